Source: an optimization exercise on an open RTL-to-GDS flow (aim: small area, a short achievable clock period and few clock cycles). Production flows keep margins and buffers that such runs may drop. At most, simulation tests tie the RTL to the original design; equivalence was not proved. The runs stand in the order in which they began. Some may have run side by side, so a run need not build on the results above it, and the first need not be the original design. Not every run is shown, and edits may drop behaviour that the tests do not exercise. Only the layout flow was run in runs 5, 6, 9 to 11, 14, 15, 18 and 22; the RTL was not checked for function there. Power and IR drop assume default switching activity.

==> design/flow/design.v <==
module pwe_deframer (
    input  wire        clk,
    input  wire        rst,
    input  wire        in_valid,
    output wire        in_ready,
    input  wire [7:0]  in_data,
    input  wire        in_last,
    input  wire        in_close,
    output reg         pl_valid,
    output reg  [7:0]  pl_data,
    output reg         frm_valid,
    output reg  [15:0] frm_version,
    output reg  [15:0] frm_opcode,
    output reg  [31:0] frm_payload_size,
    output reg  [31:0] frm_request_id,
    output reg  [31:0] frm_crc,
    output reg         ev_valid,
    output reg  [7:0]  ev_code,
    output reg  [15:0] ev_opcode,
    output reg  [31:0] ev_request_id,
    output reg  [31:0] ev_detail
);
    localparam [1:0] S_HDR    = 2'd0;   
    localparam [1:0] S_PAY    = 2'd1;   
    localparam [1:0] S_DISC   = 2'd2;   
    localparam [1:0] S_CLOSED = 2'd3;   
    localparam [7:0] EV_FRAME_CRC_MISMATCH = 8'h01;
    localparam [7:0] EV_FRAME_TRUNCATED    = 8'h02;
    reg [1:0]   state;
    reg [3:0]   hdr_cnt;      
    reg [127:0] hdr;          
    reg [31:0]  pay_rem;      
    reg [31:0]  buf_len;      
    reg [31:0]  crc;          
    function [31:0] crc32_byte;
        input [31:0] c;
        input [7:0]  b;
        integer i;
        reg [31:0] r;
        begin
            r = c ^ {24'd0, b};
            for (i = 0; i < 8; i = i + 1)
                r = r[0] ? ((r >> 1) ^ 32'hEDB88320) : (r >> 1);
            crc32_byte = r;
        end
    endfunction
    assign in_ready = 1'b1;
    wire         take      = in_valid & in_ready;
    wire         take_byte = take & ~in_close;
    wire         take_cls  = take & in_close;
    wire [127:0] hdr_next  = {hdr[119:0], in_data};
    wire [7:0]   crc_in    = (state == S_HDR && hdr_cnt >= 4'd12) ? 8'h00 : in_data;
    wire [31:0]  crc_next  = crc32_byte(crc, crc_in);
    wire [31:0]  frame_crc = crc_next ^ 32'hFFFFFFFF;
    wire [127:0] hdr_cur   = (state == S_HDR) ? hdr_next : hdr;
    wire [31:0]  h_psz     = hdr_next[95:64];
    wire last_hdr_byte = (state == S_HDR) && (hdr_cnt == 4'd15);
    wire frame_done    = take_byte &&
                         ((last_hdr_byte && h_psz == 32'd0) ||
                          (state == S_PAY && pay_rem == 32'd1));
    wire crc_ok        = (frame_crc == hdr_cur[31:0]);
    always @(posedge clk) begin
        if (rst) begin
            state     <= S_HDR;
            hdr_cnt   <= 4'd0;
            hdr       <= 128'd0;
            pay_rem   <= 32'd0;
            buf_len   <= 32'd0;
            crc       <= 32'hFFFFFFFF;
            pl_valid  <= 1'b0;
            pl_data   <= 8'd0;
            frm_valid <= 1'b0;
            frm_version      <= 16'd0;
            frm_opcode       <= 16'd0;
            frm_payload_size <= 32'd0;
            frm_request_id   <= 32'd0;
            frm_crc          <= 32'd0;
            ev_valid      <= 1'b0;
            ev_code       <= 8'd0;
            ev_opcode     <= 16'd0;
            ev_request_id <= 32'd0;
            ev_detail     <= 32'd0;
        end else begin
            pl_valid  <= 1'b0;
            frm_valid <= 1'b0;
            ev_valid  <= 1'b0;
            if (take_cls) begin
                if (state != S_CLOSED) begin
                    if (buf_len != 32'd0) begin
                        ev_valid      <= 1'b1;
                        ev_code       <= EV_FRAME_TRUNCATED;
                        ev_opcode     <= 16'd0;
                        ev_request_id <= 32'd0;
                        ev_detail     <= buf_len;
                    end
                    state   <= S_CLOSED;
                    hdr_cnt <= 4'd0;
                    pay_rem <= 32'd0;
                    buf_len <= 32'd0;
                    crc     <= 32'hFFFFFFFF;
                end
            end else if (take_byte) begin
                case (state)
                    S_HDR, S_PAY: begin
                        buf_len <= buf_len + 32'd1;
                        crc     <= crc_next;
                        if (state == S_HDR) begin
                            hdr     <= hdr_next;
                            hdr_cnt <= hdr_cnt + 4'd1;
                            if (last_hdr_byte && h_psz != 32'd0) begin
                                state   <= S_PAY;
                                pay_rem <= h_psz;
                            end
                        end else begin
                            pay_rem  <= pay_rem - 32'd1;
                            pl_valid <= 1'b1;
                            pl_data  <= in_data;
                        end
                        if (frame_done) begin
                            if (crc_ok) begin
                                frm_valid        <= 1'b1;
                                frm_version      <= hdr_cur[127:112];
                                frm_opcode       <= hdr_cur[111:96];
                                frm_payload_size <= hdr_cur[95:64];
                                frm_request_id   <= hdr_cur[63:32];
                                frm_crc          <= hdr_cur[31:0];
                                state   <= S_HDR;
                                buf_len <= 32'd0;
                            end else if (in_last) begin
                                ev_valid      <= 1'b1;
                                ev_code       <= EV_FRAME_CRC_MISMATCH;
                                ev_opcode     <= hdr_cur[111:96];
                                ev_request_id <= hdr_cur[63:32];
                                ev_detail     <= buf_len + 32'd1;
                                state   <= S_HDR;
                                buf_len <= 32'd0;
                            end else begin
                                state   <= S_DISC;
                            end
                            hdr_cnt <= 4'd0;
                            crc     <= 32'hFFFFFFFF;
                        end
                    end
                    S_DISC: begin
                        buf_len <= buf_len + 32'd1;
                        if (in_last) begin
                            ev_valid      <= 1'b1;
                            ev_code       <= EV_FRAME_CRC_MISMATCH;
                            ev_opcode     <= hdr[111:96];
                            ev_request_id <= hdr[63:32];
                            ev_detail     <= buf_len + 32'd1;
                            state   <= S_HDR;
                            buf_len <= 32'd0;
                        end
                    end
                    default: ;  
                endcase
            end
        end
    end
endmodule
==> design/flow/run.sh <==
#!/bin/bash
# synth_recipe.tcl (not shown) runs the flow's synth.tcl, then flattens the netlist and writes it again
# the make line also repeats each setting of config.mk as NAME=value (left out here)
make -C /OpenROAD-flow-scripts/flow DESIGN_CONFIG=/design/flow/config.mk WORK_HOME=/design/flow/orfs CLKGATE_MAP_FILE= SYNTH_SCRIPT=/design/flow/synth_recipe.tcl finish
==> design/flow/config.mk <==
export PLATFORM = sky130hd
export DESIGN_NAME = pwe_deframer
export DESIGN_NICKNAME = pwe_deframer
export VERILOG_FILES = /design/flow/design.v
export SDC_FILE = /design/flow/constraint.sdc
export NUM_CORES = 4
export LEC_CHECK = 0
export CAP_MARGIN = 20
export CORE_MARGIN = 2
export CORE_UTILIZATION = 40
export PLACE_DENSITY = 0.6
export SLEW_MARGIN = 20
==> design/flow/constraint.sdc <==
create_clock -name core_clock -period 5.0 [get_ports {clk}]
set_input_delay 1.0000 -clock core_clock [delete_from_list [all_inputs] [get_ports {clk}]]
set_output_delay 1.0000 -clock core_clock [all_outputs]
set_load 0.01 [all_outputs]
==> flow_metrics.py, run 1 <==
metrics = {
    "cts": {
        "cts_tree": "built",
        "clock_path_buffers": 3,
        "clk_pin_slew_ns": 0.06,
        "htreeDepth": 2,
        "clockRootBuffer": "clkbuf_16",
        "cts.sinks": 451,
        "hold_buffers": 0,
        "clkLatencyLatePin_ns": 0.60,
        "cts_buffers": 50,
        "postCtsSetupRepairBufs": 0,
        "cts_resized": 0,
    },
    "setup_path": {
        "cp_top_family": "buffers and inverters",
        "rr_startpoint": "state[1]$_SDFFE_PP0P_",
        "crit_arrival_ns": 5.03,
        "critPathMaxFanout": 63,
        "timing.critical_path.buf_inv": 4,
        "startpoint_type": "flip-flop",
        "crit_chain": "buf_4, or2_4, buf_4, mux2i_1, xnor3_1, and3_1, and4_1, buf_12, a311oi_4, buf_4, or3b_1, o221ai_1",
        "criticalPathCategory": "flip-flop to flip-flop",
        "r2r-end": "buf_len[5]$_SDFFE_PP0P_",
        "critPathSlowestCell": "buf_4",
        "end_kind": "flip-flop",
        "ff2ff_path_depth": 12,
        "worstPathRequired_ns": 5.51,
        "slowest_delay_ns": 0.75,
        "ff2ff_setup_slack_ns": 0.48,
        "crit_top_cell": "buf_4",
    },
    "route": {
        "routed_wl_um": 72000,
        "postRouteAntennaNets": 0,
        "num_vias": 19828,
        "drt_iter0_markers": 1706,
        "wl_per_cell_um": 20.2,
        "drc": 0,
        "via_per_inst": 5.55,
        "first_pass_iters": 7,
    },
    "logic_synthesis": {
        "synth-edff-count": 0,
        "syn_inst": 2669,
        "ys_types": 81,
        "ys_async_sr_fraction": 0,
        "yosysTopAreaCell": "dfxtp_1",
        "syn-cell-area_mm2": 0.0218,
        "seq_area_frac_synth": 0.414,
        "synth_most_common_cell": "nand2_1",
        "synth.top_cells.by_area": "dfxtp_1 41%, nand2_1 9.8%, a21oi_1 6.1%",
        "ys_ff_latch": 451,
        "synth_warnings": 1,
        "synth_commonest_cells": "571 x nand2_1, 451 x dfxtp_1, 265 x a21oi_1",
        "avgSynthCellArea_um2": 8.16,
        "synth_top_area_share": 0.414,
        "ys.flop_type": "dfxtp_1",
    },
    "grt": {
        "grt_pass1_wl_um": 112000,
        "grt_pass1_vias": 18848,
        "grt_max_degree": 200,
        "grt_use_total": 0.250,
        "antenna_found_initial": 3,
        "overflow": 0,
    },
    "min_path": {
        "hold_class": "flip-flop to flip-flop",
        "hold_depth": 2,
        "holdPathEnd": "frm_request_id[6]$_SDFFE_PP0P_",
        "hold_start": "frm_request_id[6]$_SDFFE_PP0P_",
    },
    "floorplanning": {
        "fp.dieH_um": 237,
        "die_x_um": 237,
        "core-area_mm2": 0.0538,
        "rows": 85,
        "ios": 241,
        "die_area_mm2": 0.0564,
        "start_util": 0.405,
    },
    "layout": {
        "area_delta_synth_final_pct": 22.5,
        "seq_area_mm2": 0.00903,
        "final_util": 0.496,
        "fillers": 5142,
        "nets": 2855,
        "multi_input_area_mm2": 0.0118,
        "drive_above_1_share": 0.0738,
        "instances_no_fill": 3570,
    },
    "place": {
        "io_buffer_count": 233,
        "dp_hpwl_um": 50500,
        "globalplace.congestion": 0.904,
        "placedCellCount": 3481,
    },
    "sta": {
        "finalMaxSlewViolations": 0,
        "worstMarginPinSlew_ns": 1.08,
        "setup_viol_count_final": 0,
        "setup_tns_ns": 0,
        "relSlewSlack": 0.279,
        "holdWs_ns": 0.450,
        "max_freq_mhz": 221,
        "grt_setup_unrepaired": "no",
        "skew_ns": 0.0202,
        "hold_violations": 0,
        "min_period_ns": 4.52,
        "period_share": 0.905,
    },
    "outcome": {
        "outcome": "complete, no violations",
    },
    "power_and_ir_drop": {
        "p_per_area_mw_per_mm2": 354,
        "peakVddDrop_v": 0.000222,
        "power.static_leakage_nw": 9.31,
    },
    "job": {
        "drv_cap": 0,
    },
}
-- per-stage QoR --
| step | worst slack, ns | instance area, µm² | power, W |
|---|---|---|---|
| after floorplan | 0.998 | 21800 | 0.00515 |
| after global placement | 0.00357 | 25000 | 0.00572 |
| after detailed placement | 0.0865 | 25000 | 0.00572 |
| after CTS | 0.474 | 26700 | 0.00949 |
| after global routing | 0.251 | 26700 | 0.00981 |
| final | 0.476 | 26700 | 0.00944 |
-- registers in the layout, indices dropped and copies added, names as in the netlist --
name / flops
ev_request_id: 32
hdr: 128
crc: 32
state: 2
pay_rem: 32
ev_valid: 1
frm_valid: 1
frm_version: 16
pl_data: 8
ev_code: 2
frm_crc: 32
frm_request_id: 32
ev_detail: 32
hdr_cnt: 4
ev_opcode: 16
frm_opcode: 16
buf_len: 32
frm_payload_size: 32
pl_valid: 1
-- placed cells by master (no fill, tap or decap), types with 15 or more instances in the layout --
| cell | n |
|---|---|
| a211oi_1 | 77 |
| and3_1 | 18 |
| buf_4 | 88 |
| inv_1 | 15 |
| xnor2_1 | 50 |
| mux2i_1 | 83 |
| o221ai_1 | 23 |
| a21o_1 | 21 |
| clkbuf_1 | 15 |
| or2_0 | 63 |
| a31oi_1 | 26 |
| nor2_1 | 129 |
| o21ai_0 | 56 |
| a211o_1 | 25 |
| a21boi_0 | 15 |
| and2_1 | 19 |
| clkbuf_16 | 53 |
| nor3_1 | 44 |
| xor2_1 | 28 |
| or3_1 | 78 |
| a21oi_1 | 265 |
| xnor3_1 | 29 |
| clkdlybuf4s50_1 | 232 |
| nand2_1 | 569 |
| o22ai_1 | 19 |
| o211ai_1 | 42 |
| nand3_1 | 40 |
| nand4_1 | 40 |
| dfxtp_1 | 451 |
| nor4_1 | 37 |
| a22oi_1 | 23 |
-- power breakdown --
| group | leakage, nW | switching (W) | internal (W) |
|---|---|---|---|
| Sequential | 3.65 | 0.000118 | 0.00370 |
| Combinational | 4.86 | 0.00110 | 0.000764 |
| Clock | 0.802 | 0.00152 | 0.00224 |
| Total | 9.31 | 0.00274 | 0.00670 |
-- cell families (layout without fill, tap and decap cells) --
group	Yosys count	count (layout)	share of synthesized area
AND/OR/NAND/NOR	1124	1124	0.244
AO/OA/AOI/OAI	656	656	0.192
flip-flops	451	451	0.414
buffers and inverters	240	439	0.0469
XOR/XNOR	108	108	0.0621
multiplexers	83	83	0.0381
adder cells (fa/ha/maj)	5	5	0.00287
other	2	8	0.000345
-- worst reg2reg max path, delay by kind of cell, from the launching register on --
kind                      cells  cell delay (ns)
buffers and inverters         4             1.35
and+or+nand+nor               4             1.11
muxes                         1             0.67
AOI/OAI and AO/OA             2             0.51
xor gates and xnor gates      1             0.47
DFF                           1             0.32
-- worst max path at each step --
stage / startpoint / endpoint / depth (start not counted)
after floorplan: in_data[1] / buf_len[30]$_SDFFE_PP0P_ / 14
after detailed placement: in_data[5] / frm_crc[31]$_SDFFE_PP0P_ / 13
final: state[1]$_SDFFE_PP0P_ / buf_len[5]$_SDFFE_PP0P_ / 12
after global placement: in_data[3] / buf_len[5]$_SDFFE_PP0P_ / 14
after CTS: state[1]$_SDFFE_PP0P_ / buf_len[5]$_SDFFE_PP0P_ / 12
after global routing: state[1]$_SDFFE_PP0P_ / buf_len[5]$_SDFFE_PP0P_ / 12
-- cell type report --
type | instances | area share
Sequential cell | 451 | 0.338
Clock buffer | 75 | 0.0554
Clock inverter | 13 | 0.00647
Timing Repair Buffer | 334 | 0.122
Multi-Input combinational cell | 1983 | 0.443
Inverter | 17 | 0.00239
Tap cell | 696 | 0.0326
Antenna cell | 1 | 0.0000938
-- layer usage --
layer,track usage,routed length [µm],up-vias
met5,0,27,-
met4,0.0860,2380,4
met3,0.0366,3570,119
met2,0.408,33700,552
met1,0.338,32300,9433
li1,-,-,9720
Testbench counts, summed over its fixed seeds: cycles 173,067.
==> inputs of run 2 (changes only) <==
==> design/flow/design.v (replaced) <==
module pwe_deframer (
    input  wire        clk,
    input  wire        rst,
    input  wire        in_valid,
    output wire        in_ready,
    input  wire [7:0]  in_data,
    input  wire        in_last,
    input  wire        in_close,
    output reg         pl_valid,
    output wire [7:0]  pl_data,
    output reg         frm_valid,
    output wire [15:0] frm_version,
    output wire [15:0] frm_opcode,
    output wire [31:0] frm_payload_size,
    output wire [31:0] frm_request_id,
    output wire [31:0] frm_crc,
    output reg         ev_valid,
    output wire [7:0]  ev_code,
    output wire [15:0] ev_opcode,
    output wire [31:0] ev_request_id,
    output wire [31:0] ev_detail
);
    localparam [1:0] S_HDR    = 2'd0;   
    localparam [1:0] S_PAY    = 2'd1;   
    localparam [1:0] S_DISC   = 2'd2;   
    localparam [1:0] S_CLOSED = 2'd3;   
    function [31:0] crc32_byte;
        input [31:0] c;
        input [7:0]  b;
        integer i;
        reg [31:0] r;
        begin
            r = c ^ {24'd0, b};
            for (i = 0; i < 8; i = i + 1)
                r = r[0] ? ((r >> 1) ^ 32'hEDB88320) : (r >> 1);
            crc32_byte = r;
        end
    endfunction
    assign in_ready = 1'b1;
    reg        r_vb;      
    reg        r_vc;      
    reg        r_last;
    reg  [7:0] r_d;
    always @(posedge clk) begin
        r_vb   <= in_valid & ~in_close & ~rst;
        r_vc   <= in_valid &  in_close & ~rst;
        r_last <= in_last;
        r_d    <= in_data;
    end
    assign pl_data = r_d;
    reg [1:0]   state;
    reg         fresh;     
    reg         nl;        
    reg [31:0]  cnt;       
    reg [127:0] hdr;       
    reg [31:0]  crc;
    wire st_hdr = (state == S_HDR);
    wire st_pay = (state == S_PAY);
    wire st_dis = (state == S_DISC);
    wire closed = (state == S_CLOSED);
    wire [31:0] cnt_inc  = fresh ? 32'd1 : cnt + 32'd1;
    wire        hdr_last = st_hdr & ~fresh & (cnt[3:0] == 4'd15);
    wire        hdr_zero = st_hdr & ~fresh & cnt[3] & cnt[2];   
    wire [31:0] psz_pre  = hdr[87:56];                   
    wire [31:0] psz      = hdr[95:64];
    wire [127:0] hdr_sh  = {hdr[119:0], r_d};
    wire [7:0]  crc_in   = hdr_zero ? 8'h00 : r_d;
    wire [31:0] crc_nx   = crc32_byte(crc, crc_in);
    wire [31:0] fld_crc  = st_hdr ? hdr_sh[31:0] : hdr[31:0];
    wire        crc_ok   = ((crc_nx ^ 32'hFFFFFFFF) == fld_crc);
    wire        pre_zero = (psz_pre == 32'd0);
    wire        fdone    = (hdr_last & pre_zero) | (st_pay & nl);
    wire        nx_pay   = r_vc ? 1'b0 :
                           r_vb ? ((st_pay & ~nl) | (hdr_last & ~pre_zero)) : st_pay;
    always @(posedge clk) begin
        pl_valid <= in_valid & ~in_close & ~rst & nx_pay;
        if (rst) begin
            state     <= S_HDR;
            fresh     <= 1'b1;
            crc       <= 32'hFFFFFFFF;
            frm_valid <= 1'b0;
            ev_valid  <= 1'b0;
        end else begin
            frm_valid <= 1'b0;
            ev_valid  <= 1'b0;
            if (r_vc) begin
                if (!closed) begin
                    ev_valid <= ~fresh;
                    state    <= S_CLOSED;
                end
            end else if (r_vb && !closed) begin
                cnt   <= cnt_inc;
                fresh <= 1'b0;
                if (st_hdr)
                    hdr <= hdr_sh;
                if (!st_dis)
                    crc <= fdone ? 32'hFFFFFFFF : crc_nx;
                if (st_pay)
                    nl <= (cnt_inc == psz + 32'd15);
                else
                    nl <= (psz_pre == 32'd1);
                if (hdr_last & ~pre_zero)
                    state <= S_PAY;
                if (fdone) begin
                    if (crc_ok) begin
                        frm_valid <= 1'b1;
                        state     <= S_HDR;
                        fresh     <= 1'b1;
                    end else if (r_last) begin
                        ev_valid  <= 1'b1;
                        state     <= S_HDR;
                        fresh     <= 1'b1;
                    end else begin
                        state     <= S_DISC;
                    end
                end
                if (st_dis && r_last) begin
                    ev_valid <= 1'b1;
                    state    <= S_HDR;
                    fresh    <= 1'b1;
                end
            end
        end
    end
    assign frm_version      = hdr[127:112];
    assign frm_opcode       = hdr[111:96];
    assign frm_payload_size = hdr[95:64];
    assign frm_request_id   = hdr[63:32];
    assign frm_crc          = hdr[31:0];
    assign ev_code       = {6'd0, closed, ~closed};
    assign ev_opcode     = hdr[111:96];
    assign ev_request_id = hdr[63:32];
    assign ev_detail     = cnt;
endmodule
==> run 2 against run 1 <==
Against the previous run:
- still clean on timing, DRC and antenna
- sequential share of layout area is 4.5 points higher
- first-iteration DRC count is 60% lower
- final area is 43% lower
- clock power is 55% lower
- flip-flop and latch count is 241 lower
- critical endpoint is now frm_valid$_SDFF_PP0_
==> flow_metrics.py, run 2 <==
metrics = {
    "outcome": {
        "outcome": "complete, no violations",
    },
    "sta": {
        "relSlewSlack": 0.381,
        "skew_ns": 0.0221,
        "min_period_ns": 3.73,
        "grt_setup_unrepaired": "no",
        "setup_viol_count_final": 0,
        "setup_ws_ns": 1.27,
        "worstMarginPinSlew_ns": 0.929,
        "max_freq_mhz": 268,
        "finalMaxSlewViolations": 0,
        "hold_violations": 0,
        "setup_tns_ns": 0,
        "period_share": 0.746,
    },
    "logic_synthesis": {
        "synth_comb_area_leader": "XOR/XNOR gates",
        "ys_types": 80,
        "yosysTopAreaCell": "edfxtp_1",
        "avgSynthCellArea_um2": 11.7,
        "synth_simple_gate_area_frac": 0.136,
        "ys_ff_latch": 210,
        "ys.flop_type": "edfxtp_1",
        "muxShareOfSynthArea": 0.0245,
        "synth_xor_xnor_area_share": 0.225,
        "syn_inst": 1032,
        "ys_async_sr_fraction": 0,
        "synth_top_area_share": 0.399,
        "synth_commonest_cells": "161 x edfxtp_1, 136 x xnor2_1, 69 x nor2_1",
        "syn-cell-area_mm2": 0.0121,
        "synth_warnings": 1,
        "synthAdderAreaFrac": 0.00207,
        "synth-edff-count": 161,
        "seq_area_frac_synth": 0.481,
        "synth_compound_area_frac": 0.0723,
        "synth.top_cells.by_area": "edfxtp_1 40%, xnor2_1 9.8%, dfxtp_1 8.1%",
        "synth_most_common_cell": "edfxtp_1",
    },
    "cts": {
        "cts.sinks": 210,
        "clockRootBuffer": "clkbuf_16",
        "cts_tree": "built",
        "hold_buffers": 0,
        "postCtsSetupRepairBufs": 0,
        "cts_resized": 0,
        "clock_path_buffers": 3,
        "htreeDepth": 1,
        "clk_pin_slew_ns": 0.06,
        "clkLatencyLatePin_ns": 0.53,
        "cts_buffers": 23,
    },
    "floorplanning": {
        "die_area_mm2": 0.0317,
        "core-area_mm2": 0.0297,
        "die_x_um": 178,
        "ios": 241,
        "start_util": 0.407,
        "rows": 63,
        "fp.dieH_um": 178,
    },
    "grt": {
        "grt_pass1_vias": 8526,
        "grt_pass1_wl_um": 53300,
        "grt_max_degree": 76,
        "grt_use_total": 0.226,
        "antenna_found_initial": 0,
        "overflow": 0,
    },
    "place": {
        "globalplace.congestion": 0.972,
        "io_buffer_count": 233,
        "place_ws_ns": 1.51,
        "dp_hpwl_um": 27300,
    },
    "route": {
        "postRouteAntennaNets": 0,
        "num_vias": 8650,
        "routed_wl_um": 36100,
        "drc": 0,
        "drt_iter0_markers": 686,
        "first_pass_iters": 5,
        "via_per_inst": 5.37,
        "wl_per_cell_um": 22.4,
    },
    "layout": {
        "diodes": 0,
        "largest_reg_flops": 128,
        "layout_commonest_cell": "clkdlybuf4s50_1",
        "reg_top3": "hdr (128), cnt (32), crc (32)",
        "nets": 1220,
        "regMostFlops": "hdr",
        "area_delta_synth_final_pct": 25.4,
        "final_cell_mix": "233 x clkdlybuf4s50_1, 161 x edfxtp_1, 136 x xnor2_1",
        "drive_above_1_share": 0.0736,
    },
    "min_path": {
        "hold_start": "hdr[113]$_DFFE_PP_",
        "hold_class": "flip-flop to flip-flop",
        "holdPathEnd": "hdr[121]$_DFFE_PP_",
        "hold_depth": 0,
    },
    "setup_path": {
        "ff2ff_setup_slack_ns": 1.27,
        "critPathMaxFanout": 14,
        "slowest_delay_ns": 0.71,
        "end_kind": "flip-flop",
        "criticalPathCategory": "flip-flop to flip-flop",
        "crit_top_cell": "nor4_1",
        "rr_startpoint": "state[1]$_SDFFE_PP0P_",
        "critPathSlowestCell": "nor2_1",
        "crit_chain": "nor2_1, buf_4, a21boi_1, xnor3_1, nor4_1, o211ai_1, nor4_1, nand4_1, nor4_1",
        "cp_num_cells": 9,
        "cp_top_family": "simple AND/OR/NAND/NOR gates",
        "worstPathRequired_ns": 5.41,
        "ff2ff_path_depth": 9,
        "startpoint_type": "flip-flop",
        "crit_arrival_ns": 4.14,
        "r2r-end": "frm_valid$_SDFF_PP0_",
        "timing.critical_path.buf_inv": 1,
    },
    "job": {
        "drv_cap": 0,
    },
    "power_and_ir_drop": {
        "power.static_leakage_nw": 5.47,
        "peakVddDrop_v": 0.000248,
        "p_per_area_mw_per_mm2": 309,
    },
}
[run 2: changes by cell type after synthesis, sizes merged, moves of 59 or more]
cell / change
nor2: -66
xnor2: +94
or2: -65
mux2i: -59
a211oi: -76
a21oi: -241
edfxtp: +161
nand2: -531
dfxtp: -402
or3: -67
clkbuf: -155
[run 2: worst max path at each step]
stage                                      from              endpoint
after floorplan                             rst      hdr[0]$_DFFE_PP_
after global placement       fresh$_SDFFE_PP1P_   ev_valid$_SDFF_PP0_
after detailed placement     fresh$_SDFFE_PP1P_   ev_valid$_SDFF_PP0_
after CTS                    fresh$_SDFFE_PP1P_  frm_valid$_SDFF_PP0_
after global routing         fresh$_SDFFE_PP1P_  frm_valid$_SDFF_PP0_
final                     state[1]$_SDFFE_PP0P_  frm_valid$_SDFF_PP0_
[run 2: layout make-up]
| type | instances | area, µm² |
|---|---|---|
| Fill cell | 2658 | 14500 |
| Clock inverter | 15 | 166 |
| Clock buffer | 27 | 591 |
| Sequential cell | 210 | 5820 |
| Timing Repair Buffer | 248 | 2440 |
| Multi-Input combinational cell | 707 | 5620 |
| Tap cell | 390 | 488 |
| Inverter | 15 | 56.3 |
[run 2: cell families after synthesis]
family                   Yosys count
adder cells (fa/ha/maj)            2
flip-flops                       210
multiplexers                      29
AND/OR/NAND/NOR                  302
other                              2
AO/OA/AOI/OAI                    125
XOR/XNOR                         242
buffers and inverters            120
[run 2: metrics by stage]
| stage | hold slack, ns | instance area, µm² | total power, W | utilization | cells |
|---|---|---|---|---|---|
| after global routing | 0.461 | 15200 | 0.00487 | 0.511 | 1612 |
| after detailed placement | 0.435 | 14400 | 0.00300 | 0.485 | 1570 |
| after CTS | 0.448 | 15200 | 0.00473 | 0.511 | 1612 |
| after floorplan | 0.456 | 12100 | 0.00273 | - | 1037 |
| after global placement | 0.431 | 14400 | 0.00301 | 0.485 | 1570 |
| final | 0.446 | 15200 | 0.00469 | 0.511 | 1612 |
[run 2: where the power goes]
part | internal, W | switching (W)
logic | 0.000480 | 0.000522
registers | 0.00191 | 0.0000658
clock network | 0.00101 | 0.000710
total | 0.00339 | 0.00130
[run 2: routing by layer]
metal  part of all wire  wire (µm)  track usage
met5                  0          0            0
met4              0.041       1480       0.0874
met3              0.064       2300       0.0383
met2               0.50      18000        0.396
met1               0.39      14200        0.278
Testbench counts for the RTL of run 2, summed over its fixed seeds: cycles 173,075.
==> inputs of run 3 (changes only) <==
--- a/design/flow/config.mk
+++ b/design/flow/config.mk
@@ -11,2 +11,3 @@
 export PLACE_DENSITY = 0.6
+export SETUP_SLACK_MARGIN = 2.5
 export SLEW_MARGIN = 20
==> run 3 against run 2 <==
Against the previous run:
- still clean on timing, DRC and antenna
- routed wire length increased by 11%
- combinational power is 17% higher
- clock skew increased by 0.0019 ns
- worst setup slack better by 0.78 ns
- sequential share of layout area shrank 4.2 points
- global-route usage is 2.1 points higher
- via count grew 9.5%
- critical path type unchanged
- critical endpoint is now nl$_DFFE_PP_
==> flow_metrics.py, run 3 <==
metrics = {
    "layout": {
        "area_delta_synth_final_pct": 42.2,
        "drive_above_1_share": 0.249,
        "layout_commonest_cell": "edfxtp_1",
        "reg_top3": "hdr (128), cnt (32), crc (32)",
        "final_cell_mix": "161 x edfxtp_1, 150 x buf_4, 125 x xnor2_1",
        "final_util": 0.579,
        "largest_reg_flops": 128,
        "diodes": 0,
        "regMostFlops": "hdr",
        "nets": 1382,
        "final_area_mm2": 0.0172,
    },
    "logic_synthesis": {
        "synthAdderAreaFrac": 0.00207,
        "synth-edff-count": 161,
        "syn_inst": 1032,
        "synth_top_area_share": 0.399,
        "synth_simple_gate_area_frac": 0.136,
        "synth_compound_area_frac": 0.0723,
        "syn-cell-area_mm2": 0.0121,
        "avgSynthCellArea_um2": 11.7,
        "ys.flop_type": "edfxtp_1",
        "synth_commonest_cells": "161 x edfxtp_1, 136 x xnor2_1, 69 x nor2_1",
        "muxShareOfSynthArea": 0.0245,
        "synth_xor_xnor_area_share": 0.225,
        "synth_warnings": 1,
        "ys_ff_latch": 210,
        "ys_async_sr_fraction": 0,
        "synth_most_common_cell": "edfxtp_1",
        "ys_types": 80,
        "seq_area_frac_synth": 0.481,
        "synth_comb_area_leader": "XOR/XNOR gates",
        "synth.top_cells.by_area": "edfxtp_1 40%, xnor2_1 9.8%, dfxtp_1 8.1%",
        "yosysTopAreaCell": "edfxtp_1",
    },
    "setup_path": {
        "cp_top_family": "simple AND/OR/NAND/NOR gates",
        "critPathSlowestCell": "edfxtp_1",
        "ff2ff_path_depth": 9,
        "end_kind": "flip-flop",
        "ff2ff_setup_slack_ns": 2.05,
        "slowest_delay_ns": 0.49,
        "crit_chain": "and3_1, nand3_4, or3_1, a21oi_2, xor2_1, mux2_2, mux2i_1, nand4_1, o31ai_4",
        "r2r-end": "nl$_DFFE_PP_",
        "crit_arrival_ns": 3.28,
        "timing.critical_path.buf_inv": 0,
        "rr_startpoint": "cnt[1]$_DFFE_PP_",
        "criticalPathCategory": "flip-flop to flip-flop",
        "worstPathRequired_ns": 5.34,
        "critPathMaxFanout": 6,
        "startpoint_type": "flip-flop",
    },
    "power_and_ir_drop": {
        "power.static_leakage_nw": 7.00,
        "switching_share": 0.285,
        "peakVddDrop_v": 0.000222,
        "total_power_w": 0.00488,
        "p_comb_frac": 0.239,
        "p_seq_frac": 0.401,
        "p_switching_w": 0.00139,
        "intPower_w": 0.00349,
        "clockPowerShare": 0.359,
        "p_per_area_mw_per_mm2": 284,
    },
    "sta": {
        "setup_viol_count_final": 0,
        "max_freq_mhz": 339,
        "setup_tns_ns": 0,
        "hold_violations": 0,
        "relSlewSlack": 0.519,
        "grt_setup_unrepaired": "yes",
        "period_share": 0.590,
        "worstMarginPinSlew_ns": 0.721,
        "setup_ws_ns": 2.05,
        "skew_ns": 0.0239,
        "min_period_ns": 2.95,
        "finalMaxSlewViolations": 0,
    },
    "route": {
        "drc": 0,
        "first_pass_iters": 7,
        "postRouteAntennaNets": 0,
        "via_per_inst": 5.34,
        "routed_wl_um": 40100,
        "wl_per_cell_um": 22.6,
        "drt_iter0_markers": 798,
        "num_vias": 9474,
    },
    "outcome": {
        "outcome": "complete, no violations",
    },
    "place": {
        "globalplace.congestion": 0.920,
        "place_area_mm2": 0.0145,
        "dp_hpwl_um": 26400,
        "io_buffer_count": 233,
        "place_ws_ns": 1.37,
    },
    "cts": {
        "clockRootBuffer": "clkbuf_16",
        "htreeDepth": 1,
        "clk_pin_slew_ns": 0.06,
        "cts.sinks": 210,
        "clkLatencyLatePin_ns": 0.53,
        "hold_buffers": 0,
        "clock_path_buffers": 3,
        "cts_tree": "built",
        "cts_buffers": 25,
    },
    "min_path": {
        "holdPathEnd": "hdr[120]$_DFFE_PP_",
        "hold_depth": 0,
        "hold_start": "hdr[112]$_DFFE_PP_",
        "hold_class": "flip-flop to flip-flop",
    },
    "floorplanning": {
        "die_area_mm2": 0.0317,
        "rows": 63,
        "fp.dieH_um": 178,
        "start_util": 0.407,
        "die_x_um": 178,
        "ios": 241,
        "core-area_mm2": 0.0297,
    },
    "grt": {
        "grt_pass1_wl_um": 58500,
        "overflow": 0,
        "antenna_found_initial": 0,
        "grt_pass1_vias": 9366,
        "grt_use_total": 0.247,
        "grt_max_degree": 129,
    },
    "job": {
        "drv_cap": 0,
    },
}
## run 3: area by class of cell
cell class                 count  area [µm²]
timing repair buffer         404        3730
sequential                   210        5870
tap                          390         488
multi-input combinational    711        6290
inverter                      15        56.3
clock inverter                16         143
fill                        2569       12500
clock buffer                  29         641
## run 3: worst max path at each step
stage | from | to | slack [ns] | cells past startpoint
after floorplan | rst | hdr[0]$_DFFE_PP_ | 0.41 | 2
after global placement | crc[0]$_SDFFE_PP1P_ | ev_valid$_SDFF_PP0_ | 1.37 | 9
after detailed placement | state[1]$_SDFFE_PP0P_ | ev_valid$_SDFF_PP0_ | 1.37 | 10
after CTS | cnt[2]$_DFFE_PP_ | frm_valid$_SDFF_PP0_ | 2.04 | 10
after global routing | cnt[1]$_DFFE_PP_ | nl$_DFFE_PP_ | 1.93 | 9
final | cnt[1]$_DFFE_PP_ | nl$_DFFE_PP_ | 2.05 | 9
## run 3: timing repair
action,CTS,global route
cloned,3,3
setup endpoints to repair,165,64
resized for setup,193,87
endpoints found under the hold margin,0,0
setup buffers,140,15
pin swaps,27,13
## run 3: stage by stage
step	hold slack [ns]	cells
floorplan	0.456	1037
global placement	0.431	1569
detailed placement	0.432	1569
CTS	0.442	1757
global route	0.451	1775
finish	0.441	1775
## run 3: layer usage
layer,vias to the layer above,wire [µm],global-route usage
li1,4347,-,-
met1,4656,15600,0.292
met2,375,20200,0.439
met3,96,2380,0.0443
met4,0,1920,0.109
met5,-,0,0
## run 3: worst reg2reg max path, delay by kind of cell (launching register included)
kind / cells / cell delay [ns]
flops: 1 / 0.49
xor+xnor: 1 / 0.24
simple gates: 4 / 1.00
mux: 2 / 0.53
compound gates: 2 / 0.51
## run 3: logic make-up (layout without fill, tap and decap cells)
logic type,count (synthesis),count (layout)
AO/OA/AOI/OAI,125,125
flip-flops,210,210
other,2,7
multiplexers,29,29
AND/OR/NAND/NOR,302,306
adder cells (fa/ha/maj),2,2
buffers and inverters,120,464
XOR/XNOR,242,242
## run 3: power by group through the flow
stage	clock network [W]	registers (W)	logic, W
floorplan	0	0.00199	0.000747
global placement	0	0.00201	0.00101
detailed placement	0	0.00201	0.000999
CTS	0.00179	0.00196	0.00111
global route	0.00186	0.00196	0.00123
finish	0.00175	0.00196	0.00117
==> inputs of run 4 (changes only) <==
--- a/design/flow/config.mk
+++ b/design/flow/config.mk
@@ -7,2 +7,3 @@
 export LEC_CHECK = 0
+export ABC_CLOCK_PERIOD_IN_PS = 2000
 export CAP_MARGIN = 20
@@ -11,3 +12,3 @@
 export PLACE_DENSITY = 0.6
-export SETUP_SLACK_MARGIN = 2.5
+export SETUP_SLACK_MARGIN = 3.0
 export SLEW_MARGIN = 20
==> run 4 against run 3 <==
Against the previous run:
- worst setup slack got worse by 0.023 ns
- cell count increased by 11%
- register-to-register slack lost 0.02 ns
==> flow_metrics.py, run 4 <==
metrics = {
    "outcome": {
        "outcome": "complete, no violations",
    },
    "setup_path": {
        "crit_chain": "inv_2, ha_4, nor3b_4, nor4_4, nand4_1, xnor2_2, xor2_1, and4b_1, nand4_1, or4_4, o31ai_4",
        "criticalPathCategory": "flip-flop to flip-flop",
        "critPathSlowestCell": "edfxtp_1",
        "crit_arrival_ns": 3.34,
        "slowest_delay_ns": 0.48,
        "end_kind": "flip-flop",
        "ff2ff_setup_slack_ns": 2.03,
        "crit_top_cell": "nand4_1",
        "startpoint_type": "flip-flop",
        "timing.critical_path.buf_inv": 1,
        "cp_top_family": "simple AND/OR/NAND/NOR gates",
        "critPathMaxFanout": 5,
        "worstPathRequired_ns": 5.37,
    },
    "layout": {
        "area_delta_synth_final_pct": 61.6,
        "layout_commonest_cell": "buf_6",
        "diodes": 0,
        "fillers": 2198,
        "largest_reg_flops": 128,
        "final_cell_mix": "233 x buf_6, 220 x buf_4, 161 x edfxtp_1",
        "nets": 1582,
        "instances_no_fill": 1975,
        "multi_input_area_mm2": 0.00685,
        "drive_above_1_share": 0.522,
        "seq_area_mm2": 0.00589,
        "regMostFlops": "hdr",
        "final_util": 0.658,
        "reg_top3": "hdr (128), cnt (32), crc (32)",
    },
    "logic_synthesis": {
        "synth-edff-count": 161,
        "ys_async_sr_fraction": 0,
        "synth.top_cells.by_area": "edfxtp_1 40%, xnor2_1 9.8%, dfxtp_1 8.1%",
        "synth_warnings": 1,
        "syn_inst": 1032,
        "ys_ff_latch": 210,
        "avgSynthCellArea_um2": 11.7,
        "ys.flop_type": "edfxtp_1",
        "yosysTopAreaCell": "edfxtp_1",
        "syn-cell-area_mm2": 0.0121,
        "ys_types": 80,
        "synth_top_area_share": 0.399,
        "synth_commonest_cells": "161 x edfxtp_1, 136 x xnor2_1, 69 x nor2_1",
        "synth_most_common_cell": "edfxtp_1",
        "seq_area_frac_synth": 0.481,
    },
    "cts": {
        "hold_buffers": 0,
        "htreeDepth": 1,
        "clk_pin_slew_ns": 0.06,
        "clockRootBuffer": "clkbuf_16",
        "clock_path_buffers": 3,
        "clkLatencyLatePin_ns": 0.55,
        "cts.sinks": 210,
        "cts_buffers": 24,
        "cts_tree": "built",
    },
    "sta": {
        "setup_tns_ns": 0,
        "min_period_ns": 2.97,
        "period_share": 0.594,
        "setup_viol_count_final": 0,
        "finalMaxSlewViolations": 0,
        "grt_setup_unrepaired": "yes",
        "relSlewSlack": 0.516,
        "max_freq_mhz": 337,
        "skew_ns": 0.0242,
        "hold_violations": 0,
        "worstMarginPinSlew_ns": 0.725,
    },
    "grt": {
        "grt_pass1_vias": 10463,
        "grt_max_degree": 37,
        "antenna_found_initial": 0,
        "grt_use_total": 0.273,
        "overflow": 0,
        "grt_pass1_wl_um": 64600,
    },
    "route": {
        "postRouteAntennaNets": 0,
        "via_per_inst": 5.35,
        "routed_wl_um": 45400,
        "drc": 0,
        "drt_iter0_markers": 742,
        "wl_per_cell_um": 23.0,
        "num_vias": 10570,
        "first_pass_iters": 5,
    },
    "job": {
        "drv_cap": 0,
    },
    "power_and_ir_drop": {
        "p_per_area_mw_per_mm2": 263,
        "power.static_leakage_nw": 8.03,
        "peakVddDrop_v": 0.000277,
        "total_power_w": 0.00514,
    },
    "floorplanning": {
        "die_x_um": 178,
        "core-area_mm2": 0.0297,
        "start_util": 0.407,
        "rows": 63,
        "ios": 241,
        "fp.dieH_um": 178,
        "die_area_mm2": 0.0317,
    },
    "place": {
        "globalplace.congestion": 0.936,
        "io_buffer_count": 233,
        "dp_hpwl_um": 26900,
        "placedCellCount": 1568,
    },
    "min_path": {
        "hold_class": "flip-flop to flip-flop",
    },
}
-- run 4: cell counts after synthesis --
Identical to the previous run, type by type.
-- run 4: what timing repair did --
item / CTS / global route
endpoints found under the hold margin: 0 / 0
endpoints found under the setup margin: 440 / 382
cloned: 8 / 4
setup buffers: 299 / 52
resized for setup: 1159 / 215
pin swaps: 55 / 90
-- run 4: cells by family (layout without fill, tap and decap cells) --
group                      count (synthesis)  count (layout)  share of synthesized area
and+or+nand+nor                          302             305                      0.136
AOI/OAI and AO/OA                        125             126                     0.0723
other                                      2               7                   0.000621
buffers and inverters                    120             664                     0.0589
adders and majority gates                  2               2                    0.00207
DFF                                      210             210                      0.481
muxes                                     29              29                     0.0245
xor gates and xnor gates                 242             242                      0.225
-- run 4: worst register-to-register path: stages (launching register included) --
cell and delay [ns]:
edfxtp_1 0.48, inv_2 0.07, ha_4 0.16, nor3b_4 0.17, nor4_4 0.33, nand4_1 0.21, xnor2_2 0.20, xor2_1 0.16
and4b_1 0.25, nand4_1 0.08, or4_4 0.44, o31ai_4 0.24
-- run 4: cell type report --
cell class,instances,area share
timing repair buffer,605,0.280
sequential,210,0.301
multi-input combinational,711,0.350
tap,390,0.0250
clock inverter,13,0.00710
inverter,15,0.00288
clock buffer,31,0.0336
-- run 4: path summary, 6_finish.rpt --
check / startpoint / endpoint / depth (start not counted)
worst min register to register: hdr[119]$_DFFE_PP_ / hdr[127]$_DFFE_PP_ / 0
worst max-delay path: hdr[65]$_DFFE_PP_ / nl$_DFFE_PP_ / 11
worst min-delay path: hdr[119]$_DFFE_PP_ / hdr[127]$_DFFE_PP_ / 0
worst max register to register: hdr[65]$_DFFE_PP_ / nl$_DFFE_PP_ / 11
-- run 4: metal layers --
layer / track usage / vias to the layer above / routed length (µm)
met5: 0 / - / 0
met4: 0.118 / 0 / 2200
met2: 0.494 / 430 / 23200
li1: - / 4772 / -
met1: 0.325 / 5243 / 17500
met3: 0.0345 / 125 / 2510
-- run 4: power by group --
group	internal [W]	switching [W]
registers	0.00191	0.0000612
logic	0.000679	0.000705
clock network	0.00103	0.000753
-- run 4: through the flow --
stage          hold slack (ns)  setup WS (ns)  instance area [µm²]
2_1_floorplan            0.456          0.405                12300
3_3_place_gp             0.432           1.32                14600
3_5_place_dp             0.432           1.24                14600
4_1_cts                  0.441           2.14                18200
5_1_grt                  0.450           1.91                19600
6_report                 0.440           2.03                19600
==> inputs of run 5 (changes only) <==
==> design/flow/design.v (replaced) <==
module pwe_deframer (
    input  wire        clk,
    input  wire        rst,
    input  wire        in_valid,
    output wire        in_ready,
    input  wire [7:0]  in_data,
    input  wire        in_last,
    input  wire        in_close,
    output reg         pl_valid,
    output wire [7:0]  pl_data,
    output reg         frm_valid,
    output wire [15:0] frm_version,
    output wire [15:0] frm_opcode,
    output wire [31:0] frm_payload_size,
    output wire [31:0] frm_request_id,
    output wire [31:0] frm_crc,
    output reg         ev_valid,
    output wire [7:0]  ev_code,
    output wire [15:0] ev_opcode,
    output wire [31:0] ev_request_id,
    output wire [31:0] ev_detail
);
    function [31:0] crc32_byte;
        input [31:0] c;
        input [7:0]  b;
        integer i;
        reg [31:0] r;
        begin
            r = c ^ {24'd0, b};
            for (i = 0; i < 8; i = i + 1)
                r = r[0] ? ((r >> 1) ^ 32'hEDB88320) : (r >> 1);
            crc32_byte = r;
        end
    endfunction
    assign in_ready = 1'b1;
    reg        r_vb;      
    reg        r_vc;      
    reg        r_last;
    reg  [7:0] r_d;
    always @(posedge clk) begin
        r_vb   <= in_valid & ~in_close & ~rst;
        r_vc   <= in_valid &  in_close & ~rst;
        r_last <= in_last;
        r_d    <= in_data;
    end
    assign pl_data = r_d;
    reg         st_pay;    
    reg         st_dis;    
    reg         closed;    
    reg         fresh;     
    reg         zmask;     
    reg         h15;       
    reg         lastn;     
    reg [31:0]  cnt;       
    reg [127:0] hdr;       
    reg [31:0]  crc;
    wire        st_hdr   = ~st_pay & ~st_dis & ~closed;
    wire        act      = r_vb & ~closed;             
    wire [31:0] cnt_inc  = (fresh ? 32'd0 : cnt) + 32'd1;
    wire [127:0] hdr_sh  = {hdr[119:0], r_d};
    wire [31:0] psz_14   = hdr[79:48];     
    wire [31:0] psz_15   = hdr[87:56];     
    wire [31:0] psz      = hdr[95:64];
    wire [7:0]  crc_in   = zmask ? 8'h00 : r_d;
    wire [31:0] crc_nx   = crc32_byte(crc, crc_in);
    wire [31:0] fld_crc  = st_hdr ? hdr_sh[31:0] : hdr[31:0];
    wire        crc_ok   = ((crc_nx ^ 32'hFFFFFFFF) == fld_crc);
    wire        fdone    = lastn & ~st_dis;            
    wire        hdr_end  = st_hdr & h15;               
    wire        fin      = fdone & (crc_ok | r_last);  
    wire        dis_end  = st_dis & r_last;
    wire        nx_pay   = r_vc ? 1'b0 :
                           r_vb ? ((st_pay & ~lastn) | (hdr_end & ~lastn)) : st_pay;
    always @(posedge clk) begin
        pl_valid <= in_valid & ~in_close & ~rst & nx_pay;
        if (rst) begin
            st_pay    <= 1'b0;
            st_dis    <= 1'b0;
            closed    <= 1'b0;
            fresh     <= 1'b1;
            zmask     <= 1'b0;
            h15       <= 1'b0;
            lastn     <= 1'b0;
            crc       <= 32'hFFFFFFFF;
            frm_valid <= 1'b0;
            ev_valid  <= 1'b0;
        end else begin
            frm_valid <= act & fdone & crc_ok;
            ev_valid  <= (act & ((fdone & ~crc_ok & r_last) | dis_end)) |
                         (r_vc & ~closed & ~fresh);
            if (r_vc) begin
                closed <= 1'b1;
                st_pay <= 1'b0;
                st_dis <= 1'b0;
            end
            if (act) begin
                fresh  <= fin | dis_end;
                zmask  <= st_hdr & ~fdone & (cnt_inc[3:2] == 2'b11);
                h15    <= st_hdr & ~fdone & (cnt_inc[3:0] == 4'd15);
                if (st_hdr & ~h15)
                    lastn <= (cnt_inc[3:0] == 4'd15) & (psz_14 == 32'd0);
                else if (st_hdr)
                    lastn <= (psz_15 == 32'd1);
                else
                    lastn <= ~fdone & (cnt == psz + 32'd14);
                if (!st_dis)
                    crc <= fdone ? 32'hFFFFFFFF : crc_nx;
                st_pay <= (st_pay | hdr_end) & ~fdone;
                st_dis <= (st_dis & ~r_last) | (fdone & ~crc_ok & ~r_last);
            end
        end
    end
    always @(posedge clk) begin
        if (act)
            cnt <= cnt_inc;
        if (act & st_hdr)
            hdr <= hdr_sh;
    end
    assign frm_version      = hdr[127:112];
    assign frm_opcode       = hdr[111:96];
    assign frm_payload_size = hdr[95:64];
    assign frm_request_id   = hdr[63:32];
    assign frm_crc          = hdr[31:0];
    assign ev_code       = {6'd0, closed, ~closed};
    assign ev_opcode     = hdr[111:96];
    assign ev_request_id = hdr[63:32];
    assign ev_detail     = cnt;
endmodule
--- a/design/flow/config.mk
+++ b/design/flow/config.mk
@@ -7,3 +7,2 @@
 export LEC_CHECK = 0
-export ABC_CLOCK_PERIOD_IN_PS = 2000
 export CAP_MARGIN = 20
@@ -12,3 +11,3 @@
 export PLACE_DENSITY = 0.6
-export SETUP_SLACK_MARGIN = 3.0
+export SETUP_SLACK_MARGIN = 2.2
 export SLEW_MARGIN = 20
==> run 5 against run 4 <==
Against the previous run:
- flip-flop and latch count is 3 higher
- maximum frequency increased by 7.6%
- register-to-register slack improved by 0.21 ns
- critical path type unchanged
==> flow_metrics.py, run 5 <==
metrics = {
    "outcome": {
        "outcome": "complete, no violations",
    },
    "grt": {
        "grt_max_degree": 106,
        "antenna_found_initial": 0,
        "overflow": 0,
        "grt_pass1_wl_um": 49700,
        "grt_pass1_vias": 8056,
        "grt_use_total": 0.222,
    },
    "logic_synthesis": {
        "synth_warnings": 1,
        "avgSynthCellArea_um2": 11.6,
        "synth_xor_xnor_area_share": 0.183,
        "synth_most_common_cell": "edfxtp_1",
        "synthAdderAreaFrac": 0.00331,
        "ys.flop_type": "edfxtp_1",
        "yosysTopAreaCell": "edfxtp_1",
        "ys_types": 69,
        "synth_commonest_cells": "160 x edfxtp_1, 114 x xnor2_1, 75 x nor2_1",
        "ys_async_sr_fraction": 0,
        "muxShareOfSynthArea": 0.0323,
        "synth.top_cells.by_area": "edfxtp_1 42%, dfxtp_1 9.3%, xnor2_1 8.8%",
        "syn-cell-area_mm2": 0.0113,
        "synth_compound_area_frac": 0.0520,
        "synth_simple_gate_area_frac": 0.153,
        "syn_inst": 981,
        "seq_area_frac_synth": 0.517,
        "synth_top_area_share": 0.423,
        "ys_ff_latch": 213,
        "synth_comb_area_leader": "XOR/XNOR gates",
        "synth-edff-count": 160,
    },
    "route": {
        "drt_iter0_markers": 652,
        "m1WireLength_um": 15300,
        "wl_met2_um": 15300,
        "wl_met3_um": 2300,
        "drc": 0,
        "routed_wl_um": 33800,
        "highest_layer": "met4",
        "wl_per_cell_um": 21.0,
        "first_pass_iters": 5,
        "via_per_inst": 5.24,
        "postRouteAntennaNets": 0,
        "num_vias": 8451,
    },
    "cts": {
        "cts_buffers": 25,
        "clkLatencyLatePin_ns": 0.53,
        "clock_path_buffers": 3,
        "clk_pin_slew_ns": 0.06,
        "htreeDepth": 1,
        "hold_buffers": 0,
        "clockRootBuffer": "clkbuf_16",
        "cts_tree": "built",
        "cts.sinks": 213,
    },
    "setup_path": {
        "rr_startpoint": "zmask$_SDFFE_PP0P_",
        "startpoint_type": "flip-flop",
        "crit_arrival_ns": 3.24,
        "r2r-end": "fresh$_SDFFE_PP1P_",
        "endpoint": "fresh$_SDFFE_PP1P_",
        "timing.critical_path.from": "zmask$_SDFFE_PP0P_",
        "end_kind": "flip-flop",
        "crit_top_cell": "xnor2_2",
        "worstPathRequired_ns": 5.47,
        "crit_chain": "buf_6, nor2b_1, xnor2_2, xor3_2, xnor2_2, nand4_1, or3_4, nor4_4, a21o_1",
        "ff2ff_setup_slack_ns": 2.24,
        "critPathMaxFanout": 10,
        "ff2ff_path_depth": 9,
        "slowest_delay_ns": 0.56,
        "critPathSlowestCell": "xor3_2",
        "criticalPathCategory": "flip-flop to flip-flop",
    },
    "place": {
        "io_buffer_count": 233,
        "placedCellCount": 1510,
        "dp_hpwl_um": 23800,
        "globalplace.congestion": 0.896,
    },
    "layout": {
        "reg_top3": "hdr (128), cnt (32), crc (32)",
        "area_delta_synth_final_pct": 35.6,
        "final_util": 0.553,
        "diodes": 0,
        "final_cell_mix": "233 x clkdlybuf4s50_1, 160 x edfxtp_1, 99 x xnor2_1",
        "largest_reg_flops": 128,
        "drive_above_1_share": 0.170,
        "regMostFlops": "hdr",
        "fillers": 2422,
        "nets": 1233,
        "layout_commonest_cell": "clkdlybuf4s50_1",
        "instances_no_fill": 1614,
    },
    "sta": {
        "setup_viol_count_final": 0,
        "min_period_ns": 2.76,
        "finalMaxSlewViolations": 0,
        "skew_ns": 0.0108,
        "max_freq_mhz": 362,
        "setup_tns_ns": 0,
        "grt_setup_unrepaired": "yes",
        "relSlewSlack": 0.367,
        "worstMarginPinSlew_ns": 0.949,
        "hold_violations": 0,
        "period_share": 0.552,
    },
    "min_path": {
        "hold_class": "flip-flop to flip-flop",
    },
    "power_and_ir_drop": {
        "p_per_area_mw_per_mm2": 318,
        "p_comb_frac": 0.228,
        "intPower_w": 0.00355,
        "peakVddDrop_v": 0.000241,
        "p_seq_frac": 0.416,
        "clockPowerShare": 0.356,
        "total_power_w": 0.00490,
        "p_switching_w": 0.00135,
        "switching_share": 0.275,
        "power.static_leakage_nw": 5.45,
    },
    "floorplanning": {
        "rows": 61,
        "start_util": 0.407,
        "die_x_um": 172,
        "ios": 241,
        "die_area_mm2": 0.0297,
        "fp.dieH_um": 172,
        "core-area_mm2": 0.0279,
    },
    "job": {
        "drv_cap": 0,
    },
}
run 5: worst max-delay path: cells and delay by family, from the launching register on:
family                 cells  cell delay (ns)
AO/OA/AOI/OAI              1             0.15
XOR/XNOR                   3             1.03
buffers and inverters      1             0.19
flip-flops                 1             0.43
AND/OR/NAND/NOR            4             0.91
run 5: timing repair:
item                                   4_1_cts  5_1_grt
setup endpoints to repair                   15       11
resized for setup                           50       51
cloned                                       1        0
pin swaps                                    7       25
setup buffers                               24       33
endpoints found under the hold margin        0        0
run 5: layout make-up:
cell class	count	area [µm²]	share of cell area
flip-flops and latches	213	5920	0.385
multi-input cells	665	5280	0.343
repair buffers	298	2880	0.187
clock buffers	38	714	0.0464
well taps	378	473	0.0307
clock inverters	8	73.8	0.00480
inverters	14	52.6	0.00341
run 5: routing by layer:
layer / vias to the layer above / GRT usage
met4: 0 / 0.0661
met1: 4122 / 0.319
met2: 374 / 0.348
li1: 3893 / -
met3: 62 / 0.0343
met5: - / 0
run 5: worst min-delay path by stage:
stage,start,endpoint,depth (start not counted)
3_3_place_gp,hdr[112]$_DFFE_PP_,hdr[120]$_DFFE_PP_,0
3_5_place_dp,hdr[114]$_DFFE_PP_,hdr[122]$_DFFE_PP_,0
6_report,hdr[114]$_DFFE_PP_,hdr[122]$_DFFE_PP_,0
5_1_grt,hdr[114]$_DFFE_PP_,hdr[122]$_DFFE_PP_,0
2_1_floorplan,crc[13]$_SDFFE_PP1P_,crc[13]$_SDFFE_PP1P_,2
4_1_cts,hdr[114]$_DFFE_PP_,hdr[122]$_DFFE_PP_,0
run 5: power groups by stage:
stage	logic (W)	clock network, W	registers [W]
6_report	0.00112	0.00174	0.00204
5_1_grt	0.00118	0.00186	0.00205
4_1_cts	0.00100	0.00179	0.00204
3_5_place_dp	0.000926	0	0.00208
3_3_place_gp	0.000928	0	0.00208
2_1_floorplan	0.000670	0	0.00206
run 5: cell families after synthesis:
group	count (synthesis)
and+or+nand+nor	324
DFF	213
other	2
xor gates and xnor gates	199
adders and majority gates	3
buffers and inverters	109
muxes	36
AOI/OAI and AO/OA	95
run 5: per-stage QoR:
step | area [µm²] | hold WS (ns) | setup slack (ns)
2_1_floorplan | 11400 | 0.453 | 0.876
3_3_place_gp | 13700 | 0.429 | 1.55
3_5_place_dp | 13700 | 0.437 | 1.50
4_1_cts | 14800 | 0.451 | 2.20
5_1_grt | 15400 | 0.462 | 2.16
6_report | 15400 | 0.449 | 2.24
==> inputs of run 6 (changes only) <==
--- a/design/flow/config.mk
+++ b/design/flow/config.mk
@@ -11,3 +11,3 @@
 export PLACE_DENSITY = 0.6
-export SETUP_SLACK_MARGIN = 2.2
+export SETUP_SLACK_MARGIN = 2.6
 export SLEW_MARGIN = 20
==> run 6 against run 5 <==
Against the previous run:
- critical path depth unchanged
- final area increased by 7.3%
- flip-flop and latch count unchanged
- total power increased by 2.7%
==> flow_metrics.py, run 6 <==
metrics = {
    "outcome": {
        "outcome": "complete, no violations",
    },
    "sta": {
        "grt_setup_unrepaired": "yes",
        "hold_violations": 0,
        "min_period_ns": 2.96,
        "max_freq_mhz": 338,
        "period_share": 0.591,
        "skew_ns": 0.0151,
        "finalMaxSlewViolations": 0,
        "setup_viol_count_final": 0,
        "setup_tns_ns": 0,
        "setup_ws_ns": 2.04,
        "worstMarginPinSlew_ns": 0.897,
        "relSlewSlack": 0.402,
    },
    "logic_synthesis": {
        "syn_inst": 981,
        "synth_compound_area_frac": 0.0520,
        "synth_xor_xnor_area_share": 0.183,
        "synth_top_area_share": 0.423,
        "yosysTopAreaCell": "edfxtp_1",
        "ys.flop_type": "edfxtp_1",
        "synth-edff-count": 160,
        "synth_warnings": 1,
        "syn-cell-area_mm2": 0.0113,
        "avgSynthCellArea_um2": 11.6,
        "muxShareOfSynthArea": 0.0323,
        "synth_simple_gate_area_frac": 0.153,
        "synth.top_cells.by_area": "edfxtp_1 42%, dfxtp_1 9.3%, xnor2_1 8.8%",
        "synthAdderAreaFrac": 0.00331,
        "synth_commonest_cells": "160 x edfxtp_1, 114 x xnor2_1, 75 x nor2_1",
        "synth_comb_area_leader": "XOR/XNOR gates",
        "ys_ff_latch": 213,
        "synth_most_common_cell": "edfxtp_1",
        "ys_async_sr_fraction": 0,
        "ys_types": 69,
        "seq_area_frac_synth": 0.517,
    },
    "job": {
        "drv_cap": 0,
    },
    "setup_path": {
        "rr_startpoint": "r_d[3]$_DFF_P_",
        "r2r-end": "fresh$_SDFFE_PP1P_",
        "crit_arrival_ns": 3.42,
        "criticalPathCategory": "flip-flop to flip-flop",
        "end_kind": "flip-flop",
        "critPathSlowestCell": "xnor3_2",
        "ff2ff_path_depth": 9,
        "slowest_delay_ns": 0.50,
        "crit_chain": "xnor2_2, nor2_4, xor2_4, xnor3_2, xor2_1, a32oi_2, or4_4, nor4_4, a21o_1",
        "startpoint_type": "flip-flop",
        "worstPathRequired_ns": 5.46,
        "critPathMaxFanout": 6,
        "ff2ff_setup_slack_ns": 2.04,
    },
    "floorplanning": {
        "ios": 241,
        "start_util": 0.407,
        "die_x_um": 172,
        "fp.dieH_um": 172,
        "rows": 61,
        "core-area_mm2": 0.0279,
        "die_area_mm2": 0.0297,
    },
    "grt": {
        "grt_use_total": 0.234,
        "grt_pass1_vias": 8469,
        "grt_max_degree": 129,
        "grt_pass1_wl_um": 52100,
        "overflow": 0,
        "global_route.usage.met2": 0.413,
        "grtUsageMet3": 0.0387,
        "met1_usage": 0.295,
        "gr-max-usage-layer": "met2",
        "antenna_found_initial": 0,
    },
    "cts": {
        "clk_pin_slew_ns": 0.06,
        "cts_tree": "built",
        "cts_buffers": 24,
        "clockRootBuffer": "clkbuf_16",
        "cts.sinks": 213,
        "clkLatencyLatePin_ns": 0.53,
        "hold_buffers": 0,
        "clock_path_buffers": 3,
        "htreeDepth": 1,
    },
    "power_and_ir_drop": {
        "peakVddDrop_v": 0.000267,
        "p_per_area_mw_per_mm2": 305,
        "power.static_leakage_nw": 6.62,
    },
    "route": {
        "drt_iter0_markers": 600,
        "routed_wl_um": 36200,
        "via_per_inst": 5.16,
        "wl_per_cell_um": 20.6,
        "postRouteAntennaNets": 0,
        "first_pass_iters": 5,
        "num_vias": 9064,
        "drc": 0,
    },
    "layout": {
        "drive_above_1_share": 0.282,
        "nets": 1377,
        "area_delta_synth_final_pct": 45.6,
        "final_util": 0.593,
        "regMostFlops": "hdr",
        "layout_commonest_cell": "dlygate4sd2_1",
        "final_cell_mix": "210 x dlygate4sd2_1, 194 x buf_4, 160 x edfxtp_1",
        "diodes": 0,
        "reg_top3": "hdr (128), cnt (32), crc (32)",
        "largest_reg_flops": 128,
    },
    "min_path": {
        "hold_depth": 0,
        "hold_class": "flip-flop to flip-flop",
        "hold_start": "hdr[118]$_DFFE_PP_",
        "holdPathEnd": "hdr[126]$_DFFE_PP_",
    },
    "place": {
        "io_buffer_count": 233,
        "dp_hpwl_um": 23200,
        "place_ws_ns": 1.55,
        "globalplace.congestion": 0.892,
    },
}
[run 6: area by class of cell]
type	count	area [µm²]
Clock inverter	14	161
Multi-Input combinational cell	666	5510
Fill cell	2323	11300
Sequential cell	213	5930
Clock buffer	30	633
Tap cell	378	473
Timing Repair Buffer	442	3750
Inverter	14	55.1
[run 6: per-stage QoR]
step | total power (W) | hold slack [ns] | instances | cell area [µm²]
3_3_place_gp | 0.00302 | 0.430 | 1508 | 13800
5_1_grt | 0.00522 | 0.466 | 1757 | 16500
2_1_floorplan | 0.00275 | 0.453 | 986 | 11600
3_5_place_dp | 0.00302 | 0.432 | 1508 | 13800
4_1_cts | 0.00496 | 0.442 | 1703 | 15900
6_report | 0.00503 | 0.442 | 1757 | 16500
[run 6: worst max-delay path, delay by kind of cell, from the launching register on]
family           cells  cell delay [ns]
AND/OR/NAND/NOR      3             1.07
flip-flops           1             0.38
XOR/XNOR             4             1.11
AO/OA/AOI/OAI        2             0.33
[run 6: worst max-delay path by stage]
stage	end	from
floorplan	hdr[0]$_DFFE_PP_	closed$_SDFFE_PP0P_
global placement	fresh$_SDFFE_PP1P_	st_dis$_SDFFE_PP0P_
detailed placement	fresh$_SDFFE_PP1P_	st_dis$_SDFFE_PP0P_
CTS	fresh$_SDFFE_PP1P_	crc[0]$_SDFFE_PP1P_
global route	fresh$_SDFFE_PP1P_	r_d[3]$_DFF_P_
finish	fresh$_SDFFE_PP1P_	r_d[3]$_DFF_P_
[run 6: repair_timing]
item                       4_1_cts  5_1_grt
setup endpoints to repair      231       26
setup buffers                  149       54
pin swaps                       28       36
gates resized for setup        289       56
gates cloned                     2        0
[run 6: kinds of logic (layout without fill, tap and decap cells)]
logic type	after synthesis	after routing
muxes	36	36
other	2	7
xor gates and xnor gates	199	199
adders and majority gates	3	3
buffers and inverters	109	500
and+or+nand+nor	324	326
AOI/OAI and AO/OA	95	95
DFF	213	213
[run 6: routing by layer]
layer  vias to the layer above  share of wire
met4                         0          0.028
li1                       4193              -
met2                       366           0.50
met3                        61          0.062
met5                         -              0
met1                      4444           0.41
[run 6: where the power goes]
part           total, W  switching [W]  internal, W
logic           0.00123       0.000604     0.000630
registers       0.00202      0.0000644      0.00195
clock network   0.00178       0.000728      0.00106
==> inputs of run 7 (changes only) <==
--- a/design/flow/design.v
+++ b/design/flow/design.v
@@ -34,2 +34,37 @@
     endfunction
+    function [7:0] crc_m;
+        input [7:0] x;
+        reg [63:0] col;
+        integer j;
+        begin
+            col = 64'h95_ea_75_9a_4d_86_c3_41;    
+            crc_m = 8'd0;
+            for (j = 0; j < 8; j = j + 1)
+                if (x[j]) crc_m = crc_m ^ col[8*j +: 8];
+        end
+    endfunction
+    function [23:0] crc_l;
+        input [7:0] x;
+        reg [191:0] col;
+        integer j;
+        begin
+            col = {24'h6567cb, 24'hdf0b66, 24'h6f85b3, 24'hda7a5a,
+                   24'h6d3d2d, 24'hdb2615, 24'h6d930a, 24'hdb7106};   
+            crc_l = 24'd0;
+            for (j = 0; j < 8; j = j + 1)
+                if (x[j]) crc_l = crc_l ^ col[24*j +: 24];
+        end
+    endfunction
+    function eq_sum;
+        input [31:0] a;
+        input [31:0] b;
+        input [31:0] k;
+        reg   [31:0] s;
+        reg   [31:0] c;
+        begin
+            s = a ^ b ^ k;
+            c = (a & b) | ((a | b) & ~k);
+            eq_sum = (s == {c[30:0], 1'b0});
+        end
+    endfunction
     assign in_ready = 1'b1;
@@ -51,3 +86,2 @@
     reg         zmask;     
-    reg         h15;       
     reg         lastn;     
@@ -58,6 +92,4 @@
     wire        act      = r_vb & ~closed;             
-    wire [31:0] cnt_inc  = (fresh ? 32'd0 : cnt) + 32'd1;
-    wire [127:0] hdr_sh  = {hdr[119:0], r_d};
-    wire [31:0] psz_14   = hdr[79:48];     
-    wire [31:0] psz_15   = hdr[87:56];     
+    wire [3:0]  idx      = fresh ? 4'd0 : cnt[3:0];    
+    wire        hdr_end  = st_hdr & ~fresh & (cnt[3:0] == 4'd15);
     wire [31:0] psz      = hdr[95:64];
@@ -65,10 +97,12 @@
     wire [31:0] crc_nx   = crc32_byte(crc, crc_in);
-    wire [31:0] fld_crc  = st_hdr ? hdr_sh[31:0] : hdr[31:0];
-    wire        crc_ok   = ((crc_nx ^ 32'hFFFFFFFF) == fld_crc);
+    wire [7:0]  f_hi     = ~hdr[31:24];
+    wire [23:0] f_lo     = ~{hdr[23:8], (st_hdr ? r_d : hdr[7:0])};
+    wire        crc_ok   = ((crc[7:0] ^ crc_in) == crc_m(f_hi)) &
+                           (crc[31:8] == (f_lo ^ crc_l(f_hi)));
     wire        fdone    = lastn & ~st_dis;            
-    wire        hdr_end  = st_hdr & h15;               
     wire        fin      = fdone & (crc_ok | r_last);  
     wire        dis_end  = st_dis & r_last;
+    wire        near_end = eq_sum(cnt, ~psz, 32'd13);
     wire        nx_pay   = r_vc ? 1'b0 :
-                           r_vb ? ((st_pay & ~lastn) | (hdr_end & ~lastn)) : st_pay;
+                           r_vb ? ((st_pay | hdr_end) & ~lastn) : st_pay;
     always @(posedge clk) begin
@@ -81,3 +115,2 @@
             zmask     <= 1'b0;
-            h15       <= 1'b0;
             lastn     <= 1'b0;
@@ -97,10 +130,5 @@
                 fresh  <= fin | dis_end;
-                zmask  <= st_hdr & ~fdone & (cnt_inc[3:2] == 2'b11);
-                h15    <= st_hdr & ~fdone & (cnt_inc[3:0] == 4'd15);
-                if (st_hdr & ~h15)
-                    lastn <= (cnt_inc[3:0] == 4'd15) & (psz_14 == 32'd0);
-                else if (st_hdr)
-                    lastn <= (psz_15 == 32'd1);
-                else
-                    lastn <= ~fdone & (cnt == psz + 32'd14);
+                zmask  <= st_hdr & ~fdone & ~fresh & (cnt[3:0] >= 4'd11) & (cnt[3:0] != 4'd15);
+                lastn  <= ~fdone & near_end &
+                          (st_pay | (st_hdr & ~fresh & (cnt[3:1] == 3'b111)));
                 if (!st_dis)
@@ -112,7 +140,8 @@
     end
+    integer k;
     always @(posedge clk) begin
-        if (act)
-            cnt <= cnt_inc;
-        if (act & st_hdr)
-            hdr <= hdr_sh;
+        cnt <= (fresh ? 32'd0 : cnt) + {31'd0, act};
+        for (k = 0; k < 16; k = k + 1)
+            if (act && st_hdr && idx == k)
+                hdr[127-8*k -: 8] <= r_d;
     end
--- a/design/flow/config.mk
+++ b/design/flow/config.mk
@@ -11,3 +11,3 @@
 export PLACE_DENSITY = 0.6
-export SETUP_SLACK_MARGIN = 2.6
+export SETUP_SLACK_MARGIN = 2.5
 export SLEW_MARGIN = 20
==> run 7 against run 6 <==
Against the previous run:
- still clean on timing, DRC and antenna
- routed wire length fell by 13%
- worst setup slack better by 0.46 ns
- total power is 21% lower
- combinational power down 62%
- critical path type unchanged
- highest routed layer unchanged
==> flow_metrics.py, run 7 <==
metrics = {
    "layout": {
        "nets": 1153,
        "regMostFlops": "hdr",
        "area_delta_synth_final_pct": 35.8,
        "layout_commonest_cell": "edfxtp_1",
        "diodes": 0,
        "multi_input_area_mm2": 0.00441,
        "largest_reg_flops": 128,
        "final_cell_mix": "128 x edfxtp_1, 123 x clkdlybuf4s50_1, 122 x xnor2_1",
        "drive_above_1_share": 0.142,
        "reg_top3": "hdr (128), cnt (32), crc (32)",
        "fillers": 2207,
        "seq_area_mm2": 0.00557,
    },
    "power_and_ir_drop": {
        "p_per_area_mw_per_mm2": 283,
        "power.static_leakage_nw": 5.62,
        "peakVddDrop_v": 0.000205,
    },
    "setup_path": {
        "end_kind": "flip-flop",
        "endpoint": "ev_valid$_SDFF_PP0_",
        "r2r-end": "ev_valid$_SDFF_PP0_",
        "slowest_delay_ns": 0.42,
        "ff2ff_path_depth": 9,
        "ff2ff_setup_slack_ns": 2.50,
        "rr_startpoint": "hdr[29]$_DFFE_PP_",
        "cp_top_family": "simple AND/OR/NAND/NOR gates",
        "cp_num_cells": 9,
        "timing.critical_path.from": "hdr[29]$_DFFE_PP_",
        "criticalPathCategory": "flip-flop to flip-flop",
        "critPathSlowestCell": "edfxtp_1",
        "crit_arrival_ns": 2.91,
        "startpoint_type": "flip-flop",
        "crit_top_cell": "buf_4",
        "worstPathRequired_ns": 5.41,
        "timing.critical_path.buf_inv": 2,
        "critPathMaxFanout": 4,
        "crit_chain": "buf_4, buf_4, xor2_1, xnor2_1, and4bb_2, o22ai_2, nor4_4, a31oi_1, o21ba_1",
    },
    "route": {
        "postRouteAntennaNets": 0,
        "num_vias": 7364,
        "drc": 0,
        "via_per_inst": 5.07,
        "wl_per_cell_um": 21.6,
        "routed_wl_um": 31400,
        "first_pass_iters": 5,
        "drt_iter0_markers": 619,
    },
    "sta": {
        "hold_violations": 0,
        "skew_ns": 0.0212,
        "period_share": 0.500,
        "grt_setup_unrepaired": "yes",
        "setup_ws_ns": 2.50,
        "min_period_ns": 2.50,
        "setup_viol_count_final": 0,
        "finalMaxSlewViolations": 0,
        "relSlewSlack": 0.347,
        "worstMarginPinSlew_ns": 0.978,
        "max_freq_mhz": 400,
        "setup_tns_ns": 0,
    },
    "place": {
        "place_ws_ns": 2.01,
        "globalplace.congestion": 0.844,
        "dp_hpwl_um": 22400,
        "io_buffer_count": 233,
    },
    "grt": {
        "grt_pass1_wl_um": 45300,
        "grt_max_degree": 39,
        "overflow": 0,
        "grt_use_total": 0.226,
        "grt_pass1_vias": 7201,
        "antenna_found_initial": 2,
    },
    "floorplanning": {
        "die_area_mm2": 0.0273,
        "fp.dieH_um": 165,
        "core-area_mm2": 0.0253,
        "ios": 241,
        "die_x_um": 165,
        "rows": 58,
        "start_util": 0.410,
    },
    "logic_synthesis": {
        "yosysTopAreaCell": "edfxtp_1",
        "ys_types": 56,
        "synth_most_common_cell": "edfxtp_1",
        "ys_ff_latch": 212,
        "synth_top_area_share": 0.370,
        "syn-cell-area_mm2": 0.0104,
        "synth_warnings": 1,
        "avgSynthCellArea_um2": 11.9,
        "seq_area_frac_synth": 0.532,
        "synth_commonest_cells": "128 x edfxtp_1, 127 x xnor2_1, 84 x dfxtp_1",
        "synth.top_cells.by_area": "edfxtp_1 37%, dfxtp_1 16%, xnor2_1 11%",
        "ys.flop_type": "edfxtp_1",
        "synth-edff-count": 128,
        "ys_async_sr_fraction": 0,
        "syn_inst": 872,
    },
    "min_path": {
        "hold_depth": 0,
        "hold_class": "flip-flop to flip-flop",
    },
    "job": {
        "drv_cap": 0,
    },
    "cts": {
        "cts_tree": "built",
        "hold_buffers": 0,
        "clk_pin_slew_ns": 0.06,
        "clkLatencyLatePin_ns": 0.53,
        "htreeDepth": 1,
        "clockRootBuffer": "clkbuf_16",
        "clock_path_buffers": 3,
        "cts_buffers": 24,
        "cts.sinks": 212,
    },
    "outcome": {
        "outcome": "complete, no violations",
    },
}
run 7: cell count changes in the layout (fill, tap and decap cells not counted), sizes merged, moves of 17 or more:
| cell | change |
|---|---|
| nand3 | -21 |
| edfxtp | -32 |
| ha | +30 |
| clkdlybuf4s50 | +110 |
| dlymetal6s2s | +42 |
| dfxtp | +31 |
| dlygate4sd2 | -150 |
| buf | -153 |
| nand2 | -21 |
| inv | +23 |
| a21oi | -17 |
| mux2i | -24 |
run 7: timing repair:
item / 4_1_cts / 5_1_grt
setup endpoints to repair: 237 / 153
gates resized for setup: 119 / 73
setup buffers: 39 / 8
pin swaps: 7 / 5
run 7: worst min path at each step:
stage / startpoint / endpoint / slack (ns)
global route: r_d[1]$_DFF_P_ / hdr[25]$_DFFE_PP_ / 0.52
floorplan: r_last$_DFF_P_ / st_dis$_SDFFE_PP0P_ / 0.46
finish: r_d[1]$_DFF_P_ / hdr[25]$_DFFE_PP_ / 0.51
global placement: cnt[22]$_DFF_P_ / cnt[22]$_DFF_P_ / 0.50
detailed placement: cnt[22]$_DFF_P_ / cnt[22]$_DFF_P_ / 0.51
CTS: r_d[1]$_DFF_P_ / hdr[25]$_DFFE_PP_ / 0.51
run 7: where the power goes:
group	switching, W	internal (W)	total, W
clock network	0.000700	0.000907	0.00161
logic	0.000246	0.000220	0.000466
registers	0.0000402	0.00187	0.00192
run 7: layout make-up:
class / count / area share
multi-input cells: 543 / 0.312
clock buffers: 36 / 0.0464
repair buffers: 289 / 0.204
inverters: 37 / 0.0100
well taps: 330 / 0.0293
flip-flops and latches: 212 / 0.395
clock inverters: 6 / 0.00372
run 7: layer usage:
layer | routed length (µm) | GRT usage | vias up | part of all wire
met3 | 1920 | 0.0325 | 40 | 0.061
met2 | 15000 | 0.376 | 278 | 0.48
li1 | - | - | 3413 | -
met4 | 707 | 0.0577 | 0 | 0.023
met1 | 13800 | 0.310 | 3633 | 0.44
met5 | 0 | 0 | - | 0
run 7: cells by family (layout without fill, tap and decap cells):
group	after synthesis	after routing	share of synthesized area
AND/OR/NAND/NOR	223	223	0.117
flip-flops	212	212	0.532
XOR/XNOR	200	200	0.189
buffers and inverters	122	368	0.0662
AO/OA/AOI/OAI	70	70	0.0461
adder cells (fa/ha/maj)	33	33	0.0397
multiplexers	10	10	0.00963
other	2	7	0.000723
run 7: worst register-to-register path, cell delays in order, from the launching register on:
cell and delay, ns:
edfxtp_1 0.42, buf_4 0.18, buf_4 0.15, xor2_1 0.29
xnor2_1 0.17, and4bb_2 0.32, o22ai_2 0.09, nor4_4 0.42
a31oi_1 0.14, o21ba_1 0.19
run 7: metrics by stage:
step	instances	instance area, µm²	power (W)	hold slack, ns	util
after floorplan	877	10400	0.00227	0.456	-
after global placement	1364	12700	0.00239	0.495	0.501
after detailed placement	1364	12700	0.00239	0.506	0.501
after CTS	1445	13800	0.00400	0.511	0.545
after global routing	1453	14100	0.00413	0.524	0.557
final	1453	14100	0.00399	0.511	0.557
Testbench counts for the RTL of run 7, summed over its fixed seeds: cycles 173,075.
==> inputs of run 8 (changes only) <==
==> design/flow/flow/run.sh (new file) <==
#!/bin/bash
# Standard layout, with each port buffered by a plain buffer cell
# instead of the clock delay buffer that buffer_ports picks by default.
set -o pipefail
export BUFFER_PORTS_ARGS="-buffer_cell sky130_fd_sc_hd__buf_2"
cat standard.sh > standard_sh_copy.log
bash standard.sh > standard.log 2>&1
==> design/flow/standard.sh (new file) <==
#!/bin/bash
# synth_recipe.tcl (not shown) runs the flow's synth.tcl, then flattens the netlist and writes it again
# the make line also repeats each setting of config.mk as NAME=value (left out here)
make -C /OpenROAD-flow-scripts/flow DESIGN_CONFIG=/design/flow/config.mk WORK_HOME=/design/flow/orfs CLKGATE_MAP_FILE= SYNTH_SCRIPT=/design/flow/synth_recipe.tcl "${@:-finish}"
removed: design/flow/run.sh
==> run 8 against run 7 <==
Against the previous run:
- non-clock buffer count shrank 17
- global-route usage shrank 1.1 points
- flip-flop and latch count is the same
- synthesized area is the same
- register-to-register slack gained 0.08 ns
- worst setup slack gained 0.058 ns
- utilization shrank 5.4 points
- clock-buffer cell count shrank 6
- worst hold slack lost 0.0051 ns
- cell count shrank 1.2%
- synthesized cell count is the same
- critical endpoint is now pl_data[1]
- largest cell class unchanged
==> flow_metrics.py, run 8 <==
metrics = {
    "floorplanning": {
        "start_util": 0.410,
        "core-area_mm2": 0.0253,
        "die_x_um": 165,
        "rows": 58,
        "ios": 241,
        "die_area_mm2": 0.0273,
        "fp.dieH_um": 165,
    },
    "route": {
        "postRouteAntennaNets": 0,
        "drc": 0,
        "routed_wl_um": 29700,
        "via_per_inst": 5.05,
        "drt_iter0_markers": 673,
        "first_pass_iters": 5,
        "wl_per_cell_um": 20.7,
        "num_vias": 7254,
    },
    "setup_path": {
        "startpoint_type": "flip-flop",
        "ff2ff_path_depth": 8,
        "rr_startpoint": "hdr[27]$_DFFE_PP_",
        "worstPathRequired_ns": 4.00,
        "r2r-end": "ev_valid$_SDFF_PP0_",
        "crit_arrival_ns": 1.44,
        "criticalPathCategory": "flip-flop to output port",
        "ff2ff_setup_slack_ns": 2.58,
        "critPathMaxFanout": 18,
        "end_kind": "output port",
    },
    "power_and_ir_drop": {
        "p_per_area_mw_per_mm2": 316,
        "p_seq_frac": 0.476,
        "clockPowerShare": 0.414,
        "intPower_w": 0.00306,
        "total_power_w": 0.00402,
        "peakVddDrop_v": 0.000197,
        "switching_share": 0.239,
        "p_switching_w": 0.000961,
        "power.static_leakage_nw": 4.95,
        "p_comb_frac": 0.110,
    },
    "layout": {
        "reg_top3": "hdr (128), cnt (32), crc (32)",
        "regMostFlops": "hdr",
        "largest_reg_flops": 128,
        "nets": 1135,
        "final_cell_mix": "233 x buf_2, 128 x edfxtp_1, 120 x xnor2_1",
        "area_delta_synth_final_pct": 22.5,
        "drive_above_1_share": 0.335,
        "fillers": 2287,
        "diodes": 0,
        "final_util": 0.503,
        "instances_no_fill": 1436,
        "layout_commonest_cell": "buf_2",
    },
    "sta": {
        "finalMaxSlewViolations": 0,
        "skew_ns": 0.0130,
        "max_freq_mhz": 410,
        "hold_violations": 0,
        "setup_viol_count_final": 0,
        "relSlewSlack": 0.398,
        "min_period_ns": 2.44,
        "grt_setup_unrepaired": "no",
        "worstMarginPinSlew_ns": 0.901,
        "setup_tns_ns": 0,
        "period_share": 0.488,
    },
    "grt": {
        "grt_pass1_vias": 6830,
        "grt_pass1_wl_um": 43700,
        "antenna_found_initial": 0,
        "grt_max_degree": 48,
        "overflow": 0,
        "grt_use_total": 0.215,
    },
    "cts": {
        "cts_tree": "built",
        "hold_buffers": 0,
        "cts.sinks": 212,
        "htreeDepth": 1,
        "cts_buffers": 23,
        "clkLatencyLatePin_ns": 0.52,
        "clock_path_buffers": 3,
        "clk_pin_slew_ns": 0.06,
        "clockRootBuffer": "clkbuf_16",
    },
    "logic_synthesis": {
        "ys.flop_type": "edfxtp_1",
        "synth_commonest_cells": "128 x edfxtp_1, 127 x xnor2_1, 84 x dfxtp_1",
        "ys_ff_latch": 212,
        "synth.top_cells.by_area": "edfxtp_1 37%, dfxtp_1 16%, xnor2_1 11%",
        "syn-cell-area_mm2": 0.0104,
        "avgSynthCellArea_um2": 11.9,
        "synth-edff-count": 128,
        "yosysTopAreaCell": "edfxtp_1",
        "synth_warnings": 1,
        "ys_types": 56,
        "synth_top_area_share": 0.370,
        "seq_area_frac_synth": 0.532,
        "synth_most_common_cell": "edfxtp_1",
        "ys_async_sr_fraction": 0,
        "syn_inst": 872,
    },
    "place": {
        "dp_hpwl_um": 21400,
        "io_buffer_count": 233,
        "placedCellCount": 1365,
        "globalplace.congestion": 0.866,
    },
    "min_path": {
        "holdPathEnd": "cnt[15]$_DFF_P_",
        "hold_start": "cnt[15]$_DFF_P_",
        "hold_depth": 2,
        "hold_class": "flip-flop to flip-flop",
    },
    "job": {
        "drv_cap": 0,
    },
    "outcome": {
        "outcome": "complete, no violations",
    },
}
-- run 8: power by group through the flow --
stage	clock network (W)	registers, W	logic, W
final	0.00166	0.00191	0.000442
after global routing	0.00177	0.00192	0.000484
after CTS	0.00169	0.00191	0.000435
after detailed placement	0	0.00195	0.000424
after global placement	0	0.00195	0.000427
after floorplan	0	0.00195	0.000322
-- run 8: repair_timing --
item                       4_1_cts  5_1_grt
pin swaps                        3        8
setup buffers                   13       16
resized for setup               35       22
setup endpoints to repair      148       62
-- run 8: cell families after synthesis --
family / synth area share
and+or+nand+nor: 0.117
DFF: 0.532
xor gates and xnor gates: 0.189
buffers and inverters: 0.0662
AOI/OAI and AO/OA: 0.0461
adders and majority gates: 0.0397
muxes: 0.00963
other: 0.000723
-- run 8: per-stage QoR --
| step | worst slack (ns) | hold WS, ns | area [µm²] |
|---|---|---|---|
| 3_5_place_dp | 2.10 | 0.495 | 11500 |
| 2_1_floorplan | 2.56 | 0.456 | 10400 |
| 4_1_cts | 2.51 | 0.505 | 12500 |
| 3_3_place_gp | 2.19 | 0.494 | 11500 |
| 5_1_grt | 2.50 | 0.541 | 12700 |
| 6_report | 2.56 | 0.506 | 12700 |
-- run 8: worst max-delay path by stage --
stage,startpoint,end,slack (ns),cells past startpoint
finish,r_d[1]$_DFF_P_,pl_data[1],2.56,2
detailed placement,closed$_SDFFE_PP0P_,cnt[28]$_DFF_P_,2.10,12
global placement,closed$_SDFFE_PP0P_,cnt[28]$_DFF_P_,2.19,12
global route,hdr[31]$_DFFE_PP_,ev_valid$_SDFF_PP0_,2.50,8
CTS,hdr[28]$_DFFE_PP_,ev_valid$_SDFF_PP0_,2.51,7
floorplan,r_d[4]$_DFF_P_,ev_valid$_SDFF_PP0_,2.56,7
-- run 8: critical path, cell delays in order, from the launching register on --
cell and delay, ns:
dfxtp_1 0.43, buf_4 0.30, buf_2 0.18
-- run 8: layout make-up --
class / count / area (µm²) / share of cell area
sequential: 212 / 5530 / 0.434
multi-input combinational: 543 / 4440 / 0.349
tap: 330 / 413 / 0.0324
clock buffer: 30 / 622 / 0.0488
inverter: 37 / 139 / 0.0109
clock inverter: 12 / 111 / 0.00874
timing repair buffer: 272 / 1480 / 0.116
-- run 8: per-layer routing --
metal / vias to the layer above / share of wire / global-route usage / wire, µm
li1: 3383 / - / - / -
met1: 3581 / 0.46 / 0.315 / 13500
met2: 252 / 0.47 / 0.340 / 13800
met3: 38 / 0.062 / 0.0305 / 1840
met4: 0 / 0.017 / 0.0435 / 496
met5: - / 0 / 0 / 0
==> inputs of run 9 (changes only) <==
--- a/design/flow/design.v
+++ b/design/flow/design.v
@@ -70,13 +70,8 @@
     assign in_ready = 1'b1;
-    reg        r_vb;      
-    reg        r_vc;      
-    reg        r_last;
-    reg  [7:0] r_d;
-    always @(posedge clk) begin
-        r_vb   <= in_valid & ~in_close & ~rst;
-        r_vc   <= in_valid &  in_close & ~rst;
-        r_last <= in_last;
-        r_d    <= in_data;
-    end
-    assign pl_data = r_d;
+    wire       r_vb   = in_valid & ~in_close;    
+    wire       r_vc   = in_valid &  in_close;    
+    wire       r_last = in_last;
+    wire [7:0] r_d    = in_data;
+    reg  [7:0] pl_byte;
+    assign pl_data = pl_byte;
     reg         st_pay;    
@@ -105,6 +100,5 @@
     wire        near_end = eq_sum(cnt, ~psz, 32'd13);
-    wire        nx_pay   = r_vc ? 1'b0 :
-                           r_vb ? ((st_pay | hdr_end) & ~lastn) : st_pay;
     always @(posedge clk) begin
-        pl_valid <= in_valid & ~in_close & ~rst & nx_pay;
+        pl_valid <= act & st_pay & ~rst;
+        pl_byte  <= in_data;
         if (rst) begin
--- a/design/flow/flow/run.sh
+++ b/design/flow/flow/run.sh
@@ -4,3 +4,3 @@
 set -o pipefail
-export BUFFER_PORTS_ARGS="-buffer_cell sky130_fd_sc_hd__buf_2"
+export BUFFER_PORTS_ARGS="-buffer_cell sky130_fd_sc_hd__buf_1"
 cat standard.sh > standard_sh_copy.log
--- a/design/flow/config.mk
+++ b/design/flow/config.mk
@@ -10,4 +10,6 @@
 export CORE_UTILIZATION = 40
+export CTS_CLUSTER_DIAMETER = 100
+export CTS_CLUSTER_SIZE = 30
 export PLACE_DENSITY = 0.6
-export SETUP_SLACK_MARGIN = 2.5
+export SETUP_SLACK_MARGIN = 2.7
 export SLEW_MARGIN = 20
==> run 9 against run 8 <==
Against the previous run:
- clock power down 41%
- register-to-register slack lost 0.06 ns
- critical path depth is 6 higher
- synthesized area down 0.91%
- via count grew 1.2%
- final area up 1.7%
- die area down 0.89%
- sequential power hardly changed
- largest cell class unchanged
- largest power group unchanged
- highest routed layer unchanged
==> flow_metrics.py, run 9 <==
metrics = {
    "outcome": {
        "outcome": "complete, no violations",
    },
    "logic_synthesis": {
        "synth-edff-count": 128,
        "ys_types": 53,
        "seq_area_frac_synth": 0.531,
        "syn_inst": 875,
        "ys_ff_latch": 209,
        "synth_top_area_share": 0.373,
        "synth_commonest_cells": "168 x xnor2_1, 128 x edfxtp_1, 81 x dfxtp_1",
        "synth.top_cells.by_area": "edfxtp_1 37%, dfxtp_1 16%, xnor2_1 14%",
        "syn-cell-area_mm2": 0.0103,
        "yosysTopAreaCell": "edfxtp_1",
        "ys.flop_type": "edfxtp_1",
        "ys_async_sr_fraction": 0,
        "avgSynthCellArea_um2": 11.8,
        "synth_warnings": 1,
        "synth_most_common_cell": "xnor2_1",
    },
    "grt": {
        "grt_max_degree": 40,
        "grt_use_total": 0.214,
        "overflow": 0,
        "grt_pass1_vias": 6881,
        "grt_pass1_wl_um": 42900,
        "antenna_found_initial": 0,
    },
    "layout": {
        "regMostFlops": "hdr",
        "diodes": 0,
        "drive_above_1_share": 0.193,
        "fillers": 2272,
        "final_cell_mix": "224 x buf_1, 147 x xnor2_1, 128 x edfxtp_1",
        "instances_no_fill": 1458,
        "area_delta_synth_final_pct": 25.8,
        "reg_top3": "hdr (128), cnt (32), crc (32)",
        "layout_commonest_cell": "buf_1",
        "largest_reg_flops": 128,
        "nets": 1170,
    },
    "power_and_ir_drop": {
        "p_per_area_mw_per_mm2": 290,
        "peakVddDrop_v": 0.000231,
        "power.static_leakage_nw": 4.51,
    },
    "route": {
        "drt_iter0_markers": 586,
        "drc": 0,
        "routed_wl_um": 29900,
        "postRouteAntennaNets": 0,
        "num_vias": 7340,
        "wl_per_cell_um": 20.5,
        "first_pass_iters": 5,
        "via_per_inst": 5.03,
    },
    "place": {
        "placedCellCount": 1372,
        "dp_hpwl_um": 20900,
        "globalplace.congestion": 0.836,
        "io_buffer_count": 233,
    },
    "setup_path": {
        "cp_top_family": "compound AO/OA/AOI/OAI gates",
        "end_kind": "flip-flop",
        "critPathSlowestCell": "edfxtp_1",
        "startpoint_type": "flip-flop",
        "crit_arrival_ns": 2.86,
        "crit_chain": "buf_4, xnor2_4, xor2_2, and4_1, o221ai_2, a2111oi_4, nand4_4, a32o_1",
        "criticalPathCategory": "flip-flop to flip-flop",
        "critPathMaxFanout": 4,
        "worstPathRequired_ns": 5.38,
        "timing.critical_path.buf_inv": 1,
        "slowest_delay_ns": 0.48,
    },
    "sta": {
        "hold_violations": 0,
        "finalMaxSlewViolations": 0,
        "grt_setup_unrepaired": "yes",
        "min_period_ns": 2.48,
        "setup_tns_ns": 0,
        "period_share": 0.496,
        "relSlewSlack": 0.391,
        "skew_ns": 0.0303,
        "max_freq_mhz": 403,
        "holdWs_ns": 0.538,
        "worstMarginPinSlew_ns": 0.912,
        "setup_viol_count_final": 0,
    },
    "floorplanning": {
        "rows": 58,
        "core-area_mm2": 0.0253,
        "start_util": 0.408,
        "die_x_um": 164,
        "ios": 241,
        "die_area_mm2": 0.0270,
        "fp.dieH_um": 164,
    },
    "cts": {
        "hold_buffers": 0,
        "clk_pin_slew_ns": 0.11,
        "clockRootBuffer": "clkbuf_16",
        "cts.sinks": 209,
        "htreeDepth": 1,
        "clkLatencyLatePin_ns": 0.48,
        "cts_buffers": 11,
        "cts_tree": "built",
        "clock_path_buffers": 3,
    },
    "min_path": {
        "hold_class": "flip-flop to flip-flop",
    },
    "job": {
        "drv_cap": 0,
    },
}
## run 9: cell types whose count changed after synthesis, sizes merged, moves of 4 or more
| cell | delta |
|---|---|
| xnor2 | +38 |
| nand2b | -26 |
| xor2 | -10 |
| nand4 | -4 |
| nand2 | +31 |
| a22oi | -4 |
| a21oi | -9 |
## run 9: cells by family after synthesis
group	count (synthesis)	share of synthesized area
xor gates and xnor gates	226	0.209
buffers and inverters	122	0.0669
muxes	12	0.0117
other	2	0.000729
and+or+nand+nor	217	0.104
AOI/OAI and AO/OA	54	0.0363
adders and majority gates	33	0.0401
DFF	209	0.531
## run 9: final timing paths
path                        startpoint                    to  slack, ns  depth (start not counted)
hold reg to reg   crc[19]$_SDFFE_PP1P_  crc[19]$_SDFFE_PP1P_       0.54                          2
hold / removal    crc[19]$_SDFFE_PP1P_  crc[19]$_SDFFE_PP1P_       0.54                          2
setup reg to reg     hdr[24]$_DFFE_PP_   st_dis$_SDFFE_PP0P_       2.52                          8
setup / recovery     hdr[24]$_DFFE_PP_   st_dis$_SDFFE_PP0P_       2.52                          8
## run 9: per-layer routing
| layer | vias up | global-route usage | part of all wire |
|---|---|---|---|
| li1 | 3417 | - | - |
| met1 | 3593 | 0.302 | 0.44 |
| met2 | 285 | 0.347 | 0.47 |
| met3 | 45 | 0.0276 | 0.062 |
| met4 | 0 | 0.0621 | 0.026 |
| met5 | - | 0 | 0 |
## run 9: tightest hold or removal path: stages (launching register included)
cell     delay (ns)
dfxtp_1        0.37
nand2_1        0.07
nand3_1        0.06
## run 9: report_power, final
group	internal, W	switching [W]	total [W]
Combinational	0.000422	0.000411	0.000833
Sequential	0.00187	0.0000720	0.00194
Clock	0.000424	0.000560	0.000984
Total	0.00272	0.00104	0.00376
## run 9: cell type report
cell class	count	area (µm²)	area share
clock buffer	14	287	0.0221
clock inverter	3	38.8	0.00299
inverter	37	141	0.0109
multi-input combinational	549	4940	0.382
sequential	209	5470	0.422
tap	330	413	0.0319
timing repair buffer	316	1660	0.128
## run 9: repair_timing
item | CTS | global route
pin swaps | 31 | 21
setup buffers | 49 | 20
setup endpoints to repair | 176 | 126
gates resized for setup | 70 | 29
## run 9: through the flow
stage               area, µm²  setup slack [ns]  power [W]  utilization
floorplan               10800              1.97    0.00255            -
global placement        11600              1.65    0.00272        0.459
detailed placement      11600              1.61    0.00272        0.459
CTS                     12600              2.53    0.00375        0.500
global route            13000              2.45    0.00390        0.513
finish                  13000              2.52    0.00376        0.513
==> inputs of run 10 (changes only) <==
--- a/design/flow/config.mk
+++ b/design/flow/config.mk
@@ -11,3 +11,3 @@
 export CTS_CLUSTER_DIAMETER = 100
-export CTS_CLUSTER_SIZE = 30
+export CTS_CLUSTER_SIZE = 24
 export PLACE_DENSITY = 0.6
==> run 10 against run 9 <==
Against the previous run:
- still clean on timing, DRC and antenna
- synthesized area unchanged
- utilization is 0.38 points higher
- worst hold slack worse by 0.0017 ns
- flip-flop and latch count stayed put
- critical path depth is 1 lower
- cell count hardly changed
- non-clock buffer count fell by 6
- maximum frequency is 1.9% lower
- combinational power grew 0.5%
- via count fell by 0.72%
==> flow_metrics.py, run 10 <==
metrics = {
    "outcome": {
        "outcome": "complete, no violations",
    },
    "route": {
        "drt_iter0_markers": 664,
        "postRouteAntennaNets": 0,
        "routed_wl_um": 30100,
        "first_pass_iters": 5,
        "via_per_inst": 5.00,
        "num_vias": 7287,
        "drc": 0,
        "wl_per_cell_um": 20.6,
    },
    "sta": {
        "worstMarginPinSlew_ns": 0.894,
        "setup_viol_count_final": 0,
        "grt_setup_unrepaired": "yes",
        "period_share": 0.506,
        "finalMaxSlewViolations": 0,
        "relSlewSlack": 0.402,
        "setup_tns_ns": 0,
        "hold_violations": 0,
        "min_period_ns": 2.53,
        "skew_ns": 0.0311,
        "max_freq_mhz": 395,
    },
    "logic_synthesis": {
        "syn_inst": 875,
        "syn-cell-area_mm2": 0.0103,
        "ys_types": 53,
        "synth_top_area_share": 0.373,
        "synth-edff-count": 128,
        "ys_ff_latch": 209,
        "seq_area_frac_synth": 0.531,
        "ys.flop_type": "edfxtp_1",
        "synth_commonest_cells": "168 x xnor2_1, 128 x edfxtp_1, 81 x dfxtp_1",
        "synth_most_common_cell": "xnor2_1",
        "ys_async_sr_fraction": 0,
        "avgSynthCellArea_um2": 11.8,
        "synth_warnings": 1,
        "yosysTopAreaCell": "edfxtp_1",
        "synth.top_cells.by_area": "edfxtp_1 37%, dfxtp_1 16%, xnor2_1 14%",
    },
    "cts": {
        "clkLatencyLatePin_ns": 0.50,
        "clockRootBuffer": "clkbuf_16",
        "htreeDepth": 1,
        "cts_tree": "built",
        "clock_path_buffers": 3,
        "hold_buffers": 0,
        "cts.sinks": 209,
        "clk_pin_slew_ns": 0.09,
        "cts_buffers": 13,
    },
    "setup_path": {
        "criticalPathCategory": "flip-flop to flip-flop",
        "crit_chain": "buf_4, xnor3_2, xnor2_2, or3_4, a2111oi_4, nand4_4, a32o_1",
        "worstPathRequired_ns": 5.37,
        "critPathSlowestCell": "edfxtp_1",
        "cp_top_family": "compound AO/OA/AOI/OAI gates",
        "ff2ff_setup_slack_ns": 2.47,
        "slowest_delay_ns": 0.49,
        "startpoint_type": "flip-flop",
        "end_kind": "flip-flop",
        "critPathMaxFanout": 4,
        "timing.critical_path.buf_inv": 1,
        "crit_arrival_ns": 2.90,
    },
    "layout": {
        "nets": 1166,
        "multi_input_area_mm2": 0.00496,
        "reg_top3": "hdr (128), cnt (32), crc (32)",
        "seq_area_mm2": 0.00547,
        "final_cell_mix": "221 x buf_1, 148 x xnor2_1, 128 x edfxtp_1",
        "diodes": 0,
        "largest_reg_flops": 128,
        "regMostFlops": "hdr",
        "drive_above_1_share": 0.193,
        "layout_commonest_cell": "buf_1",
        "fillers": 2270,
        "instances_no_fill": 1457,
        "area_delta_synth_final_pct": 26.7,
    },
    "grt": {
        "grt_pass1_vias": 6852,
        "antenna_found_initial": 0,
        "grt_max_degree": 40,
        "grt_pass1_wl_um": 43000,
        "grt_use_total": 0.215,
        "overflow": 0,
    },
    "min_path": {
        "hold_class": "flip-flop to flip-flop",
    },
    "power_and_ir_drop": {
        "p_comb_frac": 0.210,
        "p_per_area_mw_per_mm2": 306,
        "intPower_w": 0.00290,
        "peakVddDrop_v": 0.000252,
        "switching_share": 0.273,
        "p_seq_frac": 0.487,
        "p_switching_w": 0.00109,
        "power.static_leakage_nw": 4.54,
        "clockPowerShare": 0.303,
    },
    "place": {
        "globalplace.congestion": 0.836,
        "dp_hpwl_um": 20900,
        "io_buffer_count": 233,
        "placedCellCount": 1372,
    },
    "floorplanning": {
        "die_x_um": 164,
        "rows": 58,
        "core-area_mm2": 0.0253,
        "ios": 241,
        "start_util": 0.408,
        "fp.dieH_um": 164,
        "die_area_mm2": 0.0270,
    },
    "job": {
        "drv_cap": 0,
    },
}
-- run 10: logic make-up after synthesis --
group           share of synthesized area
mux                                0.0117
other cells                      0.000729
flops                               0.531
fa+ha+maj                          0.0401
compound gates                     0.0363
simple gates                        0.104
xor+xnor                            0.209
buf+inv                            0.0669
-- run 10: layout make-up --
type | count | share of cell area
Tap cell | 330 | 0.0316
Clock buffer | 17 | 0.0261
Timing Repair Buffer | 310 | 0.125
Inverter | 37 | 0.0108
Multi-Input combinational cell | 549 | 0.380
Sequential cell | 209 | 0.419
Clock inverter | 5 | 0.00738
-- run 10: routing by layer --
metal / share of wire / up-vias / global-route usage
li1: - / 3400 / -
met1: 0.44 / 3565 / 0.303
met2: 0.47 / 287 / 0.351
met3: 0.069 / 35 / 0.0329
met4: 0.021 / 0 / 0.0486
met5: 0 / - / 0
-- run 10: worst reg2reg max path, stage by stage (launching register included) --
cell and delay [ns]:
edfxtp_1 0.49, buf_4 0.18, xnor3_2 0.27, xnor2_2 0.20
or3_4 0.42, a2111oi_4 0.41, nand4_4 0.21, a32o_1 0.24
-- run 10: timing repair --
item                                    in CTS  in global routing
setup buffers                               49                 14
pin swaps                                   33                 18
endpoints found under the setup margin     174                130
gates resized for setup                     60                 51
-- run 10: worst paths after layout --
| kind | start | to | cells after the start |
|---|---|---|---|
| worst max register to register | hdr[24]$_DFFE_PP_ | st_dis$_SDFFE_PP0P_ | 7 |
| worst min register to register | crc[19]$_SDFFE_PP1P_ | crc[19]$_SDFFE_PP1P_ | 2 |
| worst max-delay path | hdr[24]$_DFFE_PP_ | st_dis$_SDFFE_PP0P_ | 7 |
| worst min-delay path | crc[19]$_SDFFE_PP1P_ | crc[19]$_SDFFE_PP1P_ | 2 |
-- run 10: power by group through the flow --
stage               clock network [W]  logic (W)  registers, W
floorplan                           0   0.000595       0.00196
global placement                    0   0.000738       0.00198
detailed placement                  0   0.000736       0.00198
CTS                           0.00124   0.000791       0.00194
global route                  0.00129   0.000891       0.00195
finish                        0.00121   0.000837       0.00194
-- run 10: through the flow --
stage	instance area [µm²]	hold WS [ns]	setup WS (ns)	power (W)	utilization
global route	13100	0.569	2.41	0.00413	0.517
finish	13100	0.536	2.47	0.00399	0.517
global placement	11600	0.519	1.65	0.00272	0.459
detailed placement	11600	0.528	1.61	0.00272	0.459
CTS	12700	0.544	2.50	0.00397	0.502
floorplan	10800	0.487	1.97	0.00255	-
==> inputs of run 11 (changes only) <==
--- a/design/flow/design.v
+++ b/design/flow/design.v
@@ -70,8 +70,13 @@
     assign in_ready = 1'b1;
-    wire       r_vb   = in_valid & ~in_close;    
-    wire       r_vc   = in_valid &  in_close;    
-    wire       r_last = in_last;
-    wire [7:0] r_d    = in_data;
-    reg  [7:0] pl_byte;
-    assign pl_data = pl_byte;
+    reg        r_vb;      
+    reg        r_vc;      
+    reg        r_last;
+    reg  [7:0] r_d;
+    always @(posedge clk) begin
+        r_vb   <= in_valid & ~in_close & ~rst;
+        r_vc   <= in_valid &  in_close & ~rst;
+        r_last <= in_last;
+        r_d    <= in_data;
+    end
+    assign pl_data = r_d;
     reg         st_pay;    
@@ -85,2 +90,3 @@
     reg [31:0]  crc;
+    reg [23:0]  qchk;      
     wire        st_hdr   = ~st_pay & ~st_dis & ~closed;
@@ -93,5 +99,6 @@
     wire [7:0]  f_hi     = ~hdr[31:24];
-    wire [23:0] f_lo     = ~{hdr[23:8], (st_hdr ? r_d : hdr[7:0])};
+    wire [7:0]  f_b15    = ~(st_hdr ? r_d : hdr[7:0]);
     wire        crc_ok   = ((crc[7:0] ^ crc_in) == crc_m(f_hi)) &
-                           (crc[31:8] == (f_lo ^ crc_l(f_hi)));
+                           (crc[31:16] == qchk[23:8]) &
+                           (crc[15:8] == (qchk[7:0] ^ f_b15));
     wire        fdone    = lastn & ~st_dis;            
@@ -100,5 +107,6 @@
     wire        near_end = eq_sum(cnt, ~psz, 32'd13);
+    wire        nx_pay   = r_vc ? 1'b0 :
+                           r_vb ? ((st_pay | hdr_end) & ~lastn) : st_pay;
     always @(posedge clk) begin
-        pl_valid <= act & st_pay & ~rst;
-        pl_byte  <= in_data;
+        pl_valid <= in_valid & ~in_close & ~rst & nx_pay;
         if (rst) begin
@@ -137,2 +145,4 @@
         cnt <= (fresh ? 32'd0 : cnt) + {31'd0, act};
+        if (act && st_hdr && idx == 4'd14)
+            qchk <= {~hdr[23:16], ~r_d, 8'h00} ^ crc_l(f_hi);
         for (k = 0; k < 16; k = k + 1)
--- a/design/flow/config.mk
+++ b/design/flow/config.mk
@@ -11,5 +11,5 @@
 export CTS_CLUSTER_DIAMETER = 100
-export CTS_CLUSTER_SIZE = 24
+export CTS_CLUSTER_SIZE = 30
 export PLACE_DENSITY = 0.6
-export SETUP_SLACK_MARGIN = 2.7
+export SETUP_SLACK_MARGIN = 2.9
 export SLEW_MARGIN = 20
==> run 11 against run 10 <==
Against the previous run:
- routed wire length up 6.2%
- utilization up 1.9 points
- critical path depth up 4
- largest cell class unchanged
- still clean
- critical endpoint is now cnt[28]$_DFF_P_
==> flow_metrics.py, run 11 <==
metrics = {
    "cts": {
        "cts_buffers": 12,
        "clock_path_buffers": 3,
        "cts_tree": "built",
        "clockRootBuffer": "clkbuf_16",
        "cts.sinks": 236,
        "clkLatencyLatePin_ns": 0.49,
        "clk_pin_slew_ns": 0.12,
        "htreeDepth": 1,
    },
    "floorplanning": {
        "rows": 60,
        "ios": 241,
        "core-area_mm2": 0.0270,
        "die_x_um": 170,
        "start_util": 0.408,
        "die_area_mm2": 0.0289,
        "fp.dieH_um": 170,
    },
    "place": {
        "io_buffer_count": 233,
        "dp_hpwl_um": 20500,
        "place_ws_ns": 1.98,
        "globalplace.congestion": 0.811,
    },
    "layout": {
        "diodes": 0,
        "largest_reg_flops": 128,
        "nets": 1250,
        "layout_commonest_cell": "buf_1",
        "final_cell_mix": "161 x buf_1, 152 x edfxtp_1, 143 x xnor2_1",
        "drive_above_1_share": 0.298,
        "area_delta_synth_final_pct": 31.3,
        "reg_top3": "hdr (128), cnt (32), crc (32)",
        "regMostFlops": "hdr",
    },
    "sta": {
        "min_period_ns": 2.26,
        "skew_ns": 0.0335,
        "hold_violations": 0,
        "setup_viol_count_final": 0,
        "relSlewSlack": 0.501,
        "worstMarginPinSlew_ns": 0.745,
        "setup_ws_ns": 2.74,
        "finalMaxSlewViolations": 0,
        "setup_tns_ns": 0,
        "period_share": 0.452,
        "grt_setup_unrepaired": "yes",
        "max_freq_mhz": 442,
    },
    "setup_path": {
        "ff2ff_path_depth": 11,
        "cp_num_cells": 11,
        "timing.critical_path.buf_inv": 3,
        "criticalPathCategory": "flip-flop to flip-flop",
        "r2r-end": "cnt[28]$_DFF_P_",
        "timing.critical_path.from": "fresh$_SDFFE_PP1P_",
        "ff2ff_setup_slack_ns": 2.74,
        "slowest_delay_ns": 0.38,
        "cp_top_family": "simple AND/OR/NAND/NOR gates",
        "startpoint_type": "flip-flop",
        "rr_startpoint": "fresh$_SDFFE_PP1P_",
        "end_kind": "flip-flop",
        "endpoint": "cnt[28]$_DFF_P_",
        "critPathSlowestCell": "dfxtp_4",
        "critPathMaxFanout": 4,
        "crit_arrival_ns": 2.65,
        "worstPathRequired_ns": 5.39,
        "crit_chain": "nand2b_1, inv_2, ha_4, nand4_1, nor4_4, nor3b_4, buf_4, buf_6, and2_4, nand2_2, xnor2_1",
    },
    "route": {
        "routed_wl_um": 31900,
        "postRouteAntennaNets": 0,
        "drt_iter0_markers": 520,
        "wl_per_cell_um": 20.6,
        "drc": 0,
        "first_pass_iters": 5,
        "via_per_inst": 4.97,
        "num_vias": 7704,
    },
    "power_and_ir_drop": {
        "peakVddDrop_v": 0.000240,
        "total_power_w": 0.00380,
        "power.static_leakage_nw": 5.18,
        "p_per_area_mw_per_mm2": 262,
    },
    "logic_synthesis": {
        "synth_comb_area_leader": "XOR/XNOR gates",
        "synth_warnings": 1,
        "synth_most_common_cell": "xnor2_1",
        "synth-edff-count": 152,
        "synth_compound_area_frac": 0.0293,
        "synth_xor_xnor_area_share": 0.194,
        "ys_ff_latch": 236,
        "syn-cell-area_mm2": 0.0110,
        "synthAdderAreaFrac": 0.0374,
        "synth.top_cells.by_area": "edfxtp_1 41%, dfxtp_1 15%, xnor2_1 13%",
        "ys.flop_type": "edfxtp_1",
        "avgSynthCellArea_um2": 12.2,
        "yosysTopAreaCell": "edfxtp_1",
        "synth_simple_gate_area_frac": 0.103,
        "ys_types": 45,
        "ys_async_sr_fraction": 0,
        "syn_inst": 903,
        "synth_top_area_share": 0.414,
        "muxShareOfSynthArea": 0.00817,
        "synth_commonest_cells": "163 x xnor2_1, 152 x edfxtp_1, 84 x dfxtp_1",
        "seq_area_frac_synth": 0.566,
    },
    "min_path": {
        "hold_depth": 2,
        "hold_class": "flip-flop to flip-flop",
    },
    "grt": {
        "grt_pass1_wl_um": 45900,
        "grt_use_total": 0.212,
        "grt_max_degree": 42,
        "overflow": 0,
        "antenna_found_initial": 0,
        "grt_pass1_vias": 7318,
    },
    "outcome": {
        "outcome": "complete, no violations",
    },
    "job": {
        "drv_cap": 0,
    },
}
[run 11: cell types whose count changed in the layout (fill, tap and decap cells not counted), moves of 9 or more]
cell,change
buf_1,-60
buf_4,+49
clkbuf_2,+45
nand2_1,-40
nand2b_1,+28
dfxtp_1,-26
edfxtp_1,+24
xor2_1,+19
dfxtp_4,+15
dfxtp_2,+14
o22ai_2,-10
buf_6,+9
[run 11: how the worst min path moves through the flow]
stage | startpoint | endpoint | slack (ns)
after floorplan | r_vc$_DFF_P_ | pl_valid$_DFF_P_ | 0.43
after global placement | cnt[27]$_DFF_P_ | cnt[27]$_DFF_P_ | 0.49
after detailed placement | cnt[27]$_DFF_P_ | cnt[27]$_DFF_P_ | 0.50
after CTS | cnt[23]$_DFF_P_ | cnt[24]$_DFF_P_ | 0.52
after global routing | cnt[23]$_DFF_P_ | cnt[24]$_DFF_P_ | 0.53
final | cnt[29]$_DFF_P_ | cnt[29]$_DFF_P_ | 0.52
[run 11: area by class of cell]
| type | count | area, µm² |
|---|---|---|
| Tap cell | 341 | 427 |
| Sequential cell | 236 | 6330 |
| Timing Repair Buffer | 366 | 2310 |
| Multi-Input combinational cell | 550 | 4880 |
| Fill cell | 2242 | 12500 |
| Inverter | 38 | 155 |
| Clock inverter | 3 | 47.5 |
| Clock buffer | 17 | 340 |
[run 11: routing by layer]
layer  vias up  wire length [µm]  GRT usage
met2       260             15300      0.356
li1       3616                 -          -
met3        35              1760     0.0316
met5         -                 0          0
met4         0               545     0.0398
met1      3793             14300      0.295
[run 11: repair_timing]
action / CTS / global route
gates resized for setup: 148 / 136
hold endpoints to repair: 0 / 0
setup endpoints to repair: 243 / 185
gates cloned: 3 / 0
hold buffers: 0 / 0
setup buffers: 73 / 47
pin swaps: 29 / 28
[run 11: power breakdown]
| group | switching (W) | internal [W] |
|---|---|---|
| sequential | 0.0000387 | 0.00209 |
| combinational | 0.000260 | 0.000266 |
| clock | 0.000647 | 0.000501 |
| total | 0.000946 | 0.00285 |
[run 11: through the flow]
| step | cell area (µm²) | instances | hold slack (ns) | util |
|---|---|---|---|---|
| after global placement | 12000 | 1408 | 0.488 | 0.445 |
| after floorplan | 11200 | 908 | 0.435 | - |
| after global routing | 14500 | 1551 | 0.532 | 0.536 |
| final | 14500 | 1551 | 0.518 | 0.536 |
| after detailed placement | 12000 | 1408 | 0.504 | 0.445 |
| after CTS | 13700 | 1504 | 0.518 | 0.506 |
[run 11: worst min-delay path, delay by kind of cell (launching register included)]
| kind | cells | cell delay [ns] |
|---|---|---|
| simple gates | 1 | 0.08 |
| flops | 1 | 0.36 |
| xor+xnor | 1 | 0.06 |
[run 11: kinds of logic after synthesis]
kind of cell / Yosys count
AOI/OAI and AO/OA: 51
xor gates and xnor gates: 236
adders and majority gates: 33
buffers and inverters: 123
DFF: 236
muxes: 9
other: 2
and+or+nand+nor: 213
==> inputs of run 12 (changes only) <==
--- a/design/flow/design.v
+++ b/design/flow/design.v
@@ -90,3 +90,2 @@
     reg [31:0]  crc;
-    reg [23:0]  qchk;      
     wire        st_hdr   = ~st_pay & ~st_dis & ~closed;
@@ -99,6 +98,5 @@
     wire [7:0]  f_hi     = ~hdr[31:24];
-    wire [7:0]  f_b15    = ~(st_hdr ? r_d : hdr[7:0]);
+    wire [23:0] f_lo     = ~{hdr[23:8], (st_hdr ? r_d : hdr[7:0])};
     wire        crc_ok   = ((crc[7:0] ^ crc_in) == crc_m(f_hi)) &
-                           (crc[31:16] == qchk[23:8]) &
-                           (crc[15:8] == (qchk[7:0] ^ f_b15));
+                           (crc[31:8] == (f_lo ^ crc_l(f_hi)));
     wire        fdone    = lastn & ~st_dis;            
@@ -145,4 +143,2 @@
         cnt <= (fresh ? 32'd0 : cnt) + {31'd0, act};
-        if (act && st_hdr && idx == 4'd14)
-            qchk <= {~hdr[23:16], ~r_d, 8'h00} ^ crc_l(f_hi);
         for (k = 0; k < 16; k = k + 1)
--- a/design/flow/config.mk
+++ b/design/flow/config.mk
@@ -13,3 +13,3 @@
 export PLACE_DENSITY = 0.6
-export SETUP_SLACK_MARGIN = 2.9
+export SETUP_SLACK_MARGIN = 2.7
 export SLEW_MARGIN = 20
==> run 12 against run 11 <==
Against the previous run:
- sequential share of layout area fell by 0.21 points
- critical path depth fell by 8
- register-to-register slack got worse by 0.06 ns
- largest power group unchanged
- clock-buffer cell count fell by 4
- via count fell by 6.4%
- clock skew fell by 0.018 ns
- combinational power fell by 4.8%
- worst hold slack got worse by 0.014 ns
- cell count fell by 7.4%
- sequential power fell by 9.9%
- worst setup slack got worse by 0.093 ns
- critical endpoint is now frm_crc[25]
- largest cell class unchanged
==> flow_metrics.py, run 12 <==
metrics = {
    "cts": {
        "clk_pin_slew_ns": 0.10,
        "cts_buffers": 11,
        "clockRootBuffer": "clkbuf_16",
        "clock_path_buffers": 3,
        "cts.sinks": 212,
        "cts_tree": "built",
        "clkLatencyLatePin_ns": 0.48,
        "htreeDepth": 1,
    },
    "logic_synthesis": {
        "synth_top_area_share": 0.370,
        "ys_ff_latch": 212,
        "seq_area_frac_synth": 0.532,
        "avgSynthCellArea_um2": 11.9,
        "ys.flop_type": "edfxtp_1",
        "yosysTopAreaCell": "edfxtp_1",
        "synth-edff-count": 128,
        "syn_inst": 872,
        "synth_most_common_cell": "edfxtp_1",
        "ys_types": 56,
        "synth.top_cells.by_area": "edfxtp_1 37%, dfxtp_1 16%, xnor2_1 11%",
        "synth_warnings": 1,
        "synth_commonest_cells": "128 x edfxtp_1, 127 x xnor2_1, 84 x dfxtp_1",
        "syn-cell-area_mm2": 0.0104,
        "ys_async_sr_fraction": 0,
    },
    "setup_path": {
        "startpoint_type": "flip-flop",
        "end_kind": "output port",
        "ff2ff_setup_slack_ns": 2.68,
        "critPathSlowestCell": "edfxtp_1",
        "crit_top_cell": "buf_6",
        "critPathMaxFanout": 4,
        "slowest_delay_ns": 0.51,
        "cp_top_family": "flip-flops",
        "worstPathRequired_ns": 4.00,
        "criticalPathCategory": "flip-flop to output port",
        "crit_chain": "buf_6, buf_6, buf_6",
        "timing.critical_path.buf_inv": 3,
        "crit_arrival_ns": 1.36,
    },
    "layout": {
        "final_cell_mix": "229 x buf_1, 128 x edfxtp_1, 112 x xnor2_1",
        "final_util": 0.504,
        "layout_commonest_cell": "buf_1",
        "regMostFlops": "hdr",
        "nets": 1149,
        "largest_reg_flops": 128,
        "drive_above_1_share": 0.177,
        "diodes": 0,
        "area_delta_synth_final_pct": 22.9,
        "reg_top3": "hdr (128), cnt (32), crc (32)",
        "fillers": 2264,
    },
    "sta": {
        "period_share": 0.471,
        "relSlewSlack": 0.414,
        "setup_viol_count_final": 0,
        "grt_setup_unrepaired": "yes",
        "min_period_ns": 2.36,
        "worstMarginPinSlew_ns": 0.879,
        "max_freq_mhz": 425,
        "skew_ns": 0.0156,
        "holdWs_ns": 0.504,
        "finalMaxSlewViolations": 0,
        "hold_violations": 0,
        "setup_tns_ns": 0,
    },
    "route": {
        "first_pass_iters": 5,
        "drt_iter0_markers": 563,
        "wl_per_cell_um": 20.7,
        "routed_wl_um": 29800,
        "num_vias": 7209,
        "drc": 0,
        "postRouteAntennaNets": 0,
        "via_per_inst": 5.02,
    },
    "floorplanning": {
        "die_area_mm2": 0.0273,
        "start_util": 0.410,
        "fp.dieH_um": 165,
        "die_x_um": 165,
        "ios": 241,
        "rows": 58,
        "core-area_mm2": 0.0253,
    },
    "power_and_ir_drop": {
        "peakVddDrop_v": 0.000204,
        "p_per_area_mw_per_mm2": 270,
        "total_power_w": 0.00345,
        "power.static_leakage_nw": 4.34,
    },
    "grt": {
        "grt_use_total": 0.211,
        "grt_max_degree": 40,
        "grt_pass1_vias": 6870,
        "overflow": 0,
        "grt_pass1_wl_um": 42800,
        "antenna_found_initial": 1,
    },
    "place": {
        "dp_hpwl_um": 20900,
        "io_buffer_count": 233,
        "globalplace.congestion": 0.879,
    },
    "min_path": {
        "hold_class": "flip-flop to flip-flop",
    },
    "outcome": {
        "outcome": "complete, no violations",
    },
    "job": {
        "drv_cap": 0,
    },
}
==> run 12: cell count changes after synthesis, moves of 4 or more <==
cell      previous run  this run
xnor2_1            163       127
edfxtp_1           152       128
xnor3_1              0        11
xor2_1              65        55
nand4_1              9        15
nor4_1              15         9
o21ai_0              5        10
a22oi_1              0         4
clkbuf_1            23        19
==> run 12: through the flow <==
step | setup slack [ns] | instances | area [µm²]
floorplan | 2.70 | 877 | 10400
global placement | 2.30 | 1365 | 11200
detailed placement | 2.20 | 1365 | 11200
CTS | 2.66 | 1419 | 12300
global route | 2.59 | 1437 | 12800
finish | 2.64 | 1437 | 12800
==> run 12: worst register-to-register path, delay by kind of cell (launching register included) <==
| family | cells | cell delay [ns] |
|---|---|---|
| AOI/OAI and AO/OA | 3 | 0.48 |
| xor gates and xnor gates | 3 | 0.79 |
| buffers and inverters | 1 | 0.17 |
| and+or+nand+nor | 1 | 0.37 |
| DFF | 1 | 0.43 |
==> run 12: what timing repair did <==
action                                  in CTS  in global routing
resized for setup                           98                 66
hold buffers                                 0                  0
pin swaps                                   19                 19
endpoints found under the setup margin     165                103
setup buffers                               37                 18
==> run 12: worst paths after layout <==
path	start	end	depth (start not counted)
min reg2reg	cnt[22]$_DFF_P_	cnt[22]$_DFF_P_	2
max	hdr[25]$_DFFE_PP_	frm_crc[25]	3
max reg2reg	hdr[30]$_DFFE_PP_	ev_valid$_SDFF_PP0_	8
min	cnt[22]$_DFF_P_	cnt[22]$_DFF_P_	2
==> run 12: kinds of logic (layout without fill, tap and decap cells) <==
logic type,after synthesis,in the layout,synth area share
compound gates,70,70,0.0461
buf+inv,122,352,0.0662
simple gates,223,223,0.117
other cells,2,7,0.000723
fa+ha+maj,33,33,0.0397
flops,212,212,0.532
xor+xnor,200,200,0.189
mux,10,10,0.00963
==> run 12: layer usage <==
metal	GRT usage	routed length, µm
met1	0.294	13000
met2	0.357	14600
met3	0.0230	1530
met4	0.0470	618
met5	0	0
==> run 12: area by class of cell <==
class	count	area, µm²	area share
Sequential cell	212	5550	0.435
Multi-Input combinational cell	543	4790	0.375
Timing Repair Buffer	298	1530	0.120
Tap cell	330	413	0.0323
Clock buffer	13	283	0.0221
Inverter	37	144	0.0113
Clock inverter	4	62.6	0.00490
==> run 12: power breakdown <==
group / internal (W) / switching (W) / total [W]
Sequential: 0.00187 / 0.0000380 / 0.00191
Clock: 0.000473 / 0.000563 / 0.00104
Combinational: 0.000240 / 0.000261 / 0.000501
Testbench counts for the RTL of run 12, summed over its fixed seeds: cycles 173,075.
==> inputs of run 13 (changes only) <==
--- a/design/flow/config.mk
+++ b/design/flow/config.mk
@@ -7,8 +7,9 @@
 export LEC_CHECK = 0
+export ABC_AREA = 1
 export CAP_MARGIN = 20
 export CORE_MARGIN = 2
-export CORE_UTILIZATION = 40
+export CORE_UTILIZATION = 60
 export CTS_CLUSTER_DIAMETER = 100
 export CTS_CLUSTER_SIZE = 30
-export PLACE_DENSITY = 0.6
+export PLACE_DENSITY = 0.75
 export SETUP_SLACK_MARGIN = 2.7
==> run 13 against run 12 <==
Against the previous run:
- sequential power about the same
- total power fell by 4.6%
- critical path depth up 11
- non-clock buffer count up 3
- first-iteration DRC count is 78% higher
- final area is 4.5% higher
- critical path type is now flip-flop to flip-flop
==> flow_metrics.py, run 13 <==
metrics = {
    "cts": {
        "hold_buffers": 0,
        "clk_pin_slew_ns": 0.12,
        "clock_path_buffers": 3,
        "cts.sinks": 212,
        "clockRootBuffer": "clkbuf_16",
        "clkLatencyLatePin_ns": 0.48,
        "htreeDepth": 1,
        "cts_tree": "built",
        "cts_buffers": 11,
    },
    "floorplanning": {
        "core-area_mm2": 0.0186,
        "start_util": 0.610,
        "rows": 50,
        "die_area_mm2": 0.0201,
        "ios": 241,
        "die_x_um": 142,
        "fp.dieH_um": 142,
    },
    "logic_synthesis": {
        "synth_commonest_cells": "310 x nand2_1, 130 x inv_1, 128 x edfxtp_1",
        "ys_ff_latch": 212,
        "synth.top_cells.by_area": "edfxtp_1 34%, dfxtp_1 15%, nand2_1 10%",
        "ys_types": 58,
        "yosysTopAreaCell": "edfxtp_1",
        "synth_warnings": 1,
        "synth_most_common_cell": "nand2_1",
        "syn_inst": 1275,
        "synth_top_area_share": 0.338,
        "synth-edff-count": 128,
        "seq_area_frac_synth": 0.486,
        "ys_async_sr_fraction": 0,
        "avgSynthCellArea_um2": 8.92,
        "syn-cell-area_mm2": 0.0114,
        "ys.flop_type": "edfxtp_1",
    },
    "route": {
        "drc": 0,
        "num_vias": 9849,
        "first_pass_iters": 6,
        "wl_per_cell_um": 19.5,
        "postRouteAntennaNets": 0,
        "drt_iter0_markers": 1002,
        "via_per_inst": 5.62,
        "routed_wl_um": 34100,
    },
    "sta": {
        "finalMaxSlewViolations": 0,
        "grt_setup_unrepaired": "yes",
        "setup_tns_ns": 0,
        "min_period_ns": 2.44,
        "setup_viol_count_final": 0,
        "worstMarginPinSlew_ns": 0.802,
        "relSlewSlack": 0.466,
        "skew_ns": 0.0317,
        "setup_ws_ns": 2.56,
        "hold_violations": 0,
        "max_freq_mhz": 411,
        "period_share": 0.487,
    },
    "setup_path": {
        "end_kind": "flip-flop",
        "cp_top_family": "simple AND/OR/NAND/NOR gates",
        "startpoint_type": "flip-flop",
        "critPathSlowestCell": "edfxtp_1",
        "slowest_delay_ns": 0.53,
        "timing.critical_path.buf_inv": 2,
        "criticalPathCategory": "flip-flop to flip-flop",
        "ff2ff_setup_slack_ns": 2.56,
        "crit_arrival_ns": 2.82,
        "crit_chain": "inv_2, nand2_1, nand2_1, nand2_1, nand3_1, nand2_1, a21oi_1, nand2_2, nor2_2, nand2_1, nor2_2, nand3_2, buf_6, nor4_2",
        "crit_top_cell": "nand2_1",
        "critPathMaxFanout": 6,
        "worstPathRequired_ns": 5.39,
    },
    "place": {
        "place_area_mm2": 0.0121,
        "dp_hpwl_um": 23800,
        "globalplace.congestion": 1.00,
        "io_buffer_count": 233,
        "place_ws_ns": 1.78,
    },
    "grt": {
        "grt_max_degree": 32,
        "grt_pass1_vias": 8664,
        "grt_use_total": 0.320,
        "grt_pass1_wl_um": 48800,
        "overflow": 0,
        "antenna_found_initial": 0,
    },
    "min_path": {
        "hold_class": "flip-flop to flip-flop",
    },
    "layout": {
        "final_area_mm2": 0.0133,
        "final_util": 0.716,
        "layout_commonest_cell": "nand2_1",
        "regMostFlops": "hdr",
        "multi_input_area_mm2": 0.00507,
        "largest_reg_flops": 128,
        "final_cell_mix": "295 x nand2_1, 231 x buf_1, 128 x edfxtp_1",
        "seq_area_mm2": 0.00555,
        "area_delta_synth_final_pct": 17.3,
        "fillers": 1456,
        "nets": 1559,
        "reg_top3": "hdr (128), cnt (32), crc (32)",
        "diodes": 0,
        "drive_above_1_share": 0.138,
    },
    "power_and_ir_drop": {
        "power.static_leakage_nw": 5.45,
        "p_per_area_mw_per_mm2": 246,
        "peakVddDrop_v": 0.000298,
    },
    "outcome": {
        "outcome": "complete, no violations",
    },
    "job": {
        "drv_cap": 0,
    },
}
[run 13: per-layer routing]
layer  track usage  wire length (µm)
met1         0.459             14000
met2         0.495             15300
met3        0.0665              3740
met4        0.0911              1020
met5             0                 0
[run 13: logic make-up after synthesis]
logic type / share of synthesized area
and+or+nand+nor: 0.219
xor gates and xnor gates: 0.0946
buffers and inverters: 0.0980
adders and majority gates: 0.0363
AOI/OAI and AO/OA: 0.0654
other: 0.000660
DFF: 0.486
[run 13: worst reg2reg max path, stage by stage, from the launching register on]
cell	delay, ns
edfxtp_1	0.53
inv_2	0.17
nand2_1	0.10
nand2_1	0.16
nand2_1	0.11
nand3_1	0.08
nand2_1	0.08
a21oi_1	0.17
nand2_2	0.09
nor2_2	0.14
nand2_1	0.07
nor2_2	0.11
nand3_2	0.14
buf_6	0.15
nor4_2	0.23
[run 13: stage by stage]
step | std cells | power (W) | hold slack [ns]
4_1_cts | 1711 | 0.00327 | 0.501
3_5_place_dp | 1674 | 0.00230 | 0.472
2_1_floorplan | 1280 | 0.00221 | 0.455
6_report | 1751 | 0.00329 | 0.500
3_3_place_gp | 1674 | 0.00229 | 0.473
5_1_grt | 1751 | 0.00339 | 0.517
[run 13: where the power goes]
part	total [W]	internal, W	switching, W
clock	0.000990	0.000426	0.000564
sequential	0.00190	0.00187	0.0000288
combinational	0.000401	0.000144	0.000257
[run 13: worst paths after layout]
kind,startpoint,endpoint,depth (start not counted)
setup / recovery,hdr[26]$_DFFE_PP_,frm_valid$_SDFF_PP0_,14
hold / removal,crc[7]$_SDFFE_PP1P_,crc[7]$_SDFFE_PP1P_,2
setup reg to reg,hdr[26]$_DFFE_PP_,frm_valid$_SDFF_PP0_,14
hold reg to reg,crc[7]$_SDFFE_PP1P_,crc[7]$_SDFFE_PP1P_,2
[run 13: final cells by class]
class,count,area share
timing repair buffer,301,0.115
clock inverter,3,0.00253
multi-input combinational,841,0.380
sequential,212,0.416
clock buffer,14,0.0215
inverter,146,0.0431
tap,234,0.0219
[run 13: what timing repair did]
| action | 4_1_cts | 5_1_grt |
|---|---|---|
| endpoints found under the setup margin | 191 | 133 |
| gates cloned | 0 | 1 |
| pin swaps | 4 | 24 |
| gates resized for setup | 40 | 85 |
| setup buffers | 20 | 39 |
==> inputs of run 14 (changes only) <==
--- a/design/flow/design.v
+++ b/design/flow/design.v
@@ -142,3 +142,3 @@
     always @(posedge clk) begin
-        cnt <= (fresh ? 32'd0 : cnt) + {31'd0, act};
+        cnt <= act ? (fresh ? 32'd1 : cnt + 32'd1) : (fresh ? 32'd0 : cnt);
         for (k = 0; k < 16; k = k + 1)
--- a/design/flow/config.mk
+++ b/design/flow/config.mk
@@ -7,9 +7,8 @@
 export LEC_CHECK = 0
-export ABC_AREA = 1
 export CAP_MARGIN = 20
 export CORE_MARGIN = 2
-export CORE_UTILIZATION = 60
+export CORE_UTILIZATION = 40
 export CTS_CLUSTER_DIAMETER = 100
 export CTS_CLUSTER_SIZE = 30
-export PLACE_DENSITY = 0.75
+export PLACE_DENSITY = 0.6
 export SETUP_SLACK_MARGIN = 2.7
==> run 14 against run 13 <==
Against the previous run:
- clock power fell by 1%
- largest power group unchanged
- critical endpoint is now ev_valid$_SDFF_PP0_
- first-iteration DRC count shrank 49%
- clock-buffer cell count fell by 1
- critical path type unchanged
- still clean on timing, DRC and antenna
- cell count decreased by 18%
==> flow_metrics.py, run 14 <==
metrics = {
    "route": {
        "first_pass_iters": 5,
        "drt_iter0_markers": 510,
        "drc": 0,
        "postRouteAntennaNets": 0,
        "wl_per_cell_um": 19.8,
        "routed_wl_um": 28600,
        "num_vias": 7246,
        "via_per_inst": 5.02,
    },
    "cts": {
        "hold_buffers": 0,
        "clock_path_buffers": 3,
        "cts_buffers": 11,
        "cts_tree": "built",
        "clk_pin_slew_ns": 0.11,
        "clockRootBuffer": "clkbuf_16",
        "cts.sinks": 212,
        "htreeDepth": 1,
        "clkLatencyLatePin_ns": 0.48,
    },
    "setup_path": {
        "end_kind": "flip-flop",
        "criticalPathCategory": "flip-flop to flip-flop",
        "critPathMaxFanout": 5,
        "crit_arrival_ns": 2.80,
        "startpoint_type": "flip-flop",
        "worstPathRequired_ns": 5.37,
    },
    "sta": {
        "finalMaxSlewViolations": 0,
        "setup_ws_ns": 2.57,
        "skew_ns": 0.0194,
        "setup_viol_count_final": 0,
        "worstMarginPinSlew_ns": 1.01,
        "relSlewSlack": 0.324,
        "setup_tns_ns": 0,
        "hold_violations": 0,
        "max_freq_mhz": 411,
        "min_period_ns": 2.43,
        "grt_setup_unrepaired": "yes",
        "period_share": 0.486,
    },
    "floorplanning": {
        "die_area_mm2": 0.0278,
        "start_util": 0.406,
        "rows": 59,
        "die_x_um": 167,
        "fp.dieH_um": 167,
        "core-area_mm2": 0.0261,
        "ios": 241,
    },
    "power_and_ir_drop": {
        "p_per_area_mw_per_mm2": 270,
        "peakVddDrop_v": 0.000226,
        "power.static_leakage_nw": 4.37,
    },
    "place": {
        "dp_hpwl_um": 20500,
        "globalplace.congestion": 0.916,
        "place_ws_ns": 2.16,
        "io_buffer_count": 233,
    },
    "min_path": {
        "hold_class": "flip-flop to flip-flop",
    },
    "layout": {
        "nets": 1150,
        "reg_top3": "hdr (128), cnt (32), crc (32)",
        "regMostFlops": "hdr",
        "area_delta_synth_final_pct": 20.7,
        "largest_reg_flops": 128,
        "drive_above_1_share": 0.150,
        "diodes": 0,
        "final_cell_mix": "228 x buf_1, 160 x edfxtp_1, 134 x xnor2_1",
        "layout_commonest_cell": "buf_1",
    },
    "logic_synthesis": {
        "yosysTopAreaCell": "edfxtp_1",
        "synth_top_area_share": 0.454,
        "syn_inst": 871,
        "ys_ff_latch": 212,
        "ys.flop_type": "edfxtp_1",
        "seq_area_frac_synth": 0.552,
        "avgSynthCellArea_um2": 12.2,
        "syn-cell-area_mm2": 0.0106,
        "synth-edff-count": 160,
        "synth_most_common_cell": "edfxtp_1",
        "ys_async_sr_fraction": 0,
        "synth_commonest_cells": "160 x edfxtp_1, 148 x xnor2_1, 64 x nor2_1",
        "synth_warnings": 1,
        "synth.top_cells.by_area": "edfxtp_1 45%, xnor2_1 12%, dfxtp_1 9.8%",
        "ys_types": 52,
    },
    "outcome": {
        "outcome": "complete, no violations",
    },
    "grt": {
        "grt_max_degree": 34,
        "grt_use_total": 0.196,
        "antenna_found_initial": 0,
        "grt_pass1_vias": 7045,
        "overflow": 0,
        "grt_pass1_wl_um": 41800,
    },
    "job": {
        "drv_cap": 0,
    },
}
run 14: changes by cell type after synthesis, moves of 43 or more:
cell | previous run | this run
inv_1 | 130 | 36
nand2_1 | 310 | 49
nand3_1 | 70 | 17
nor2_1 | 107 | 64
xnor2_1 | 41 | 148
run 14: logic make-up (layout without fill, tap and decap cells):
group / after synthesis / after routing / share of synthesized area
AO/OA/AOI/OAI: 65 / 65 / 0.0395
other: 2 / 7 / 0.000709
adder cells (fa/ha/maj): 32 / 32 / 0.0378
multiplexers: 14 / 14 / 0.0134
AND/OR/NAND/NOR: 209 / 209 / 0.0957
flip-flops: 212 / 212 / 0.552
buffers and inverters: 119 / 352 / 0.0661
XOR/XNOR: 218 / 218 / 0.195
run 14: layer usage:
layer	global-route usage	vias up	part of all wire
li1	-	3414	-
met1	0.258	3530	0.42
met2	0.342	263	0.50
met3	0.0245	39	0.054
met4	0.0558	0	0.026
met5	0	-	0
run 14: worst max-delay path, cell delays in order, from the launching register on:
cell	delay (ns)
edfxtp_1	0.48
buf_4	0.22
xnor3_1	0.35
xor2_1	0.29
and3_2	0.25
o21ai_0	0.10
o211ai_1	0.12
nand4_1	0.24
a31o_1	0.28
run 14: area by class of cell:
| type | instances | area, µm² |
|---|---|---|
| Tap cell | 335 | 419 |
| Fill cell | 2394 | 13300 |
| Sequential cell | 212 | 5860 |
| Multi-Input combinational cell | 545 | 4520 |
| Inverter | 36 | 135 |
| Clock buffer | 13 | 283 |
| Timing Repair Buffer | 299 | 1530 |
| Clock inverter | 4 | 36.3 |
run 14: power breakdown:
group | internal (W) | switching (W)
Sequential | 0.00192 | 0.0000544
Combinational | 0.000230 | 0.000269
Clock | 0.000421 | 0.000556
Total | 0.00257 | 0.000879
run 14: what timing repair did:
item	in CTS	in global routing
setup endpoints to repair	153	140
setup buffers	38	18
endpoints found under the hold margin	0	0
pin swaps	15	21
gates resized for setup	78	40
run 14: through the flow:
stage	area [µm²]	std cells	utilization	hold slack, ns	power (W)
after global routing	12800	1444	0.491	0.585	0.00359
after detailed placement	11400	1370	0.438	0.529	0.00247
after global placement	11400	1370	0.438	0.526	0.00247
after floorplan	10600	876	-	0.456	0.00235
after CTS	12400	1425	0.476	0.551	0.00347
final	12800	1444	0.491	0.534	0.00345
run 14: path summary, 6_finish.rpt:
kind / startpoint / to / slack [ns] / cells after the start
worst min register to register: r_vc$_DFF_P_ / closed$_SDFFE_PP0P_ / 0.53 / 2
worst min-delay path: r_vc$_DFF_P_ / closed$_SDFFE_PP0P_ / 0.53 / 2
worst max-delay path: hdr[30]$_DFFE_PP_ / ev_valid$_SDFF_PP0_ / 2.57 / 8
worst max register to register: hdr[30]$_DFFE_PP_ / ev_valid$_SDFF_PP0_ / 2.57 / 8
==> inputs of run 15 (changes only) <==
--- a/design/flow/design.v
+++ b/design/flow/design.v
@@ -100,3 +100,3 @@
     wire        crc_ok   = ((crc[7:0] ^ crc_in) == crc_m(f_hi)) &
-                           (crc[31:8] == (f_lo ^ crc_l(f_hi)));
+                           (crc_nx[23:0] == f_lo);
     wire        fdone    = lastn & ~st_dis;            
==> run 15 against run 14 <==
Against the previous run:
- clock-buffer cell count increased by 1
- worst hold slack got worse by 0.044 ns
- clock power grew 13%
- cell count increased by 1.9%
- final area rose by 3.1%
- global-route usage rose by 1.3 points
- routed wire length rose by 7.4%
- maximum frequency decreased by 2.0%
- critical endpoint is now frm_valid$_SDFF_PP0_
- largest power group unchanged
- highest routed layer unchanged
==> flow_metrics.py, run 15 <==
metrics = {
    "floorplanning": {
        "fp.dieH_um": 168,
        "start_util": 0.404,
        "core-area_mm2": 0.0267,
        "rows": 60,
        "die_area_mm2": 0.0283,
        "ios": 241,
        "die_x_um": 168,
    },
    "layout": {
        "layout_commonest_cell": "buf_1",
        "reg_top3": "hdr (128), cnt (32), crc (32)",
        "area_delta_synth_final_pct": 22.1,
        "drive_above_1_share": 0.187,
        "final_cell_mix": "229 x buf_1, 160 x edfxtp_1, 99 x xnor2_1",
        "nets": 1170,
        "diodes": 0,
        "largest_reg_flops": 128,
        "regMostFlops": "hdr",
    },
    "power_and_ir_drop": {
        "p_per_area_mw_per_mm2": 293,
        "power.static_leakage_nw": 4.73,
        "peakVddDrop_v": 0.000276,
        "total_power_w": 0.00386,
    },
    "logic_synthesis": {
        "syn-cell-area_mm2": 0.0108,
        "synth.top_cells.by_area": "edfxtp_1 44%, dfxtp_1 9.6%, xnor2_1 8.8%",
        "avgSynthCellArea_um2": 12.2,
        "ys_ff_latch": 212,
        "seq_area_frac_synth": 0.541,
        "synth_most_common_cell": "edfxtp_1",
        "ys_async_sr_fraction": 0,
        "synth-edff-count": 160,
        "synth_warnings": 1,
        "ys_types": 55,
        "synth_top_area_share": 0.445,
        "syn_inst": 882,
        "synth_commonest_cells": "160 x edfxtp_1, 108 x xnor2_1, 75 x nor2_1",
        "yosysTopAreaCell": "edfxtp_1",
        "ys.flop_type": "edfxtp_1",
    },
    "sta": {
        "relSlewSlack": 0.573,
        "min_period_ns": 2.48,
        "max_freq_mhz": 403,
        "period_share": 0.496,
        "skew_ns": 0.0259,
        "worstMarginPinSlew_ns": 0.637,
        "grt_setup_unrepaired": "yes",
        "setup_tns_ns": 0,
        "finalMaxSlewViolations": 0,
        "hold_violations": 0,
        "setup_viol_count_final": 0,
    },
    "cts": {
        "cts_tree": "built",
        "cts.sinks": 212,
        "clkLatencyLatePin_ns": 0.49,
        "cts_buffers": 12,
        "clockRootBuffer": "clkbuf_16",
        "clock_path_buffers": 3,
        "clk_pin_slew_ns": 0.11,
        "hold_buffers": 0,
        "htreeDepth": 1,
    },
    "grt": {
        "grt_pass1_wl_um": 44100,
        "grt_use_total": 0.209,
        "grt_pass1_vias": 7109,
        "antenna_found_initial": 0,
        "grt_max_degree": 33,
        "overflow": 0,
    },
    "route": {
        "num_vias": 7516,
        "via_per_inst": 5.11,
        "drt_iter0_markers": 704,
        "postRouteAntennaNets": 0,
        "first_pass_iters": 5,
        "wl_per_cell_um": 20.8,
        "drc": 0,
        "routed_wl_um": 30700,
    },
    "setup_path": {
        "criticalPathCategory": "flip-flop to flip-flop",
        "crit_arrival_ns": 2.90,
        "end_kind": "flip-flop",
        "critPathMaxFanout": 3,
        "timing.critical_path.from": "hdr[27]$_DFFE_PP_",
        "worstPathRequired_ns": 5.42,
        "startpoint_type": "flip-flop",
        "ff2ff_setup_slack_ns": 2.52,
        "rr_startpoint": "hdr[27]$_DFFE_PP_",
    },
    "job": {
        "drv_cap": 0,
    },
    "min_path": {
        "hold_start": "r_vc$_DFF_P_",
        "hold_class": "flip-flop to flip-flop",
    },
    "place": {
        "io_buffer_count": 233,
        "dp_hpwl_um": 20700,
        "globalplace.congestion": 0.875,
    },
    "outcome": {
        "outcome": "complete, no violations",
    },
}
==> run 15: cell count changes in the layout (fill, tap and decap cells not counted), sizes merged, moves of 3 or more <==
cell / change
nor2: +13
xor3: +3
buf: +13
or3: +5
and3: +3
nand3: +4
xnor2: -41
xnor3: +17
nand2: +14
nor3: -6
==> run 15: layout make-up <==
class	instances	area, µm²
fill	2434	13500
timing repair buffer	310	1600
clock inverter	6	53.8
inverter	39	146
multi-input combinational	550	4730
tap	341	427
clock buffer	14	329
sequential	212	5900
==> run 15: final timing paths <==
check / endpoint / cells past startpoint
min reg2reg: closed$_SDFFE_PP0P_ / 2
min: closed$_SDFFE_PP0P_ / 2
max: frm_valid$_SDFF_PP0_ / 9
max reg2reg: frm_valid$_SDFF_PP0_ / 9
==> run 15: where the power goes <==
group | leakage (nW) | internal [W] | switching [W]
Clock | 0.183 | 0.000495 | 0.000601
Combinational | 2.59 | 0.000373 | 0.000412
Sequential | 1.96 | 0.00192 | 0.0000607
==> run 15: worst max-delay path, cell delays in order (launching register included) <==
cell      delay, ns
edfxtp_1       0.46
buf_6          0.17
xnor2_2        0.14
xnor3_1        0.25
or3_1          0.37
a22oi_2        0.20
o211ai_1       0.13
nor4_1         0.27
and4_1         0.25
and4_1         0.19
==> run 15: cell families (layout without fill, tap and decap cells) <==
| kind of cell | after synthesis | count (layout) | synth area share |
|---|---|---|---|
| compound gates | 68 | 68 | 0.0409 |
| xor+xnor | 196 | 196 | 0.201 |
| fa+ha+maj | 32 | 32 | 0.0371 |
| buf+inv | 125 | 369 | 0.0645 |
| flops | 212 | 212 | 0.541 |
| mux | 11 | 11 | 0.0102 |
| other cells | 2 | 7 | 0.000695 |
| simple gates | 236 | 236 | 0.104 |
==> run 15: per-stage QoR <==
stage           util  hold slack, ns  std cells  area, µm²  setup slack, ns
6_report       0.493           0.490       1472      13200             2.52
5_1_grt        0.493           0.500       1472      13200             2.44
4_1_cts        0.473           0.489       1444      12600             2.52
3_5_place_dp   0.437           0.488       1379      11700             2.13
3_3_place_gp   0.437           0.477       1379      11700             2.16
2_1_floorplan      -           0.444        887      10900             2.63
==> run 15: routing by layer <==
| metal | vias to the layer above | share of wire | track usage |
|---|---|---|---|
| met5 | - | 0 | 0 |
| met4 | 0 | 0.018 | 0.0502 |
| met3 | 33 | 0.069 | 0.0240 |
| met2 | 343 | 0.46 | 0.337 |
| met1 | 3658 | 0.45 | 0.303 |
| li1 | 3482 | - | - |
==> run 15: timing repair <==
action | CTS | global route
resized for setup | 46 | 74
setup buffers | 45 | 28
pin swaps | 9 | 20
setup endpoints to repair | 74 | 157
cloned | 0 | 0
==> inputs of run 16 (changes only) <==
--- a/design/flow/design.v
+++ b/design/flow/design.v
@@ -100,3 +100,3 @@
     wire        crc_ok   = ((crc[7:0] ^ crc_in) == crc_m(f_hi)) &
-                           (crc_nx[23:0] == f_lo);
+                           (crc[31:8] == (f_lo ^ crc_l(f_hi)));
     wire        fdone    = lastn & ~st_dis;            
@@ -142,3 +142,3 @@
     always @(posedge clk) begin
-        cnt <= act ? (fresh ? 32'd1 : cnt + 32'd1) : (fresh ? 32'd0 : cnt);
+        cnt <= (fresh ? 32'd0 : cnt) + {31'd0, act};
         for (k = 0; k < 16; k = k + 1)
--- a/design/flow/config.mk
+++ b/design/flow/config.mk
@@ -9,6 +9,6 @@
 export CORE_MARGIN = 2
-export CORE_UTILIZATION = 40
+export CORE_UTILIZATION = 55
 export CTS_CLUSTER_DIAMETER = 100
 export CTS_CLUSTER_SIZE = 30
-export PLACE_DENSITY = 0.6
+export PLACE_DENSITY = 0.7
 export SETUP_SLACK_MARGIN = 2.7
==> run 16 against run 15 <==
Against the previous run:
- still clean on timing, DRC and antenna
- worst hold slack gained 0.033 ns
- synthesized cell count shrank 1.1%
- total power shrank 12%
- utilization grew 17 points
- clock-buffer cell count is the same
- final area shrank 6.7%
- maximum frequency grew 2.7%
- critical path type unchanged
==> flow_metrics.py, run 16 <==
metrics = {
    "setup_path": {
        "worstPathRequired_ns": 5.38,
        "slowest_delay_ns": 0.47,
        "ff2ff_setup_slack_ns": 2.58,
        "critPathMaxFanout": 5,
        "startpoint_type": "flip-flop",
        "crit_chain": "buf_4, xor2_4, xnor3_1, nor2_1, mux2i_1, a2111oi_4, buf_4, a31oi_1, o21ba_1",
        "crit_arrival_ns": 2.80,
        "end_kind": "flip-flop",
        "crit_top_cell": "buf_4",
        "critPathSlowestCell": "xnor3_1",
        "criticalPathCategory": "flip-flop to flip-flop",
    },
    "layout": {
        "instances_no_fill": 1322,
        "regMostFlops": "hdr",
        "largest_reg_flops": 128,
        "drive_above_1_share": 0.142,
        "diodes": 0,
        "layout_commonest_cell": "buf_1",
        "area_delta_synth_final_pct": 18.3,
        "nets": 1130,
        "reg_top3": "hdr (128), cnt (32), crc (32)",
        "final_cell_mix": "230 x buf_1, 128 x edfxtp_1, 115 x xnor2_1",
        "fillers": 1426,
        "final_util": 0.660,
    },
    "floorplanning": {
        "fp.dieH_um": 141,
        "die_x_um": 141,
        "start_util": 0.558,
        "rows": 50,
        "ios": 241,
        "die_area_mm2": 0.0200,
        "core-area_mm2": 0.0186,
    },
    "logic_synthesis": {
        "synth_commonest_cells": "128 x edfxtp_1, 127 x xnor2_1, 84 x dfxtp_1",
        "ys.flop_type": "edfxtp_1",
        "ys_types": 56,
        "synth_most_common_cell": "edfxtp_1",
        "seq_area_frac_synth": 0.532,
        "syn_inst": 872,
        "avgSynthCellArea_um2": 11.9,
        "synth-edff-count": 128,
        "synth_top_area_share": 0.370,
        "syn-cell-area_mm2": 0.0104,
        "ys_async_sr_fraction": 0,
        "ys_ff_latch": 212,
        "synth_warnings": 1,
        "synth.top_cells.by_area": "edfxtp_1 37%, dfxtp_1 16%, xnor2_1 11%",
        "yosysTopAreaCell": "edfxtp_1",
    },
    "power_and_ir_drop": {
        "power.static_leakage_nw": 4.20,
        "peakVddDrop_v": 0.000264,
        "p_per_area_mw_per_mm2": 277,
        "total_power_w": 0.00341,
    },
    "cts": {
        "clk_pin_slew_ns": 0.12,
        "clkLatencyLatePin_ns": 0.48,
        "cts_tree": "built",
        "clockRootBuffer": "clkbuf_16",
        "htreeDepth": 1,
        "cts_buffers": 11,
        "clock_path_buffers": 3,
        "cts.sinks": 212,
    },
    "sta": {
        "worstMarginPinSlew_ns": 0.786,
        "hold_violations": 0,
        "setup_viol_count_final": 0,
        "period_share": 0.483,
        "relSlewSlack": 0.474,
        "grt_setup_unrepaired": "yes",
        "finalMaxSlewViolations": 0,
        "max_freq_mhz": 414,
        "skew_ns": 0.0225,
        "setup_tns_ns": 0,
        "min_period_ns": 2.42,
    },
    "place": {
        "placedCellCount": 1266,
        "io_buffer_count": 233,
        "globalplace.congestion": 0.922,
        "dp_hpwl_um": 19200,
    },
    "route": {
        "postRouteAntennaNets": 0,
        "routed_wl_um": 27700,
        "first_pass_iters": 5,
        "num_vias": 7292,
        "drt_iter0_markers": 512,
        "via_per_inst": 5.52,
        "wl_per_cell_um": 20.9,
        "drc": 0,
    },
    "grt": {
        "antenna_found_initial": 0,
        "overflow": 0,
        "global_route.usage.met2": 0.425,
        "met1_usage": 0.392,
        "grtUsageMet3": 0.0479,
        "grt_pass1_wl_um": 40800,
        "grt_pass1_vias": 6874,
        "grt_use_total": 0.267,
        "grt_max_degree": 48,
        "gr-max-usage-layer": "met2",
    },
    "min_path": {
        "hold_class": "flip-flop to flip-flop",
    },
    "outcome": {
        "outcome": "complete, no violations",
    },
    "job": {
        "drv_cap": 0,
    },
}
==> run 16: changes by cell type after synthesis, moves of 5 or more <==
cell	delta
dfxtp_1	+32
nand3_1	-8
nor2_1	-9
and3_1	-7
nand2_1	-43
xnor3_1	-10
xnor2_1	+19
or4_1	+5
edfxtp_1	-32
nand2b_1	+32
==> run 16: final cells by class <==
cell class                 count  area [µm²]  share of cell area
tap                          234         293              0.0238
inverter                      37         141              0.0115
clock buffer                  14         308              0.0250
timing repair buffer         279        1320               0.107
multi-input combinational    543        4660               0.379
clock inverter                 3        30.0             0.00244
sequential                   212        5550               0.452
==> run 16: worst paths after layout <==
kind                                        start             endpoint  cells after the start
worst max-delay path            hdr[28]$_DFFE_PP_  ev_valid$_SDFF_PP0_                      9
worst min-delay path              cnt[15]$_DFF_P_      cnt[15]$_DFF_P_                      2
worst max register to register  hdr[28]$_DFFE_PP_  ev_valid$_SDFF_PP0_                      9
worst min register to register    cnt[15]$_DFF_P_      cnt[15]$_DFF_P_                      2
==> run 16: power by group <==
group / leakage [nW] / internal [W] / switching (W)
Sequential: 1.84 / 0.00187 / 0.0000464
Clock: 0.162 / 0.000451 / 0.000561
Combinational: 2.19 / 0.000231 / 0.000243
Total: 4.20 / 0.00255 / 0.000850
==> run 16: through the flow <==
step | hold WS (ns) | instance area (µm²) | worst slack, ns
CTS | 0.514 | 12000 | 2.58
global placement | 0.490 | 11100 | 2.35
finish | 0.523 | 12300 | 2.58
detailed placement | 0.497 | 11100 | 2.27
floorplan | 0.456 | 10400 | 2.70
global route | 0.523 | 12300 | 2.49
==> run 16: cell families (layout without fill, tap and decap cells) <==
kind of cell,Yosys count,in the layout,synth area share
AND/OR/NAND/NOR,223,223,0.117
multiplexers,10,10,0.00963
AO/OA/AOI/OAI,70,70,0.0461
XOR/XNOR,200,200,0.189
other,2,7,0.000723
adder cells (fa/ha/maj),33,33,0.0397
buffers and inverters,122,333,0.0662
flip-flops,212,212,0.532
==> run 16: routing by layer <==
| layer | up-vias | routed length, µm |
|---|---|---|
| met2 | 331 | 12900 |
| met4 | 0 | 361 |
| met1 | 3558 | 12100 |
| li1 | 3370 | - |
| met5 | - | 0 |
| met3 | 33 | 2240 |
==> run 16: worst max-delay path: cells and delay by family (launching register included) <==
| family | cells | cell delay (ns) |
|---|---|---|
| xor gates and xnor gates | 2 | 0.74 |
| AOI/OAI and AO/OA | 3 | 0.55 |
| muxes | 1 | 0.11 |
| buffers and inverters | 2 | 0.37 |
| and+or+nand+nor | 1 | 0.10 |
| DFF | 1 | 0.43 |
==> run 16: what timing repair did <==
item,CTS,global route
resized for setup,79,41
setup endpoints to repair,174,181
hold buffers,0,0
pin swaps,11,14
setup buffers,25,14
Testbench counts for the RTL of run 16, summed over its fixed seeds: cycles 173,075.
==> inputs of run 17 (changes only) <==
--- a/design/flow/config.mk
+++ b/design/flow/config.mk
@@ -9,7 +9,7 @@
 export CORE_MARGIN = 2
-export CORE_UTILIZATION = 55
+export CORE_UTILIZATION = 40
 export CTS_CLUSTER_DIAMETER = 100
 export CTS_CLUSTER_SIZE = 30
-export PLACE_DENSITY = 0.7
-export SETUP_SLACK_MARGIN = 2.7
+export PLACE_DENSITY = 0.6
+export SETUP_SLACK_MARGIN = 2.5
 export SLEW_MARGIN = 20
==> run 17 against run 16 <==
Against the previous run:
- still clean
- maximum frequency fell by 1.8%
- worst hold slack worse by 0.0064 ns
- non-clock buffer count fell by 11
- largest cell class unchanged
- highest routed layer unchanged
==> flow_metrics.py, run 17 <==
metrics = {
    "setup_path": {
        "slowest_delay_ns": 0.47,
        "timing.critical_path.buf_inv": 2,
        "cp_top_family": "buffers and inverters",
        "criticalPathCategory": "flip-flop to output port",
        "end_kind": "output port",
        "worstPathRequired_ns": 4.00,
        "crit_chain": "buf_4, buf_1",
        "crit_arrival_ns": 1.46,
        "rr_startpoint": "hdr[30]$_DFFE_PP_",
        "critPathSlowestCell": "dfxtp_2",
        "startpoint_type": "flip-flop",
        "timing.critical_path.from": "r_d[4]$_DFF_P_",
        "critPathMaxFanout": 15,
    },
    "place": {
        "place_area_mm2": 0.0112,
        "globalplace.congestion": 0.849,
        "place_ws_ns": 2.05,
        "dp_hpwl_um": 20900,
        "io_buffer_count": 233,
    },
    "sta": {
        "max_freq_mhz": 407,
        "worstMarginPinSlew_ns": 0.919,
        "setup_tns_ns": 0,
        "setup_ws_ns": 2.54,
        "min_period_ns": 2.46,
        "relSlewSlack": 0.386,
        "hold_violations": 0,
        "finalMaxSlewViolations": 0,
        "period_share": 0.492,
        "skew_ns": 0.0256,
        "grt_setup_unrepaired": "yes",
        "setup_viol_count_final": 0,
        "holdWs_ns": 0.517,
    },
    "floorplanning": {
        "ios": 241,
        "fp.dieH_um": 165,
        "start_util": 0.410,
        "rows": 58,
        "die_area_mm2": 0.0273,
        "core-area_mm2": 0.0253,
        "die_x_um": 165,
    },
    "layout": {
        "fillers": 2330,
        "multi_input_area_mm2": 0.00444,
        "regMostFlops": "hdr",
        "layout_commonest_cell": "buf_1",
        "diodes": 0,
        "seq_area_mm2": 0.00554,
        "final_cell_mix": "233 x buf_1, 128 x edfxtp_1, 122 x xnor2_1",
        "largest_reg_flops": 128,
        "final_area_mm2": 0.0120,
        "reg_top3": "hdr (128), cnt (32), crc (32)",
        "drive_above_1_share": 0.106,
        "area_delta_synth_final_pct": 15.7,
        "nets": 1119,
    },
    "min_path": {
        "hold_start": "cnt[22]$_DFF_P_",
        "hold_class": "flip-flop to flip-flop",
    },
    "grt": {
        "overflow": 0,
        "antenna_found_initial": 0,
        "grt_max_degree": 48,
        "grt_pass1_vias": 6602,
        "grt_use_total": 0.205,
        "grt_pass1_wl_um": 41600,
    },
    "logic_synthesis": {
        "synth_top_area_share": 0.370,
        "syn-cell-area_mm2": 0.0104,
        "synth_commonest_cells": "128 x edfxtp_1, 127 x xnor2_1, 84 x dfxtp_1",
        "synth.top_cells.by_area": "edfxtp_1 37%, dfxtp_1 16%, xnor2_1 11%",
        "ys_async_sr_fraction": 0,
        "ys_types": 56,
        "avgSynthCellArea_um2": 11.9,
        "ys_ff_latch": 212,
        "synth-edff-count": 128,
        "seq_area_frac_synth": 0.532,
        "synth_warnings": 1,
        "ys.flop_type": "edfxtp_1",
        "yosysTopAreaCell": "edfxtp_1",
        "syn_inst": 872,
        "synth_most_common_cell": "edfxtp_1",
    },
    "outcome": {
        "outcome": "complete, no violations",
    },
    "cts": {
        "clk_pin_slew_ns": 0.11,
        "cts.sinks": 212,
        "cts_buffers": 11,
        "clock_path_buffers": 3,
        "clockRootBuffer": "clkbuf_16",
        "cts_tree": "built",
        "htreeDepth": 1,
        "clkLatencyLatePin_ns": 0.48,
        "hold_buffers": 0,
    },
    "power_and_ir_drop": {
        "intPower_w": 0.00251,
        "clockPowerShare": 0.296,
        "switching_share": 0.253,
        "p_switching_w": 0.000849,
        "power.static_leakage_nw": 4.02,
        "p_comb_frac": 0.134,
        "peakVddDrop_v": 0.000217,
        "p_per_area_mw_per_mm2": 279,
        "p_seq_frac": 0.569,
    },
    "job": {
        "drv_cap": 0,
    },
    "route": {
        "num_vias": 7159,
        "drt_iter0_markers": 691,
        "drc": 0,
        "routed_wl_um": 28900,
        "postRouteAntennaNets": 0,
        "wl_per_cell_um": 20.5,
        "first_pass_iters": 5,
        "via_per_inst": 5.09,
    },
}
[run 17: cell count changes in the layout (fill, tap and decap cells not counted), sizes merged]
cell / previous run / this run
buf: 278 / 268
clkbuf: 15 / 14
clkinvlp: 1 / 0
inv: 38 / 39
[run 17: metal layers]
layer,share of wire,global-route usage
met5,0,0
met1,0.46,0.306
met3,0.063,0.0250
met4,0.010,0.0289
met2,0.47,0.328
[run 17: logic make-up after synthesis]
family	count (synthesis)	share of synthesized area
xor+xnor	200	0.189
fa+ha+maj	33	0.0397
simple gates	223	0.117
buf+inv	122	0.0662
flops	212	0.532
other cells	2	0.000723
compound gates	70	0.0461
mux	10	0.00963
[run 17: power by group through the flow]
stage / sequential, W / clock (W) / combinational, W
floorplan: 0.00195 / 0 / 0.000322
global placement: 0.00195 / 0 / 0.000428
detailed placement: 0.00195 / 0 / 0.000425
CTS: 0.00191 / 0.00102 / 0.000439
global route: 0.00191 / 0.00108 / 0.000488
finish: 0.00191 / 0.000994 / 0.000450
[run 17: final timing paths]
check                                      endpoint  slack [ns]  depth (start not counted)
worst max-delay path                     pl_data[4]        2.54                          2
worst min-delay path                cnt[22]$_DFF_P_        0.52                          2
worst max register to register  st_dis$_SDFFE_PP0P_        2.54                          8
worst min register to register      cnt[22]$_DFF_P_        0.52                          2
[run 17: tightest hold or removal path, cell delays in order (launching register included)]
cell     delay (ns)
dfxtp_1        0.34
o21ai_0        0.08
a21oi_1        0.06
[run 17: final cells by class]
cell class | count | area share
Sequential cell | 212 | 0.461
Multi-Input combinational cell | 543 | 0.369
Tap cell | 330 | 0.0343
Clock buffer | 14 | 0.0238
Inverter | 37 | 0.0118
Clock inverter | 3 | 0.00291
Timing Repair Buffer | 268 | 0.0976
[run 17: repair_timing]
item,in CTS,in global routing
pin swaps,3,6
setup buffers,8,16
endpoints found under the setup margin,149,69
resized for setup,35,27
[run 17: through the flow]
stage	cells	power (W)	util
finish	1407	0.00335	0.475
CTS	1391	0.00337	0.465
global route	1407	0.00348	0.475
detailed placement	1366	0.00237	0.444
floorplan	877	0.00227	-
global placement	1366	0.00238	0.444
==> inputs of run 18 (changes only) <==
--- a/design/flow/design.v
+++ b/design/flow/design.v
@@ -70,13 +70,8 @@
     assign in_ready = 1'b1;
-    reg        r_vb;      
-    reg        r_vc;      
-    reg        r_last;
-    reg  [7:0] r_d;
-    always @(posedge clk) begin
-        r_vb   <= in_valid & ~in_close & ~rst;
-        r_vc   <= in_valid &  in_close & ~rst;
-        r_last <= in_last;
-        r_d    <= in_data;
-    end
-    assign pl_data = r_d;
+    wire       r_vb   = in_valid & ~in_close;    
+    wire       r_vc   = in_valid &  in_close;    
+    wire       r_last = in_last;
+    wire [7:0] r_d    = in_data;
+    reg  [7:0] pl_byte;
+    assign pl_data = pl_byte;
     reg         st_pay;    
@@ -105,6 +100,5 @@
     wire        near_end = eq_sum(cnt, ~psz, 32'd13);
-    wire        nx_pay   = r_vc ? 1'b0 :
-                           r_vb ? ((st_pay | hdr_end) & ~lastn) : st_pay;
     always @(posedge clk) begin
-        pl_valid <= in_valid & ~in_close & ~rst & nx_pay;
+        pl_valid <= act & st_pay & ~rst;
+        pl_byte  <= in_data;
         if (rst) begin
@@ -140,7 +134,15 @@
     end
+    reg  [31:0] cnt_flip;
+    integer j;
+    always @(*) begin
+        cnt_flip[0] = 1'b1;
+        for (j = 1; j < 32; j = j + 1)
+            cnt_flip[j] = cnt_flip[j-1] & cnt[j-1];
+    end
+    wire [15:0] hdr_we   = {15'd0, st_hdr} << idx;
     integer k;
     always @(posedge clk) begin
-        cnt <= (fresh ? 32'd0 : cnt) + {31'd0, act};
+        cnt <= fresh ? {31'd0, act} : (cnt ^ ({32{act}} & cnt_flip));
         for (k = 0; k < 16; k = k + 1)
-            if (act && st_hdr && idx == k)
+            if (hdr_we[k] && act)
                 hdr[127-8*k -: 8] <= r_d;
--- a/design/flow/config.mk
+++ b/design/flow/config.mk
@@ -13,3 +13,3 @@
 export PLACE_DENSITY = 0.6
-export SETUP_SLACK_MARGIN = 2.5
+export SETUP_SLACK_MARGIN = 2.6
 export SLEW_MARGIN = 20
==> run 18 against run 17 <==
Against the previous run:
- still clean
- sequential power barely moved
- register-to-register slack lost 0.12 ns
- critical path depth grew 6
- combinational power increased by about 80%
- first-iteration DRC count down 33%
- non-clock buffer count increased by 56
- global-route usage rose by 1.0 points
- largest cell class unchanged
==> flow_metrics.py, run 18 <==
metrics = {
    "sta": {
        "grt_setup_unrepaired": "yes",
        "max_freq_mhz": 387,
        "skew_ns": 0.0269,
        "holdWs_ns": 0.547,
        "hold_violations": 0,
        "setup_viol_count_final": 0,
        "min_period_ns": 2.58,
        "worstMarginPinSlew_ns": 0.877,
        "relSlewSlack": 0.415,
        "finalMaxSlewViolations": 0,
        "period_share": 0.516,
        "setup_tns_ns": 0,
    },
    "cts": {
        "clkLatencyLatePin_ns": 0.49,
        "htreeDepth": 1,
        "hold_buffers": 0,
        "clockRootBuffer": "clkbuf_16",
        "cts_buffers": 11,
        "cts_tree": "built",
        "cts.sinks": 209,
        "clk_pin_slew_ns": 0.12,
        "clock_path_buffers": 3,
    },
    "logic_synthesis": {
        "synth_top_area_share": 0.372,
        "syn-cell-area_mm2": 0.0103,
        "synth.top_cells.by_area": "edfxtp_1 37%, dfxtp_1 16%, xnor2_1 12%",
        "synth_warnings": 1,
        "ys.flop_type": "edfxtp_1",
        "syn_inst": 865,
        "ys_types": 58,
        "avgSynthCellArea_um2": 11.9,
        "ys_async_sr_fraction": 0,
        "yosysTopAreaCell": "edfxtp_1",
        "synth-edff-count": 128,
        "ys_ff_latch": 209,
        "synth_commonest_cells": "145 x xnor2_1, 128 x edfxtp_1, 81 x dfxtp_1",
        "synth_most_common_cell": "xnor2_1",
        "seq_area_frac_synth": 0.529,
    },
    "setup_path": {
        "slowest_delay_ns": 0.45,
        "endpoint": "fresh$_SDFFE_PP1P_",
        "worstPathRequired_ns": 5.38,
        "criticalPathCategory": "flip-flop to flip-flop",
        "timing.critical_path.buf_inv": 1,
        "critPathMaxFanout": 2,
        "cp_top_family": "simple AND/OR/NAND/NOR gates",
        "timing.critical_path.from": "hdr[26]$_DFFE_PP_",
        "end_kind": "flip-flop",
        "cp_num_cells": 8,
        "critPathSlowestCell": "edfxtp_1",
        "ff2ff_path_depth": 8,
        "crit_top_cell": "nand4_1",
        "crit_arrival_ns": 2.97,
        "r2r-end": "fresh$_SDFFE_PP1P_",
        "ff2ff_setup_slack_ns": 2.42,
        "crit_chain": "buf_4, xnor3_2, xnor3_1, mux2i_2, nand4_1, nor4b_2, nand4_1, o31ai_1",
        "rr_startpoint": "hdr[26]$_DFFE_PP_",
        "startpoint_type": "flip-flop",
    },
    "route": {
        "via_per_inst": 5.07,
        "postRouteAntennaNets": 0,
        "drc": 0,
        "drt_iter0_markers": 461,
        "wl_per_cell_um": 20.5,
        "num_vias": 7386,
        "routed_wl_um": 29900,
        "first_pass_iters": 5,
    },
    "layout": {
        "fillers": 2242,
        "nets": 1168,
        "reg_top3": "hdr (128), cnt (32), crc (32)",
        "layout_commonest_cell": "buf_1",
        "largest_reg_flops": 128,
        "final_cell_mix": "224 x buf_1, 129 x xnor2_1, 128 x edfxtp_1",
        "area_delta_synth_final_pct": 25.5,
        "regMostFlops": "hdr",
        "instances_no_fill": 1458,
        "drive_above_1_share": 0.193,
    },
    "grt": {
        "grt_pass1_vias": 6980,
        "antenna_found_initial": 0,
        "grt_max_degree": 38,
        "grt_use_total": 0.215,
        "grt_pass1_wl_um": 43300,
        "overflow": 0,
    },
    "floorplanning": {
        "die_x_um": 165,
        "start_util": 0.409,
        "die_area_mm2": 0.0271,
        "ios": 241,
        "rows": 58,
        "fp.dieH_um": 165,
        "core-area_mm2": 0.0253,
    },
    "power_and_ir_drop": {
        "peakVddDrop_v": 0.000235,
        "p_comb_frac": 0.215,
        "p_switching_w": 0.00106,
        "power.static_leakage_nw": 4.44,
        "p_per_area_mw_per_mm2": 291,
        "switching_share": 0.282,
        "p_seq_frac": 0.514,
        "intPower_w": 0.00271,
        "clockPowerShare": 0.270,
    },
    "place": {
        "dp_hpwl_um": 20400,
        "io_buffer_count": 233,
        "globalplace.congestion": 0.870,
        "placedCellCount": 1362,
    },
    "outcome": {
        "outcome": "complete, no violations",
    },
    "min_path": {
        "hold_class": "flip-flop to flip-flop",
    },
    "job": {
        "drv_cap": 0,
    },
}
==> run 18: tightest hold or removal path, delay by kind of cell, from the launching register on <==
kind | cells | cell delay, ns
and+or+nand+nor | 1 | 0.08
DFF | 1 | 0.39
AOI/OAI and AO/OA | 1 | 0.05
==> run 18: stage by stage <==
| step | util | area (µm²) | setup slack [ns] | total power, W |
|---|---|---|---|---|
| finish | 0.513 | 13000 | 2.42 | 0.00377 |
| CTS | 0.496 | 12500 | 2.44 | 0.00373 |
| global route | 0.513 | 13000 | 2.32 | 0.00392 |
| global placement | 0.456 | 11500 | 1.41 | 0.00268 |
| floorplan | - | 10700 | 2.19 | 0.00252 |
| detailed placement | 0.456 | 11500 | 1.36 | 0.00268 |
==> run 18: layout make-up <==
type / count / area, µm² / area share
flip-flops and latches: 209 / 5470 / 0.422
clock buffers: 14 / 287 / 0.0221
inverters: 38 / 155 / 0.0120
diodes: 1 / 2.50 / 0.000193
well taps: 330 / 413 / 0.0319
multi-input cells: 539 / 4840 / 0.374
clock inverters: 3 / 40.0 / 0.00309
repair buffers: 324 / 1750 / 0.135
==> run 18: power by group through the flow <==
| stage | registers, W | clock network (W) | logic (W) |
|---|---|---|---|
| after floorplan | 0.00196 | 0 | 0.000565 |
| after global routing | 0.00194 | 0.00110 | 0.000878 |
| after global placement | 0.00197 | 0 | 0.000705 |
| final | 0.00194 | 0.00102 | 0.000812 |
| after detailed placement | 0.00197 | 0 | 0.000711 |
| after CTS | 0.00194 | 0.00105 | 0.000752 |
==> run 18: kinds of logic (layout without fill, tap and decap cells) <==
kind of cell / count (synthesis) / count (layout) / synth area share
flops: 209 / 209 / 0.529
compound gates: 77 / 77 / 0.0451
buf+inv: 122 / 379 / 0.0676
fa+ha+maj: 32 / 32 / 0.0388
simple gates: 207 / 207 / 0.113
xor+xnor: 204 / 204 / 0.194
mux: 12 / 12 / 0.0119
other cells: 2 / 8 / 0.000727
==> run 18: how the worst min path moves through the flow <==
stage,start,endpoint,cells past startpoint,slack (ns)
floorplan,lastn$_SDFFE_PP0P_,lastn$_SDFFE_PP0P_,2,0.48
global placement,cnt[25]$_SDFF_PP0_,cnt[25]$_SDFF_PP0_,2,0.50
detailed placement,cnt[25]$_SDFF_PP0_,cnt[25]$_SDFF_PP0_,2,0.50
CTS,cnt[25]$_SDFF_PP0_,cnt[25]$_SDFF_PP0_,2,0.52
global route,cnt[25]$_SDFF_PP0_,cnt[25]$_SDFF_PP0_,2,0.57
finish,lastn$_SDFFE_PP0P_,lastn$_SDFFE_PP0P_,2,0.55
==> run 18: repair_timing <==
item | CTS | global route
hold endpoints to repair | 0 | 0
endpoints found under the setup margin | 190 | 135
pin swaps | 26 | 22
setup buffers | 51 | 26
gates resized for setup | 40 | 52
gates cloned | 1 | 0
==> run 18: metal layers <==
metal | up-vias | routed length (µm) | GRT usage
li1 | 3441 | - | -
met1 | 3663 | 13100 | 0.293
met2 | 253 | 14600 | 0.365
met3 | 29 | 1640 | 0.0337
met4 | 0 | 521 | 0.0451
met5 | - | 0 | 0
==> inputs of run 19 (changes only) <==
--- a/design/flow/design.v
+++ b/design/flow/design.v
@@ -70,8 +70,13 @@
     assign in_ready = 1'b1;
-    wire       r_vb   = in_valid & ~in_close;    
-    wire       r_vc   = in_valid &  in_close;    
-    wire       r_last = in_last;
-    wire [7:0] r_d    = in_data;
-    reg  [7:0] pl_byte;
-    assign pl_data = pl_byte;
+    reg        r_vb;      
+    reg        r_vc;      
+    reg        r_last;
+    reg  [7:0] r_d;
+    always @(posedge clk) begin
+        r_vb   <= in_valid & ~in_close & ~rst;
+        r_vc   <= in_valid &  in_close & ~rst;
+        r_last <= in_last;
+        r_d    <= in_data;
+    end
+    assign pl_data = r_d;
     reg         st_pay;    
@@ -100,5 +105,6 @@
     wire        near_end = eq_sum(cnt, ~psz, 32'd13);
+    wire        nx_pay   = r_vc ? 1'b0 :
+                           r_vb ? ((st_pay | hdr_end) & ~lastn) : st_pay;
     always @(posedge clk) begin
-        pl_valid <= act & st_pay & ~rst;
-        pl_byte  <= in_data;
+        pl_valid <= in_valid & ~in_close & ~rst & nx_pay;
         if (rst) begin
@@ -134,15 +140,7 @@
     end
-    reg  [31:0] cnt_flip;
-    integer j;
-    always @(*) begin
-        cnt_flip[0] = 1'b1;
-        for (j = 1; j < 32; j = j + 1)
-            cnt_flip[j] = cnt_flip[j-1] & cnt[j-1];
-    end
-    wire [15:0] hdr_we   = {15'd0, st_hdr} << idx;
     integer k;
     always @(posedge clk) begin
-        cnt <= fresh ? {31'd0, act} : (cnt ^ ({32{act}} & cnt_flip));
+        cnt <= (fresh ? 32'd0 : cnt) + {31'd0, act};
         for (k = 0; k < 16; k = k + 1)
-            if (hdr_we[k] && act)
+            if (act && st_hdr && idx == k)
                 hdr[127-8*k -: 8] <= r_d;
==> run 19 against run 18 <==
Against the previous run:
- clock skew up 0.0085 ns
- worst hold slack got worse by 0.041 ns
- sequential share of layout area increased by 2.7 points
- utilization decreased by 2.6 points
- combinational power down 43%
- first-iteration DRC count increased by 45%
- cell count is 2.3% lower
- final area decreased by 4.8%
- worst setup slack better by 0.20 ns
- largest power group unchanged
==> flow_metrics.py, run 19 <==
metrics = {
    "floorplanning": {
        "die_x_um": 165,
        "start_util": 0.410,
        "rows": 58,
        "ios": 241,
        "core-area_mm2": 0.0253,
        "fp.dieH_um": 165,
        "die_area_mm2": 0.0273,
    },
    "sta": {
        "max_freq_mhz": 419,
        "holdWs_ns": 0.506,
        "hold_violations": 0,
        "finalMaxSlewViolations": 0,
        "setup_ws_ns": 2.62,
        "grt_setup_unrepaired": "yes",
        "period_share": 0.477,
        "skew_ns": 0.0354,
        "relSlewSlack": 0.543,
        "setup_viol_count_final": 0,
        "worstMarginPinSlew_ns": 0.681,
        "min_period_ns": 2.38,
        "setup_tns_ns": 0,
    },
    "cts": {
        "clkLatencyLatePin_ns": 0.48,
        "cts_tree": "built",
        "clockRootBuffer": "clkbuf_16",
        "hold_buffers": 0,
        "cts_buffers": 11,
        "cts.sinks": 212,
        "clk_pin_slew_ns": 0.11,
        "htreeDepth": 1,
        "clock_path_buffers": 3,
    },
    "logic_synthesis": {
        "syn_inst": 872,
        "yosysTopAreaCell": "edfxtp_1",
        "syn-cell-area_mm2": 0.0104,
        "synth_commonest_cells": "128 x edfxtp_1, 127 x xnor2_1, 84 x dfxtp_1",
        "synth.top_cells.by_area": "edfxtp_1 37%, dfxtp_1 16%, xnor2_1 11%",
        "synth-edff-count": 128,
        "seq_area_frac_synth": 0.532,
        "synth_top_area_share": 0.370,
        "avgSynthCellArea_um2": 11.9,
        "ys_async_sr_fraction": 0,
        "synth_warnings": 1,
        "ys_types": 56,
        "synth_most_common_cell": "edfxtp_1",
        "ys_ff_latch": 212,
        "ys.flop_type": "edfxtp_1",
    },
    "setup_path": {
        "critPathMaxFanout": 5,
        "timing.critical_path.buf_inv": 0,
        "end_kind": "flip-flop",
        "ff2ff_setup_slack_ns": 2.62,
        "crit_chain": "xor2_2, xnor3_1, xnor2_1, o2111ai_2, nor4_4, a31oi_1, o21ba_1",
        "criticalPathCategory": "flip-flop to flip-flop",
        "cp_top_family": "XOR/XNOR gates",
        "slowest_delay_ns": 0.55,
        "rr_startpoint": "hdr[27]$_DFFE_PP_",
        "crit_arrival_ns": 2.77,
        "ff2ff_path_depth": 7,
        "r2r-end": "ev_valid$_SDFF_PP0_",
        "worstPathRequired_ns": 5.38,
        "critPathSlowestCell": "edfxtp_1",
        "startpoint_type": "flip-flop",
    },
    "grt": {
        "grt_use_total": 0.206,
        "grt_pass1_vias": 6665,
        "antenna_found_initial": 0,
        "grt_max_degree": 40,
        "grt_pass1_wl_um": 41600,
        "overflow": 0,
    },
    "route": {
        "drc": 0,
        "wl_per_cell_um": 20.1,
        "drt_iter0_markers": 668,
        "via_per_inst": 5.06,
        "postRouteAntennaNets": 0,
        "routed_wl_um": 28700,
        "first_pass_iters": 5,
        "num_vias": 7207,
    },
    "place": {
        "dp_hpwl_um": 20800,
        "place_ws_ns": 2.12,
        "globalplace.congestion": 0.888,
        "io_buffer_count": 233,
    },
    "power_and_ir_drop": {
        "power.static_leakage_nw": 4.15,
        "peakVddDrop_v": 0.000248,
        "p_per_area_mw_per_mm2": 272,
    },
    "layout": {
        "drive_above_1_share": 0.135,
        "largest_reg_flops": 128,
        "final_cell_mix": "233 x buf_1, 128 x edfxtp_1, 120 x xnor2_1",
        "regMostFlops": "hdr",
        "layout_commonest_cell": "buf_1",
        "reg_top3": "hdr (128), cnt (32), crc (32)",
        "area_delta_synth_final_pct": 18.7,
        "nets": 1137,
        "diodes": 0,
    },
    "outcome": {
        "outcome": "complete, no violations",
    },
    "min_path": {
        "hold_class": "flip-flop to flip-flop",
        "hold_start": "cnt[22]$_DFF_P_",
        "holdPathEnd": "cnt[22]$_DFF_P_",
        "hold_depth": 2,
    },
    "job": {
        "drv_cap": 0,
    },
}
run 19: cell types whose count changed in the layout (fill, tap and decap cells not counted), sizes merged, moves of 4 or more:
cell and change:
xnor2 -23, nor4 -7, o21ai -4, xnor3 +5
or4 +4, buf -33, nand2b +5, clkbuf -5
xor2 +16, a21oi -4
run 19: metal layers:
layer	track usage	wire [µm]	vias up
li1	-	-	3379
met1	0.295	12800	3528
met2	0.329	13200	265
met3	0.0295	2020	35
met4	0.0502	665	0
met5	0	0	-
run 19: kinds of logic (layout without fill, tap and decap cells):
family	count (synthesis)	in the layout	share of synthesized area
AO/OA/AOI/OAI	70	70	0.0461
XOR/XNOR	200	200	0.189
adder cells (fa/ha/maj)	33	33	0.0397
buffers and inverters	122	340	0.0662
flip-flops	212	212	0.532
multiplexers	10	10	0.00963
other	2	7	0.000723
AND/OR/NAND/NOR	223	223	0.117
run 19: metrics by stage:
step | power, W | cell area [µm²] | util | instances
floorplan | 0.00227 | 10400 | - | 877
global placement | 0.00237 | 11200 | 0.444 | 1366
detailed placement | 0.00237 | 11200 | 0.444 | 1366
CTS | 0.00336 | 12000 | 0.475 | 1407
global route | 0.00347 | 12300 | 0.487 | 1425
finish | 0.00336 | 12300 | 0.487 | 1425
run 19: worst min-delay path: cells and delay by family (launching register included):
family,cells,cell delay (ns)
compound gates,2,0.13
flops,1,0.34
run 19: cell type report:
cell class	count	area, µm²
Inverter	37	141
Clock buffer	14	287
Timing Repair Buffer	286	1350
Clock inverter	3	31.3
Fill cell	2262	13000
Multi-Input combinational cell	543	4570
Tap cell	330	413
Sequential cell	212	5540
run 19: timing repair:
item                                   CTS  global route
setup endpoints to repair              156           104
pin swaps                                5            14
endpoints found under the hold margin    0             0
resized for setup                       64            33
setup buffers                           24            18
run 19: worst max-delay path by stage:
stage                              startpoint                   to  cells past startpoint
after floorplan           closed$_SDFFE_PP0P_      cnt[28]$_DFF_P_                     12
after global placement    closed$_SDFFE_PP0P_      cnt[28]$_DFF_P_                     12
after detailed placement  closed$_SDFFE_PP0P_      cnt[28]$_DFF_P_                     12
after CTS                 closed$_SDFFE_PP0P_    hdr[62]$_DFFE_PP_                      6
after global routing        hdr[27]$_DFFE_PP_  ev_valid$_SDFF_PP0_                      7
final                       hdr[27]$_DFFE_PP_  ev_valid$_SDFF_PP0_                      7
run 19: power by group:
group | switching, W | internal (W) | leakage (nW) | total (W)
logic | 0.000245 | 0.000218 | 2.16 | 0.000463
clock network | 0.000560 | 0.000425 | 0.154 | 0.000985
registers | 0.0000381 | 0.00187 | 1.84 | 0.00191
total | 0.000844 | 0.00252 | 4.15 | 0.00336
Testbench counts for the RTL of run 19, summed over its fixed seeds: cycles 173,075.
==> inputs of run 20 (changes only) <==
--- a/design/flow/config.mk
+++ b/design/flow/config.mk
@@ -7,2 +7,3 @@
 export LEC_CHECK = 0
+export ABC_AREA = 1
 export CAP_MARGIN = 20
==> run 20 against run 19 <==
Against the previous run:
- still clean
- final area rose by 8.8%
- maximum frequency fell by 3.4%
- cell count rose by 32%
- global-route usage rose by 2.0 points
- critical path type is now flip-flop to output port
- largest cell class unchanged
==> flow_metrics.py, run 20 <==
metrics = {
    "grt": {
        "antenna_found_initial": 0,
        "grt_max_degree": 32,
        "grt_use_total": 0.226,
        "grt_pass1_wl_um": 52100,
        "grt_pass1_vias": 8588,
        "overflow": 0,
    },
    "logic_synthesis": {
        "yosysTopAreaCell": "edfxtp_1",
        "synth_comb_area_leader": "simple AND/OR/NAND/NOR gates",
        "synthAdderAreaFrac": 0.0363,
        "ys_async_sr_fraction": 0,
        "muxShareOfSynthArea": 0,
        "synth_xor_xnor_area_share": 0.0946,
        "synth_compound_area_frac": 0.0654,
        "synth-edff-count": 128,
        "syn-cell-area_mm2": 0.0114,
        "syn_inst": 1275,
        "synth_most_common_cell": "nand2_1",
        "avgSynthCellArea_um2": 8.92,
        "synth.top_cells.by_area": "edfxtp_1 34%, dfxtp_1 15%, nand2_1 10%",
        "synth_simple_gate_area_frac": 0.219,
        "synth_warnings": 1,
        "synth_commonest_cells": "310 x nand2_1, 130 x inv_1, 128 x edfxtp_1",
        "ys_ff_latch": 212,
        "synth_top_area_share": 0.338,
        "ys.flop_type": "edfxtp_1",
        "seq_area_frac_synth": 0.486,
        "ys_types": 58,
    },
    "sta": {
        "period_share": 0.493,
        "min_period_ns": 2.47,
        "grt_setup_unrepaired": "yes",
        "setup_viol_count_final": 0,
        "hold_violations": 0,
        "setup_ws_ns": 2.53,
        "worstMarginPinSlew_ns": 0.833,
        "holdWs_ns": 0.504,
        "max_freq_mhz": 405,
        "setup_tns_ns": 0,
        "relSlewSlack": 0.443,
        "skew_ns": 0.0203,
        "finalMaxSlewViolations": 0,
    },
    "layout": {
        "layout_commonest_cell": "nand2_1",
        "reg_top3": "hdr (128), cnt (32), crc (32)",
        "final_cell_mix": "287 x nand2_1, 231 x buf_1, 128 x edfxtp_1",
        "instances_no_fill": 1888,
        "diodes": 0,
        "drive_above_1_share": 0.138,
        "nets": 1552,
        "largest_reg_flops": 128,
        "regMostFlops": "hdr",
        "area_delta_synth_final_pct": 18.0,
    },
    "place": {
        "dp_hpwl_um": 26300,
        "io_buffer_count": 233,
        "placedCellCount": 1821,
        "place_ws_ns": 2.12,
        "globalplace.congestion": 0.922,
    },
    "cts": {
        "cts.sinks": 212,
        "clock_path_buffers": 3,
        "cts_buffers": 11,
        "htreeDepth": 1,
        "clk_pin_slew_ns": 0.11,
        "clkLatencyLatePin_ns": 0.49,
        "cts_tree": "built",
        "clockRootBuffer": "clkbuf_16",
    },
    "min_path": {
        "holdPathEnd": "crc[2]$_SDFFE_PP1P_",
        "hold_start": "crc[2]$_SDFFE_PP1P_",
        "hold_depth": 2,
        "hold_class": "flip-flop to flip-flop",
    },
    "route": {
        "drc": 0,
        "via_per_inst": 5.06,
        "wl_per_cell_um": 19.0,
        "num_vias": 9562,
        "routed_wl_um": 35800,
        "first_pass_iters": 5,
        "postRouteAntennaNets": 0,
        "drt_iter0_markers": 881,
    },
    "power_and_ir_drop": {
        "p_switching_w": 0.000871,
        "intPower_w": 0.00243,
        "switching_share": 0.264,
        "peakVddDrop_v": 0.000205,
        "clockPowerShare": 0.308,
        "total_power_w": 0.00330,
        "power.static_leakage_nw": 5.42,
        "p_seq_frac": 0.577,
        "p_per_area_mw_per_mm2": 246,
        "p_comb_frac": 0.115,
    },
    "outcome": {
        "outcome": "complete, no violations",
    },
    "setup_path": {
        "ff2ff_path_depth": 12,
        "ff2ff_setup_slack_ns": 2.64,
        "critPathMaxFanout": 5,
        "r2r-end": "cnt[30]$_DFF_P_",
        "criticalPathCategory": "flip-flop to output port",
        "end_kind": "output port",
        "rr_startpoint": "fresh$_SDFFE_PP1P_",
        "startpoint_type": "flip-flop",
        "crit_arrival_ns": 1.47,
        "worstPathRequired_ns": 4.00,
    },
    "job": {
        "drv_cap": 0,
    },
    "floorplanning": {
        "rows": 61,
        "die_area_mm2": 0.0298,
        "fp.dieH_um": 173,
        "ios": 241,
        "start_util": 0.408,
        "die_x_um": 173,
        "core-area_mm2": 0.0279,
    },
}
## run 20: cell types whose count changed in the layout (fill, tap and decap cells not counted), moves of 20 or more
cell | before | now
nand2b_1 | 36 | 0
inv_1 | 35 | 124
o21ai_0 | 10 | 42
nand3_1 | 12 | 68
a21oi_1 | 14 | 36
xor2_1 | 49 | 69
nand2_2 | 2 | 31
o22ai_1 | 26 | 2
nor2_1 | 48 | 83
nand2_1 | 17 | 287
xnor2_1 | 120 | 40
## run 20: how the worst max path moves through the flow
stage                              startpoint              endpoint  slack [ns]  depth (start not counted)
final                       hdr[31]$_DFFE_PP_           frm_crc[31]        2.53                          3
after global routing        hdr[31]$_DFFE_PP_   ev_valid$_SDFF_PP0_        2.48                         19
after CTS                 st_pay$_SDFFE_PP0P_     hdr[14]$_DFFE_PP_        2.54                          5
after detailed placement    hdr[31]$_DFFE_PP_   ev_valid$_SDFF_PP0_        2.12                         17
after global placement      hdr[31]$_DFFE_PP_  frm_valid$_SDFF_PP0_        2.11                         14
after floorplan            fresh$_SDFFE_PP1P_       cnt[24]$_DFF_P_        2.62                         15
## run 20: cells by family after synthesis
kind of cell | Yosys count
flops | 212
buf+inv | 227
compound gates | 125
simple gates | 560
fa+ha+maj | 33
other cells | 2
xor+xnor | 116
## run 20: area by class of cell
class | count | area [µm²]
multi-input combinational | 841 | 5060
tap | 378 | 473
inverter | 146 | 576
clock inverter | 3 | 31.3
clock buffer | 14 | 287
timing repair buffer | 294 | 1440
fill | 2676 | 14400
sequential | 212 | 5550
## run 20: metal layers
metal,share of wire,wire length [µm],GRT usage,vias to the layer above
met5,0,0,0,-
met4,0.017,607,0.0456,0
met3,0.080,2850,0.0369,39
met2,0.45,16100,0.349,425
met1,0.45,16200,0.334,4537
li1,-,-,-,4561
## run 20: power groups by stage
stage | Clock (W) | Combinational, W | Sequential, W
4_1_cts | 0.00104 | 0.000365 | 0.00190
2_1_floorplan | 0 | 0.000270 | 0.00194
3_3_place_gp | 0 | 0.000359 | 0.00194
6_report | 0.00102 | 0.000380 | 0.00190
3_5_place_dp | 0 | 0.000359 | 0.00194
5_1_grt | 0.00108 | 0.000421 | 0.00191
## run 20: repair_timing
item,CTS,global route
hold buffers,0,0
resized for setup,26,93
setup buffers,22,26
setup endpoints to repair,113,146
pin swaps,5,34
cloned,0,2
## run 20: critical path: stages, from the launching register on
cell      delay [ns]
edfxtp_1        0.56
buf_12          0.21
buf_6           0.11
buf_6           0.11
## run 20: through the flow
stage                util  instance area, µm²
floorplan               -               11400
global placement    0.442               12300
detailed placement  0.442               12300
CTS                 0.462               12900
global route        0.482               13400
finish              0.482               13400
==> inputs of run 21 (changes only) <==
--- a/design/flow/config.mk
+++ b/design/flow/config.mk
@@ -7,3 +7,3 @@
 export LEC_CHECK = 0
-export ABC_AREA = 1
+export ABC_CLOCK_PERIOD_IN_PS = 2400
 export CAP_MARGIN = 20
==> run 21 against run 20 <==
Against the previous run:
- critical endpoint is now ev_valid$_SDFF_PP0_
- via count shrank 25%
- largest power group unchanged
- utilization grew 0.54 points
- largest cell class unchanged
- clock power shrank 3%
- flip-flop and latch count is the same
- sequential power is essentially flat
- synthesized cell count shrank 32%
- non-clock buffer count shrank 8
- worst setup slack gained 0.083 ns
- synthesized area shrank 8.6%
- die area shrank 8.4%
==> flow_metrics.py, run 21 <==
metrics = {
    "route": {
        "drc": 0,
        "routed_wl_um": 28700,
        "drt_iter0_markers": 668,
        "via_per_inst": 5.06,
        "num_vias": 7207,
        "postRouteAntennaNets": 0,
        "wl_per_cell_um": 20.1,
        "first_pass_iters": 5,
    },
    "sta": {
        "worstMarginPinSlew_ns": 0.681,
        "max_freq_mhz": 419,
        "finalMaxSlewViolations": 0,
        "period_share": 0.477,
        "setup_viol_count_final": 0,
        "relSlewSlack": 0.543,
        "min_period_ns": 2.38,
        "setup_tns_ns": 0,
        "grt_setup_unrepaired": "yes",
        "hold_violations": 0,
        "skew_ns": 0.0354,
        "holdWs_ns": 0.506,
    },
    "floorplanning": {
        "rows": 58,
        "die_x_um": 165,
        "start_util": 0.410,
        "ios": 241,
        "core-area_mm2": 0.0253,
        "die_area_mm2": 0.0273,
        "fp.dieH_um": 165,
    },
    "place": {
        "place_area_mm2": 0.0112,
        "io_buffer_count": 233,
        "globalplace.congestion": 0.888,
        "dp_hpwl_um": 20800,
    },
    "cts": {
        "cts.sinks": 212,
        "clkLatencyLatePin_ns": 0.48,
        "cts_buffers": 11,
        "clk_pin_slew_ns": 0.11,
        "clockRootBuffer": "clkbuf_16",
        "cts_tree": "built",
        "clock_path_buffers": 3,
        "htreeDepth": 1,
    },
    "logic_synthesis": {
        "synth_comb_area_leader": "XOR/XNOR gates",
        "synth.top_cells.by_area": "edfxtp_1 37%, dfxtp_1 16%, xnor2_1 11%",
        "ys_types": 56,
        "ys_async_sr_fraction": 0,
        "ys_ff_latch": 212,
        "synth_commonest_cells": "128 x edfxtp_1, 127 x xnor2_1, 84 x dfxtp_1",
        "synth-edff-count": 128,
        "synth_simple_gate_area_frac": 0.117,
        "synth_most_common_cell": "edfxtp_1",
        "avgSynthCellArea_um2": 11.9,
        "yosysTopAreaCell": "edfxtp_1",
        "syn_inst": 872,
        "ys.flop_type": "edfxtp_1",
        "synth_warnings": 1,
        "synth_xor_xnor_area_share": 0.189,
        "syn-cell-area_mm2": 0.0104,
        "synth_top_area_share": 0.370,
        "muxShareOfSynthArea": 0.00963,
        "seq_area_frac_synth": 0.532,
        "synth_compound_area_frac": 0.0461,
        "synthAdderAreaFrac": 0.0397,
    },
    "min_path": {
        "hold_depth": 2,
        "holdPathEnd": "cnt[22]$_DFF_P_",
        "hold_start": "cnt[22]$_DFF_P_",
        "hold_class": "flip-flop to flip-flop",
    },
    "power_and_ir_drop": {
        "power.static_leakage_nw": 4.15,
        "peakVddDrop_v": 0.000248,
        "p_per_area_mw_per_mm2": 272,
    },
    "layout": {
        "regMostFlops": "hdr",
        "final_cell_mix": "233 x buf_1, 128 x edfxtp_1, 120 x xnor2_1",
        "final_area_mm2": 0.0123,
        "diodes": 0,
        "reg_top3": "hdr (128), cnt (32), crc (32)",
        "drive_above_1_share": 0.135,
        "largest_reg_flops": 128,
        "layout_commonest_cell": "buf_1",
        "area_delta_synth_final_pct": 18.7,
        "nets": 1137,
    },
    "setup_path": {
        "crit_chain": "xor2_2, xnor3_1, xnor2_1, o2111ai_2, nor4_4, a31oi_1, o21ba_1",
        "startpoint_type": "flip-flop",
        "criticalPathCategory": "flip-flop to flip-flop",
        "ff2ff_path_depth": 7,
        "cp_top_family": "XOR/XNOR gates",
        "worstPathRequired_ns": 5.38,
        "ff2ff_setup_slack_ns": 2.62,
        "slowest_delay_ns": 0.55,
        "rr_startpoint": "hdr[27]$_DFFE_PP_",
        "critPathMaxFanout": 5,
        "end_kind": "flip-flop",
        "cp_num_cells": 7,
        "critPathSlowestCell": "edfxtp_1",
        "crit_arrival_ns": 2.77,
        "r2r-end": "ev_valid$_SDFF_PP0_",
        "timing.critical_path.buf_inv": 0,
    },
    "grt": {
        "grt_use_total": 0.206,
        "overflow": 0,
        "antenna_found_initial": 0,
        "grt_pass1_vias": 6665,
        "grt_max_degree": 40,
        "grt_pass1_wl_um": 41600,
    },
    "job": {
        "drv_cap": 0,
    },
    "outcome": {
        "outcome": "complete, no violations",
    },
}
run 21: worst register-to-register path, delay by kind of cell, from the launching register on:
| kind | cells | cell delay [ns] |
|---|---|---|
| XOR/XNOR | 3 | 0.86 |
| flip-flops | 1 | 0.55 |
| AO/OA/AOI/OAI | 3 | 0.48 |
| AND/OR/NAND/NOR | 1 | 0.40 |
run 21: where the power goes:
| part | leakage (nW) | internal (W) | switching, W | total (W) |
|---|---|---|---|---|
| Clock | 0.154 | 0.000425 | 0.000560 | 0.000985 |
| Combinational | 2.16 | 0.000218 | 0.000245 | 0.000463 |
| Sequential | 1.84 | 0.00187 | 0.0000381 | 0.00191 |
run 21: timing repair:
item | 4_1_cts | 5_1_grt
setup buffers | 24 | 18
gates resized for setup | 64 | 33
endpoints found under the hold margin | 0 | 0
hold buffers | 0 | 0
pin swaps | 5 | 14
setup endpoints to repair | 156 | 104
gates cloned | 0 | 0
run 21: per-stage QoR:
step / setup slack [ns] / utilization / std cells / total power [W]
after global routing: 2.53 / 0.487 / 1425 / 0.00347
after floorplan: 2.60 / - / 877 / 0.00227
final: 2.62 / 0.487 / 1425 / 0.00336
after CTS: 2.59 / 0.475 / 1407 / 0.00336
after detailed placement: 2.12 / 0.444 / 1366 / 0.00237
after global placement: 2.21 / 0.444 / 1366 / 0.00237
run 21: logic make-up (layout without fill, tap and decap cells):
| kind of cell | Yosys count | count (layout) |
|---|---|---|
| other cells | 2 | 7 |
| simple gates | 223 | 223 |
| buf+inv | 122 | 340 |
| mux | 10 | 10 |
| fa+ha+maj | 33 | 33 |
| flops | 212 | 212 |
| compound gates | 70 | 70 |
| xor+xnor | 200 | 200 |
run 21: how the worst max path moves through the flow:
stage                                    from                  end  slack, ns
final                       hdr[27]$_DFFE_PP_  ev_valid$_SDFF_PP0_       2.62
after global routing        hdr[27]$_DFFE_PP_  ev_valid$_SDFF_PP0_       2.53
after CTS                 closed$_SDFFE_PP0P_    hdr[62]$_DFFE_PP_       2.59
after detailed placement  closed$_SDFFE_PP0P_      cnt[28]$_DFF_P_       2.12
after global placement    closed$_SDFFE_PP0P_      cnt[28]$_DFF_P_       2.21
after floorplan           closed$_SDFFE_PP0P_      cnt[28]$_DFF_P_       2.60
run 21: layout make-up:
type                            count  area (µm²)
Clock buffer                       14         287
Clock inverter                      3        31.3
Fill cell                        2262       13000
Inverter                           37         141
Multi-Input combinational cell    543        4570
Sequential cell                   212        5540
Tap cell                          330         413
Timing Repair Buffer              286        1350
run 21: per-layer routing:
layer | global-route usage | wire, µm | up-vias
li1 | - | - | 3379
met1 | 0.295 | 12800 | 3528
met2 | 0.329 | 13200 | 265
met3 | 0.0295 | 2020 | 35
met4 | 0.0502 | 665 | 0
met5 | 0 | 0 | -
==> inputs of run 22 (changes only) <==
--- a/design/flow/design.v
+++ b/design/flow/design.v
@@ -80,3 +80,7 @@
     end
-    assign pl_data = r_d;
+    reg  [7:0] pl_byte;
+    always @(posedge clk)
+        if (in_valid)
+            pl_byte <= in_data;
+    assign pl_data = pl_byte;
     reg         st_pay;    
@@ -90,2 +94,3 @@
     reg [31:0]  crc;
+    reg [7:0]   nf_hi;     
     wire        st_hdr   = ~st_pay & ~st_dis & ~closed;
@@ -97,3 +102,3 @@
     wire [31:0] crc_nx   = crc32_byte(crc, crc_in);
-    wire [7:0]  f_hi     = ~hdr[31:24];
+    wire [7:0]  f_hi     = nf_hi;
     wire [23:0] f_lo     = ~{hdr[23:8], (st_hdr ? r_d : hdr[7:0])};
@@ -143,2 +148,4 @@
         cnt <= (fresh ? 32'd0 : cnt) + {31'd0, act};
+        if (act && st_hdr && idx == 4'd12)
+            nf_hi <= ~r_d;
         for (k = 0; k < 16; k = k + 1)
--- a/design/flow/config.mk
+++ b/design/flow/config.mk
@@ -7,3 +7,2 @@
 export LEC_CHECK = 0
-export ABC_CLOCK_PERIOD_IN_PS = 2400
 export CAP_MARGIN = 20
@@ -14,3 +13,3 @@
 export PLACE_DENSITY = 0.6
-export SETUP_SLACK_MARGIN = 2.6
+export SETUP_SLACK_MARGIN = 2.8
 export SLEW_MARGIN = 20
==> run 22 against run 21 <==
Against the previous run:
- still clean
- register-to-register slack worse by 0.05 ns
- clock skew is 0.0067 ns lower
- global-route usage shrank 0.28 points
- sequential power is 8% higher
- cell count rose by 3.8%
- synthesized area is 3.6% higher
- utilization rose by 0.65 points
- worst setup slack worse by 0.054 ns
- critical path type unchanged
- largest cell class unchanged
- largest power group unchanged
- highest routed layer unchanged
==> flow_metrics.py, run 22 <==
metrics = {
    "outcome": {
        "outcome": "complete, no violations",
    },
    "sta": {
        "skew_ns": 0.0288,
        "max_freq_mhz": 410,
        "period_share": 0.488,
        "holdWs_ns": 0.505,
        "hold_violations": 0,
        "worstMarginPinSlew_ns": 0.708,
        "setup_viol_count_final": 0,
        "min_period_ns": 2.44,
        "grt_setup_unrepaired": "yes",
        "relSlewSlack": 0.527,
        "finalMaxSlewViolations": 0,
        "setup_tns_ns": 0,
    },
    "layout": {
        "regMostFlops": "hdr",
        "diodes": 0,
        "fillers": 2386,
        "final_cell_mix": "232 x buf_1, 144 x edfxtp_1, 128 x xnor2_1",
        "reg_top3": "hdr (128), cnt (32), crc (32)",
        "area_delta_synth_final_pct": 22.5,
        "nets": 1178,
        "drive_above_1_share": 0.169,
        "layout_commonest_cell": "buf_1",
        "largest_reg_flops": 128,
    },
    "logic_synthesis": {
        "synth.top_cells.by_area": "edfxtp_1 40%, dfxtp_1 16%, xnor2_1 12%",
        "synth_top_area_share": 0.402,
        "ys.flop_type": "edfxtp_1",
        "syn_inst": 890,
        "synth-edff-count": 144,
        "ys_types": 51,
        "synth_warnings": 1,
        "avgSynthCellArea_um2": 12.1,
        "ys_async_sr_fraction": 0,
        "seq_area_frac_synth": 0.558,
        "synth_commonest_cells": "144 x edfxtp_1, 144 x xnor2_1, 84 x dfxtp_1",
        "ys_ff_latch": 228,
        "yosysTopAreaCell": "edfxtp_1",
        "syn-cell-area_mm2": 0.0108,
    },
    "power_and_ir_drop": {
        "intPower_w": 0.00275,
        "p_comb_frac": 0.127,
        "switching_share": 0.250,
        "clockPowerShare": 0.311,
        "power.static_leakage_nw": 4.57,
        "p_seq_frac": 0.562,
        "peakVddDrop_v": 0.000239,
        "p_switching_w": 0.000916,
        "p_per_area_mw_per_mm2": 278,
    },
    "floorplanning": {
        "rows": 60,
        "start_util": 0.403,
        "ios": 241,
        "die_x_um": 168,
        "fp.dieH_um": 168,
        "die_area_mm2": 0.0282,
        "core-area_mm2": 0.0267,
    },
    "setup_path": {
        "startpoint_type": "flip-flop",
        "criticalPathCategory": "flip-flop to flip-flop",
        "end_kind": "flip-flop",
        "crit_arrival_ns": 2.83,
        "worstPathRequired_ns": 5.39,
        "critPathMaxFanout": 5,
        "ff2ff_setup_slack_ns": 2.56,
    },
    "route": {
        "via_per_inst": 4.97,
        "wl_per_cell_um": 20.2,
        "postRouteAntennaNets": 0,
        "num_vias": 7352,
        "drt_iter0_markers": 677,
        "drc": 0,
        "first_pass_iters": 5,
        "routed_wl_um": 29900,
    },
    "cts": {
        "clk_pin_slew_ns": 0.12,
        "cts.sinks": 228,
        "cts_tree": "built",
        "clockRootBuffer": "clkbuf_16",
        "htreeDepth": 1,
        "clock_path_buffers": 3,
        "cts_buffers": 12,
        "clkLatencyLatePin_ns": 0.49,
    },
    "grt": {
        "grt_pass1_vias": 7003,
        "grt_use_total": 0.203,
        "overflow": 0,
        "grt_pass1_wl_um": 43400,
        "antenna_found_initial": 0,
        "grt_max_degree": 32,
    },
    "min_path": {
        "hold_class": "flip-flop to flip-flop",
    },
    "job": {
        "drv_cap": 0,
    },
    "place": {
        "io_buffer_count": 233,
        "globalplace.congestion": 0.820,
        "dp_hpwl_um": 20900,
    },
}
## run 22: changes by cell type in the layout (fill, tap and decap cells not counted), sizes merged, moves of 4 or more
| cell | delta |
|---|---|
| nand2 | +37 |
| nand2b | -26 |
| buf | +18 |
| edfxtp | +16 |
| xnor2 | +14 |
| a21oi | -6 |
| inv | +6 |
| o21ai | -6 |
| nor3 | -5 |
| a22oi | -4 |
| and4 | +4 |
| nor2 | -4 |
## run 22: cells by family (layout without fill, tap and decap cells)
| logic type | count (synthesis) | count (layout) | share of synthesized area |
|---|---|---|---|
| fa+ha+maj | 33 | 33 | 0.0383 |
| xor+xnor | 215 | 215 | 0.193 |
| simple gates | 219 | 219 | 0.0999 |
| compound gates | 54 | 54 | 0.0325 |
| buf+inv | 126 | 369 | 0.0651 |
| mux | 13 | 13 | 0.0122 |
| flops | 228 | 228 | 0.558 |
| other cells | 2 | 7 | 0.000697 |
## run 22: metal layers
layer	global-route usage	up-vias	wire, µm
met3	0.0296	28	1760
met5	0	-	0
met4	0.0352	0	503
met2	0.337	287	14300
li1	-	3452	-
met1	0.287	3585	13400
## run 22: path summary, 6_finish.rpt
| kind | startpoint | endpoint | depth (start not counted) |
|---|---|---|---|
| max | nf_hi[5]$_DFFE_PP_ | fresh$_SDFFE_PP1P_ | 10 |
| min | cnt[5]$_DFF_P_ | cnt[5]$_DFF_P_ | 2 |
| max reg2reg | nf_hi[5]$_DFFE_PP_ | fresh$_SDFFE_PP1P_ | 10 |
| min reg2reg | cnt[5]$_DFF_P_ | cnt[5]$_DFF_P_ | 2 |
## run 22: metrics by stage
step	area [µm²]	worst slack, ns	utilization	std cells	total power [W]
final	13200	2.56	0.494	1479	0.00367
after detailed placement	11700	2.09	0.437	1401	0.00251
after global routing	13200	2.37	0.494	1479	0.00379
after floorplan	10800	2.80	-	895	0.00241
after global placement	11700	2.20	0.437	1401	0.00251
after CTS	12800	2.63	0.479	1465	0.00366
## run 22: worst max-delay path, cell delays in order, from the launching register on
cell and delay, ns:
edfxtp_1 0.42, buf_6 0.15, buf_12 0.13, xnor2_4 0.12, xnor3_1 0.43, nor3_2 0.23, o2111ai_2 0.18, nor4_4 0.18
nand4_1 0.14, buf_6 0.15, o31ai_2 0.20
## run 22: power by group through the flow
| stage | Combinational [W] | Sequential, W | Clock, W |
|---|---|---|---|
| 4_1_cts | 0.000438 | 0.00206 | 0.00116 |
| 5_1_grt | 0.000505 | 0.00206 | 0.00123 |
| 3_3_place_gp | 0.000405 | 0.00210 | 0 |
| 3_5_place_dp | 0.000405 | 0.00210 | 0 |
| 6_report | 0.000466 | 0.00206 | 0.00114 |
| 2_1_floorplan | 0.000307 | 0.00210 | 0 |
## run 22: final cells by class
class / count / area [µm²] / share of cell area
flip-flops and latches: 228 / 6040 / 0.457
multi-input cells: 541 / 4670 / 0.354
repair buffers: 304 / 1490 / 0.113
well taps: 341 / 427 / 0.0323
clock buffers: 17 / 340 / 0.0258
inverters: 45 / 174 / 0.0132
clock inverters: 3 / 53.8 / 0.00408
## run 22: timing repair
item	4_1_cts	5_1_grt
hold buffers	0	0
setup endpoints to repair	192	109
setup buffers	44	14
pin swaps	18	26
gates resized for setup	86	58
==> inputs of run 23 (changes only) <==
--- a/design/flow/design.v
+++ b/design/flow/design.v
@@ -80,7 +80,3 @@
     end
-    reg  [7:0] pl_byte;
-    always @(posedge clk)
-        if (in_valid)
-            pl_byte <= in_data;
-    assign pl_data = pl_byte;
+    assign pl_data = r_d;
     reg         st_pay;    
@@ -94,3 +90,2 @@
     reg [31:0]  crc;
-    reg [7:0]   nf_hi;     
     wire        st_hdr   = ~st_pay & ~st_dis & ~closed;
@@ -102,3 +97,3 @@
     wire [31:0] crc_nx   = crc32_byte(crc, crc_in);
-    wire [7:0]  f_hi     = nf_hi;
+    wire [7:0]  f_hi     = ~hdr[31:24];
     wire [23:0] f_lo     = ~{hdr[23:8], (st_hdr ? r_d : hdr[7:0])};
@@ -148,4 +143,2 @@
         cnt <= (fresh ? 32'd0 : cnt) + {31'd0, act};
-        if (act && st_hdr && idx == 4'd12)
-            nf_hi <= ~r_d;
         for (k = 0; k < 16; k = k + 1)
--- a/design/flow/config.mk
+++ b/design/flow/config.mk
@@ -7,3 +7,3 @@
 export LEC_CHECK = 0
-export CAP_MARGIN = 20
+export CAP_MARGIN = 0
 export CORE_MARGIN = 2
@@ -13,3 +13,3 @@
 export PLACE_DENSITY = 0.6
-export SETUP_SLACK_MARGIN = 2.8
-export SLEW_MARGIN = 20
+export SETUP_SLACK_MARGIN = 2.6
+export SLEW_MARGIN = 0
==> run 23 against run 22 <==
Against the previous run:
- routed wire length decreased by 4.0%
- global-route usage rose by 0.28 points
- cell count shrank 3.7%
- utilization is 0.65 points lower
- worst hold slack gained 0.0016 ns
- sequential share of layout area shrank 0.81 points
- die area decreased by 3.4%
- final area is 6.5% lower
==> flow_metrics.py, run 23 <==
metrics = {
    "setup_path": {
        "crit_chain": "xor2_2, xnor3_1, xnor2_1, o2111ai_2, nor4_4, a31oi_1, o21ba_1",
        "timing.critical_path.buf_inv": 0,
        "worstPathRequired_ns": 5.38,
        "critPathSlowestCell": "edfxtp_1",
        "slowest_delay_ns": 0.55,
        "criticalPathCategory": "flip-flop to flip-flop",
        "critPathMaxFanout": 5,
        "cp_top_family": "XOR/XNOR gates",
        "startpoint_type": "flip-flop",
        "end_kind": "flip-flop",
        "crit_arrival_ns": 2.77,
    },
    "logic_synthesis": {
        "ys_types": 56,
        "synth_warnings": 1,
        "synth.top_cells.by_area": "edfxtp_1 37%, dfxtp_1 16%, xnor2_1 11%",
        "synth_top_area_share": 0.370,
        "ys_async_sr_fraction": 0,
        "yosysTopAreaCell": "edfxtp_1",
        "synth_most_common_cell": "edfxtp_1",
        "syn-cell-area_mm2": 0.0104,
        "ys_ff_latch": 212,
        "synth-edff-count": 128,
        "avgSynthCellArea_um2": 11.9,
        "seq_area_frac_synth": 0.532,
        "ys.flop_type": "edfxtp_1",
        "syn_inst": 872,
        "synth_commonest_cells": "128 x edfxtp_1, 127 x xnor2_1, 84 x dfxtp_1",
    },
    "cts": {
        "cts_tree": "built",
        "clkLatencyLatePin_ns": 0.48,
        "cts_buffers": 11,
        "cts.sinks": 212,
        "clockRootBuffer": "clkbuf_16",
        "clock_path_buffers": 3,
        "htreeDepth": 1,
        "clk_pin_slew_ns": 0.11,
    },
    "sta": {
        "skew_ns": 0.0354,
        "setup_tns_ns": 0,
        "grt_setup_unrepaired": "yes",
        "setup_viol_count_final": 0,
        "period_share": 0.477,
        "finalMaxSlewViolations": 0,
        "max_freq_mhz": 419,
        "min_period_ns": 2.38,
        "worstMarginPinSlew_ns": 0.681,
        "hold_violations": 0,
        "relSlewSlack": 0.543,
    },
    "place": {
        "dp_hpwl_um": 20800,
        "globalplace.congestion": 0.888,
        "placedCellCount": 1366,
        "place_area_mm2": 0.0112,
        "io_buffer_count": 233,
    },
    "power_and_ir_drop": {
        "switching_share": 0.251,
        "p_seq_frac": 0.569,
        "p_per_area_mw_per_mm2": 272,
        "p_switching_w": 0.000844,
        "power.static_leakage_nw": 4.15,
        "peakVddDrop_v": 0.000248,
        "intPower_w": 0.00252,
        "total_power_w": 0.00336,
        "p_comb_frac": 0.138,
        "clockPowerShare": 0.293,
    },
    "grt": {
        "grt_use_total": 0.206,
        "grt_pass1_vias": 6665,
        "grt_pass1_wl_um": 41600,
        "grtUsageMet3": 0.0295,
        "gr-max-usage-layer": "met2",
        "met1_usage": 0.295,
        "antenna_found_initial": 0,
        "overflow": 0,
        "global_route.usage.met2": 0.329,
        "grt_max_degree": 40,
    },
    "job": {
        "drv_cap": 0,
    },
    "floorplanning": {
        "die_area_mm2": 0.0273,
        "ios": 241,
        "rows": 58,
        "core-area_mm2": 0.0253,
        "fp.dieH_um": 165,
        "start_util": 0.410,
        "die_x_um": 165,
    },
    "layout": {
        "area_delta_synth_final_pct": 18.7,
        "layout_commonest_cell": "buf_1",
        "regMostFlops": "hdr",
        "instances_no_fill": 1425,
        "final_area_mm2": 0.0123,
        "largest_reg_flops": 128,
        "drive_above_1_share": 0.135,
        "final_cell_mix": "233 x buf_1, 128 x edfxtp_1, 120 x xnor2_1",
        "diodes": 0,
        "reg_top3": "hdr (128), cnt (32), crc (32)",
        "final_util": 0.487,
        "nets": 1137,
    },
    "route": {
        "first_pass_iters": 5,
        "via_per_inst": 5.06,
        "postRouteAntennaNets": 0,
        "num_vias": 7207,
        "drt_iter0_markers": 668,
        "wl_per_cell_um": 20.1,
        "routed_wl_um": 28700,
        "drc": 0,
    },
    "outcome": {
        "outcome": "complete, no violations",
    },
    "min_path": {
        "hold_class": "flip-flop to flip-flop",
    },
}
-- run 23: cell count changes in the layout (fill, tap and decap cells not counted), moves of 5 or more --
cell / previous run / this run
nand2_1: 54 / 17
nand2b_1: 6 / 36
buf_4: 59 / 42
edfxtp_1: 144 / 128
xnor2_1: 128 / 120
a21oi_1: 8 / 14
inv_1: 41 / 35
dfxtp_1: 70 / 75
o21ai_0: 5 / 10
-- run 23: layer usage --
layer / part of all wire / routed length [µm]
met1: 0.45 / 12800
met2: 0.46 / 13200
met3: 0.071 / 2020
met4: 0.023 / 665
met5: 0 / 0
-- run 23: worst reg2reg max path, stage by stage, from the launching register on --
cell and delay, ns:
edfxtp_1 0.55, xor2_2 0.27, xnor3_1 0.38, xnor2_1 0.21
o2111ai_2 0.18, nor4_4 0.40, a31oi_1 0.13, o21ba_1 0.17
-- run 23: final timing paths --
| path | end | depth (start not counted) | from | slack [ns] |
|---|---|---|---|---|
| worst min register to register | cnt[22]$_DFF_P_ | 2 | cnt[22]$_DFF_P_ | 0.51 |
| worst max register to register | ev_valid$_SDFF_PP0_ | 7 | hdr[27]$_DFFE_PP_ | 2.62 |
| worst min-delay path | cnt[22]$_DFF_P_ | 2 | cnt[22]$_DFF_P_ | 0.51 |
| worst max-delay path | ev_valid$_SDFF_PP0_ | 7 | hdr[27]$_DFFE_PP_ | 2.62 |
-- run 23: kinds of logic (layout without fill, tap and decap cells) --
kind of cell	after synthesis	count (layout)	synth area share
flip-flops	212	212	0.532
multiplexers	10	10	0.00963
AND/OR/NAND/NOR	223	223	0.117
XOR/XNOR	200	200	0.189
AO/OA/AOI/OAI	70	70	0.0461
adder cells (fa/ha/maj)	33	33	0.0397
buffers and inverters	122	340	0.0662
other	2	7	0.000723
-- run 23: layout make-up --
cell class,count,area [µm²]
fill,2262,13000
sequential,212,5540
multi-input combinational,543,4570
timing repair buffer,286,1350
tap,330,413
clock buffer,14,287
inverter,37,141
clock inverter,3,31.3
-- run 23: timing repair --
| item | 4_1_cts | 5_1_grt |
|---|---|---|
| hold buffers | 0 | 0 |
| pin swaps | 5 | 14 |
| setup endpoints to repair | 156 | 104 |
| resized for setup | 64 | 33 |
| cloned | 0 | 0 |
| setup buffers | 24 | 18 |
-- run 23: through the flow --
step / worst slack (ns) / hold slack [ns]
after floorplan: 2.60 / 0.456
after global placement: 2.21 / 0.495
after detailed placement: 2.12 / 0.495
final: 2.62 / 0.506
after CTS: 2.59 / 0.513
after global routing: 2.53 / 0.539
-- run 23: power groups by stage --
stage,registers (W),logic [W],clock network [W]
2_1_floorplan,0.00195,0.000322,0
3_3_place_gp,0.00195,0.000421,0
3_5_place_dp,0.00195,0.000421,0
4_1_cts,0.00191,0.000445,0.00100
5_1_grt,0.00191,0.000498,0.00106
6_report,0.00191,0.000463,0.000985
Testbench counts for the RTL of run 23, summed over its fixed seeds: cycles 173,075.
==> inputs of run 24 (changes only) <==
--- a/design/flow/config.mk
+++ b/design/flow/config.mk
@@ -9,6 +9,6 @@
 export CORE_MARGIN = 2
-export CORE_UTILIZATION = 40
+export CORE_UTILIZATION = 50
 export CTS_CLUSTER_DIAMETER = 100
 export CTS_CLUSTER_SIZE = 30
-export PLACE_DENSITY = 0.6
+export PLACE_DENSITY = 0.7
 export SETUP_SLACK_MARGIN = 2.6
==> run 24 against run 23 <==
Against the previous run:
- still clean on timing, DRC and antenna
- synthesized cell count unchanged
- worst setup slack worse by 0.082 ns
- maximum frequency down 3.3%
- final area down 1.6%
- critical endpoint unchanged
==> flow_metrics.py, run 24 <==
metrics = {
    "layout": {
        "reg_top3": "hdr (128), cnt (32), crc (32)",
        "layout_commonest_cell": "buf_1",
        "fillers": 1643,
        "final_cell_mix": "233 x buf_1, 128 x edfxtp_1, 123 x xnor2_1",
        "instances_no_fill": 1362,
        "area_delta_synth_final_pct": 16.9,
        "largest_reg_flops": 128,
        "final_area_mm2": 0.0121,
        "diodes": 0,
        "nets": 1134,
        "regMostFlops": "hdr",
        "drive_above_1_share": 0.123,
    },
    "route": {
        "via_per_inst": 5.38,
        "highest_layer": "met4",
        "routed_wl_um": 28100,
        "drc": 0,
        "m1WireLength_um": 12200,
        "num_vias": 7332,
        "wl_met3_um": 2210,
        "wl_met2_um": 13100,
        "drt_iter0_markers": 594,
        "wl_per_cell_um": 20.6,
        "postRouteAntennaNets": 0,
        "first_pass_iters": 5,
    },
    "floorplanning": {
        "fp.dieH_um": 148,
        "rows": 52,
        "ios": 241,
        "die_x_um": 148,
        "start_util": 0.512,
        "die_area_mm2": 0.0220,
        "core-area_mm2": 0.0203,
    },
    "place": {
        "place_ws_ns": 2.17,
        "place_area_mm2": 0.0112,
        "dp_hpwl_um": 20100,
        "globalplace.congestion": 0.861,
        "placedCellCount": 1306,
        "io_buffer_count": 233,
    },
    "logic_synthesis": {
        "synth_top_area_share": 0.370,
        "syn-cell-area_mm2": 0.0104,
        "ys_types": 56,
        "synth_most_common_cell": "edfxtp_1",
        "ys_async_sr_fraction": 0,
        "avgSynthCellArea_um2": 11.9,
        "yosysTopAreaCell": "edfxtp_1",
        "seq_area_frac_synth": 0.532,
        "synth.top_cells.by_area": "edfxtp_1 37%, dfxtp_1 16%, xnor2_1 11%",
        "synth_commonest_cells": "128 x edfxtp_1, 127 x xnor2_1, 84 x dfxtp_1",
        "syn_inst": 872,
        "synth-edff-count": 128,
        "ys.flop_type": "edfxtp_1",
        "ys_ff_latch": 212,
        "synth_warnings": 1,
    },
    "cts": {
        "cts.sinks": 212,
        "hold_buffers": 0,
        "cts_buffers": 11,
        "cts_tree": "built",
        "htreeDepth": 1,
        "clk_pin_slew_ns": 0.11,
        "clockRootBuffer": "clkbuf_16",
        "clkLatencyLatePin_ns": 0.48,
        "clock_path_buffers": 3,
    },
    "sta": {
        "relSlewSlack": 0.387,
        "skew_ns": 0.0299,
        "setup_tns_ns": 0,
        "setup_ws_ns": 2.53,
        "grt_setup_unrepaired": "yes",
        "min_period_ns": 2.47,
        "hold_violations": 0,
        "finalMaxSlewViolations": 0,
        "setup_viol_count_final": 0,
        "period_share": 0.493,
        "worstMarginPinSlew_ns": 0.917,
        "max_freq_mhz": 405,
    },
    "outcome": {
        "outcome": "complete, no violations",
    },
    "job": {
        "drv_cap": 0,
    },
    "min_path": {
        "hold_class": "flip-flop to flip-flop",
    },
    "grt": {
        "grt_pass1_wl_um": 40700,
        "overflow": 0,
        "grt_max_degree": 39,
        "antenna_found_initial": 0,
        "grt_pass1_vias": 6868,
        "grt_use_total": 0.243,
    },
    "power_and_ir_drop": {
        "power.static_leakage_nw": 4.10,
        "p_per_area_mw_per_mm2": 276,
        "peakVddDrop_v": 0.000267,
    },
    "setup_path": {
        "startpoint_type": "flip-flop",
        "criticalPathCategory": "flip-flop to flip-flop",
        "worstPathRequired_ns": 5.36,
        "end_kind": "flip-flop",
        "slowest_delay_ns": 0.47,
        "ff2ff_setup_slack_ns": 2.53,
        "critPathSlowestCell": "a2111oi_4",
        "critPathMaxFanout": 8,
        "crit_chain": "buf_4, xor2_2, xor2_2, buf_4, and2_1, mux2i_1, a2111oi_4, a31oi_1, o21ba_1",
        "crit_arrival_ns": 2.82,
    },
}
## run 24: cell counts after synthesis
Identical to the previous run, type by type.
## run 24: area by class of cell
type | instances | area (µm²) | area share
Sequential cell | 212 | 5550 | 0.457
Multi-Input combinational cell | 543 | 4500 | 0.371
Timing Repair Buffer | 283 | 1290 | 0.106
Tap cell | 270 | 338 | 0.0278
Clock buffer | 15 | 300 | 0.0247
Inverter | 37 | 141 | 0.0116
Clock inverter | 2 | 32.5 | 0.00268
## run 24: layer usage
metal,track usage,up-vias
li1,-,3371
met1,0.350,3593
met2,0.390,326
met3,0.0374,42
met4,0.0595,0
met5,0,-
## run 24: critical path, delay by kind of cell, from the launching register on
kind,cells,cell delay [ns]
AOI/OAI and AO/OA,3,0.80
xor gates and xnor gates,2,0.49
DFF,1,0.45
buffers and inverters,2,0.38
and+or+nand+nor,1,0.11
muxes,1,0.10
## run 24: stage by stage
step / total power (W) / utilization / hold slack, ns
final: 0.00335 / 0.598 / 0.513
after global routing: 0.00346 / 0.598 / 0.546
after CTS: 0.00335 / 0.585 / 0.515
after detailed placement: 0.00237 / 0.550 / 0.495
after global placement: 0.00237 / 0.550 / 0.490
after floorplan: 0.00227 / - / 0.456
## run 24: cells by family (layout without fill, tap and decap cells)
| family | count (synthesis) | after routing | synth area share |
|---|---|---|---|
| flip-flops | 212 | 212 | 0.532 |
| AO/OA/AOI/OAI | 70 | 70 | 0.0461 |
| other | 2 | 7 | 0.000723 |
| AND/OR/NAND/NOR | 223 | 223 | 0.117 |
| adder cells (fa/ha/maj) | 33 | 33 | 0.0397 |
| multiplexers | 10 | 10 | 0.00963 |
| buffers and inverters | 122 | 337 | 0.0662 |
| XOR/XNOR | 200 | 200 | 0.189 |
## run 24: worst paths after layout
check,from,end,cells after the start
worst max register to register,hdr[29]$_DFFE_PP_,ev_valid$_SDFF_PP0_,9
worst min-delay path,cnt[22]$_DFF_P_,cnt[22]$_DFF_P_,2
worst min register to register,cnt[22]$_DFF_P_,cnt[22]$_DFF_P_,2
worst max-delay path,hdr[29]$_DFFE_PP_,ev_valid$_SDFF_PP0_,9
## run 24: power breakdown
group / leakage [nW] / switching (W) / total, W / internal, W
clock: 0.160 / 0.000554 / 0.000994 / 0.000440
combinational: 2.10 / 0.000240 / 0.000445 / 0.000205
sequential: 1.84 / 0.0000391 / 0.00191 / 0.00187
total: 4.10 / 0.000833 / 0.00335 / 0.00252
## run 24: repair_timing
| action | in CTS | in global routing |
|---|---|---|
| setup buffers | 21 | 18 |
| resized for setup | 53 | 27 |
| pin swaps | 5 | 10 |
| gates cloned | 0 | 0 |
| endpoints found under the setup margin | 152 | 122 |

afterwards: timing with drivers on the ports:
No port has a modelled driver above. Below, the same layouts with a new extraction and two added sets of constraints.
Step 1, drivers: a clkbuf_16 drives clk and a buf_2 each remaining input, both assumed.
Step 2 also shifts input and output timing later by t, the mid clock arrival at the registers, as if the neighbouring blocks saw the same clock.
Slacks: ideal ports / drivers / drivers and shift; pairs: ideal ports / drivers.
run	t, ns	setup WS [ns]	hold WS [ns]
run 1	0.645	0.476 / 0.476 / -0.015	0.450 / 0.450 / 0.450
run 2	0.571	1.268 / 1.268 / 1.268	0.446 / 0.446 / 0.446
run 3	0.570	2.052 / 2.052 / 2.052	0.441 / 0.441 / 0.441
run 4	0.592	2.029 / 2.029 / 2.029	0.440 / 0.440 / 0.440
run 5	0.569	2.238 / 2.238 / 2.153	0.449 / 0.449 / 0.449
run 6	0.573	2.044 / 2.044 / 2.044	0.442 / 0.442 / 0.442
run 7	0.569	2.502 / 2.477 / 2.463	0.511 / 0.511 / 0.511
run 8	0.558	2.559 / 2.512 / 2.582	0.506 / 0.506 / 0.506
run 9	0.514	2.518 / 2.518 / 2.032	0.538 / 0.538 / 0.538
run 10	0.532	2.470 / 2.467 / 1.934	0.536 / 0.536 / 0.536
run 11	0.523	2.738 / 2.738 / 2.519	0.518 / 0.518 / 0.518
run 12	0.514	2.644 / 2.597 / 2.681	0.504 / 0.504 / 0.504
run 13	0.516	2.565 / 2.541 / 2.475	0.500 / 0.500 / 0.500
run 14	0.514	2.569 / 2.569 / 2.271	0.534 / 0.534 / 0.534
run 15	0.526	2.519 / 2.519 / 2.363	0.490 / 0.490 / 0.490
run 16	0.518	2.585 / 2.585 / 2.585	0.523 / 0.523 / 0.523
run 17	0.512	2.541 / 2.495 / 2.542	0.517 / 0.517 / 0.517
run 18	0.518	2.419 / 2.419 / 1.981	0.547 / 0.547 / 0.547
run 19	0.508	2.616 / 2.589 / 2.616	0.506 / 0.506 / 0.506
run 20	0.525	2.533 / 2.485 / 2.512	0.504 / 0.504 / 0.504
run 21	0.508	2.616 / 2.589 / 2.616	0.506 / 0.506 / 0.506
run 22	0.522	2.562 / 2.562 / 2.562	0.505 / 0.505 / 0.505
run 23	0.508	2.616 / 2.589 / 2.616	0.506 / 0.506 / 0.506
run 24	0.513	2.534 / 2.534 / 2.534	0.513 / 0.513 / 0.513
With both steps, setup timing fails in run 1, where it was met with ideal ports. The setup slack of run 10, which loses most, moves by -0.003 ns with the drivers and by -0.536 ns with both steps.
